Source: an optimization exercise on an open RTL-to-GDS flow (aim: a short achievable clock period and few clock cycles). Production flows keep margins and buffers that such runs may drop. Function was checked by simulation only, so behaviour that the tests miss may differ from the original. Order is by start time. A run may have started before the one above it ended, and the first run may already hold edits. Not every run is shown, and edits may drop behaviour that the tests do not exercise. Power and IR drop assume default switching activity.

**run.sh**
```bash
#!/bin/bash
# synth_recipe.tcl (not shown) runs the flow's synth.tcl, then flattens the netlist and writes it again
# the make line also repeats each setting of config.mk as NAME=value (left out here)
make -C /OpenROAD-flow-scripts/flow DESIGN_CONFIG=/design/flow/config.mk WORK_HOME=/design/flow/orfs CLKGATE_MAP_FILE= SYNTH_SCRIPT=/design/flow/synth_recipe.tcl finish
```
**config.mk**
```make
export PLATFORM = sky130hd
export DESIGN_NAME = vm16_core
export DESIGN_NICKNAME = vm16_core
export VERILOG_FILES = /design/flow/design.v
export SDC_FILE = /design/flow/constraint.sdc
export NUM_CORES = 4
export LEC_CHECK = 0
export CAP_MARGIN = 20
export CORE_MARGIN = 2
export CORE_UTILIZATION = 40
export SLEW_MARGIN = 20
```
**constraint.sdc**
```tcl
create_clock -name core_clock -period 10.0 [get_ports {clk}]
set_input_delay 2.0000 -clock core_clock [delete_from_list [all_inputs] [get_ports {clk}]]
set_output_delay 2.0000 -clock core_clock [all_outputs]
set_load 0.01 [all_outputs]
```
**design.v**
```verilog
module vm16_core (
    input  wire        clk,
    input  wire        rst,
    output reg         mem_valid,
    output reg         mem_we,
    output reg  [14:0] mem_addr,
    output reg  [15:0] mem_wdata,
    input  wire [15:0] mem_rdata,
    input  wire        mem_ready,
    output reg         out_valid,
    output reg  [7:0]  out_byte,
    output reg         retire_valid,
    output reg  [14:0] retire_pc,
    output reg         retire_we,
    output reg  [2:0]  retire_rd,
    output reg  [15:0] retire_wdata,
    output reg         halted,
    output reg         faulted
);
    localparam OP_LUI   = 3'd0;
    localparam OP_AUIPC = 3'd1;
    localparam OP_JALR  = 3'd2;
    localparam OP_BEQ   = 3'd3;
    localparam OP_LW    = 3'd4;
    localparam OP_SW    = 3'd5;
    localparam OP_ADDI  = 3'd6;
    localparam OP_MATH  = 3'd7;
    localparam ALT_ADD  = 3'd0;
    localparam ALT_SUB  = 3'd1;
    localparam ALT_SLL  = 3'd2;
    localparam ALT_SRL  = 3'd3;
    localparam ALT_NAND = 3'd4;
    localparam ALT_AND  = 3'd5;
    localparam ALT_OR   = 3'd6;
    localparam ALT_LT   = 3'd7;
    reg  [15:0] regs [1:7];   
    reg  [14:0] fpc;          
    reg         iv;           
    reg  [15:0] ir;
    reg  [14:0] ipc;          
    reg         mv;           
    reg         m_sw;
    reg  [2:0]  m_rd;
    reg  [14:0] m_ea;
    reg  [14:0] m_pc;
    wire stop = halted | faulted;
    wire [2:0]  op   = ir[2:0];
    wire [2:0]  rd   = ir[5:3];
    wire [2:0]  r1   = ir[8:6];
    wire [2:0]  alt  = ir[11:9];
    wire [2:0]  r2   = ir[15:13];
    wire [15:0] imu  = {ir[15:6], 6'b0};             
    wire [15:0] im7  = {{9{ir[15]}}, ir[15:9]};      
    wire [15:0] x_rd = (rd == 3'd0) ? 16'd0 : regs[rd];
    wire [15:0] x_r1 = (r1 == 3'd0) ? 16'd0 : regs[r1];
    wire [15:0] x_r2 = (r2 == 3'd0) ? 16'd0 : regs[r2];
    wire [14:0] pc_inc = ipc + 15'd1;                
    wire [15:0] link   = {1'b0, pc_inc} + 16'd1;     
    wire [15:0] ea     = x_r1 + im7;                 
    wire        ea_one = (x_r1 == (16'd1 - im7));
    wire [15:0] sum  = x_r1 + x_r2;
    wire [15:0] diff = x_r1 - x_r2;
    wire        big  = |x_r2[15:4];
    reg  [15:0] math_res;
    always @(*) begin
        case (alt)
            ALT_ADD:  math_res = sum;
            ALT_SUB:  math_res = diff;
            ALT_SLL:  math_res = big ? 16'd0 : (x_r1 << x_r2[3:0]);
            ALT_SRL:  math_res = big ? 16'd0 : (x_r1 >> x_r2[3:0]);
            ALT_NAND: math_res = ~(x_r1 & x_r2);
            ALT_AND:  math_res = x_r1 & x_r2;
            ALT_OR:   math_res = x_r1 | x_r2;
            default:  math_res = (x_r1 < x_r2) ? 16'd1 : 16'd0;
        endcase
    end
    wire [14:0] br_tgt  = pc_inc + im7[14:0];
    wire        jl_self = (rd != 3'd0) && (rd == r1);
    wire [14:0] jl_tgt  = (jl_self ? link[14:0] : x_r1[14:0]) + im7[14:0];
    wire        taken   = (x_rd == x_r1);
    reg [15:0] exec_res;
    reg        exec_we;
    always @(*) begin
        exec_res = 16'd0;
        exec_we  = 1'b0;
        case (op)
            OP_LUI:   begin exec_res = imu;                   exec_we = 1'b1; end
            OP_AUIPC: begin exec_res = {1'b0, pc_inc} + imu;  exec_we = 1'b1; end
            OP_JALR:  begin exec_res = link;                  exec_we = 1'b1; end
            OP_ADDI:  begin exec_res = x_r1 + im7;            exec_we = 1'b1; end
            OP_MATH:  begin exec_res = math_res;              exec_we = 1'b1; end
            default: ;
        endcase
    end
    wire is_mem   = (op == OP_LW) || (op == OP_SW);
    wire port_st  = (op == OP_SW) && ea_one;
    wire bus_mem  = is_mem && !port_st && !ea[15];     
    wire redirect = (op == OP_JALR) || (op == OP_BEQ && taken);
    wire [14:0] npc = (op == OP_JALR) ? jl_tgt : (op == OP_BEQ && taken) ? br_tgt : pc_inc;
    wire m_cyc   = mv;                                
    wire f_cyc   = !mv && !stop;                      
    wire got     = f_cyc && mem_ready;                
    wire m_done  = m_cyc && mem_ready;
    wire ex      = iv && !mv && !stop;                
    wire fault   = ex && is_mem && ea[15];
    wire halted_n  = halted | (ex && !is_mem && npc == 15'd0) | (ex && port_st && pc_inc == 15'd0)
                   | (m_done && m_pc == 15'h7FFF);
    wire faulted_n = faulted | fault;
    reg         n_mv;
    reg  [14:0] n_fpc;
    always @(*) begin
        n_mv  = mv;
        n_fpc = fpc;
        if (m_cyc) begin
            if (mem_ready) n_mv = 1'b0;
        end else if (ex && redirect) begin
            n_fpc = npc;
        end else begin
            if (got) n_fpc = fpc + 15'd1;
            if (ex && bus_mem) n_mv = 1'b1;
        end
    end
    always @(posedge clk) begin
        if (rst) begin
            fpc          <= 15'h0010;
            iv           <= 1'b0;
            mv           <= 1'b0;
            halted       <= 1'b0;
            faulted      <= 1'b0;
            retire_valid <= 1'b0;
            out_valid    <= 1'b0;
            mem_valid    <= 1'b1;
            mem_we       <= 1'b0;
            mem_addr     <= 15'h0010;
        end else begin
            if ((m_cyc && !mem_ready) || (ex && bus_mem))
                mem_valid <= 1'b1;
            else
                mem_valid <= !(halted_n || faulted_n);
            retire_valid <= 1'b0;
            out_valid    <= 1'b0;
            fpc          <= n_fpc;
            mv           <= n_mv;
            if (m_done) begin
                retire_valid <= 1'b1;
                retire_pc    <= m_pc;
                retire_we    <= !m_sw && (m_rd != 3'd0);
                retire_rd    <= m_rd;
                retire_wdata <= mem_rdata;
                if (!m_sw && m_rd != 3'd0)
                    regs[m_rd] <= mem_rdata;
                if (m_sw && iv && ipc == m_ea)
                    ir <= mem_wdata;
            end
            if (ex) begin
                if (fault) begin
                    faulted <= 1'b1;
                end else if (is_mem) begin
                    if (port_st) begin
                        retire_valid <= 1'b1;
                        retire_pc    <= ipc;
                        retire_we    <= 1'b0;
                        out_valid    <= (x_rd != 16'd0);
                        out_byte     <= x_rd[7:0];
                        if (pc_inc == 15'd0) halted <= 1'b1;
                    end else begin
                        m_sw   <= (op == OP_SW);
                        m_rd   <= rd;
                        m_ea   <= ea[14:0];
                        m_pc   <= ipc;
                        mem_wdata <= x_rd;
                    end
                end else begin
                    retire_valid <= 1'b1;
                    retire_pc    <= ipc;
                    retire_we    <= exec_we && (rd != 3'd0);
                    retire_rd    <= rd;
                    retire_wdata <= exec_res;
                    if (exec_we && rd != 3'd0)
                        regs[rd] <= exec_res;
                    if (npc == 15'd0) halted <= 1'b1;
                end
            end
            if (m_done && m_pc == 15'h7FFF) halted <= 1'b1;
            if (!m_cyc) begin
                if (ex && (redirect || fault || (port_st && pc_inc == 15'd0))) begin
                    iv <= 1'b0;
                end else if (got) begin
                    iv  <= 1'b1;
                    ir  <= mem_rdata;
                    ipc <= fpc;
                end else if (ex) begin
                    iv <= 1'b0;
                end
            end else if (m_done && m_pc == 15'h7FFF) begin
                iv <= 1'b0;
            end
            mem_we   <= 1'b0;
            mem_addr <= n_fpc;
            if (m_cyc && !mem_ready) begin
                mem_we   <= m_sw;
                mem_addr <= m_ea;
            end else if (ex && bus_mem) begin
                mem_we   <= (op == OP_SW);
                mem_addr <= ea[14:0];
            end
        end
    end
endmodule
```
==> summary.txt, run 1 <==
Global route
  • Initial antenna violation count: 0
  • Largest net degree at the start of global routing: 73
  • Total GRT Usage: roughly 28%
  • Gr ovfl total: 0
  • Number of global-route vias before repair: between 15000 and 20000
  • First-pass GRT wire length: 118000 µm

Placement
  • DP Wirelength: between 50000 and 60000 µm
  • Number of port buffers: between 90 and 100
  • Setup slack after placement: 3390 ps
  • RePlAce Congestion: between 0.9 and 1

Detailed routing
  • First-pass DRT Iterations: 8
  • Final wirelength: approximately 80000 µm
  • First DRT Iteration DRCs: around 2200
  • Drt wl/cell: 27.0 µm
  • Vias/cell: approximately 6.3
  • Routed Antenna Nets: 0
  • Via count: about 19000
  • DRC Markers: 0

Die
  • Die W: about 240 µm
  • Die Y-Extent: between 200 and 250 µm
  • Die area: about 56000 µm²
  • Row cnt: 84
  • Core ar.: between 50000 and 60000 µm²
  • Initial core utilization: about two fifths
  • IO Count: just under 100

Critical path
  • Crit path max fanout: 10
  • CP arrival: about 7300 ps
  • Crit Path Class: reg2reg
  • Critical path launch point type: flop
  • Worst endpoint required time: 10260 ps
  • Critical Path End Type: flop

Finish
  • Final Core Density: between 40% and 50%
  • # nets final: 2388
  • Fraction of layout cells with a size suffix above 1: approximately a tenth
  • Diode count: 0
  • Commonest non-fill, non-tap cells in the layout: nor2_1 (244), edfxtp_1 (236), mux2i_1 (185)
  • FF/Latch Area: ~8000 µm²
  • Commonest non-fill, non-tap cell in the layout: nor2_1
  • Area of the multi-input gates: between 10000 and 15000 µm²
  • Layout area overhead: 13.3%
  • Fill cells: approximately 4900

Power and ir drop
  • Comb pwr share: between 40% and 50%
  • Internal power: 2.95 mW
  • Leak: ~9.5 nW
  • Seq pwr share: 29.1%
  • Sw Ratio: 40.4%
  • Peak VDD IR: 0.000198 V
  • Switching pwr: between 1.5 and 2 mW
  • Total power: between 4 and 5 mW
  • Clock network fraction of total power: 25.5%
  • Pwr Density: about 200 nW/µm²

Job
  • Number of max-cap violations: 0

STA
  • Achievable clock frequency: around 140 MHz
  • Final setup viols: 0
  • Worst slew margin: a little over a fifth
  • Slew Limit Fails: 0
  • Fin crit period: 7060 ps
  • Final Hold Vio Count: 0
  • Final period util: a little over two thirds
  • Final worst slack: 2940 ps
  • Tightest Pin Transition: roughly 1200 ps
  • Clk_skew: roughly 43 ps
  • RSZ-0062 raised after global routing: no
  • Final setup TNS: 0 ps

Synth
  • Top post-synthesis cells by area: edfxtp_1 (33%), mux2i_1 (8.6%), ha_1 (6.2%)
  • Netlist cell types: 89
  • Synthesized flop and latch total: roughly 280
  • Cells after Synth: 2200
  • Syn nets: ~2300
  • Number of synthesized flops with an enable pin: 236
  • Area share of the largest cell type after synthesis: 33.0%
  • Async SR Flop Fraction: 0%
  • Predominant post-synthesis flop cell: edfxtp_1
  • Register area share after synthesis: 37.4%
  • Post-Syn Area: 21500 µm²
  • Syn Area/Cell: 9.76 µm²
  • Ys Warns: 1
  • Synth area leader: edfxtp_1

Clock network
  • Post-CTS setup repair buffer count: 0
  • CTS sink count: approximately 280
  • CTS H-Tree Depth: 1
  • Cts-stage hold buffer count: 0
  • Root Buffer Master: clkbuf_16
  • CTS Buf Count: 31
  • CTS max path bufs: 3
  • CTS tree: built
  • Latest clock arrival within the worst-skew pair: a little over 600 ps
  • Clock Pin Slew Worst Setup and Hold Paths: approximately 70 ps
  • Post-cts sizing count: 0

Run status
  • Status: no timing/DRC/antenna violations

Hold path
  • Min-delay worst type: reg2reg
==> flip-flops by register name (all words and copies together) (netlist names), 16 cells and up, named ones only <==
name          flops
retire_wdata     16
regs            112
ir               16
mem_wdata        16
==> kinds of logic after synthesis <==
family / count (synthesis) / synth area share, %
buf+inv: 232 / 4.55
fa+ha+maj: 112 / 6.74
simple gates: 624 / 13.8
flops: 283 / 37.4
xor+xnor: 129 / 5.26
compound gates: 562 / 17.2
mux: 258 / 15.1
==> critical path: stages (launching register included) <==
cell and delay (ps):
edfxtp_1 480, or3_1 670, and2_1 410, a22oi_1 660, inv_1 240, ha_1 280, fa_1 450, a21o_1 230
a21oi_1 230, o21bai_1 120, nand3_1 90, a21boi_0 120, o31a_1 280, o41ai_1 590, o21bai_1 160, mux2i_1 310
nor2_1 90, a211oi_1 890, a21oi_1 370
==> through the flow <==
step	instance area, µm²	instances	hold slack, ps
global route	24300	2969	509
finish	24300	2969	491
detailed placement	23200	2912	479
global placement	23200	2912	469
CTS	24300	2969	494
floorplan	21500	2200	421
==> cell usage after synthesis, types with 8 or more instances <==
| master | n |
|---|---|
| mux2_2 | 25 |
| xor2_1 | 52 |
| nor3_1 | 48 |
| clkbuf_1 | 93 |
| xnor2_1 | 77 |
| a2bb2oi_1 | 12 |
| nand4_1 | 24 |
| inv_1 | 94 |
| a22oi_1 | 22 |
| nor2b_1 | 24 |
| buf_1 | 16 |
| and2_1 | 34 |
| or3_1 | 12 |
| and2_0 | 10 |
| a31oi_1 | 17 |
| nor4_1 | 19 |
| mux4_2 | 43 |
| a211oi_1 | 54 |
| mux2i_1 | 185 |
| nand2_1 | 97 |
| and3_1 | 22 |
| o21bai_1 | 8 |
| buf_2 | 12 |
| o22ai_1 | 40 |
| a21o_1 | 23 |
| o211ai_1 | 12 |
| nor2_1 | 246 |
| dfxtp_1 | 47 |
| a21oi_1 | 146 |
| nand2b_1 | 14 |
| nand3_1 | 45 |
| o21ai_0 | 109 |
| ha_1 | 106 |
| edfxtp_1 | 236 |
| o221ai_1 | 9 |
| o21a_1 | 12 |
==> area by class of cell <==
cell class	count	area share (%)
multi-input combinational	1685	51.5
tap	688	3.54
clock buffer	39	3.44
timing repair buffer	157	5.85
inverter	99	1.53
sequential	283	33.0
clock inverter	18	1.13
==> final timing paths <==
kind            from           to  cells after the start  slack (ps)
max            ir[6]  regs[3][14]                     18        2940
min          fpc[14]      ipc[14]                      0         490
max reg2reg    ir[6]  regs[3][14]                     18        2940
min reg2reg  fpc[14]      ipc[14]                      0         490
==> power by group through the flow <==
stage	registers, mW	logic, mW	clock network [mW]
after floorplan	1.45	1.46	0
after global placement	1.46	2.17	0
after detailed placement	1.46	2.17	0
after CTS	1.44	2.19	1.28
after global routing	1.45	2.39	1.32
final	1.44	2.24	1.26
==> metal layers <==
layer  routed length [µm]  vias to the layer above  global-route usage (%)
met3                 5890                      151                    3.75
met2                35900                      885                    43.9
li1                     -                     8374                       -
met1                35300                     9166                    39.6
met4                 3110                        0                    10.1
met5                    0                        -                       0
Testbench counts, summed over its fixed seeds: cycles 35,494.
==> run 2: changes to the inputs <==
--- a/design.v
+++ b/design.v
@@ -39,4 +39,5 @@
     reg  [15:0] ir;
     reg  [14:0] ipc;          
+    reg         ip;           
     reg         mv;           
     reg         m_sw;
@@ -96,5 +97,5 @@
     wire port_st  = (op == OP_SW) && ea_one;
     wire bus_mem  = is_mem && !port_st && !ea[15];     
-    wire redirect = (op == OP_JALR) || (op == OP_BEQ && taken);
+    wire redirect = (op == OP_JALR) || (op == OP_BEQ && (taken != ip));
     wire [14:0] npc = (op == OP_JALR) ? jl_tgt : (op == OP_BEQ && taken) ? br_tgt : pc_inc;
     wire m_cyc   = mv;                                
@@ -104,4 +105,8 @@
     wire ex      = iv && !mv && !stop;                
     wire fault   = ex && is_mem && ea[15];
+    wire [14:0] fpc_inc = fpc + 15'd1;
+    wire        f_bwd   = (mem_rdata[2:0] == OP_BEQ) && mem_rdata[15];
+    wire [14:0] f_tgt   = fpc_inc + {{8{mem_rdata[15]}}, mem_rdata[15:9]};
+    wire        patch   = m_done && m_sw && iv && (ipc == m_ea);
     wire halted_n  = halted | (ex && !is_mem && npc == 15'd0) | (ex && port_st && pc_inc == 15'd0)
                    | (m_done && m_pc == 15'h7FFF);
@@ -114,8 +119,9 @@
         if (m_cyc) begin
             if (mem_ready) n_mv = 1'b0;
+            if (patch) n_fpc = ipc + 15'd1;
         end else if (ex && redirect) begin
             n_fpc = npc;
         end else begin
-            if (got) n_fpc = fpc + 15'd1;
+            if (got) n_fpc = f_bwd ? f_tgt : fpc_inc;
             if (ex && bus_mem) n_mv = 1'b1;
         end
@@ -150,6 +156,8 @@
                 if (!m_sw && m_rd != 3'd0)
                     regs[m_rd] <= mem_rdata;
-                if (m_sw && iv && ipc == m_ea)
+                if (patch) begin
                     ir <= mem_wdata;
+                    ip <= 1'b0;
+                end
             end
             if (ex) begin
@@ -190,4 +198,5 @@
                     ir  <= mem_rdata;
                     ipc <= fpc;
+                    ip  <= f_bwd;
                 end else if (ex) begin
                     iv <= 1'b0;
==> run 2 against run 1 <==
Compared with the run above:
- still clean on timing, DRC and antenna
- final area up 7.8%
- power increased by 16%
- die area increased by 8.2%
- count of clock-buffer cells in the layout is the same
- synthesized cell count rose by 12%
- combinational power increased by 32%
- setup slack improved by 380 ps
- register-to-register slack better by 380 ps
- fmax is 5.7% higher
- non-clock buffer count grew 17
==> summary.txt, run 2 <==
Run status
  • Status: no timing/DRC/antenna violations

Detailed routing
  • Routed Antenna Nets: 0 (unchanged)
  • DRC Markers: 0 (unchanged)
  • First-pass DRT Iterations: 6 (-2)
  • Highest metal used: met5
  • Via count: 21400 (+15%)
  • Final wirelength: 95300 µm (+19%)
  • First DRT Iteration DRCs: 2580 (+17%)
  • Routed wl met3: 8500 µm (+44%)
  • Wl on met1: 38500 µm (+9.1%)
  • Metal2 WL: 42700 µm (+19%)
  • Drt wl/cell: 28.9 µm (+7.0%)
  • Vias/cell: 6.47 (+3.4%)

Synth
  • Top post-synthesis cells by area: edfxtp_1 (31%), mux2i_1 (7.2%), ha_1 (6.5%)
  • Register area share after synthesis: 34.6% (-2.7 points)
  • Predominant post-synthesis flop cell: edfxtp_1
  • Synth top cells by count: nor2_1 (247), edfxtp_1 (237), nand2_1 (177)
  • Post-Syn Area: 23300 µm² (+8.3%)
  • Netlist cell types: 103 (+16%)
  • Synth area leader: edfxtp_1
  • Async SR Flop Fraction: 0% (unchanged)
  • Most common cell in the netlist: nor2_1
  • Cells after Synth: 2460 (+12%)
  • Synthesized flop and latch total: 284 (+0.35%)
  • Area share of the largest cell type after synthesis: 30.6% (-2.4 points)
  • Syn Area/Cell: 9.46 µm² (-3.1%)
  • Number of synthesized flops with an enable pin: 237 (+0.42%)
  • Syn nets: 2607 (+12%)
  • Ys Warns: 1 (unchanged)

Placement
  • Number of port buffers: 98 (unchanged)
  • Placed cell count: 3241 (+11%)
  • RePlAce Congestion: 0.999 (+3.6%)
  • Setup slack after placement: 3550 ps (+166 ps)
  • DP Wirelength: 71700 µm (+20%)

STA
  • Hold Slack: 487 ps (-4.00 ps)
  • Achievable clock frequency: 150 MHz (+5.7%)
  • Clk_skew: 32.9 ps (-10.0 ps)
  • Final Hold Vio Count: 0 (unchanged)
  • Slew Limit Fails: 0 (unchanged)
  • Worst slew margin: 14.6% (-6.2 points)
  • Tightest Pin Transition: 1250 ps (+73.4 ps)
  • Fin crit period: 6680 ps (-379 ps)
  • Final setup viols: 0 (unchanged)
  • Final worst slack: 3320 ps (+379 ps)
  • Final setup TNS: 0 ps (unchanged)
  • Final period util: 66.8% (-3.8 points)
  • RSZ-0062 raised after global routing: no

Finish
  • Commonest non-fill, non-tap cell in the layout: nor2_1
  • Non-Filler Instances: 3299 (+11%)
  • Most flops, register: regs
  • Area of the multi-input gates: 14200 µm² (+13%)
  • Fraction of layout cells with a size suffix above 1: 10.6% (+0.93 points)
  • Layout area overhead: 12.6%
  • Commonest non-fill, non-tap cells in the layout: nor2_1 (243), edfxtp_1 (237), nand2_1 (176)
  • Max reg flops: 112 (unchanged)
  • # nets final: 2656 (+11%)
  • Fill cells: 5493 (+11%)
  • FF/Latch Area: 8070 µm² (+0.37%)
  • Diode count: 0 (unchanged)

Power and ir drop
  • Leak: 10.2 nW (+7.0%)
  • Peak VDD IR: 0.000209 V (+5.3%)
  • Pwr Density: 218 nW/µm² (+7.4%)

Critical path
  • CP arrival: 6890 ps (-430 ps)
  • Critical path launch point type: flop
  • Critical Path End Type: flop
  • Worst endpoint required time: 10210 ps (-50 ps)
  • Crit Path Class: reg2reg
  • Crit path max fanout: 21 (+11)

Global route
  • Total GRT Usage: 31.0% (+3.0 points)
  • Gr ovfl total: 0 (unchanged)
  • First-pass GRT wire length: 139000 µm (+17%)
  • Largest net degree at the start of global routing: 55 (-25%)
  • Initial antenna violation count: 3 (+3)
  • Number of global-route vias before repair: 20400 (+15%)

Clock network
  • Clock Pin Slew Worst Setup and Hold Paths: 60 ps (about the same)
  • Root Buffer Master: clkbuf_16
  • CTS Buf Count: 31 (unchanged)
  • Cts-stage hold buffer count: 0 (unchanged)
  • Latest clock arrival within the worst-skew pair: 620 ps (about the same)
  • CTS max path bufs: 3 (unchanged)
  • CTS sink count: 284 (+0.35%)
  • Post-CTS setup repair buffer count: 0 (unchanged)
  • CTS H-Tree Depth: 1 (unchanged)
  • Post-cts sizing count: 0 (unchanged)
  • CTS tree: built

Die
  • Initial core utilization: 40.4% (-0.22 points)
  • Core ar.: 57600 µm² (+8.9%)
  • Die Y-Extent: 245 µm (+4.0%)
  • IO Count: 99 (unchanged)
  • Die W: 245 µm (+4.0%)
  • Row cnt: 88 (+4.8%)
  • Die area: 60100 µm² (+8.2%)

Job
  • Number of max-cap violations: 0 (unchanged)

Hold path
  • Min-delay worst type: reg2reg
==> run 2: cell families after synthesis <==
family	count (synthesis)	share of synthesized area (%)
AOI/OAI and AO/OA	666	19.7
xor gates and xnor gates	130	4.95
adders and majority gates	128	7.11
buffers and inverters	254	4.68
DFF	284	34.6
muxes	231	12.6
and+or+nand+nor	767	16.3
==> run 2: worst max-delay path, stage by stage (launching register included) <==
cell	delay, ps
edfxtp_1	750
nor3_1	900
a21o_1	150
buf_4	310
inv_2	280
ha_1	320
fa_1	450
nand2b_1	190
a21oi_1	220
o21ai_0	210
a211oi_1	370
nor3_1	110
xnor2_1	150
a22o_1	230
nand2_1	60
a31oi_1	140
a211oi_1	880
a21oi_1	540
==> run 2: metrics by stage <==
stage	utilization [%]	instance area, µm²	power [mW]
finish	45.5	26200	5.72
global route	45.5	26200	5.97
CTS	45.5	26200	5.65
detailed placement	43.6	25100	4.41
global placement	43.6	25100	4.40
floorplan	-	23300	3.42
==> run 2: path summary, 6_finish.rpt <==
check,from,to,slack (ps),cells after the start
setup reg to reg,ir[13],regs[7][10],3320,17
hold reg to reg,fpc[14],ipc[14],490,0
setup / recovery,ir[13],regs[7][10],3320,17
hold / removal,fpc[14],ipc[14],490,0
==> run 2: area by class of cell <==
type	instances	area share [%]
clock buffers	39	3.38
clock inverters	19	0.826
inverters	96	1.38
multi-input cells	1922	54.1
flip-flops and latches	284	30.8
well taps	765	3.65
repair buffers	174	5.92
==> run 2: where the power goes <==
group	total [mW]	internal (mW)	switching, mW	leakage (nW)
combinational	2.96	1.06	1.89	7.05
sequential	1.53	1.42	0.110	2.57
clock	1.24	0.730	0.510	0.542
==> run 2: per-layer routing <==
metal / up-vias / track usage [%]
met3: 265 / 5.23
li1: 9480 / -
met4: 4 / 15.2
met5: - / 0
met1: 10400 / 41.5
met2: 1244 / 48.6
Testbench counts for the RTL of run 2, summed over its fixed seeds: cycles 32,035.
==> run 3: changes to the inputs <==
==> design.v (replaced) <==
module vm16_core (
    input  wire        clk,
    input  wire        rst,
    output reg         mem_valid,
    output reg         mem_we,
    output reg  [14:0] mem_addr,
    output reg  [15:0] mem_wdata,
    input  wire [15:0] mem_rdata,
    input  wire        mem_ready,
    output reg         out_valid,
    output reg  [7:0]  out_byte,
    output reg         retire_valid,
    output reg  [14:0] retire_pc,
    output reg         retire_we,
    output reg  [2:0]  retire_rd,
    output reg  [15:0] retire_wdata,
    output reg         halted,
    output reg         faulted
);
    localparam OP_LUI   = 3'd0;
    localparam OP_AUIPC = 3'd1;
    localparam OP_JALR  = 3'd2;
    localparam OP_BEQ   = 3'd3;
    localparam OP_LW    = 3'd4;
    localparam OP_SW    = 3'd5;
    localparam OP_ADDI  = 3'd6;
    localparam OP_MATH  = 3'd7;
    localparam ALT_ADD  = 3'd0;
    localparam ALT_SUB  = 3'd1;
    localparam ALT_SLL  = 3'd2;
    localparam ALT_SRL  = 3'd3;
    localparam ALT_NAND = 3'd4;
    localparam ALT_AND  = 3'd5;
    localparam ALT_OR   = 3'd6;
    localparam ALT_LT   = 3'd7;
    reg  [15:0] regs [1:7];   
    reg  [14:0] fpc;          
    reg         iv;           
    reg  [15:0] ir;
    reg  [14:0] ipc;          
    reg         ip;           
    reg  [15:0] a_rd;         
    reg  [15:0] a_r1;
    reg  [15:0] a_r2;
    reg         mv;           
    reg         m_sw;
    reg  [2:0]  m_rd;
    reg  [14:0] m_ea;
    reg  [14:0] m_pc;
    reg         m_last;       
    wire stop = halted | faulted;
    wire [2:0]  op   = ir[2:0];
    wire [2:0]  rd   = ir[5:3];
    wire [2:0]  r1   = ir[8:6];
    wire [2:0]  alt  = ir[11:9];
    wire [2:0]  r2   = ir[15:13];
    wire [15:0] imu  = {ir[15:6], 6'b0};             
    wire [15:0] im7  = {{9{ir[15]}}, ir[15:9]};      
    wire [15:0] x_rd = a_rd;
    wire [15:0] x_r1 = a_r1;
    wire [15:0] x_r2 = a_r2;
    wire [14:0] pc_inc = ipc + 15'd1;                
    wire [15:0] link   = {1'b0, pc_inc} + 16'd1;     
    wire [15:0] ea     = x_r1 + im7;                 
    wire        ea_one = (x_r1 == (16'd1 - im7));
    wire [15:0] sum  = x_r1 + x_r2;
    wire [15:0] diff = x_r1 - x_r2;
    wire        big  = |x_r2[15:4];
    reg  [15:0] math_res;
    always @(*) begin
        case (alt)
            ALT_ADD:  math_res = sum;
            ALT_SUB:  math_res = diff;
            ALT_SLL:  math_res = big ? 16'd0 : (x_r1 << x_r2[3:0]);
            ALT_SRL:  math_res = big ? 16'd0 : (x_r1 >> x_r2[3:0]);
            ALT_NAND: math_res = ~(x_r1 & x_r2);
            ALT_AND:  math_res = x_r1 & x_r2;
            ALT_OR:   math_res = x_r1 | x_r2;
            default:  math_res = (x_r1 < x_r2) ? 16'd1 : 16'd0;
        endcase
    end
    reg [15:0] exec_res;
    reg        exec_we;
    always @(*) begin
        exec_res = 16'd0;
        exec_we  = 1'b0;
        case (op)
            OP_LUI:   begin exec_res = imu;                   exec_we = 1'b1; end
            OP_AUIPC: begin exec_res = {1'b0, pc_inc} + imu;  exec_we = 1'b1; end
            OP_JALR:  begin exec_res = link;                  exec_we = 1'b1; end
            OP_ADDI:  begin exec_res = ea;                    exec_we = 1'b1; end
            OP_MATH:  begin exec_res = math_res;              exec_we = 1'b1; end
            default: ;
        endcase
    end
    wire [14:0] br_tgt  = pc_inc + im7[14:0];
    wire        jl_self = (rd != 3'd0) && (rd == r1);
    wire [14:0] jl_tgt  = (jl_self ? link[14:0] : x_r1[14:0]) + im7[14:0];
    wire        taken   = (x_rd == x_r1);
    wire        is_jalr = (op == OP_JALR);
    wire        is_beq  = (op == OP_BEQ);
    wire [14:0] npc     = is_jalr ? jl_tgt : (is_beq && taken) ? br_tgt : pc_inc;
    wire        redirect = is_jalr || (is_beq && (taken != ip));
    wire is_mem  = (op == OP_LW) || (op == OP_SW);
    wire port_st = (op == OP_SW) && ea_one;
    wire to_m    = is_mem && !port_st;               
    wire ex       = iv && !mv && !stop;              
    wire f_cyc    = !mv && !stop;                    
    wire got      = f_cyc && mem_ready;              
    wire m_done   = mv && mem_ready && !stop;
    wire fault_set = ex && to_m && ea[15];
    wire halt_set  = (ex && !to_m && npc == 15'd0) || (m_done && m_last);
    wire go_m     = ex && to_m && !ea[15];
    wire [14:0] fpc_inc = fpc + 15'd1;
    wire        f_bwd   = (mem_rdata[2:0] == OP_BEQ) && mem_rdata[15];
    wire [14:0] f_tgt   = fpc_inc + {{8{mem_rdata[15]}}, mem_rdata[15:9]};
    wire        patch   = m_done && m_sw && iv && (ipc == m_ea);
    wire [15:0] nw    = mv ? mem_wdata : mem_rdata;
    wire [2:0]  nw_rd = nw[5:3];
    wire [2:0]  nw_r1 = nw[8:6];
    wire [2:0]  nw_r2 = nw[15:13];
    wire        e_wr  = ex && exec_we && (rd != 3'd0);    
    wire        m_wr  = m_done && !m_sw && (m_rd != 3'd0);  
    function [15:0] rf_read(input [2:0] n);
        rf_read = (n == 3'd0) ? 16'd0 : regs[n];
    endfunction
    reg [14:0] n_fpc;
    always @(*) begin
        if (mv)
            n_fpc = patch ? pc_inc : fpc;
        else if (ex && redirect)
            n_fpc = npc;
        else if (got)
            n_fpc = f_bwd ? f_tgt : fpc_inc;
        else
            n_fpc = fpc;
    end
    always @(posedge clk) begin
        retire_pc    <= mv ? m_pc : ipc;
        retire_we    <= mv ? (!m_sw && m_rd != 3'd0) : (exec_we && rd != 3'd0);
        retire_rd    <= mv ? m_rd : rd;
        retire_wdata <= mv ? mem_rdata : exec_res;
        out_byte     <= x_rd[7:0];
        if (m_done && !m_sw && m_rd != 3'd0)
            regs[m_rd] <= mem_rdata;
        if (ex && exec_we && rd != 3'd0)
            regs[rd] <= exec_res;
        if (!mv) begin
            m_sw      <= (op == OP_SW);
            m_rd      <= rd;
            m_ea      <= ea[14:0];
            m_pc      <= ipc;
            m_last    <= (ipc == 15'h7FFF);
            mem_wdata <= x_rd;
        end
        if (got) begin
            ir  <= mem_rdata;
            ipc <= fpc;
            ip  <= f_bwd;
        end
        if (patch) begin
            ir <= mem_wdata;
            ip <= 1'b0;
        end
        if (got || patch) begin
            a_rd <= (e_wr && rd == nw_rd) ? exec_res : rf_read(nw_rd);
            a_r1 <= (e_wr && rd == nw_r1) ? exec_res : rf_read(nw_r1);
            a_r2 <= (e_wr && rd == nw_r2) ? exec_res : rf_read(nw_r2);
        end else if (m_wr) begin
            if (rd == m_rd) a_rd <= mem_rdata;
            if (r1 == m_rd) a_r1 <= mem_rdata;
            if (r2 == m_rd) a_r2 <= mem_rdata;
        end
        if (rst) begin
            fpc          <= 15'h0010;
            iv           <= 1'b0;
            mv           <= 1'b0;
            halted       <= 1'b0;
            faulted      <= 1'b0;
            retire_valid <= 1'b0;
            out_valid    <= 1'b0;
            mem_valid    <= 1'b1;
            mem_we       <= 1'b0;
            mem_addr     <= 15'h0010;
        end else begin
            retire_valid <= m_done || (ex && !to_m);
            out_valid    <= ex && port_st && (x_rd != 16'd0);
            halted       <= halted | halt_set;
            faulted      <= faulted | fault_set;
            fpc          <= n_fpc;
            if (mv)
                mv <= !mem_ready && !stop;
            else
                mv <= go_m;
            if (f_cyc)
                iv <= got && !(ex && redirect);
            mem_valid <= (mv && !mem_ready) || go_m
                       || !(halted || faulted || halt_set || fault_set);
            if (mv && !mem_ready) begin
                mem_we   <= m_sw;
                mem_addr <= m_ea;
            end else if (ex && to_m) begin
                mem_we   <= (op == OP_SW);
                mem_addr <= ea[14:0];
            end else begin
                mem_we   <= 1'b0;
                mem_addr <= n_fpc;
            end
        end
    end
endmodule
--- a/config.mk
+++ b/config.mk
@@ -6,6 +6,8 @@
 export NUM_CORES = 4
 export LEC_CHECK = 0
+export ABC_CLOCK_PERIOD_IN_PS = 2500
 export CAP_MARGIN = 20
 export CORE_MARGIN = 2
 export CORE_UTILIZATION = 40
+export SETUP_SLACK_MARGIN = 5
 export SLEW_MARGIN = 20
==> run 3 against run 2 <==
Compared with the run above:
- utilization up 0.41 points
- die area grew 1.8%
- sequential power rose by 8%
- fmax rose by 36%
- global-route usage is 1.2 points lower
- setup slack improved by 1800 ps
- critical path type unchanged
==> summary.txt, run 3 <==
Critical path
  • Reg2Reg Launch Point: ipc[0]
  • Worst Setup SP: ipc[0]
  • Reg2reg path depth: 18 (+1)
  • Crit. path cell count: 18 (+1)
  • Critical path launch point type: flop
  • Crit Path Class: reg2reg
  • R2R setup slack: 5090 ps (+1770 ps)
  • Crit path to: mem_addr[13]
  • CP arrival: 5340 ps (-1550 ps)
  • Crit-path max cell delay: 390 ps (-510 ps)
  • Critical Path End Type: flop
  • Slowest CP cell: edfxtp_1
  • RR Endpoint: mem_addr[13]
  • Worst endpoint required time: 10430 ps (+220 ps)
  • Crit path max fanout: 14 (-33%)
  • WP buf/inv: 1 (-1)
  • CP Cell Sequence: buf_4 -> ha_2 -> nand3b_1 -> nor4_1 -> nor3_2 -> nor4b_4 -> xor2_1 -> mux2_2 -> ha_1 -> and3_1 -> a311o_1 -> o31a_1 -> a31oi_1 -> xor2_1 -> o21ai_1 -> and2_1 -> nor4_1 -> a2111oi_0
  • CP top delay family: simple AND/OR/NAND/NOR gates

Finish
  • Most flops, register: regs
  • Commonest non-fill, non-tap cell in the layout: nand2_1
  • Fraction of layout cells with a size suffix above 1: 10.2% (-0.41 points)
  • Layout area overhead: 14.0%
  • FF/Latch Area: 8550 µm² (+6.0%)
  • Max reg flops: 112 (unchanged)
  • Commonest non-fill, non-tap cells in the layout: nand2_1 (420), edfxtp_1 (242), nor2_1 (227)
  • Area of the multi-input gates: 14300 µm² (+0.86%)
  • # nets final: 2892 (+8.9%)
  • Post-route cell area: 27000 µm² (+3.0%)
  • Fill cells: 5601 (+2.0%)

Placement
  • RePlAce Congestion: 1.04 (+4.3%)
  • DP Wirelength: 66000 µm (-7.9%)
  • Number of port buffers: 98 (unchanged)
  • Post-DP Area: 25500 µm² (+1.6%)
  • Setup slack after placement: 4010 ps (+456 ps)

Synth
  • Ys Warns: 1 (unchanged)
  • Syn Area/Cell: 8.72 µm² (-7.8%)
  • Predominant post-synthesis flop cell: edfxtp_1
  • Post-Syn Area: 23700 µm² (+1.8%)
  • Synth top cells by count: nand2_1 (423), edfxtp_1 (242), nor2_1 (229)
  • Area share of the largest cell type after synthesis: 30.7% (+0.094 points)
  • Number of synthesized flops with an enable pin: 242 (+2.1%)
  • Netlist cell types: 95 (-7.8%)
  • Syn nets: 2862 (+9.8%)
  • Top post-synthesis cells by area: edfxtp_1 (31%), nand2_1 (6.7%), ha_1 (6.3%)
  • Synth area leader: edfxtp_1
  • Synthesized flop and latch total: 306 (+7.7%)
  • Async SR Flop Fraction: 0% (unchanged)
  • Cells after Synth: 2717 (+10%)
  • Most common cell in the netlist: nand2_1
  • Register area share after synthesis: 36.1% (+1.5 points)

Die
  • Die area: 61200 µm² (+1.8%)
  • IO Count: 99 (unchanged)
  • Initial core utilization: 40.3% (-0.12 points)
  • Die Y-Extent: 247 µm (+0.88%)
  • Row cnt: 89 (+1.1%)
  • Core ar.: 58800 µm² (+2.1%)
  • Die W: 247 µm (+0.88%)

Global route
  • Largest net degree at the start of global routing: 83 (+51%)
  • Initial antenna violation count: 2 (-1)
  • Gr ovfl total: 0 (unchanged)
  • Number of global-route vias before repair: 21500 (+5.6%)
  • First-pass GRT wire length: 138000 µm (-0.79%)
  • Total GRT Usage: 29.8% (-1.2 points)

Detailed routing
  • Vias/cell: 6.41 (-0.90%)
  • Routed Antenna Nets: 0 (unchanged)
  • First-pass DRT Iterations: 8 (+2)
  • Via count: 22800 (+6.6%)
  • Drt wl/cell: 26.3 µm (-8.8%)
  • Highest metal used: met5
  • Wl on met1: 37400 µm (-2.8%)
  • Final wirelength: 93500 µm (-1.8%)
  • DRC Markers: 0 (unchanged)
  • Metal2 WL: 41900 µm (-1.8%)
  • Routed wl met3: 9110 µm (+7.3%)
  • First DRT Iteration DRCs: 3071 (+19%)

Power and ir drop
  • Leak: 10.1 nW (-0.65%)
  • Peak VDD IR: 0.000150 V (-28%)
  • Total power: 4.49 mW (-22%)
  • Pwr Density: 166 nW/µm² (-24%)

STA
  • Final worst slack: 5090 ps (+1770 ps)
  • Final setup TNS: 0 ps (unchanged)
  • Achievable clock frequency: 204 MHz (+36%)
  • Tightest Pin Transition: 1090 ps (-156 ps)
  • Final setup viols: 0 (unchanged)
  • RSZ-0062 raised after global routing: yes
  • Final period util: 49.1% (-18 points)
  • Worst slew margin: 26.9% (+12 points)
  • Clk_skew: 31.3 ps (-1.52 ps)
  • Fin crit period: 4910 ps (-1770 ps)
  • Slew Limit Fails: 0 (unchanged)
  • Hold Slack: 513 ps (+26.2 ps)
  • Final Hold Vio Count: 0 (unchanged)

Clock network
  • CTS sink count: 306 (+7.7%)
  • CTS H-Tree Depth: 2 (+1)
  • CTS tree: built
  • CTS max path bufs: 3 (unchanged)
  • Clock Pin Slew Worst Setup and Hold Paths: 60 ps (about the same)
  • CTS Buf Count: 37 (+19%)
  • Root Buffer Master: clkbuf_16
  • Latest clock arrival within the worst-skew pair: 570 ps (-50 ps)

Job
  • Number of max-cap violations: 0 (unchanged)

Hold path
  • Min-delay worst type: reg2reg

Run status
  • Status: no timing/DRC/antenna violations
-- run 3: cell types whose count changed after synthesis, moves of 27 or more --
cell,before,now
xnor2_1,76,103
mux2i_1,168,53
nand2_1,177,423
clkbuf_1,108,143
a31oi_1,27,71
mux4_2,48,13
nand3_1,49,141
a311oi_1,2,55
mux2_2,15,42
a21oi_1,164,128
-- run 3: kinds of logic after synthesis --
| group | after synthesis | synth area share [%] |
|---|---|---|
| adders and majority gates | 126 | 6.88 |
| and+or+nand+nor | 1021 | 19.4 |
| DFF | 306 | 36.1 |
| xor gates and xnor gates | 176 | 6.54 |
| AOI/OAI and AO/OA | 697 | 20.7 |
| muxes | 111 | 5.63 |
| buffers and inverters | 280 | 4.77 |
-- run 3: worst min-delay path by stage --
stage,startpoint,endpoint,slack [ps],cells after the start
global route,a_rd[8],mem_wdata[8],540,0
detailed placement,a_rd[8],mem_wdata[8],500,0
floorplan,fpc[11],ipc[11],410,0
finish,a_rd[8],mem_wdata[8],510,0
CTS,a_rd[8],mem_wdata[8],510,0
global placement,a_rd[8],mem_wdata[8],500,0
-- run 3: routing by layer --
metal	vias up	GRT usage [%]
li1	10200	-
met1	10800	40.1
met2	1502	46.6
met3	281	4.98
met4	4	14.2
met5	-	0
-- run 3: layout make-up --
type	instances	share of cell area [%]
multi-input cells	2131	52.9
flip-flops and latches	306	31.7
repair buffers	176	5.85
clock buffers	42	3.65
well taps	773	3.58
inverters	94	1.33
clock inverters	25	0.955
repair inverters	1	0.0185
diodes	2	0.0185
-- run 3: through the flow --
stage,std cells,util (%)
after floorplan,2717,-
after global placement,3466,43.3
after detailed placement,3467,43.4
after CTS,3536,45.6
after global routing,3548,45.9
final,3550,45.9
-- run 3: repair_timing --
action	CTS	global route
setup buffers	1	12
pin swaps	1	2
setup endpoints to repair	79	99
gates resized for setup	13	28
hold buffers	0	0
gates cloned	1	0
-- run 3: power breakdown --
| part | internal [mW] | total [mW] | switching (mW) |
|---|---|---|---|
| clock network | 0.820 | 1.40 | 0.582 |
| registers | 1.51 | 1.65 | 0.142 |
| logic | 0.543 | 1.44 | 0.895 |
| total | 2.87 | 4.49 | 1.62 |
Testbench counts for the RTL of run 3, summed over its fixed seeds: cycles 32,035.
==> run 4: changes to the inputs <==
--- a/design.v
+++ b/design.v
@@ -40,4 +40,7 @@
     reg  [14:0] ipc;          
     reg         ip;           
+    reg  [14:0] ipc1;         
+    reg  [15:0] ilink;        
+    reg  [14:0] btgt;         
     reg  [15:0] a_rd;         
     reg  [15:0] a_r1;
@@ -60,6 +63,6 @@
     wire [15:0] x_r1 = a_r1;
     wire [15:0] x_r2 = a_r2;
-    wire [14:0] pc_inc = ipc + 15'd1;                
-    wire [15:0] link   = {1'b0, pc_inc} + 16'd1;     
+    wire [14:0] pc_inc = ipc1;                       
+    wire [15:0] link   = ilink;                      
     wire [15:0] ea     = x_r1 + im7;                 
     wire        ea_one = (x_r1 == (16'd1 - im7));
@@ -94,7 +97,7 @@
         endcase
     end
-    wire [14:0] br_tgt  = pc_inc + im7[14:0];
+    wire [14:0] br_tgt  = btgt;
     wire        jl_self = (rd != 3'd0) && (rd == r1);
-    wire [14:0] jl_tgt  = (jl_self ? link[14:0] : x_r1[14:0]) + im7[14:0];
+    wire [14:0] jl_tgt  = jl_self ? btgt + 15'd1 : x_r1[14:0] + im7[14:0];
     wire        taken   = (x_rd == x_r1);
     wire        is_jalr = (op == OP_JALR);
@@ -113,4 +116,5 @@
     wire go_m     = ex && to_m && !ea[15];
     wire [14:0] fpc_inc = fpc + 15'd1;
+    wire [15:0] fpc_lnk = {1'b0, fpc_inc} + 16'd1;
     wire        f_bwd   = (mem_rdata[2:0] == OP_BEQ) && mem_rdata[15];
     wire [14:0] f_tgt   = fpc_inc + {{8{mem_rdata[15]}}, mem_rdata[15:9]};
@@ -155,11 +159,15 @@
         end
         if (got) begin
-            ir  <= mem_rdata;
-            ipc <= fpc;
-            ip  <= f_bwd;
+            ir    <= mem_rdata;
+            ipc   <= fpc;
+            ip    <= f_bwd;
+            ipc1  <= fpc_inc;
+            ilink <= fpc_lnk;
+            btgt  <= f_tgt;
         end
         if (patch) begin
-            ir <= mem_wdata;
-            ip <= 1'b0;
+            ir   <= mem_wdata;
+            ip   <= 1'b0;
+            btgt <= ipc1 + {{8{mem_wdata[15]}}, mem_wdata[15:9]};
         end
         if (got || patch) begin
==> flow/run.sh (new file) <==
#!/bin/bash
set -euo pipefail
bash standard.sh SETUP_SLACK_MARGIN=6.4 finish > standard_flow.log 2>&1
==> standard.sh (new file) <==
#!/bin/bash
# synth_recipe.tcl (not shown) runs the flow's synth.tcl, then flattens the netlist and writes it again
# the make line also repeats each setting of config.mk as NAME=value (left out here)
make -C /OpenROAD-flow-scripts/flow DESIGN_CONFIG=/design/flow/config.mk WORK_HOME=/design/flow/orfs CLKGATE_MAP_FILE= SYNTH_SCRIPT=/design/flow/synth_recipe.tcl "${@:-finish}"
--- a/config.mk
+++ b/config.mk
@@ -10,4 +10,3 @@
 export CORE_MARGIN = 2
 export CORE_UTILIZATION = 40
-export SETUP_SLACK_MARGIN = 5
 export SLEW_MARGIN = 20
removed: run.sh
==> run 4 against run 3 <==
Compared with the run above:
- count of clock-buffer cells in the layout increased by 18
- flip-flop and latch count increased by 45
- clock skew increased by 45 ps
- largest cell class unchanged
==> summary.txt, run 4 <==
Synth
  • Post-Syn Area: 24600 µm² (+4.0%)
  • Synth area leader: edfxtp_1
  • Syn nets: 2893 (+1.1%)
  • Top post-synthesis cells by area: edfxtp_1 (35%), nand2_1 (6.4%), ha_1 (5.4%)
  • Async SR Flop Fraction: 0% (unchanged)
  • Cells after Synth: 2761 (+1.6%)
  • Synth top cells by count: nand2_1 (422), edfxtp_1 (287), nor2_1 (257)
  • Number of synthesized flops with an enable pin: 287 (+19%)
  • Syn Area/Cell: 8.92 µm² (+2.3%)
  • Most common cell in the netlist: nand2_1
  • Register area share after synthesis: 40.2% (+4.1 points)
  • Netlist cell types: 88 (-7.4%)
  • Synthesized flop and latch total: 351 (+15%)
  • Predominant post-synthesis flop cell: edfxtp_1
  • Area share of the largest cell type after synthesis: 35.0% (+4.3 points)
  • Ys Warns: 1 (unchanged)

STA
  • Tightest Pin Transition: 1050 ps (-45.6 ps)
  • Clk_skew: 76.4 ps (+45.1 ps)
  • Final setup viols: 0 (unchanged)
  • Fin crit period: 3860 ps (-1060 ps)
  • Final setup TNS: 0 ps (unchanged)
  • Achievable clock frequency: 259 MHz (+27%)
  • Final Hold Vio Count: 0 (unchanged)
  • RSZ-0062 raised after global routing: yes
  • Final period util: 38.6% (-11 points)
  • Worst slew margin: 28.8% (+1.9 points)
  • Slew Limit Fails: 0 (unchanged)

Critical path
  • RR Endpoint: mem_valid
  • Crit-path max cell delay: 370 ps (-20 ps)
  • Slowest CP cell: fa_2
  • CP arrival: 4350 ps (-990 ps)
  • WP buf/inv: 1 (unchanged)
  • Crit Path Class: in2reg
  • CP top delay family: compound AO/OA/AOI/OAI gates
  • Critical Path End Type: flop
  • Reg2reg path depth: 14 (-4)
  • Worst endpoint required time: 10490 ps (+60 ps)
  • Reg2Reg Launch Point: ir[11]
  • R2R setup slack: 6300 ps (+1210 ps)
  • CP Cell Sequence: buf_12 -> ha_4 -> fa_2 -> a211oi_4 -> o21bai_1 -> o31a_1 -> nor3_2 -> nor3_2 -> a221oi_2 -> o21ai_1 -> a31oi_1 -> or3b_1 -> a21oi_2
  • Critical Path Most Common Cell: nor3_2
  • Crit path max fanout: 2 (-12)
  • Critical path launch point type: input pin

Clock network
  • CTS max path bufs: 3 (unchanged)
  • CTS tree: built
  • CTS sink count: 351 (+15%)
  • CTS H-Tree Depth: 2 (unchanged)
  • Latest clock arrival within the worst-skew pair: 630 ps (+60 ps)
  • CTS Buf Count: 42 (+14%)
  • Clock Pin Slew Worst Setup and Hold Paths: 60 ps (about the same)
  • Root Buffer Master: clkbuf_16

Finish
  • Final Core Density: 52.1% (+6.2 points)
  • Layout area overhead: 28.3%
  • # nets final: 3109 (+7.5%)
  • Post-route cell area: 31600 µm² (+17%)
  • Commonest non-fill, non-tap cells in the layout: nand2_1 (415), edfxtp_1 (287), nor2_1 (243)
  • Fill cells: 5434 (-3.0%)
  • Fraction of layout cells with a size suffix above 1: 21.2% (+11 points)
  • Max reg flops: 112 (unchanged)
  • Most flops, register: regs
  • Commonest non-fill, non-tap cell in the layout: nand2_1

Hold path
  • Hold Startpoint: ipc[4]
  • Hold EP: m_pc[4]
  • Min-delay worst type: reg2reg
  • Hold path cells: 0 (unchanged)

Placement
  • DP Wirelength: 68300 µm (+3.5%)
  • Number of port buffers: 98 (unchanged)
  • Post-DP Area: 26600 µm² (+4.4%)
  • RePlAce Congestion: 0.960 (-7.9%)

Power and ir drop
  • Clock network fraction of total power: 30.7% (-0.5 points)
  • Sw Ratio: 35.6% (-0.47 points)
  • Switching pwr: 1.89 mW (+17%)
  • Seq pwr share: 35.9% (-0.9 points)
  • Leak: 12.1 nW (+19%)
  • Internal power: 3.42 mW (+19%)
  • Comb pwr share: 33.4% (+1.4 points)
  • Peak VDD IR: 0.000143 V (-5.0%)
  • Pwr Density: 168 nW/µm² (+0.98%)

Detailed routing
  • First DRT Iteration DRCs: 3235 (+5.3%)
  • Final wirelength: 106000 µm (+13%)
  • Drt wl/cell: 27.8 µm (+5.6%)
  • Routed Antenna Nets: 0 (unchanged)
  • Vias/cell: 6.44 (+0.43%)
  • First-pass DRT Iterations: 8 (unchanged)
  • Via count: 24400 (+7.3%)
  • DRC Markers: 0 (unchanged)

Die
  • Initial core utilization: 40.7% (+0.37 points)
  • Core ar.: 60600 µm² (+3.0%)
  • IO Count: 99 (unchanged)
  • Die Y-Extent: 252 µm (+1.9%)
  • Die W: 252 µm (+1.9%)
  • Die area: 63600 µm² (+3.9%)
  • Row cnt: 90 (+1.1%)

Global route
  • Gr ovfl total: 0 (unchanged)
  • Initial antenna violation count: 2 (unchanged)
  • Largest net degree at the start of global routing: 66 (-20%)
  • Number of global-route vias before repair: 22900 (+6.3%)
  • First-pass GRT wire length: 151000 µm (+9.5%)
  • Total GRT Usage: 31.7% (+1.9 points)

Job
  • Number of max-cap violations: 0 (unchanged)

Run status
  • Status: no timing/DRC/antenna violations
run 4: cell count changes in the layout (fill, tap and decap cells not counted), sizes merged, moves of 27 or more:
cell and delta:
a211oi +35, a21oi +59, buf +164, clkbuf +27, clkdlybuf4s50 -33, edfxtp +45
mux2i +29, nand3 -33, nor2 +28, o21a -27, o21ai +44
run 4: logic make-up after synthesis:
logic type / Yosys count / share of synthesized area (%)
and+or+nand+nor: 1031 / 18.7
AOI/OAI and AO/OA: 701 / 18.5
DFF: 351 / 40.2
buffers and inverters: 271 / 4.35
xor gates and xnor gates: 158 / 5.68
muxes: 136 / 6.68
adders and majority gates: 113 / 5.92
run 4: per-layer routing:
metal	GRT usage, %	wire (µm)	vias to the layer above
li1	-	-	10600
met1	41.8	40900	11800
met2	49.3	46900	1643
met3	6.21	11100	388
met4	16.8	6710	2
met5	0	13	-
run 4: per-stage QoR:
step / cells / power [mW] / hold slack [ps] / setup WS, ps
global placement: 3504 / 3.30 / 487 / 4250
floorplan: 2761 / 2.78 / 403 / 5840
detailed placement: 3504 / 3.32 / 491 / 4140
global route: 3793 / 5.47 / 501 / 6100
finish: 3794 / 5.30 / 471 / 6140
CTS: 3736 / 5.14 / 482 / 6180
run 4: worst max path at each step:
stage	start	depth (start not counted)	slack, ps	endpoint
4_1_cts	mem_rdata[9]	13	6180	mem_addr[14]
2_1_floorplan	mem_rdata[9]	11	5840	fpc[12]
3_3_place_gp	mem_ready	12	4250	a_rd[3]
3_5_place_dp	mem_ready	12	4140	a_rd[0]
6_report	mem_rdata[9]	13	6140	mem_addr[8]
5_1_grt	mem_rdata[9]	13	6100	mem_addr[8]
run 4: worst reg2reg max path: stages, from the launching register on:
cell and delay, ps:
edfxtp_1 430, buf_12 170, buf_4 160, buf_4 170, buf_4 160, o31ai_2 310, a21oi_1 150, a311oi_2 320
o2111ai_2 210, nor2b_4 180, nand2b_4 150, nand4b_1 240, or4b_4 570, nor3_4 240, nor3_2 90
run 4: power by group through the flow:
stage	Combinational (mW)	Sequential, mW	Clock [mW]
floorplan	0.905	1.88	0
detailed placement	1.35	1.97	0
CTS	1.61	1.90	1.64
global route	1.87	1.91	1.69
global placement	1.33	1.96	0
finish	1.77	1.90	1.63
run 4: area by class of cell:
cell class / count / area (µm²) / share of cell area [%]
Antenna cell: 1 / 2.50 / 0.00792
Clock buffer: 60 / 1260 / 4.00
Clock inverter: 18 / 218 / 0.689
Inverter: 89 / 365 / 1.16
Multi-Input combinational cell: 2146 / 15400 / 48.8
Sequential cell: 351 / 9910 / 31.4
Tap cell: 782 / 978 / 3.10
Timing Repair Buffer: 346 / 3430 / 10.9
Timing Repair inverter: 1 / 5.00 / 0.0158
run 4: repair_timing:
item,in CTS,in global routing
cloned,17,7
pin swaps,56,76
setup buffers,137,50
hold buffers,0,0
endpoints found under the setup margin,478,242
resized for setup,265,132
hold endpoints to repair,0,0
Testbench counts for the RTL of run 4, summed over its fixed seeds: cycles 32,035.
==> run 5: changes to the inputs <==
--- a/design.v
+++ b/design.v
@@ -34,5 +34,16 @@
     localparam ALT_OR   = 3'd6;
     localparam ALT_LT   = 3'd7;
+    localparam CW = 4;                  
+    localparam CN = 1 << CW;
+    localparam TW = 15 - CW;            
+    localparam BW = 2;                  
+    localparam BN = 1 << BW;
     reg  [15:0] regs [1:7];   
+    reg          c_v [0:CN-1];
+    reg [TW-1:0] c_t [0:CN-1];
+    reg [15:0]   c_d [0:CN-1];
+    reg             b_v [0:BN-1];
+    reg [14-BW:0]   b_t [0:BN-1];
+    reg [14:0]      b_g [0:BN-1];
     reg  [14:0] fpc;          
     reg         iv;           
@@ -40,16 +51,23 @@
     reg  [14:0] ipc;          
     reg         ip;           
+    reg         ipj;          
     reg  [14:0] ipc1;         
     reg  [15:0] ilink;        
-    reg  [14:0] btgt;         
     reg  [15:0] a_rd;         
     reg  [15:0] a_r1;
     reg  [15:0] a_r2;
-    reg         mv;           
+    reg         mvld;         
+    reg         m_bus;        
     reg         m_sw;
+    reg         m_fault;      
+    reg         m_halt;       
     reg  [2:0]  m_rd;
     reg  [14:0] m_ea;
     reg  [14:0] m_pc;
-    reg         m_last;       
+    reg         m_we;         
+    reg  [15:0] m_res;        
+    reg         m_out;        
+    reg  [7:0]  m_outb;       
+    reg         bus_m;        
     wire stop = halted | faulted;
     wire [2:0]  op   = ir[2:0];
@@ -97,82 +115,132 @@
         endcase
     end
-    wire [14:0] br_tgt  = btgt;
+    wire [14:0] br_tgt  = pc_inc + im7[14:0];
     wire        jl_self = (rd != 3'd0) && (rd == r1);
-    wire [14:0] jl_tgt  = jl_self ? btgt + 15'd1 : x_r1[14:0] + im7[14:0];
+    wire [14:0] jl_tgt  = (jl_self ? link[14:0] : x_r1[14:0]) + im7[14:0];
     wire        taken   = (x_rd == x_r1);
     wire        is_jalr = (op == OP_JALR);
     wire        is_beq  = (op == OP_BEQ);
     wire [14:0] npc     = is_jalr ? jl_tgt : (is_beq && taken) ? br_tgt : pc_inc;
-    wire        redirect = is_jalr || (is_beq && (taken != ip));
+    wire [14:0] fpc_im  = fpc - im7[14:0];
+    wire        jl_ok   = ipj && (jl_self ? (link[14:0] == fpc_im) : (x_r1[14:0] == fpc_im));
+    wire        redirect = (is_jalr && !jl_ok) || (is_beq && (taken != ip));
     wire is_mem  = (op == OP_LW) || (op == OP_SW);
     wire port_st = (op == OP_SW) && ea_one;
     wire to_m    = is_mem && !port_st;               
-    wire ex       = iv && !mv && !stop;              
-    wire f_cyc    = !mv && !stop;                    
-    wire got      = f_cyc && mem_ready;              
-    wire m_done   = mv && mem_ready && !stop;
-    wire fault_set = ex && to_m && ea[15];
-    wire halt_set  = (ex && !to_m && npc == 15'd0) || (m_done && m_last);
-    wire go_m     = ex && to_m && !ea[15];
+    wire rd_used = is_beq;    
+    wire r1_used = !(op == OP_LUI || op == OP_AUIPC);
+    wire r2_used = (op == OP_MATH);
+    wire m_fin   = mvld && (!m_bus || mem_ready);    
+    wire m_wr    = mvld && m_bus && !m_sw && mem_ready && (m_rd != 3'd0);
+    wire use_ld  = mvld && m_bus && !m_sw && (m_rd != 3'd0) &&
+                   ((rd_used && rd == m_rd) || (r1_used && r1 == m_rd) ||
+                    (r2_used && r2 == m_rd));
+    wire st_ir   = mvld && m_bus && m_sw && (ipc == m_ea);
+    wire patch   = st_ir && iv && mem_ready;
+    wire ex      = iv && !stop && (!mvld || m_fin) && !use_ld && !st_ir
+                   && !(mvld && (m_fault || m_halt));
+    wire e_wr    = ex && exec_we && (rd != 3'd0);    
+    wire [15:0] sw_data = (m_wr && rd == m_rd) ? mem_rdata : x_rd;
+    wire e_fault = ex && to_m && ea[15];
+    wire e_bus   = ex && to_m && !ea[15];
+    wire [CW-1:0] f_idx  = fpc[CW-1:0];
+    wire          c_hit  = c_v[f_idx] && (c_t[f_idx] == fpc[14:CW]) &&
+                           !(m_sw && m_ea == fpc);
+    wire [15:0]   fw     = bus_m ? c_d[f_idx] : mem_rdata;    
+    wire          f_acc  = !stop && (!iv || ex);             
+    wire          got    = f_acc && (bus_m ? c_hit : mem_ready);
+    wire          c_fill = !bus_m && mem_valid && mem_ready;
     wire [14:0] fpc_inc = fpc + 15'd1;
     wire [15:0] fpc_lnk = {1'b0, fpc_inc} + 16'd1;
-    wire        f_bwd   = (mem_rdata[2:0] == OP_BEQ) && mem_rdata[15];
-    wire [14:0] f_tgt   = fpc_inc + {{8{mem_rdata[15]}}, mem_rdata[15:9]};
-    wire        patch   = m_done && m_sw && iv && (ipc == m_ea);
-    wire [15:0] nw    = mv ? mem_wdata : mem_rdata;
+    wire        f_bwd   = !bus_m && (mem_rdata[2:0] == OP_BEQ) && mem_rdata[15];
+    wire [7:0]  f_lo    = {1'b0, fpc_inc[6:0]} + {1'b0, mem_rdata[15:9]};
+    wire [7:0]  f_hi0   = fpc_inc[14:7] - 8'd1;
+    wire [14:0] f_tgt   = {f_lo[7] ? fpc_inc[14:7] : f_hi0, f_lo[6:0]};
+    wire [BW-1:0] b_idx = fpc[BW-1:0];
+    wire        f_jmp   = (fw[2:0] == OP_JALR) && b_v[b_idx] && (b_t[b_idx] == fpc[14:BW]);
+    wire [15:0] nw    = patch ? mem_wdata : fw;
     wire [2:0]  nw_rd = nw[5:3];
     wire [2:0]  nw_r1 = nw[8:6];
     wire [2:0]  nw_r2 = nw[15:13];
-    wire        e_wr  = ex && exec_we && (rd != 3'd0);    
-    wire        m_wr  = m_done && !m_sw && (m_rd != 3'd0);  
     function [15:0] rf_read(input [2:0] n);
         rf_read = (n == 3'd0) ? 16'd0 : regs[n];
     endfunction
+    function [15:0] opnd(input [2:0] n);
+        if (e_wr && rd == n)
+            opnd = exec_res;
+        else if (m_wr && m_rd == n)
+            opnd = mem_rdata;
+        else
+            opnd = rf_read(n);
+    endfunction
     reg [14:0] n_fpc;
     always @(*) begin
-        if (mv)
-            n_fpc = patch ? pc_inc : fpc;
+        if (patch)
+            n_fpc = ipc1;
         else if (ex && redirect)
             n_fpc = npc;
         else if (got)
-            n_fpc = f_bwd ? f_tgt : fpc_inc;
+            n_fpc = f_jmp ? b_g[b_idx] : f_bwd ? f_tgt : fpc_inc;
         else
             n_fpc = fpc;
     end
+    wire m_stay  = mvld && m_bus && !mem_ready;      
+    wire halt_n  = halted | (m_fin && m_halt);
+    wire fault_n = faulted | (m_fin && m_fault);
+    integer i;
     always @(posedge clk) begin
-        retire_pc    <= mv ? m_pc : ipc;
-        retire_we    <= mv ? (!m_sw && m_rd != 3'd0) : (exec_we && rd != 3'd0);
-        retire_rd    <= mv ? m_rd : rd;
-        retire_wdata <= mv ? mem_rdata : exec_res;
-        out_byte     <= x_rd[7:0];
-        if (m_done && !m_sw && m_rd != 3'd0)
+        if (m_fin) begin
+            retire_pc    <= m_pc;
+            retire_we    <= m_we;
+            retire_rd    <= m_rd;
+            retire_wdata <= (m_bus && !m_sw) ? mem_rdata : m_res;
+            out_byte     <= m_outb;
+        end
+        if (m_wr)
             regs[m_rd] <= mem_rdata;
-        if (ex && exec_we && rd != 3'd0)
+        if (e_wr)
             regs[rd] <= exec_res;
-        if (!mv) begin
-            m_sw      <= (op == OP_SW);
-            m_rd      <= rd;
-            m_ea      <= ea[14:0];
-            m_pc      <= ipc;
-            m_last    <= (ipc == 15'h7FFF);
-            mem_wdata <= x_rd;
+        if (c_fill) begin
+            c_t[f_idx] <= fpc[14:CW];
+            c_d[f_idx] <= mem_rdata;
+        end
+        if (bus_m && m_sw && mem_ready && c_t[m_ea[CW-1:0]] == m_ea[14:CW])
+            c_d[m_ea[CW-1:0]] <= mem_wdata;
+        if (ex) begin
+            m_bus   <= to_m && !ea[15];
+            m_sw    <= (op == OP_SW);
+            m_fault <= to_m && ea[15];
+            m_halt  <= !(to_m && ea[15]) && (npc == 15'd0);
+            m_rd    <= rd;
+            m_ea    <= ea[14:0];
+            m_pc    <= ipc;
+            m_we    <= (exec_we || op == OP_LW) && (rd != 3'd0);
+            m_res   <= exec_res;
+            m_out   <= port_st && (sw_data != 16'd0);
+            m_outb  <= sw_data[7:0];
+            if (to_m)
+                mem_wdata <= sw_data;
         end
         if (got) begin
-            ir    <= mem_rdata;
+            ir    <= fw;
             ipc   <= fpc;
             ip    <= f_bwd;
+            ipj   <= f_jmp;
             ipc1  <= fpc_inc;
             ilink <= fpc_lnk;
-            btgt  <= f_tgt;
         end
         if (patch) begin
-            ir   <= mem_wdata;
-            ip   <= 1'b0;
-            btgt <= ipc1 + {{8{mem_wdata[15]}}, mem_wdata[15:9]};
+            ir  <= mem_wdata;
+            ip  <= 1'b0;
+            ipj <= 1'b0;
+        end
+        if (ex && is_jalr) begin
+            b_t[ipc[BW-1:0]] <= ipc[14:BW];
+            b_g[ipc[BW-1:0]] <= jl_tgt;
         end
         if (got || patch) begin
-            a_rd <= (e_wr && rd == nw_rd) ? exec_res : rf_read(nw_rd);
-            a_r1 <= (e_wr && rd == nw_r1) ? exec_res : rf_read(nw_r1);
-            a_r2 <= (e_wr && rd == nw_r2) ? exec_res : rf_read(nw_r2);
+            a_rd <= opnd(nw_rd);
+            a_r1 <= opnd(nw_r1);
+            a_r2 <= opnd(nw_r2);
         end else if (m_wr) begin
             if (rd == m_rd) a_rd <= mem_rdata;
@@ -181,7 +249,12 @@
         end
         if (rst) begin
+            for (i = 0; i < CN; i = i + 1)
+                c_v[i] <= 1'b0;
+            for (i = 0; i < BN; i = i + 1)
+                b_v[i] <= 1'b0;
             fpc          <= 15'h0010;
             iv           <= 1'b0;
-            mv           <= 1'b0;
+            mvld         <= 1'b0;
+            bus_m        <= 1'b0;
             halted       <= 1'b0;
             faulted      <= 1'b0;
@@ -192,21 +265,25 @@
             mem_addr     <= 15'h0010;
         end else begin
-            retire_valid <= m_done || (ex && !to_m);
-            out_valid    <= ex && port_st && (x_rd != 16'd0);
-            halted       <= halted | halt_set;
-            faulted      <= faulted | fault_set;
+            if (c_fill)
+                c_v[f_idx] <= 1'b1;
+            if (ex && is_jalr)
+                b_v[ipc[BW-1:0]] <= 1'b1;
+            retire_valid <= m_fin && !m_fault;
+            out_valid    <= m_fin && m_out;
+            halted       <= halt_n;
+            faulted      <= fault_n;
             fpc          <= n_fpc;
-            if (mv)
-                mv <= !mem_ready && !stop;
-            else
-                mv <= go_m;
-            if (f_cyc)
-                iv <= got && !(ex && redirect);
-            mem_valid <= (mv && !mem_ready) || go_m
-                       || !(halted || faulted || halt_set || fault_set);
-            if (mv && !mem_ready) begin
+            if (ex || m_fin)
+                mvld <= ex;
+            bus_m        <= m_stay || e_bus;
+            if (got)
+                iv <= !(ex && redirect);
+            else if (ex)
+                iv <= 1'b0;
+            mem_valid <= m_stay || e_bus || !(halt_n || fault_n);
+            if (m_stay) begin
                 mem_we   <= m_sw;
                 mem_addr <= m_ea;
-            end else if (ex && to_m) begin
+            end else if (e_bus) begin
                 mem_we   <= (op == OP_SW);
                 mem_addr <= ea[14:0];
==> flow/run.sh (replaced) <==
#!/bin/bash
set -euo pipefail
bash standard.sh SETUP_SLACK_MARGIN=7.0 finish > standard_flow.log 2>&1
==> run 5 against run 4 <==
Compared with the run above:
- clock power grew 140%
- critical path depth grew 2
- largest cell class is now flip-flops and latches
- still clean
- utilization grew 4.7 points
- first-iteration DRC count grew 120%
- cell count grew 78%
- worst hold slack lost 54 ps
- combinational power grew to 2.7 times the previous value
- flip-flop and latch count grew 601
==> summary.txt, run 5 <==
Clock network
  • CTS Buf Count: 101 (+140%)
  • CTS H-Tree Depth: 3 (+1)
  • CTS sink count: 952 (+170%)
  • Latest clock arrival within the worst-skew pair: 770 ps (+140 ps)
  • Clock Pin Slew Worst Setup and Hold Paths: 70 ps (about the same)
  • Root Buffer Master: clkbuf_16
  • CTS tree: built
  • CTS max path bufs: 3 (unchanged)

Detailed routing
  • First-pass DRT Iterations: 7 (-1)
  • Vias/cell: 6.53 (+1.4%)
  • Routed Antenna Nets: 0 (unchanged)
  • Via count: 44000 (+80%)
  • DRC Markers: 0 (unchanged)
  • Final wirelength: 225000 µm (+110%)
  • Drt wl/cell: 33.4 µm (+20%)
  • First DRT Iteration DRCs: 7206 (+120%)

Finish
  • Commonest non-fill, non-tap cell in the layout: edfxtp_1
  • Fraction of layout cells with a size suffix above 1: 42.8% (+22 points)
  • Commonest non-fill, non-tap cells in the layout: edfxtp_1 (891), buf_4 (349), nor2_1 (255)
  • Fill cells: 9978 (+84%)
  • # nets final: 5063 (+63%)
  • Max reg flops: 256 (+130%)
  • Most flops, register: c_d
  • Post-route cell area: 73700 µm² (+130%)
  • Layout area overhead: 40.7%

Run status
  • Status: no timing/DRC/antenna violations

Global route
  • First-pass GRT wire length: 305000 µm (+100%)
  • Total GRT Usage: 31.5% (-0.19 points)
  • Number of global-route vias before repair: 40600 (+78%)
  • Gr ovfl total: 0 (unchanged)
  • Largest net degree at the start of global routing: 61 (-7.6%)
  • Initial antenna violation count: 12 (+10)

Synth
  • Netlist cell types: 108 (+23%)
  • Largest family of logic cells by synthesized area: multiplexers
  • Xor-xnor portion of the synthesized cell area: 4.12% (-1.6 points)
  • Post-synthesis mux area share: 16.4% (+9.7 points)
  • Number of synthesized flops with an enable pin: 891 (+210%)
  • Synth top cells by count: edfxtp_1 (891), nor2_1 (372), nand2_1 (267)
  • Adder-Cell Fraction of Synth Area: 3.55% (-2.4 points)
  • Syn nets: 4299 (+49%)
  • Ys Warns: 1 (unchanged)
  • Simple-Gate Fraction of Synth Area: 8.72% (-10 points)
  • Predominant post-synthesis flop cell: edfxtp_1
  • Compound-Gate Fraction of Synth Area: 10.4% (-8.1 points)
  • Synth area leader: edfxtp_1
  • Top post-synthesis cells by area: edfxtp_1 (51%), mux4_2 (7.9%), mux2i_1 (4.5%)
  • Register area share after synthesis: 53.4% (+13 points)
  • Syn Area/Cell: 12.7 µm² (+42%)
  • Cells after Synth: 4136 (+50%)
  • Post-Syn Area: 52400 µm² (+110%)
  • Most common cell in the netlist: edfxtp_1
  • Area share of the largest cell type after synthesis: 51.0% (+16 points)
  • Synthesized flop and latch total: 952 (+170%)
  • Async SR Flop Fraction: 0% (unchanged)

Critical path
  • Critical path launch point type: flop
  • R2R setup slack: 5730 ps (-570 ps)
  • Reg2Reg Launch Point: fpc[0]
  • Critical Path End Type: flop
  • Reg2reg path depth: 15 (+1)
  • Crit Path Class: reg2reg
  • Worst endpoint required time: 10470 ps (-20 ps)
  • CP arrival: 4740 ps (+390 ps)
  • Crit path max fanout: 8 (+6)
  • RR Endpoint: a_r2[10]

Die
  • Die W: 366 µm (+45%)
  • Initial core utilization: 40.4% (-0.27 points)
  • Die Y-Extent: 366 µm (+45%)
  • Core ar.: 130000 µm² (+110%)
  • Die area: 134000 µm² (+110%)
  • IO Count: 99 (unchanged)
  • Row cnt: 132 (+47%)

STA
  • Worst slew margin: 12.5% (-16 points)
  • Final setup viols: 0 (unchanged)
  • Final setup TNS: 0 ps (unchanged)
  • RSZ-0062 raised after global routing: yes
  • Final worst slack: 5730 ps (-411 ps)
  • Fin crit period: 4270 ps (+411 ps)
  • Tightest Pin Transition: 1310 ps (+260 ps)
  • Slew Limit Fails: 0 (unchanged)
  • Clk_skew: 81.6 ps (+5.22 ps)
  • Final period util: 42.7% (+4.1 points)
  • Final Hold Vio Count: 0 (unchanged)
  • Achievable clock frequency: 234 MHz (-9.6%)

Power and ir drop
  • Leak: 26.0 nW (+120%)
  • Internal power: 9.05 mW (+160%)
  • Pwr Density: 185 nW/µm² (+10%)
  • Comb pwr share: 35.5% (+2.1 points)
  • Peak VDD IR: 0.000161 V (+13%)
  • Sw Ratio: 33.7% (-1.9 points)
  • Seq pwr share: 35.6% (-0.3 points)
  • Switching pwr: 4.60 mW (+140%)
  • Clock network fraction of total power: 28.8% (-1.9 points)

Placement
  • DP Wirelength: 117000 µm (+72%)
  • Post-DP Area: 56000 µm² (+110%)
  • Number of port buffers: 98 (unchanged)
  • RePlAce Congestion: 0.954 (-0.65%)
  • Setup slack after placement: 3160 ps (-980 ps)

Hold path
  • Hold EP: retire_pc[0]
  • Hold Startpoint: m_pc[0]
  • Hold path cells: 0 (unchanged)
  • Min-delay worst type: reg2reg

Job
  • Number of max-cap violations: 0 (unchanged)
run 5: cell types whose count changed in the layout (fill, tap and decap cells not counted), moves of 65 or more:
cell,delta
edfxtp_1,+604
nand2_1,-177
mux4_2,+171
buf_6,+169
buf_4,+148
buf_12,+146
mux2i_1,+130
mux2_2,+76
nand3_1,-66
xnor2_1,+66
a21oi_2,+65
run 5: worst max-delay path by stage:
| stage | startpoint | endpoint | slack (ps) | cells after the start |
|---|---|---|---|---|
| after floorplan | mem_ready | b_v[1] | 5260 | 9 |
| after global placement | mem_ready | regs[6][12] | 3260 | 9 |
| after detailed placement | mem_ready | regs[6][11] | 3160 | 9 |
| after CTS | ir[6] | mem_addr[10] | 6030 | 17 |
| after global routing | fpc[0] | a_r2[10] | 5720 | 15 |
| final | fpc[0] | a_r2[10] | 5730 | 15 |
run 5: worst max-delay path: stages (launching register included):
cell and delay, ps:
dfxtp_4 380, buf_12 130, buf_12 120, buf_16 130, buf_8 110, mux4_2 470
mux4_2 490, mux2_4 290, mux2i_4 230, buf_12 180, buf_4 130, mux2i_2 470
o21ai_0 200, a21oi_2 330, nor2_2 70, a221o_1 250
run 5: logic make-up after synthesis:
logic type                 count (synthesis)
and+or+nand+nor                          983
DFF                                      952
AOI/OAI and AO/OA                        827
muxes                                    583
buffers and inverters                    404
xor gates and xnor gates                 243
adders and majority gates                144
run 5: cell type report:
cell class / instances / area, µm² / area share [%]
clock buffer: 130 / 2690 / 3.64
clock inverter: 59 / 724 / 0.982
timing repair buffer: 881 / 11300 / 15.3
multi-input combinational: 2831 / 28000 / 38.0
sequential: 952 / 28100 / 38.0
tap: 1742 / 2180 / 2.96
inverter: 127 / 626 / 0.848
antenna: 10 / 25.0 / 0.0339
timing repair inverter: 6 / 80.1 / 0.109
run 5: repair_timing:
action | 4_1_cts | 5_1_grt
gates resized for setup | 1306 | 382
setup endpoints to repair | 1595 | 1318
pin swaps | 252 | 197
gates cloned | 126 | 18
setup buffers | 486 | 134
hold buffers | 0 | 0
run 5: per-stage QoR:
step	utilization [%]	total power [mW]	hold slack, ps	cells
floorplan	-	6.93	400	4136
global placement	43.1	7.89	403	5774
detailed placement	43.1	7.90	405	5774
CTS	54.3	13.0	418	6575
global route	56.8	13.9	427	6729
finish	56.8	13.7	417	6738
run 5: per-layer routing:
layer  global-route usage (%)  routed length [µm]  vias up
li1                         -                   -    17500
met1                     41.8               81900    21700
met2                     45.3               93100     3853
met3                     11.0               33500      949
met4                     16.7               16300        8
met5                        0                  52        -
run 5: power groups by stage:
stage	registers, mW	clock network (mW)	logic, mW
3_3_place_gp	5.02	0	2.86
3_5_place_dp	5.03	0	2.87
2_1_floorplan	4.85	0	2.08
5_1_grt	4.87	4.10	4.96
4_1_cts	4.85	3.93	4.27
6_report	4.87	3.94	4.85
Testbench counts for the RTL of run 5, summed over its fixed seeds: cycles 29,648.
==> run 6: changes to the inputs <==
--- a/design.v
+++ b/design.v
@@ -37,5 +37,5 @@
     localparam CN = 1 << CW;
     localparam TW = 15 - CW;            
-    localparam BW = 2;                  
+    localparam BW = 3;                  
     localparam BN = 1 << BW;
     reg  [15:0] regs [1:7];   
@@ -50,8 +50,10 @@
     reg  [15:0] ir;
     reg  [14:0] ipc;          
-    reg         ip;           
     reg         ipj;          
+    reg  [14:0] btgt;         
     reg  [14:0] ipc1;         
     reg  [15:0] ilink;        
+    reg         ijs;          
+    reg  [14:0] iltgt;        
     reg  [15:0] a_rd;         
     reg  [15:0] a_r1;
@@ -70,4 +72,10 @@
     reg  [7:0]  m_outb;       
     reg         bus_m;        
+    reg         c_pv;         
+    reg  [15:0] c_pd;         
+    reg         c_seq;        
+    reg         c_cv;         
+    reg  [15:0] c_cd;         
+    reg         c_stay;       
     wire stop = halted | faulted;
     wire [2:0]  op   = ir[2:0];
@@ -115,7 +123,7 @@
         endcase
     end
-    wire [14:0] br_tgt  = pc_inc + im7[14:0];
-    wire        jl_self = (rd != 3'd0) && (rd == r1);
-    wire [14:0] jl_tgt  = (jl_self ? link[14:0] : x_r1[14:0]) + im7[14:0];
+    wire [14:0] br_tgt  = btgt;
+    wire        jl_self = ijs;
+    wire [14:0] jl_tgt  = jl_self ? iltgt : x_r1[14:0] + im7[14:0];
     wire        taken   = (x_rd == x_r1);
     wire        is_jalr = (op == OP_JALR);
@@ -123,6 +131,7 @@
     wire [14:0] npc     = is_jalr ? jl_tgt : (is_beq && taken) ? br_tgt : pc_inc;
     wire [14:0] fpc_im  = fpc - im7[14:0];
-    wire        jl_ok   = ipj && (jl_self ? (link[14:0] == fpc_im) : (x_r1[14:0] == fpc_im));
-    wire        redirect = (is_jalr && !jl_ok) || (is_beq && (taken != ip));
+    wire        jl_ok   = ipj && (jl_self ? (iltgt == fpc) : (x_r1[14:0] == fpc_im));
+    wire        bt_ok   = ipj && (btgt == fpc);
+    wire        redirect = (is_jalr && !jl_ok) || (is_beq && (taken ? !bt_ok : ipj));
     wire is_mem  = (op == OP_LW) || (op == OP_SW);
     wire port_st = (op == OP_SW) && ea_one;
@@ -145,19 +154,18 @@
     wire e_bus   = ex && to_m && !ea[15];
     wire [CW-1:0] f_idx  = fpc[CW-1:0];
-    wire          c_hit  = c_v[f_idx] && (c_t[f_idx] == fpc[14:CW]) &&
+    wire          c_hit  = ((c_seq && c_pv) || (c_stay && c_cv)) &&
                            !(m_sw && m_ea == fpc);
-    wire [15:0]   fw     = bus_m ? c_d[f_idx] : mem_rdata;    
+    wire [15:0]   fw     = !bus_m ? mem_rdata : c_seq ? c_pd : c_cd;   
     wire          f_acc  = !stop && (!iv || ex);             
     wire          got    = f_acc && (bus_m ? c_hit : mem_ready);
     wire          c_fill = !bus_m && mem_valid && mem_ready;
     wire [14:0] fpc_inc = fpc + 15'd1;
+    wire [CW-1:0] p_idx = fpc_inc[CW-1:0];
     wire [15:0] fpc_lnk = {1'b0, fpc_inc} + 16'd1;
-    wire        f_bwd   = !bus_m && (mem_rdata[2:0] == OP_BEQ) && mem_rdata[15];
-    wire [7:0]  f_lo    = {1'b0, fpc_inc[6:0]} + {1'b0, mem_rdata[15:9]};
-    wire [7:0]  f_hi0   = fpc_inc[14:7] - 8'd1;
-    wire [14:0] f_tgt   = {f_lo[7] ? fpc_inc[14:7] : f_hi0, f_lo[6:0]};
+    wire [14:0] f_tgt   = fpc_inc + {{8{fw[15]}}, fw[15:9]};
     wire [BW-1:0] b_idx = fpc[BW-1:0];
-    wire        f_jmp   = (fw[2:0] == OP_JALR) && b_v[b_idx] && (b_t[b_idx] == fpc[14:BW]);
-    wire [15:0] nw    = patch ? mem_wdata : fw;
+    wire        f_jmp   = ((fw[2:0] == OP_JALR) || (fw[2:0] == OP_BEQ)) &&
+                          b_v[b_idx] && (b_t[b_idx] == fpc[14:BW]);
+    wire [15:0] nw    = (st_ir && iv) ? mem_wdata : fw;
     wire [2:0]  nw_rd = nw[5:3];
     wire [2:0]  nw_r1 = nw[8:6];
@@ -181,10 +189,10 @@
             n_fpc = npc;
         else if (got)
-            n_fpc = f_jmp ? b_g[b_idx] : f_bwd ? f_tgt : fpc_inc;
+            n_fpc = f_jmp ? b_g[b_idx] : fpc_inc;
         else
             n_fpc = fpc;
     end
     wire m_stay  = mvld && m_bus && !mem_ready;      
-    wire halt_n  = halted | (m_fin && m_halt);
+    wire halt_n  = halted | (m_fin && m_halt && !m_fault);
     wire fault_n = faulted | (m_fin && m_fault);
     integer i;
@@ -207,9 +215,13 @@
         if (bus_m && m_sw && mem_ready && c_t[m_ea[CW-1:0]] == m_ea[14:CW])
             c_d[m_ea[CW-1:0]] <= mem_wdata;
+        c_pd <= c_d[p_idx];
+        c_cd <= c_fill ? mem_rdata : c_d[f_idx];
         if (ex) begin
             m_bus   <= to_m && !ea[15];
             m_sw    <= (op == OP_SW);
             m_fault <= to_m && ea[15];
-            m_halt  <= !(to_m && ea[15]) && (npc == 15'd0);
+            m_halt  <= is_jalr ? (jl_self ? (iltgt == 15'd0) : (x_r1[14:0] == -im7[14:0])) :
+                       (is_beq && taken) ? (btgt == 15'd0) :
+                       (ipc == 15'h7FFF);
             m_rd    <= rd;
             m_ea    <= ea[14:0];
@@ -225,17 +237,21 @@
             ir    <= fw;
             ipc   <= fpc;
-            ip    <= f_bwd;
             ipj   <= f_jmp;
+            btgt  <= f_tgt;
             ipc1  <= fpc_inc;
             ilink <= fpc_lnk;
+            ijs   <= (fw[5:3] != 3'd0) && (fw[5:3] == fw[8:6]);
+            iltgt <= fpc_lnk[14:0] + {{8{fw[15]}}, fw[15:9]};
         end
         if (patch) begin
             ir  <= mem_wdata;
-            ip  <= 1'b0;
             ipj <= 1'b0;
+            btgt <= ipc1 + {{8{mem_wdata[15]}}, mem_wdata[15:9]};
+            ijs   <= (mem_wdata[5:3] != 3'd0) && (mem_wdata[5:3] == mem_wdata[8:6]);
+            iltgt <= ilink[14:0] + {{8{mem_wdata[15]}}, mem_wdata[15:9]};
         end
-        if (ex && is_jalr) begin
+        if (ex && (is_jalr || (is_beq && taken && ir[15]))) begin
             b_t[ipc[BW-1:0]] <= ipc[14:BW];
-            b_g[ipc[BW-1:0]] <= jl_tgt;
+            b_g[ipc[BW-1:0]] <= is_jalr ? jl_tgt : btgt;
         end
         if (got || patch) begin
@@ -257,4 +273,6 @@
             mvld         <= 1'b0;
             bus_m        <= 1'b0;
+            c_pv         <= 1'b0;
+            c_cv         <= 1'b0;
             halted       <= 1'b0;
             faulted      <= 1'b0;
@@ -267,5 +285,11 @@
             if (c_fill)
                 c_v[f_idx] <= 1'b1;
-            if (ex && is_jalr)
+            c_pv  <= c_v[p_idx] && (c_t[p_idx] == fpc_inc[14:CW]) &&
+                     !(bus_m && m_sw && m_ea == fpc_inc);
+            c_seq <= got && !patch && !(ex && redirect) && !f_jmp;
+            c_cv  <= c_fill || (c_v[f_idx] && (c_t[f_idx] == fpc[14:CW]) &&
+                                !(bus_m && m_sw && m_ea == fpc));
+            c_stay <= !got && !patch && !(ex && redirect);
+            if (ex && (is_jalr || (is_beq && taken && ir[15])))
                 b_v[ipc[BW-1:0]] <= 1'b1;
             retire_valid <= m_fin && !m_fault;
==> flow/run.sh (replaced) <==
#!/bin/bash
set -euo pipefail
bash standard.sh SETUP_SLACK_MARGIN=7.0 \
    "BUFFER_PORTS_ARGS=-buffer_cell sky130_fd_sc_hd__buf_4" \
    finish > standard_flow.log 2>&1
==> run 6 against run 5 <==
Compared with the run above:
- final area rose by 22%
- clock power rose by 19%
- power rose by 27%
- via count rose by 22%
- still clean on timing, DRC and antenna
- global-route usage rose by 0.93 points
- die area rose by 22%
- critical path type is now in2reg
- synthesized area rose by 22%
- critical endpoint is now iltgt[14]
- cell count rose by 20%
- wire length rose by 24%
- clock skew fell by 32 ps
==> summary.txt, run 6 <==
Run status
  • Status: no timing/DRC/antenna violations

Finish
  • Commonest non-fill, non-tap cells in the layout: edfxtp_1 (1024), nand2_1 (422), buf_4 (416)
  • Commonest non-fill, non-tap cell in the layout: edfxtp_1
  • # nets final: 6091 (+20%)
  • Fraction of layout cells with a size suffix above 1: 42.3% (-0.47 points)
  • Max reg flops: 256 (unchanged)
  • Most flops, register: c_d
  • Layout area overhead: 39.9%
  • Post-route cell area: 89800 µm² (+22%)
  • Non-Filler Instances: 8103 (+20%)

Detailed routing
  • Wl on met1: 98800 µm (+21%)
  • Via count: 53800 (+22%)
  • Routed Antenna Nets: 0 (unchanged)
  • Highest metal used: met5
  • Routed wl met3: 39400 µm (+18%)
  • Drt wl/cell: 34.3 µm (+2.9%)
  • Final wirelength: 278000 µm (+24%)
  • DRC Markers: 0 (unchanged)
  • First-pass DRT Iterations: 14 (+7)
  • Vias/cell: 6.64 (+1.7%)
  • Metal2 WL: 118000 µm (+27%)
  • First DRT Iteration DRCs: 8153 (+13%)

Clock network
  • CTS max path bufs: 3 (unchanged)
  • CTS tree: built
  • CTS H-Tree Depth: 3 (unchanged)
  • Latest clock arrival within the worst-skew pair: 800 ps (+30 ps)
  • Clock Pin Slew Worst Setup and Hold Paths: 90 ps (+20 ps)
  • Cts-stage hold buffer count: 0 (unchanged)
  • CTS sink count: 1143 (+20%)
  • Root Buffer Master: clkbuf_16
  • CTS Buf Count: 119 (+18%)

Synth
  • Syn nets: 5224 (+22%)
  • Post-synthesis mux area share: 19.1% (+2.7 points)
  • Synth top cells by count: edfxtp_1 (1024), nand2_1 (466), mux4_2 (393)
  • Post-Syn Area: 64200 µm² (+22%)
  • Adder-Cell Fraction of Synth Area: 3.34% (-0.21 points)
  • Compound-Gate Fraction of Synth Area: 9.55% (-0.80 points)
  • Register area share after synthesis: 51.6% (-1.8 points)
  • Async SR Flop Fraction: 0% (unchanged)
  • Xor-xnor portion of the synthesized cell area: 4.13% (+0.019 points)
  • Predominant post-synthesis flop cell: edfxtp_1
  • Top post-synthesis cells by area: edfxtp_1 (48%), mux4_2 (14%), dfxtp_1 (3.7%)
  • Syn Area/Cell: 12.7 µm² (+0.52%)
  • Simple-Gate Fraction of Synth Area: 8.99% (+0.27 points)
  • Number of synthesized flops with an enable pin: 1024 (+15%)
  • Largest family of logic cells by synthesized area: multiplexers
  • Synthesized flop and latch total: 1143 (+20%)
  • Area share of the largest cell type after synthesis: 47.9% (-3.1 points)
  • Ys Warns: 1 (unchanged)
  • Cells after Synth: 5039 (+22%)
  • Most common cell in the netlist: edfxtp_1
  • Synth area leader: edfxtp_1
  • Netlist cell types: 88 (-19%)

Global route
  • Gr ovfl total: 0 (unchanged)
  • Total GRT Usage: 32.5% (+0.93 points)
  • First-pass GRT wire length: 379000 µm (+24%)
  • Largest net degree at the start of global routing: 80 (+31%)
  • Number of global-route vias before repair: 50800 (+25%)
  • Initial antenna violation count: 15 (+3)

STA
  • Final setup TNS: 0 ps (unchanged)
  • Final setup viols: 0 (unchanged)
  • Clk_skew: 49.2 ps (-32.4 ps)
  • Final period util: 41.8% (-0.90 points)
  • Slew Limit Fails: 0 (unchanged)
  • Worst slew margin: 33.3% (+21 points)
  • Final worst slack: 5820 ps (+90.1 ps)
  • Final Hold Vio Count: 0 (unchanged)
  • Tightest Pin Transition: 999 ps (-309 ps)
  • Fin crit period: 4180 ps (-90.1 ps)
  • RSZ-0062 raised after global routing: yes
  • Achievable clock frequency: 239 MHz (+2.2%)

Die
  • Row cnt: 147 (+11%)
  • Die W: 405 µm (+11%)
  • Die area: 164000 µm² (+22%)
  • Die Y-Extent: 405 µm (+11%)
  • Initial core utilization: 40.1% (-0.26 points)
  • Core ar.: 160000 µm² (+23%)
  • IO Count: 99 (unchanged)

Critical path
  • CP Cell Sequence: buf_16 -> mux2_4 -> buf_6 -> ha_4 -> fa_2 -> a21o_1 -> a21oi_2 -> nor2b_1 -> o21a_1 -> o311a_1 -> nor3_2 -> o41ai_2 -> xnor2_1 -> nand2_1 -> o21ai_0
  • Critical path launch point type: input pin
  • Crit Path Class: in2reg
  • CP arrival: 4700 ps (-40 ps)
  • R2R setup slack: 5890 ps (+160 ps)
  • Crit-path max cell delay: 400 ps (-90 ps)
  • Worst endpoint required time: 10520 ps (+50 ps)
  • Crit path max fanout: 3 (-5)
  • Critical Path End Type: flop
  • Slowest CP cell: fa_2

Power and ir drop
  • Leak: 32.2 nW (+24%)
  • Peak VDD IR: 0.000169 V (+5.0%)
  • Pwr Density: 193 nW/µm² (+4.0%)

Placement
  • Setup slack after placement: 4270 ps (+1110 ps)
  • RePlAce Congestion: 0.945 (-0.93%)
  • Number of port buffers: 98 (unchanged)
  • DP Wirelength: 147000 µm (+25%)
  • Post-DP Area: 68700 µm² (+23%)
  • Placed cell count: 6983 (+21%)

Hold path
  • Min-delay worst type: reg2reg

Job
  • Number of max-cap violations: 0 (unchanged)
[run 6: cell count changes in the layout (fill, tap and decap cells not counted), moves of 40 or more]
| cell | delta |
|---|---|
| buf_2 | -56 |
| buf_4 | +67 |
| buf_6 | +126 |
| dfxtp_1 | +55 |
| edfxtp_1 | +133 |
| mux2_2 | -52 |
| mux2_4 | +44 |
| mux4_2 | +203 |
| nand2_1 | +184 |
| nand3_1 | +44 |
| nor2_1 | +53 |
| nor2_2 | -40 |
| nor2_4 | -41 |
| xor2_1 | +40 |
[run 6: area by class of cell]
type / instances / area, µm²
diodes: 7 / 17.5
repair buffers: 1075 / 14500
well taps: 2086 / 2610
multi-input cells: 3427 / 34800
clock inverters: 65 / 782
clock buffers: 160 / 3280
repair inverters: 1 / 16.3
fillers: 12200 / 70200
flip-flops and latches: 1143 / 33200
inverters: 139 / 646
[run 6: report_power, final]
group	total (mW)	switching, mW	internal, mW
logic	6.67	3.62	3.05
registers	5.95	0.314	5.64
clock network	4.67	2.03	2.65
[run 6: repair_timing]
action,CTS,global route
pin swaps,311,230
cloned,132,18
gates resized for setup,1134,382
setup buffers,583,155
endpoints found under the setup margin,1800,1548
[run 6: stage by stage]
step                      power, mW  hold WS, ps  utilization [%]
final                          17.3          383             56.1
after global routing           17.7          398             56.1
after CTS                      16.5          383             53.9
after detailed placement       10.3          405             42.9
after global placement         10.2          404             42.9
after floorplan                8.91          400                -
[run 6: routing by layer]
metal	global-route usage, %	vias up
li1	-	21400
met1	41.9	26800
met2	47.4	4371
met3	11.2	1201
met4	18.8	22
met5	0.149	-
[run 6: cells by family after synthesis]
| family | count (synthesis) |
|---|---|
| adders and majority gates | 166 |
| DFF | 1143 |
| buffers and inverters | 504 |
| muxes | 719 |
| xor gates and xnor gates | 303 |
| and+or+nand+nor | 1266 |
| AOI/OAI and AO/OA | 938 |
[run 6: final timing paths]
| path | start | to | cells after the start |
|---|---|---|---|
| max | mem_rdata[9] | iltgt[14] | 15 |
| min | m_we | retire_we | 0 |
| max reg2reg | fpc[0] | mem_addr[4] | 18 |
| min reg2reg | m_we | retire_we | 0 |
[run 6: critical path, delay by kind of cell]
family	cells	cell delay [ps]
muxes	1	300
buffers and inverters	2	250
xor gates and xnor gates	1	140
AOI/OAI and AO/OA	6	1100
and+or+nand+nor	3	330
adders and majority gates	2	560
Testbench counts for the RTL of run 6, summed over its fixed seeds: cycles 29,667.
==> run 7: changes to the inputs <==
--- a/design.v
+++ b/design.v
@@ -46,4 +46,7 @@
     reg [14-BW:0]   b_t [0:BN-1];
     reg [14:0]      b_g [0:BN-1];
+    reg             b_j [0:BN-1];    
+    reg [14:0]      b_b [0:BN-1];    
+    reg [6:0]       b_m [0:BN-1];    
     reg  [14:0] fpc;          
     reg         iv;           
@@ -51,9 +54,11 @@
     reg  [14:0] ipc;          
     reg         ipj;          
-    reg  [14:0] btgt;         
     reg  [14:0] ipc1;         
     reg  [15:0] ilink;        
     reg         ijs;          
-    reg  [14:0] iltgt;        
+    reg  [14:0] ibase;        
+    reg  [6:0]  iim;          
+    reg  [12:0] dq;           
+    reg  [15:0] ikres;        
     reg  [15:0] a_rd;         
     reg  [15:0] a_r1;
@@ -79,4 +84,30 @@
     reg         c_stay;       
     wire stop = halted | faulted;
+    localparam D_ADD = 0, D_SUB = 1, D_SLL = 2, D_SRL = 3, D_NAND = 4, D_AND = 5,
+               D_OR = 6, D_LT = 7, D_ADDI = 8, D_K = 9, D_WE = 10, D_JALR = 11,
+               D_AUIPC = 12;
+    function [12:0] decode(input [15:0] w);
+        reg m;
+        begin
+            m = (w[2:0] == OP_MATH);
+            decode[D_ADD]  = m && w[11:9] == ALT_ADD;
+            decode[D_SUB]  = m && w[11:9] == ALT_SUB;
+            decode[D_SLL]  = m && w[11:9] == ALT_SLL;
+            decode[D_SRL]  = m && w[11:9] == ALT_SRL;
+            decode[D_NAND] = m && w[11:9] == ALT_NAND;
+            decode[D_AND]  = m && w[11:9] == ALT_AND;
+            decode[D_OR]   = m && w[11:9] == ALT_OR;
+            decode[D_LT]   = m && w[11:9] == ALT_LT;
+            decode[D_ADDI] = (w[2:0] == OP_ADDI);
+            decode[D_K]    = (w[2:0] == OP_LUI) || (w[2:0] == OP_JALR);
+            decode[D_AUIPC] = (w[2:0] == OP_AUIPC);
+            decode[D_WE]   = (w[2:0] != OP_BEQ) && (w[2:0] != OP_LW) && (w[2:0] != OP_SW)
+                             && (w[5:3] != 3'd0);
+            decode[D_JALR] = (w[2:0] == OP_JALR);
+        end
+    endfunction
+    function [15:0] kres(input [15:0] w, input [15:0] lnk);
+        kres = (w[2:0] == OP_LUI) ? {w[15:6], 6'b0} : lnk;
+    endfunction
     wire [2:0]  op   = ir[2:0];
     wire [2:0]  rd   = ir[5:3];
@@ -96,41 +127,28 @@
     wire [15:0] diff = x_r1 - x_r2;
     wire        big  = |x_r2[15:4];
-    reg  [15:0] math_res;
-    always @(*) begin
-        case (alt)
-            ALT_ADD:  math_res = sum;
-            ALT_SUB:  math_res = diff;
-            ALT_SLL:  math_res = big ? 16'd0 : (x_r1 << x_r2[3:0]);
-            ALT_SRL:  math_res = big ? 16'd0 : (x_r1 >> x_r2[3:0]);
-            ALT_NAND: math_res = ~(x_r1 & x_r2);
-            ALT_AND:  math_res = x_r1 & x_r2;
-            ALT_OR:   math_res = x_r1 | x_r2;
-            default:  math_res = (x_r1 < x_r2) ? 16'd1 : 16'd0;
-        endcase
-    end
-    reg [15:0] exec_res;
-    reg        exec_we;
-    always @(*) begin
-        exec_res = 16'd0;
-        exec_we  = 1'b0;
-        case (op)
-            OP_LUI:   begin exec_res = imu;                   exec_we = 1'b1; end
-            OP_AUIPC: begin exec_res = {1'b0, pc_inc} + imu;  exec_we = 1'b1; end
-            OP_JALR:  begin exec_res = link;                  exec_we = 1'b1; end
-            OP_ADDI:  begin exec_res = ea;                    exec_we = 1'b1; end
-            OP_MATH:  begin exec_res = math_res;              exec_we = 1'b1; end
-            default: ;
-        endcase
-    end
-    wire [14:0] br_tgt  = btgt;
+    wire [15:0] shl  = x_r1 << x_r2[3:0];
+    wire [15:0] shr  = x_r1 >> x_r2[3:0];
+    wire        ltu  = (x_r1 < x_r2);
+    wire [15:0] exec_res = ({16{dq[D_ADD]}}  & sum)
+                         | ({16{dq[D_SUB]}}  & diff)
+                         | ({16{dq[D_SLL] && !big}} & shl)
+                         | ({16{dq[D_SRL] && !big}} & shr)
+                         | ({16{dq[D_NAND]}} & ~(x_r1 & x_r2))
+                         | ({16{dq[D_AND]}}  & (x_r1 & x_r2))
+                         | ({16{dq[D_OR]}}   & (x_r1 | x_r2))
+                         | {15'd0, dq[D_LT] && ltu}
+                         | ({16{dq[D_ADDI]}} & ea)
+                         | ({16{dq[D_K]}}    & ikres)
+                         | ({16{dq[D_AUIPC]}} & ({1'b0, pc_inc} + imu));
+    wire        exec_we  = dq[D_WE];                  
+    wire [14:0] br_tgt  = pc_inc + im7[14:0];
     wire        jl_self = ijs;
-    wire [14:0] jl_tgt  = jl_self ? iltgt : x_r1[14:0] + im7[14:0];
+    wire [14:0] jl_tgt  = (jl_self ? link[14:0] : x_r1[14:0]) + im7[14:0];
     wire        taken   = (x_rd == x_r1);
     wire        is_jalr = (op == OP_JALR);
     wire        is_beq  = (op == OP_BEQ);
     wire [14:0] npc     = is_jalr ? jl_tgt : (is_beq && taken) ? br_tgt : pc_inc;
-    wire [14:0] fpc_im  = fpc - im7[14:0];
-    wire        jl_ok   = ipj && (jl_self ? (iltgt == fpc) : (x_r1[14:0] == fpc_im));
-    wire        bt_ok   = ipj && (btgt == fpc);
+    wire        jl_ok   = ipj && !jl_self && (x_r1[14:0] == ibase) && (ir[15:9] == iim);
+    wire        bt_ok   = ipj && (ir[15:9] == iim);
     wire        redirect = (is_jalr && !jl_ok) || (is_beq && (taken ? !bt_ok : ipj));
     wire is_mem  = (op == OP_LW) || (op == OP_SW);
@@ -140,14 +158,14 @@
     wire r1_used = !(op == OP_LUI || op == OP_AUIPC);
     wire r2_used = (op == OP_MATH);
-    wire m_fin   = mvld && (!m_bus || mem_ready);    
-    wire m_wr    = mvld && m_bus && !m_sw && mem_ready && (m_rd != 3'd0);
+    wire m_fin   = mvld;                             
+    wire m_wr    = mvld && m_bus && !m_sw && (m_rd != 3'd0);
     wire use_ld  = mvld && m_bus && !m_sw && (m_rd != 3'd0) &&
                    ((rd_used && rd == m_rd) || (r1_used && r1 == m_rd) ||
                     (r2_used && r2 == m_rd));
     wire st_ir   = mvld && m_bus && m_sw && (ipc == m_ea);
-    wire patch   = st_ir && iv && mem_ready;
+    wire patch   = st_ir && iv;
     wire ex      = iv && !stop && (!mvld || m_fin) && !use_ld && !st_ir
                    && !(mvld && (m_fault || m_halt));
-    wire e_wr    = ex && exec_we && (rd != 3'd0);    
+    wire e_wr    = ex && exec_we;                    
     wire [15:0] sw_data = (m_wr && rd == m_rd) ? mem_rdata : x_rd;
     wire e_fault = ex && to_m && ea[15];
@@ -158,14 +176,13 @@
     wire [15:0]   fw     = !bus_m ? mem_rdata : c_seq ? c_pd : c_cd;   
     wire          f_acc  = !stop && (!iv || ex);             
-    wire          got    = f_acc && (bus_m ? c_hit : mem_ready);
-    wire          c_fill = !bus_m && mem_valid && mem_ready;
+    wire          got    = f_acc && (bus_m ? c_hit : 1'b1);
+    wire          c_fill = !bus_m && mem_valid;
     wire [14:0] fpc_inc = fpc + 15'd1;
     wire [CW-1:0] p_idx = fpc_inc[CW-1:0];
-    wire [15:0] fpc_lnk = {1'b0, fpc_inc} + 16'd1;
-    wire [14:0] f_tgt   = fpc_inc + {{8{fw[15]}}, fw[15:9]};
+    wire [15:0] fpc_lnk = (fpc == 15'h7FFF) ? 16'd1 : {1'b0, fpc} + 16'd2;
     wire [BW-1:0] b_idx = fpc[BW-1:0];
-    wire        f_jmp   = ((fw[2:0] == OP_JALR) || (fw[2:0] == OP_BEQ)) &&
+    wire        f_jmp   = (b_j[b_idx] ? (fw[2:0] == OP_JALR) : (fw[2:0] == OP_BEQ)) &&
                           b_v[b_idx] && (b_t[b_idx] == fpc[14:BW]);
-    wire [15:0] nw    = (st_ir && iv) ? mem_wdata : fw;
+    wire [15:0] nw    = fw;
     wire [2:0]  nw_rd = nw[5:3];
     wire [2:0]  nw_r1 = nw[8:6];
@@ -185,5 +202,5 @@
     always @(*) begin
         if (patch)
-            n_fpc = ipc1;
+            n_fpc = ipc;
         else if (ex && redirect)
             n_fpc = npc;
@@ -193,9 +210,9 @@
             n_fpc = fpc;
     end
-    wire m_stay  = mvld && m_bus && !mem_ready;      
     wire halt_n  = halted | (m_fin && m_halt && !m_fault);
     wire fault_n = faulted | (m_fin && m_fault);
     integer i;
     always @(posedge clk) begin
+      if (mem_ready) begin
         if (m_fin) begin
             retire_pc    <= m_pc;
@@ -213,5 +230,5 @@
             c_d[f_idx] <= mem_rdata;
         end
-        if (bus_m && m_sw && mem_ready && c_t[m_ea[CW-1:0]] == m_ea[14:CW])
+        if (bus_m && m_sw && c_t[m_ea[CW-1:0]] == m_ea[14:CW])
             c_d[m_ea[CW-1:0]] <= mem_wdata;
         c_pd <= c_d[p_idx];
@@ -221,11 +238,11 @@
             m_sw    <= (op == OP_SW);
             m_fault <= to_m && ea[15];
-            m_halt  <= is_jalr ? (jl_self ? (iltgt == 15'd0) : (x_r1[14:0] == -im7[14:0])) :
-                       (is_beq && taken) ? (btgt == 15'd0) :
+            m_halt  <= is_jalr ? ((jl_self ? link[14:0] : x_r1[14:0]) == -im7[14:0]) :
+                       (is_beq && taken) ? (pc_inc == -im7[14:0]) :
                        (ipc == 15'h7FFF);
             m_rd    <= rd;
             m_ea    <= ea[14:0];
             m_pc    <= ipc;
-            m_we    <= (exec_we || op == OP_LW) && (rd != 3'd0);
+            m_we    <= exec_we || (op == OP_LW && rd != 3'd0);
             m_res   <= exec_res;
             m_out   <= port_st && (sw_data != 16'd0);
@@ -238,22 +255,20 @@
             ipc   <= fpc;
             ipj   <= f_jmp;
-            btgt  <= f_tgt;
             ipc1  <= fpc_inc;
             ilink <= fpc_lnk;
             ijs   <= (fw[5:3] != 3'd0) && (fw[5:3] == fw[8:6]);
-            iltgt <= fpc_lnk[14:0] + {{8{fw[15]}}, fw[15:9]};
-        end
-        if (patch) begin
-            ir  <= mem_wdata;
-            ipj <= 1'b0;
-            btgt <= ipc1 + {{8{mem_wdata[15]}}, mem_wdata[15:9]};
-            ijs   <= (mem_wdata[5:3] != 3'd0) && (mem_wdata[5:3] == mem_wdata[8:6]);
-            iltgt <= ilink[14:0] + {{8{mem_wdata[15]}}, mem_wdata[15:9]};
+            ibase <= b_b[b_idx];
+            iim   <= b_m[b_idx];
+            dq    <= decode(fw);
+            ikres <= kres(fw, fpc_lnk);
         end
         if (ex && (is_jalr || (is_beq && taken && ir[15]))) begin
             b_t[ipc[BW-1:0]] <= ipc[14:BW];
-            b_g[ipc[BW-1:0]] <= is_jalr ? jl_tgt : btgt;
+            b_g[ipc[BW-1:0]] <= is_jalr ? jl_tgt : br_tgt;
+            b_j[ipc[BW-1:0]] <= is_jalr;
+            b_b[ipc[BW-1:0]] <= x_r1[14:0];
+            b_m[ipc[BW-1:0]] <= ir[15:9];
         end
-        if (got || patch) begin
+        if (got) begin
             a_rd <= opnd(nw_rd);
             a_r1 <= opnd(nw_r1);
@@ -264,4 +279,5 @@
             if (r2 == m_rd) a_r2 <= mem_rdata;
         end
+      end
         if (rst) begin
             for (i = 0; i < CN; i = i + 1)
@@ -282,4 +298,7 @@
             mem_we       <= 1'b0;
             mem_addr     <= 15'h0010;
+        end else if (!mem_ready) begin
+            retire_valid <= 1'b0;
+            out_valid    <= 1'b0;
         end else begin
             if (c_fill)
@@ -300,14 +319,11 @@
             if (ex || m_fin)
                 mvld <= ex;
-            bus_m        <= m_stay || e_bus;
+            bus_m        <= e_bus;
             if (got)
                 iv <= !(ex && redirect);
-            else if (ex)
+            else if (ex || patch)
                 iv <= 1'b0;
-            mem_valid <= m_stay || e_bus || !(halt_n || fault_n);
-            if (m_stay) begin
-                mem_we   <= m_sw;
-                mem_addr <= m_ea;
-            end else if (e_bus) begin
+            mem_valid <= e_bus || !(halt_n || fault_n);
+            if (e_bus) begin
                 mem_we   <= (op == OP_SW);
                 mem_addr <= ea[14:0];
==> run 7 against run 6 <==
Compared with the run above:
- count of clock-buffer cells in the layout rose by 10
- fmax rose by 7.1%
- cell count increased by 5.0%
- utilization fell by 0.43 points
- largest cell class is now flip-flops and latches
- highest routed layer unchanged
- synthesized area increased by 7.9%
==> summary.txt, run 7 <==
Finish
  • Commonest non-fill, non-tap cell in the layout: edfxtp_1
  • # nets final: 6204 (+1.9%)
  • Layout area overhead: 38.3%
  • Fraction of layout cells with a size suffix above 1: 41.2% (-1.2 points)
  • Area of the multi-input gates: 33000 µm² (-5.3%)
  • Most flops, register: c_d
  • FF/Latch Area: 39900 µm² (+20%)
  • Commonest non-fill, non-tap cells in the layout: edfxtp_1 (1278), nand2_1 (653), buf_4 (421)
  • Fill cells: 13200 (+8.2%)
  • Max reg flops: 256 (unchanged)

Power and ir drop
  • Sw Ratio: 31.2% (-3.2 points)
  • Pwr Density: 177 nW/µm² (-8.0%)
  • Comb pwr share: 26.9% (-12 points)
  • Clock network fraction of total power: 33.8% (+6.8 points)
  • Internal power: 11.7 mW (+2.9%)
  • Switching pwr: 5.29 mW (-11%)
  • Peak VDD IR: 0.000229 V (+36%)
  • Seq pwr share: 39.3% (+4.9 points)
  • Leak: 32.6 nW (+1.4%)

Synth
  • Predominant post-synthesis flop cell: edfxtp_1
  • Cells after Synth: 5251 (+4.2%)
  • Ys Warns: 1 (unchanged)
  • Synth area leader: edfxtp_1
  • Area share of the largest cell type after synthesis: 55.4% (+7.5 points)
  • Synthesized flop and latch total: 1351 (+18%)
  • Post-Syn Area: 69300 µm² (+7.9%)
  • Async SR Flop Fraction: 0% (unchanged)
  • Syn Area/Cell: 13.2 µm² (+3.6%)
  • Synth top cells by count: edfxtp_1 (1278), nand2_1 (708), mux4_2 (406)
  • Syn nets: 5385 (+3.1%)
  • Register area share after synthesis: 57.5% (+5.9 points)
  • Most common cell in the netlist: edfxtp_1
  • Top post-synthesis cells by area: edfxtp_1 (55%), mux4_2 (13%), nand2_1 (3.8%)
  • Number of synthesized flops with an enable pin: 1278 (+25%)
  • Netlist cell types: 91 (+3.4%)

STA
  • Hold Slack: 414 ps (+31.0 ps)
  • Tightest Pin Transition: 1400 ps (+400 ps)
  • Final Hold Vio Count: 0 (unchanged)
  • Achievable clock frequency: 257 MHz (+7.1%)
  • RSZ-0062 raised after global routing: yes
  • Worst slew margin: 6.10% (-27 points)
  • Clk_skew: 81.3 ps (+32.1 ps)
  • Fin crit period: 3900 ps (-278 ps)
  • Slew Limit Fails: 0 (unchanged)
  • Final period util: 39.0% (-2.8 points)
  • Final worst slack: 6100 ps (+278 ps)
  • Final setup TNS: 0 ps (unchanged)
  • Final setup viols: 0 (unchanged)

Critical path
  • Slowest CP cell: mux4_2
  • Crit path max fanout: 7 (+4)
  • WP buf/inv: 5 (+3)
  • Crit Path Class: reg2reg
  • Crit-path max cell delay: 500 ps (+100 ps)
  • CP Cell Sequence: buf_12 -> buf_16 -> mux4_2 -> mux4_2 -> xnor2_2 -> nand4_1 -> nor3_4 -> buf_12 -> buf_4 -> nand3_1 -> o21a_4 -> nor2_4 -> clkbuf_16
  • CP top delay family: simple AND/OR/NAND/NOR gates
  • Critical Path End Type: flop
  • CP arrival: 4450 ps (-250 ps)
  • Critical path launch point type: flop
  • Worst endpoint required time: 10550 ps (+30 ps)

Detailed routing
  • Final wirelength: 292000 µm (+5.0%)
  • Drt wl/cell: 34.3 µm (about the same)
  • Vias/cell: 6.54 (-1.5%)
  • First DRT Iteration DRCs: 9011 (+11%)
  • First-pass DRT Iterations: 13 (-1)
  • Via count: 55600 (+3.4%)
  • DRC Markers: 0 (unchanged)
  • Routed Antenna Nets: 0 (unchanged)

Die
  • Row cnt: 152 (+3.4%)
  • Initial core utilization: 40.3% (+0.17 points)
  • Core ar.: 172000 µm² (+7.4%)
  • Die Y-Extent: 420 µm (+3.8%)
  • IO Count: 99 (unchanged)
  • Die area: 177000 µm² (+7.8%)
  • Die W: 420 µm (+3.8%)

Placement
  • Number of port buffers: 98 (unchanged)
  • Setup slack after placement: 4180 ps (-91.1 ps)
  • RePlAce Congestion: 0.950 (+0.57%)
  • DP Wirelength: 148000 µm (+1.2%)

Clock network
  • CTS sink count: 1351 (+18%)
  • Clock Pin Slew Worst Setup and Hold Paths: 60 ps (-30 ps)
  • CTS tree: built
  • CTS H-Tree Depth: 4 (+1)
  • Cts-stage hold buffer count: 0 (unchanged)
  • Root Buffer Master: clkbuf_16
  • Latest clock arrival within the worst-skew pair: 880 ps (+80 ps)
  • CTS max path bufs: 3 (unchanged)
  • CTS Buf Count: 148 (+24%)

Global route
  • Initial antenna violation count: 8 (-7)
  • Total GRT Usage: 31.5% (-0.91 points)
  • Number of global-route vias before repair: 52300 (+2.9%)
  • Largest net degree at the start of global routing: 59 (-26%)
  • First-pass GRT wire length: 393000 µm (+3.7%)
  • Gr ovfl total: 0 (unchanged)

Run status
  • Status: no timing/DRC/antenna violations

Job
  • Number of max-cap violations: 0 (unchanged)

Hold path
  • Min-delay worst type: reg2reg
-- run 7: cell families after synthesis --
family	share of synthesized area [%]
simple gates	9.94
flops	57.5
compound gates	8.22
mux	16.0
buf+inv	2.99
xor+xnor	3.22
fa+ha+maj	2.14
-- run 7: per-layer routing --
metal | vias to the layer above | share of wire (%) | track usage (%)
li1 | 22000 | - | -
met1 | 27800 | 34 | 39.1
met2 | 4486 | 44 | 47.4
met3 | 1274 | 13 | 10.1
met4 | 18 | 8.4 | 20.5
met5 | - | 0.15 | 0.778
-- run 7: final timing paths --
check / start / to / slack [ps] / cells after the start
hold reg to reg: m_pc[0] / retire_pc[0] / 410 / 0
setup / recovery: flop / c_d[11][12] / 6100 / 13
setup reg to reg: flop / c_d[11][12] / 6100 / 13
hold / removal: m_pc[0] / retire_pc[0] / 410 / 0
-- run 7: power by group through the flow --
| stage | clock, mW | sequential [mW] | combinational (mW) |
|---|---|---|---|
| finish | 5.74 | 6.66 | 4.56 |
| global route | 5.98 | 6.66 | 4.67 |
| CTS | 5.74 | 6.64 | 3.98 |
| detailed placement | 0 | 6.86 | 2.82 |
| global placement | 0 | 6.85 | 2.80 |
| floorplan | 0 | 6.71 | 1.99 |
-- run 7: per-stage QoR --
step / power, mW / std cells / utilization, % / cell area [µm²]
after CTS: 16.4 / 8292 / 53.2 / 91400
after global routing: 17.3 / 8503 / 55.7 / 95800
after floorplan: 8.70 / 5251 / - / 71200
after global placement: 9.66 / 7388 / 42.8 / 73700
after detailed placement: 9.68 / 7388 / 42.8 / 73700
final: 17.0 / 8509 / 55.7 / 95800
-- run 7: repair_timing --
item / 4_1_cts / 5_1_grt
setup endpoints to repair: 2005 / 1680
gates resized for setup: 1096 / 491
gates cloned: 137 / 23
pin swaps: 188 / 213
setup buffers: 494 / 187
-- run 7: layout make-up --
| cell class | instances | share of cell area, % |
|---|---|---|
| clock inverter | 103 | 1.29 |
| clock buffer | 170 | 3.98 |
| sequential | 1351 | 41.7 |
| timing repair buffer | 1025 | 14.8 |
| multi-input combinational | 3409 | 34.4 |
| timing repair inverter | 4 | 0.0300 |
| antenna | 6 | 0.0157 |
| tap | 2310 | 3.02 |
| inverter | 131 | 0.777 |
Testbench counts for the RTL of run 7, summed over its fixed seeds: cycles 29,667.
==> run 8: changes to the inputs <==
--- a/design.v
+++ b/design.v
@@ -83,5 +83,25 @@
     reg  [15:0] c_cd;         
     reg         c_stay;       
+    reg         ps_v;         
+    reg  [CW-1:0] ps_i;       
+    reg  [15:0] ps_d;         
     wire stop = halted | faulted;
+    function [16:0] add16(input [15:0] a, input [15:0] b, input c);
+        reg [15:0] g, p, gg, pp;
+        integer i, d;
+        begin
+            g = a & b;
+            p = a ^ b;
+            gg = g;
+            pp = p;
+            gg[0] = g[0] | (p[0] & c);
+            for (d = 1; d < 16; d = d * 2)
+                for (i = 15; i >= d; i = i - 1) begin
+                    gg[i] = gg[i] | (pp[i] & gg[i-d]);
+                    pp[i] = pp[i] & pp[i-d];
+                end
+            add16 = {gg[15], p ^ {gg[14:0], c}};
+        end
+    endfunction
     localparam D_ADD = 0, D_SUB = 1, D_SLL = 2, D_SRL = 3, D_NAND = 4, D_AND = 5,
                D_OR = 6, D_LT = 7, D_ADDI = 8, D_K = 9, D_WE = 10, D_JALR = 11,
@@ -122,12 +142,15 @@
     wire [14:0] pc_inc = ipc1;                       
     wire [15:0] link   = ilink;                      
-    wire [15:0] ea     = x_r1 + im7;                 
+    wire [16:0] ea_c   = add16(x_r1, im7, 1'b0);
+    wire [15:0] ea     = ea_c[15:0];                 
     wire        ea_one = (x_r1 == (16'd1 - im7));
-    wire [15:0] sum  = x_r1 + x_r2;
-    wire [15:0] diff = x_r1 - x_r2;
+    wire [16:0] sum_c  = add16(x_r1, x_r2, 1'b0);
+    wire [16:0] diff_c = add16(x_r1, ~x_r2, 1'b1);
+    wire [15:0] sum  = sum_c[15:0];
+    wire [15:0] diff = diff_c[15:0];
     wire        big  = |x_r2[15:4];
     wire [15:0] shl  = x_r1 << x_r2[3:0];
     wire [15:0] shr  = x_r1 >> x_r2[3:0];
-    wire        ltu  = (x_r1 < x_r2);
+    wire        ltu  = !diff_c[16];                  
     wire [15:0] exec_res = ({16{dq[D_ADD]}}  & sum)
                          | ({16{dq[D_SUB]}}  & diff)
@@ -142,7 +165,9 @@
                          | ({16{dq[D_AUIPC]}} & ({1'b0, pc_inc} + imu));
     wire        exec_we  = dq[D_WE];                  
-    wire [14:0] br_tgt  = pc_inc + im7[14:0];
+    wire [16:0] br_c    = add16({1'b0, pc_inc}, im7, 1'b0);
+    wire [14:0] br_tgt  = br_c[14:0];
     wire        jl_self = ijs;
-    wire [14:0] jl_tgt  = (jl_self ? link[14:0] : x_r1[14:0]) + im7[14:0];
+    wire [16:0] jl_c    = add16(jl_self ? link : x_r1, im7, 1'b0);
+    wire [14:0] jl_tgt  = jl_c[14:0];
     wire        taken   = (x_rd == x_r1);
     wire        is_jalr = (op == OP_JALR);
@@ -226,12 +251,15 @@
         if (e_wr)
             regs[rd] <= exec_res;
+        if (ps_v)
+            c_d[ps_i] <= ps_d;
         if (c_fill) begin
             c_t[f_idx] <= fpc[14:CW];
             c_d[f_idx] <= mem_rdata;
         end
-        if (bus_m && m_sw && c_t[m_ea[CW-1:0]] == m_ea[14:CW])
-            c_d[m_ea[CW-1:0]] <= mem_wdata;
-        c_pd <= c_d[p_idx];
-        c_cd <= c_fill ? mem_rdata : c_d[f_idx];
+        ps_v <= bus_m && m_sw && (c_t[m_ea[CW-1:0]] == m_ea[14:CW]);
+        ps_i <= m_ea[CW-1:0];
+        ps_d <= mem_wdata;
+        c_pd <= (ps_v && ps_i == p_idx) ? ps_d : c_d[p_idx];
+        c_cd <= c_fill ? mem_rdata : (ps_v && ps_i == f_idx) ? ps_d : c_d[f_idx];
         if (ex) begin
             m_bus   <= to_m && !ea[15];
@@ -289,4 +317,5 @@
             mvld         <= 1'b0;
             bus_m        <= 1'b0;
+            ps_v         <= 1'b0;
             c_pv         <= 1'b0;
             c_cv         <= 1'b0;
==> run 8 against run 7 <==
Compared with the run above:
- critical endpoint is now fpc[4]
- still clean
- combinational power increased by 5.9%
- synthesized cell count fell by 0.42%
- sequential share of layout area decreased by 1.9 points
- synthesized area grew 5.3%
- largest cell class unchanged
==> summary.txt, run 8 <==
STA
  • Clk_skew: 46.4 ps (-34.9 ps)
  • RSZ-0062 raised after global routing: yes
  • Tightest Pin Transition: 1260 ps (-136 ps)
  • Achievable clock frequency: 260 MHz (+1.3%)
  • Worst slew margin: 15.2% (+9.1 points)
  • Hold Slack: 416 ps (+2.18 ps)
  • Final worst slack: 6150 ps (+48.6 ps)
  • Final setup TNS: 0 ps (unchanged)
  • Fin crit period: 3850 ps (-48.6 ps)
  • Final setup viols: 0 (unchanged)
  • Final period util: 38.5% (-0.49 points)
  • Slew Limit Fails: 0 (unchanged)
  • Final Hold Vio Count: 0 (unchanged)

Synth
  • Syn nets: 5363 (-0.41%)
  • Most common cell in the netlist: edfxtp_1
  • Syn Area/Cell: 14.0 µm² (+5.8%)
  • Netlist cell types: 104 (+14%)
  • Synth top cells by count: edfxtp_1 (1281), mux4_2 (451), mux2_2 (411)
  • Top post-synthesis cells by area: edfxtp_1 (53%), mux4_2 (14%), mux2_2 (6.3%)
  • Area share of the largest cell type after synthesis: 52.7% (-2.7 points)
  • Number of synthesized flops with an enable pin: 1281 (+0.23%)
  • Cells after Synth: 5229 (-0.42%)
  • Post-Syn Area: 73000 µm² (+5.3%)
  • Ys Warns: 1 (unchanged)
  • Largest family of logic cells by synthesized area: multiplexers
  • Simple-Gate Fraction of Synth Area: 6.95% (-3.0 points)
  • Async SR Flop Fraction: 0% (unchanged)
  • Compound-Gate Fraction of Synth Area: 7.58% (-0.65 points)
  • Synth area leader: edfxtp_1
  • Register area share after synthesis: 54.7% (-2.8 points)
  • Synthesized flop and latch total: 1355 (+0.30%)
  • Xor-xnor portion of the synthesized cell area: 3.13% (-0.091 points)
  • Post-synthesis mux area share: 22.5% (+6.5 points)
  • Predominant post-synthesis flop cell: edfxtp_1
  • Adder-Cell Fraction of Synth Area: 2.03% (-0.11 points)

Finish
  • Commonest non-fill, non-tap cell in the layout: edfxtp_1
  • Commonest non-fill, non-tap cells in the layout: edfxtp_1 (1281), mux4_2 (451), buf_4 (382)
  • Fraction of layout cells with a size suffix above 1: 46.3% (+5.1 points)
  • Max reg flops: 256 (unchanged)
  • Fill cells: 13700 (+3.6%)
  • Most flops, register: c_d
  • Layout area overhead: 37.8%
  • # nets final: 6211 (+0.11%)
  • Post-route cell area: 101000 µm² (+5.0%)

Die
  • Die W: 431 µm (+2.6%)
  • IO Count: 99 (unchanged)
  • Die area: 186000 µm² (+5.3%)
  • Core ar.: 181000 µm² (+5.2%)
  • Die Y-Extent: 431 µm (+2.6%)
  • Initial core utilization: 40.3% (about the same)
  • Row cnt: 156 (+2.6%)

Placement
  • Number of port buffers: 98 (unchanged)
  • DP Wirelength: 160000 µm (+8.0%)
  • Setup slack after placement: 4720 ps (+544 ps)
  • Post-DP Area: 77100 µm² (+4.6%)
  • RePlAce Congestion: 0.977 (+2.8%)

Critical path
  • Critical Path Most Common Cell: buf_6
  • Slowest CP cell: or3b_4
  • Crit Path Class: in2reg
  • CP Cell Sequence: buf_16 -> nor2_4 -> a21o_1 -> inv_2 -> or3b_4 -> a2111o_1 -> buf_6 -> buf_6 -> and4b_2 -> nand3_2 -> a31oi_2 -> a2111oi_2 -> a211o_1
  • CP arrival: 4550 ps (+100 ps)
  • Crit path max fanout: 5 (-2)
  • Worst endpoint required time: 10700 ps (+150 ps)
  • Crit-path max cell delay: 420 ps (-80 ps)
  • Critical path launch point type: input pin
  • Critical Path End Type: flop

Power and ir drop
  • Comb pwr share: 28.4% (+1.5 points)
  • Switching pwr: 5.37 mW (+1.4%)
  • Seq pwr share: 39.4% (about the same)
  • Leak: 35.1 nW (+7.7%)
  • Clock network fraction of total power: 32.3% (-1.5 points)
  • Total power: 17.0 mW (+0.35%)
  • Internal power: 11.7 mW (-0.11%)
  • Peak VDD IR: 0.000173 V (-25%)
  • Sw Ratio: 31.5% (+0.32 points)
  • Pwr Density: 169 nW/µm² (-4.4%)

Global route
  • Global routing usage on met3: 8.05% (-2.1 points)
  • GR Util met1: 41.8% (+2.7 points)
  • Gr ovfl total: 0 (unchanged)
  • Largest net degree at the start of global routing: 67 (+14%)
  • GRT busiest layer: met2
  • Initial antenna violation count: 15 (+7)
  • Total GRT Usage: 31.4% (-0.15 points)
  • First-pass GRT wire length: 414000 µm (+5.3%)
  • Number of global-route vias before repair: 52900 (+1.2%)
  • GRT met2 Usage: 46.0% (-1.4 points)

Detailed routing
  • Vias/cell: 6.65 (+1.8%)
  • Via count: 57000 (+2.5%)
  • Routed Antenna Nets: 0 (unchanged)
  • Drt wl/cell: 36.2 µm (+5.5%)
  • Final wirelength: 310000 µm (+6.2%)
  • First-pass DRT Iterations: 12 (-1)
  • DRC Markers: 0 (unchanged)
  • First DRT Iteration DRCs: 9150 (+1.5%)

Job
  • Number of max-cap violations: 0 (unchanged)

Clock network
  • CTS H-Tree Depth: 4 (unchanged)
  • Latest clock arrival within the worst-skew pair: 830 ps (-50 ps)
  • Root Buffer Master: clkbuf_16
  • CTS max path bufs: 3 (unchanged)
  • CTS tree: built
  • Clock Pin Slew Worst Setup and Hold Paths: 60 ps (about the same)
  • CTS Buf Count: 149 (+0.68%)
  • CTS sink count: 1355 (+0.30%)

Run status
  • Status: no timing/DRC/antenna violations

Hold path
  • Min-delay worst type: reg2reg
[run 8: cell count changes after synthesis, sizes merged, moves of 44 or more]
cell   previous run  this run
nand2           708       375
mux2             86       416
nand3           146        54
o21ai           218       155
mux2i            95       149
mux4            406       454
a21oi           197       241
[run 8: cells by family after synthesis]
group / count (synthesis)
AO/OA/AOI/OAI: 829
XOR/XNOR: 261
adder cells (fa/ha/maj): 115
buffers and inverters: 554
flip-flops: 1355
multiplexers: 1019
AND/OR/NAND/NOR: 1096
[run 8: path summary, 6_finish.rpt]
path / startpoint / endpoint / slack, ps / depth (start not counted)
setup / recovery: mem_rdata[2] / fpc[4] / 6150 / 13
setup reg to reg: ir[10] / a_r2[14] / 6220 / 13
hold / removal: m_pc[10] / retire_pc[10] / 420 / 0
hold reg to reg: m_pc[10] / retire_pc[10] / 420 / 0
[run 8: what timing repair did]
item	4_1_cts	5_1_grt
resized for setup	1275	482
setup endpoints to repair	2022	1629
hold buffers	0	0
setup buffers	542	181
pin swaps	214	197
cloned	130	40
[run 8: per-layer routing]
layer  vias to the layer above  routed length (µm)
met5                         -                 120
met4                        18               25400
met3                      1131               40100
met2                      4729              133000
met1                     28800              111000
li1                      22300                   -
[run 8: cell type report]
type	instances	area (µm²)	area share, %
antenna	3	7.51	0.00747
clock buffer	190	3930	3.91
clock inverter	76	779	0.775
inverter	135	664	0.661
multi-input combinational	3336	36200	36.0
sequential	1355	40000	39.8
tap	2370	2970	2.95
timing repair buffer	1098	16000	15.9
timing repair inverter	2	17.5	0.0174
[run 8: critical path, delay by kind of cell]
family | cells | cell delay, ps
AOI/OAI and AO/OA | 5 | 1100
buffers and inverters | 4 | 450
and+or+nand+nor | 4 | 980
[run 8: stage by stage]
stage / instances / utilization [%]
after floorplan: 5229 / -
after global placement: 7396 / 42.5
after detailed placement: 7402 / 42.6
after CTS: 8340 / 53.1
after global routing: 8563 / 55.6
final: 8565 / 55.6
[run 8: power groups by stage]
stage	logic (mW)	clock network [mW]	registers, mW
final	4.83	5.49	6.70
after global routing	4.93	5.74	6.70
after CTS	4.26	5.51	6.69
after detailed placement	3.02	0	6.90
after global placement	3.00	0	6.89
after floorplan	2.13	0	6.73
Testbench counts for the RTL of run 8, summed over its fixed seeds: cycles 29,667.
==> run 9: changes to the inputs <==
--- a/design.v
+++ b/design.v
@@ -77,4 +77,7 @@
     reg  [7:0]  m_outb;       
     reg         bus_m;        
+    reg  [15:0] m_wd;         
+    reg         hs;           
+    reg         fs;           
     reg         c_pv;         
     reg  [15:0] c_pd;         
@@ -86,5 +89,5 @@
     reg  [CW-1:0] ps_i;       
     reg  [15:0] ps_d;         
-    wire stop = halted | faulted;
+    wire stop = hs | fs;
     function [16:0] add16(input [15:0] a, input [15:0] b, input c);
         reg [15:0] g, p, gg, pp;
@@ -235,16 +238,15 @@
             n_fpc = fpc;
     end
-    wire halt_n  = halted | (m_fin && m_halt && !m_fault);
-    wire fault_n = faulted | (m_fin && m_fault);
+    wire halt_n  = hs | (m_fin && m_halt && !m_fault);
+    wire fault_n = fs | (m_fin && m_fault);
     integer i;
     always @(posedge clk) begin
+        retire_pc    <= m_pc;
+        retire_we    <= m_we;
+        retire_rd    <= m_rd;
+        retire_wdata <= (m_bus && !m_sw) ? mem_rdata : m_res;
+        out_byte     <= m_outb;
+        mem_wdata    <= (mem_ready && ex && to_m) ? sw_data : m_wd;
       if (mem_ready) begin
-        if (m_fin) begin
-            retire_pc    <= m_pc;
-            retire_we    <= m_we;
-            retire_rd    <= m_rd;
-            retire_wdata <= (m_bus && !m_sw) ? mem_rdata : m_res;
-            out_byte     <= m_outb;
-        end
         if (m_wr)
             regs[m_rd] <= mem_rdata;
@@ -259,5 +261,5 @@
         ps_v <= bus_m && m_sw && (c_t[m_ea[CW-1:0]] == m_ea[14:CW]);
         ps_i <= m_ea[CW-1:0];
-        ps_d <= mem_wdata;
+        ps_d <= m_wd;
         c_pd <= (ps_v && ps_i == p_idx) ? ps_d : c_d[p_idx];
         c_cd <= c_fill ? mem_rdata : (ps_v && ps_i == f_idx) ? ps_d : c_d[f_idx];
@@ -277,5 +279,5 @@
             m_outb  <= sw_data[7:0];
             if (to_m)
-                mem_wdata <= sw_data;
+                m_wd <= sw_data;
         end
         if (got) begin
@@ -322,4 +324,6 @@
             halted       <= 1'b0;
             faulted      <= 1'b0;
+            hs           <= 1'b0;
+            fs           <= 1'b0;
             retire_valid <= 1'b0;
             out_valid    <= 1'b0;
@@ -330,4 +334,9 @@
             retire_valid <= 1'b0;
             out_valid    <= 1'b0;
+            halted       <= hs;
+            faulted      <= fs;
+            mem_valid    <= bus_m || !stop;
+            mem_we       <= bus_m && m_sw;
+            mem_addr     <= bus_m ? m_ea : fpc;
         end else begin
             if (c_fill)
@@ -345,4 +354,6 @@
             halted       <= halt_n;
             faulted      <= fault_n;
+            hs           <= halt_n;
+            fs           <= fault_n;
             fpc          <= n_fpc;
             if (ex || m_fin)
==> run 9 against run 8 <==
Compared with the run above:
- worst hold slack worse by 79 ps
- register-to-register slack worse by 190 ps
- first-iteration DRC count rose by 1.6%
- non-clock buffer count down 40
- die area fell by 0.33%
- combinational power shrank 4.8%
- critical path depth rose by 4
- count of clock-buffer cells in the layout decreased by 2
- critical endpoint is now a_r1[14]
- largest power group unchanged
- highest routed layer unchanged
==> summary.txt, run 9 <==
Power and ir drop
  • Pwr Density: 173 nW/µm² (+2.1%)
  • Leak: 35.5 nW (+0.95%)
  • Total power: 17.4 mW (+2.4%)
  • Peak VDD IR: 0.000207 V (+20%)

Critical path
  • RR Endpoint: a_r1[14]
  • Crit path max fanout: 6 (+1)
  • CP arrival: 4590 ps (+40 ps)
  • Crit Path Class: reg2reg
  • Critical Path End Type: flop
  • Crit path to: a_r1[14]
  • Worst Setup SP: a_r2[1]
  • Reg2reg path depth: 17 (+4)
  • R2R setup slack: 6030 ps (-190 ps)
  • Critical path launch point type: flop
  • Reg2Reg Launch Point: a_r2[1]
  • Worst endpoint required time: 10620 ps (-80 ps)

Die
  • Die area: 185000 µm² (-0.33%)
  • Row cnt: 156 (unchanged)
  • Die Y-Extent: 430 µm (-0.17%)
  • IO Count: 99 (unchanged)
  • Die W: 430 µm (-0.17%)
  • Core ar.: 181000 µm² (-0.11%)
  • Initial core utilization: 40.2% (-0.092 points)

Global route
  • GR Util met1: 40.5% (-1.3 points)
  • GRT busiest layer: met2
  • First-pass GRT wire length: 408000 µm (-1.5%)
  • GRT met2 Usage: 46.7% (+0.71 points)
  • Largest net degree at the start of global routing: 55 (-18%)
  • Initial antenna violation count: 12 (-3)
  • Total GRT Usage: 30.8% (-0.56 points)
  • Global routing usage on met3: 7.65% (-0.40 points)
  • Gr ovfl total: 0 (unchanged)
  • Number of global-route vias before repair: 52900 (-0.059%)

Synth
  • Post-Syn Area: 72700 µm² (-0.34%)
  • Synthesized flop and latch total: 1371 (+1.2%)
  • Ys Warns: 1 (unchanged)
  • Area share of the largest cell type after synthesis: 51.1% (-1.6 points)
  • Cells after Synth: 5295 (+1.3%)
  • Predominant post-synthesis flop cell: edfxtp_1
  • Top post-synthesis cells by area: edfxtp_1 (51%), mux4_2 (14%), mux2_2 (6.3%)
  • Number of synthesized flops with an enable pin: 1238 (-3.4%)
  • Netlist cell types: 93 (-11%)
  • Synth area leader: edfxtp_1
  • Most common cell in the netlist: edfxtp_1
  • Syn nets: 5429 (+1.2%)
  • Async SR Flop Fraction: 0% (unchanged)
  • Synth top cells by count: edfxtp_1 (1238), nand2_1 (464), mux4_2 (445)
  • Register area share after synthesis: 54.8% (about the same)
  • Syn Area/Cell: 13.7 µm² (-1.6%)

STA
  • Tightest Pin Transition: 1250 ps (-10.5 ps)
  • Slew Limit Fails: 0 (unchanged)
  • Fin crit period: 3970 ps (+122 ps)
  • Final setup viols: 0 (unchanged)
  • Achievable clock frequency: 252 MHz (-3.1%)
  • Hold Slack: 337 ps (-79.2 ps)
  • Worst slew margin: 16.5% (+1.3 points)
  • Clk_skew: 65.0 ps (+18.6 ps)
  • RSZ-0062 raised after global routing: yes
  • Final Hold Vio Count: 0 (unchanged)
  • Final worst slack: 6030 ps (-122 ps)
  • Final period util: 39.7% (+1.2 points)
  • Final setup TNS: 0 ps (unchanged)

Finish
  • Commonest non-fill, non-tap cell in the layout: edfxtp_1
  • Layout area overhead: 38.7%
  • Non-Filler Instances: 8605 (+0.47%)
  • Most flops, register: c_d
  • # nets final: 6238 (+0.43%)
  • Fraction of layout cells with a size suffix above 1: 46.7% (+0.45 points)
  • Fill cells: 13800 (+0.67%)
  • Max reg flops: 256 (unchanged)
  • Commonest non-fill, non-tap cells in the layout: edfxtp_1 (1238), mux4_2 (449), nand2_1 (418)

Placement
  • Setup slack after placement: 4360 ps (-363 ps)
  • RePlAce Congestion: 0.951 (-2.6%)
  • DP Wirelength: 161000 µm (+0.41%)
  • Number of port buffers: 98 (unchanged)
  • Placed cell count: 7461 (+0.80%)

Clock network
  • CTS Buf Count: 156 (+4.7%)
  • CTS H-Tree Depth: 4 (unchanged)
  • Clock Pin Slew Worst Setup and Hold Paths: 70 ps (about the same)
  • CTS sink count: 1371 (+1.2%)
  • CTS max path bufs: 3 (unchanged)
  • Root Buffer Master: clkbuf_16
  • Latest clock arrival within the worst-skew pair: 870 ps (+40 ps)
  • CTS tree: built

Job
  • Number of max-cap violations: 0 (unchanged)

Run status
  • Status: no timing/DRC/antenna violations

Detailed routing
  • Drt wl/cell: 36.0 µm (-0.65%)
  • Final wirelength: 310000 µm (-0.19%)
  • Via count: 57300 (+0.46%)
  • Routed Antenna Nets: 0 (unchanged)
  • Vias/cell: 6.65 (about the same)
  • First-pass DRT Iterations: 7 (-5)
  • First DRT Iteration DRCs: 9295 (+1.6%)
  • DRC Markers: 0 (unchanged)

Hold path
  • Min-delay worst type: reg2reg
  • Hold Startpoint: m_we
run 9: cell count changes after synthesis, moves of 30 or more:
cell      previous run  this run
nand2_1            374       464
dfxtp_1             74       133
o21ai_0            135       189
clkbuf_1           294       343
nor2_1             361       317
edfxtp_1          1281      1238
buf_2               59        29
run 9: cells by family (layout without fill, tap and decap cells):
group                      Yosys count  after routing  share of synthesized area [%]
DFF                               1371           1371                           54.8
buffers and inverters              555           1471                           2.95
AOI/OAI and AO/OA                  843            850                           7.57
adders and majority gates          115            115                           2.04
and+or+nand+nor                   1135           1148                           7.04
muxes                             1012           1012                           22.4
other                                0              4                              0
xor gates and xnor gates           264            264                           3.18
run 9: cell type report:
type	count	area [µm²]	share of cell area (%)
diodes	4	10.0	0.00992
clock buffers	188	4120	4.08
clock inverters	97	1300	1.29
inverters	123	581	0.576
multi-input cells	3389	36200	35.9
flip-flops and latches	1371	40000	39.7
well taps	2370	2970	2.94
repair buffers	1058	15700	15.5
repair inverters	5	42.5	0.0422
run 9: through the flow:
step                util, %  area, µm²
floorplan                 -      75000
global placement       42.7      77200
detailed placement     42.8      77300
CTS                    52.7      95300
global route           55.8     101000
finish                 55.8     101000
run 9: report_power, final:
part | total, mW | internal (mW) | switching (mW) | leakage (nW)
registers | 6.74 | 6.54 | 0.197 | 12.4
clock network | 6.10 | 3.49 | 2.61 | 2.63
logic | 4.60 | 2.01 | 2.58 | 20.4
run 9: what timing repair did:
item / 4_1_cts / 5_1_grt
endpoints found under the setup margin: 2009 / 1781
pin swaps: 200 / 211
hold buffers: 0 / 0
gates resized for setup: 1160 / 615
cloned: 128 / 73
setup buffers: 485 / 169
run 9: per-layer routing:
metal / wire length (µm) / share of wire [%]
met5: 100 / 0.032
met4: 25800 / 8.3
met3: 38400 / 12
met2: 136000 / 44
met1: 110000 / 35
run 9: worst min path at each step:
stage,to,slack [ps],cells past startpoint
after global placement,out_byte[6],330,0
after floorplan,out_byte[0],320,0
after CTS,retire_we,340,0
final,retire_we,340,0
after global routing,retire_we,350,0
after detailed placement,retire_we,330,0
run 9: worst max-delay path: stages, from the launching register on:
cell and delay (ps):
edfxtp_1 450, buf_12 150, clkinvlp_4 130, buf_6 140, buf_6 100, buf_6 100, fa_2 370, nor2b_2 130
o21ai_2 110, a21boi_2 180, o211ai_1 200, nand2_2 160, a31oi_4 120, a211oi_2 330, o221ai_1 160, a221o_2 420
buf_12 170, a221o_1 280
Testbench counts for the RTL of run 9, summed over its fixed seeds: cycles 29,667.
==> run 10: changes to the inputs <==
--- a/design.v
+++ b/design.v
@@ -210,6 +210,8 @@
     wire [15:0] fpc_lnk = (fpc == 15'h7FFF) ? 16'd1 : {1'b0, fpc} + 16'd2;
     wire [BW-1:0] b_idx = fpc[BW-1:0];
-    wire        f_jmp   = (b_j[b_idx] ? (fw[2:0] == OP_JALR) : (fw[2:0] == OP_BEQ)) &&
-                          b_v[b_idx] && (b_t[b_idx] == fpc[14:BW]);
+    wire        b_hit   = b_v[b_idx] && (b_t[b_idx] == fpc[14:BW]);
+    wire [2:0]  b_op    = b_j[b_idx] ? OP_JALR : OP_BEQ;
+    wire [14:0] b_tg    = b_g[b_idx];
+    wire        f_jmp   = b_hit && (fw[2:0] == b_op);
     wire [15:0] nw    = fw;
     wire [2:0]  nw_rd = nw[5:3];
@@ -227,15 +229,17 @@
             opnd = rf_read(n);
     endfunction
-    reg [14:0] n_fpc;
+    wire        f_take = got && !patch && !(ex && redirect);
+    reg [14:0] s_fpc;
     always @(*) begin
         if (patch)
-            n_fpc = ipc;
+            s_fpc = ipc;
         else if (ex && redirect)
-            n_fpc = npc;
+            s_fpc = npc;
         else if (got)
-            n_fpc = f_jmp ? b_g[b_idx] : fpc_inc;
+            s_fpc = fpc_inc;
         else
-            n_fpc = fpc;
+            s_fpc = fpc;
     end
+    wire [14:0] n_fpc = (f_take && f_jmp) ? b_tg : s_fpc;
     wire halt_n  = hs | (m_fin && m_halt && !m_fault);
     wire fault_n = fs | (m_fin && m_fault);
@@ -365,11 +369,6 @@
                 iv <= 1'b0;
             mem_valid <= e_bus || !(halt_n || fault_n);
-            if (e_bus) begin
-                mem_we   <= (op == OP_SW);
-                mem_addr <= ea[14:0];
-            end else begin
-                mem_we   <= 1'b0;
-                mem_addr <= n_fpc;
-            end
+            mem_we   <= e_bus && (op == OP_SW);
+            mem_addr <= (f_take && f_jmp && !e_bus) ? b_tg : e_bus ? ea[14:0] : s_fpc;
         end
     end
==> run 10 against run 9 <==
Compared with the run above:
- power up 1.6%
- clock skew is 16 ps higher
- count of clock-buffer cells in the layout up 14
- via count up 3.7%
- sequential power hardly changed
- critical path type unchanged
- largest power group unchanged
- highest routed layer unchanged
==> summary.txt, run 10 <==
Synth
  • Cells after Synth: 5354 (+1.1%)
  • Netlist cell types: 94 (+1.1%)
  • Syn Area/Cell: 13.7 µm² (-0.18%)
  • Most common cell in the netlist: edfxtp_1
  • Number of synthesized flops with an enable pin: 1238 (unchanged)
  • Post-Syn Area: 73400 µm² (+0.93%)
  • Syn nets: 5488 (+1.1%)
  • Ys Warns: 1 (unchanged)
  • Synth top cells by count: edfxtp_1 (1238), mux4_2 (468), nand2_1 (435)
  • Area share of the largest cell type after synthesis: 50.7% (-0.47 points)
  • Register area share after synthesis: 54.3% (-0.50 points)
  • Synth area leader: edfxtp_1
  • Async SR Flop Fraction: 0% (unchanged)
  • Synthesized flop and latch total: 1371 (unchanged)
  • Top post-synthesis cells by area: edfxtp_1 (51%), mux4_2 (14%), mux2_2 (5.9%)
  • Predominant post-synthesis flop cell: edfxtp_1

Critical path
  • Crit Path Class: reg2reg
  • Crit path max fanout: 7 (+1)
  • Critical path launch point type: flop
  • Worst endpoint required time: 10610 ps (about the same)
  • Critical Path End Type: flop
  • CP arrival: 4380 ps (-210 ps)

Die
  • Die Y-Extent: 432 µm (+0.46%)
  • Row cnt: 157 (+0.64%)
  • Core ar.: 183000 µm² (+1.1%)
  • IO Count: 99 (unchanged)
  • Die W: 432 µm (+0.46%)
  • Initial core utilization: 40.2% (-0.058 points)
  • Die area: 187000 µm² (+0.92%)

Clock network
  • Root Buffer Master: clkbuf_16
  • CTS H-Tree Depth: 4 (unchanged)
  • Cts-stage hold buffer count: 0 (unchanged)
  • CTS max path bufs: 3 (unchanged)
  • CTS Buf Count: 150 (-3.8%)
  • Clock Pin Slew Worst Setup and Hold Paths: 60 ps (about the same)
  • CTS tree: built
  • CTS sink count: 1371 (unchanged)
  • Latest clock arrival within the worst-skew pair: 860 ps (about the same)

Detailed routing
  • First-pass DRT Iterations: 8 (+1)
  • First DRT Iteration DRCs: 10300 (+10%)
  • Drt wl/cell: 38.2 µm (+6.1%)
  • Vias/cell: 6.79 (+2.0%)
  • DRC Markers: 0 (unchanged)
  • Metal2 WL: 140000 µm (+3.3%)
  • Routed Antenna Nets: 0 (unchanged)
  • Routed wl met3: 48400 µm (+26%)
  • Final wirelength: 334000 µm (+7.8%)
  • Wl on met1: 116000 µm (+5.3%)
  • Highest metal used: met5
  • Via count: 59400 (+3.7%)

Finish
  • # nets final: 6353 (+1.8%)
  • Layout area overhead: 39.7%
  • Commonest non-fill, non-tap cells in the layout: edfxtp_1 (1238), mux4_2 (468), buf_4 (455)
  • Commonest non-fill, non-tap cell in the layout: edfxtp_1
  • Most flops, register: c_d
  • Fraction of layout cells with a size suffix above 1: 48.6% (+1.9 points)
  • Max reg flops: 256 (unchanged)
  • Final Core Density: 56.1% (+0.32 points)

STA
  • Clk_skew: 81.5 ps (+16.5 ps)
  • Tightest Pin Transition: 1240 ps (-14.4 ps)
  • Final Hold Vio Count: 0 (unchanged)
  • Slew Limit Fails: 0 (unchanged)
  • Final setup viols: 0 (unchanged)
  • Fin crit period: 3770 ps (-200 ps)
  • Final setup TNS: 0 ps (unchanged)
  • Worst slew margin: 15.1% (-1.4 points)
  • Achievable clock frequency: 265 MHz (+5.3%)
  • Final period util: 37.7% (-2.0 points)
  • RSZ-0062 raised after global routing: yes

Global route
  • Gr ovfl total: 0 (unchanged)
  • Initial antenna violation count: 18 (+6)
  • Total GRT Usage: 33.7% (+2.9 points)
  • First-pass GRT wire length: 440000 µm (+7.9%)
  • Largest net degree at the start of global routing: 63 (+15%)
  • Number of global-route vias before repair: 55300 (+4.6%)

Power and ir drop
  • Comb pwr share: 28.8% (+2.4 points)
  • Switching pwr: 5.58 mW (+3.5%)
  • Sw Ratio: 31.5% (+0.60 points)
  • Clock network fraction of total power: 33.2% (-1.8 points)
  • Internal power: 12.1 mW (+0.66%)
  • Leak: 36.0 nW (+1.4%)
  • Pwr Density: 173 nW/µm² (-0.10%)
  • Seq pwr share: 38.1% (-0.5 points)
  • Peak VDD IR: 0.000173 V (-16%)

Hold path
  • Min-delay worst type: reg2reg

Placement
  • Number of port buffers: 98 (unchanged)
  • RePlAce Congestion: 0.979 (+2.9%)
  • DP Wirelength: 168000 µm (+4.6%)

Run status
  • Status: no timing/DRC/antenna violations

Job
  • Number of max-cap violations: 0 (unchanged)
==> run 10: cell families after synthesis <==
kind of cell	after synthesis	share of synthesized area [%]
flip-flops	1371	54.3
AND/OR/NAND/NOR	1178	7.36
multiplexers	1000	22.3
AO/OA/AOI/OAI	857	7.82
buffers and inverters	575	3.16
XOR/XNOR	258	3.08
adder cells (fa/ha/maj)	115	2.02
==> run 10: final timing paths <==
| path | startpoint | to | slack (ps) | cells past startpoint |
|---|---|---|---|---|
| worst max-delay path | a_r1[6] | regs[1][13] | 6230 | 11 |
| worst min-delay path | m_pc[8] | retire_pc[8] | 330 | 0 |
| worst max register to register | a_r1[6] | regs[1][13] | 6230 | 11 |
| worst min register to register | m_pc[8] | retire_pc[8] | 330 | 0 |
==> run 10: layer usage <==
metal | up-vias | GRT usage [%]
met2 | 5144 | 48.8
met5 | - | 0.130
met3 | 1552 | 12.3
li1 | 22800 | -
met4 | 22 | 21.4
met1 | 29900 | 42.7
==> run 10: area by class of cell <==
| type | instances | area [µm²] |
|---|---|---|
| Antenna cell | 14 | 35.0 |
| Fill cell | 13800 | 80200 |
| Timing Repair inverter | 8 | 115 |
| Tap cell | 2385 | 2980 |
| Sequential cell | 1371 | 40000 |
| Multi-Input combinational cell | 3423 | 37600 |
| Clock buffer | 202 | 4090 |
| Inverter | 133 | 729 |
| Timing Repair Buffer | 1132 | 15900 |
| Clock inverter | 74 | 1030 |
==> run 10: per-stage QoR <==
| step | std cells | area, µm² | worst slack [ps] | power, mW | hold WS [ps] |
|---|---|---|---|---|---|
| finish | 8742 | 103000 | 6230 | 17.7 | 331 |
| floorplan | 5354 | 76300 | 5580 | 8.96 | 323 |
| detailed placement | 7526 | 78200 | 4170 | 10.0 | 327 |
| CTS | 8502 | 98100 | 6350 | 17.0 | 341 |
| global placement | 7526 | 78200 | 4200 | 9.99 | 328 |
| global route | 8730 | 103000 | 6250 | 18.0 | 351 |
==> run 10: timing repair <==
action / in CTS / in global routing
setup buffers: 548 / 197
gates resized for setup: 1311 / 478
pin swaps: 241 / 234
gates cloned: 152 / 28
endpoints found under the setup margin: 2035 / 1522
endpoints found under the hold margin: 0 / 0
==> run 10: power groups by stage <==
stage               registers, mW  clock network (mW)  logic [mW]
finish                       6.74                5.87        5.09
global route                 6.74                6.11        5.16
CTS                          6.72                5.88        4.40
detailed placement           6.91                   0        3.10
global placement             6.90                   0        3.09
floorplan                    6.77                   0        2.19
==> run 10: critical path, cell delays in order, from the launching register on <==
cell,delay (ps)
edfxtp_1,450
buf_12,190
buf_4,220
ha_1,400
or2_2,340
a21oi_2,230
o31ai_1,110
a21oi_2,270
xnor2_4,150
buf_4,200
a2111o_1,620
mux2_4,350
Testbench counts for the RTL of run 10, summed over its fixed seeds: cycles 29,667.

port drivers added, routing unchanged:
No port has a modelled driver above. Below, the same layouts with a new extraction and two added sets of constraints. Step 1 (the two cells are an assumption about what drives the block):
set clk [get_ports {clk}]
set_driving_cell -lib_cell sky130_fd_sc_hd__clkbuf_16 $clk
set_driving_cell -lib_cell sky130_fd_sc_hd__buf_2 [delete_from_list [all_inputs] $clk]
Step 2 adds t to the input delays and takes it off the output delays; t is the mean of the earliest and latest rising clock arrival at the registers after step 1. Input paths then give back, and output paths get back, about the clock's delay inside the block. Three values: ideal, step 1, step 2; two values: the first two.
| run | shift t [ns] | slack for setup (ns) | worst setup path at the end |
|---|---|---|---|
| run 1 | 0.659 | 2.941 / 2.941 / 2.941 | register to register |
| run 2 | 0.659 | 3.320 / 3.320 / 3.320 | register to register |
| run 3 | 0.617 | 5.087 / 5.087 / 4.575 | input to register |
| run 4 | 0.652 | 6.144 / 6.158 / 5.506 | input to register |
| run 5 | 0.809 | 5.733 / 5.733 / 4.988 | input to register |
| run 6 | 0.868 | 5.823 / 5.849 / 4.981 | input to register |
| run 7 | 0.922 | 6.102 / 6.102 / 5.264 | input to register |
| run 8 | 0.899 | 6.150 / 6.105 / 5.206 | input to register |
| run 9 | 0.928 | 6.028 / 6.028 / 5.188 | input to register |
| run 10 | 0.915 | 6.229 / 6.229 / 5.424 | input to register |
After both steps every run listed still meets setup and hold. The setup slack of run 8, which loses most, moves by -0.045 ns with the drivers and by -0.944 ns with both steps.
